Background: an optimization exercise with open tools, aiming at small area, a short achievable clock period and few clock cycles per item. Do not read the settings as production practice. At most, simulation tests tie the RTL to the original design; equivalence was not proved. Runs are listed by start time; runs that overlapped did not see each other's results, and the first one shown may already differ from the original design. Some runs may be left out. An edit can pass the tests and still lose a function that they never use. No functional check of the RTL was part of runs 1 to 11 and 14. Power and IR drop assume default switching activity.

### flow/config.mk
export PLATFORM = sky130hd
export DESIGN_NAME = inone_rx
export DESIGN_NICKNAME = inone_rx
export VERILOG_FILES = /design/flow/design.v
export SDC_FILE = /design/flow/constraint.sdc
export NUM_CORES = 4
export LEC_CHECK = 0
export CAP_MARGIN = 20
export CORE_MARGIN = 2
export CORE_UTILIZATION = 40
export SLEW_MARGIN = 20
### flow/design.v
module inone_rx (
    input  wire        clk,
    input  wire        rst,           
    input  wire        cmd_valid,
    output wire        cmd_ready,
    input  wire [1:0]  cmd_op,
    input  wire [7:0]  cmd_byte,
    input  wire [31:0] now,           
    output wire        rearm,         
    output wire [5:0]  cursor,
    output wire        raw_ready,
    output wire        pkt_ready,
    output wire [2:0]  outcome,
    output wire [3:0]  lastlen,
    output wire [71:0] last_frame     
);
    localparam OP_APPEND = 2'd0;
    localparam OP_POLL   = 2'd1;
    localparam OP_GET    = 2'd2;
    localparam OC_OK     = 3'd1;
    localparam OC_MAN1   = 3'd2;
    localparam OC_FRM1   = 3'd3;
    localparam OC_LCLASS = 3'd4;
    localparam OC_MAN2   = 3'd5;
    localparam OC_FRM2   = 3'd6;
    localparam OC_CRC    = 3'd7;
    localparam S_IDLE = 3'd0;
    localparam S_MAN1 = 3'd1;
    localparam S_FRM1 = 3'd2;
    localparam S_LCLS = 3'd3;
    localparam S_MAN2 = 3'd4;
    localparam S_FRM2 = 3'd5;
    localparam S_CRC  = 3'd6;
    localparam S_CHK  = 3'd7;
    localparam [31:0] RESYNC_MS = 32'd600;
    localparam [7:0]  CRC_POLY  = 8'h8C;
    reg [7:0]  rxbuf [0:59];
    reg [5:0]  cursor_q;
    reg [31:0] lastact_q;
    reg        raw_ready_q;
    reg        pkt_ready_q;
    reg [2:0]  outcome_q;
    reg [3:0]  lastlen_q;
    reg [71:0] frame_q;
    reg        rearm_q;
    reg [2:0]  state;
    reg [6:0]  idx;        
    reg [59:0] mbuf;       
    reg [29:0] xbuf;       
    reg [71:0] fbuf;       
    reg        err;
    reg [1:0]  nextra;     
    reg [7:0]  crc;
    assign cmd_ready  = (state == S_IDLE);
    assign rearm      = rearm_q;
    assign cursor     = cursor_q;
    assign raw_ready  = raw_ready_q;
    assign pkt_ready  = pkt_ready_q;
    assign outcome    = outcome_q;
    assign lastlen    = lastlen_q;
    assign last_frame = frame_q;
    wire accept = cmd_valid && cmd_ready;
    reg  [6:0] pidx;
    always @(*) begin
        if (state == S_MAN2) pidx = 7'd62 + idx;
        else                 pidx = 7'd2 + idx;
    end
    wire [7:0] pbyte   = rxbuf[pidx[6:2]];
    wire [2:0] ppos    = {pidx[1:0], 1'b0};
    wire       pa      = pbyte[3'd7 - ppos];
    wire       pb      = pbyte[3'd6 - ppos];
    wire       pair_ok = (pa != pb);
    wire [6:0] gbase   = idx * 5;
    wire       m_mark  = mbuf[gbase];
    wire       x_mark  = xbuf[gbase];
    wire       crc_mix = crc[0] ^ fbuf[idx];
    wire [7:0] crc_nxt = (crc >> 1) ^ (crc_mix ? CRC_POLY : 8'h00);
    wire [3:0] flen    = 4'd6 + {2'b00, nextra};
    wire [6:0] crcbits = {flen - 4'd1, 3'b000};
    wire       due     = (cursor_q != 6'd0) && ((now - lastact_q) > RESYNC_MS);
    integer q;
    always @(posedge clk) begin
        if (accept && cmd_op == OP_APPEND)
            rxbuf[cursor_q] <= cmd_byte;
    end
    always @(posedge clk) begin
        if (rst) begin
            cursor_q    <= 6'd0;
            lastact_q   <= 32'd0;
            raw_ready_q <= 1'b0;
            pkt_ready_q <= 1'b0;
            outcome_q   <= 3'd0;
            lastlen_q   <= 4'd0;
            frame_q     <= 72'd0;
            rearm_q     <= 1'b0;
            state       <= S_IDLE;
            idx         <= 7'd0;
            mbuf        <= 60'd0;
            xbuf        <= 30'd0;
            fbuf        <= 72'd0;
            err         <= 1'b0;
            nextra      <= 2'd0;
            crc         <= 8'd0;
        end else begin
            rearm_q <= 1'b0;
            case (state)
            S_IDLE: begin
                if (accept) begin
                    case (cmd_op)
                    OP_APPEND: begin
                        lastact_q <= now;
                        if (cursor_q == 6'd59) begin
                            cursor_q    <= 6'd0;
                            raw_ready_q <= 1'b1;
                            rearm_q     <= 1'b1;
                        end else begin
                            cursor_q <= cursor_q + 6'd1;
                        end
                    end
                    OP_POLL: begin
                        if (due) begin
                            cursor_q <= 6'd0;
                            rearm_q  <= 1'b1;
                        end
                        if (raw_ready_q) begin
                            raw_ready_q <= 1'b0;
                            fbuf        <= 72'd0;
                            err         <= 1'b0;
                            idx         <= 7'd0;
                            state       <= S_MAN1;
                        end
                    end
                    OP_GET: begin
                        pkt_ready_q <= 1'b0;
                    end
                    default: ;
                    endcase
                end
            end
            S_MAN1: begin
                mbuf[idx] <= pa;
                if (!pair_ok) err <= 1'b1;
                if (idx == 7'd59) begin
                    idx   <= 7'd0;
                    state <= S_FRM1;
                    if (err || !pair_ok) begin
                        outcome_q <= OC_MAN1;
                        state     <= S_IDLE;
                    end
                end else begin
                    idx <= idx + 7'd1;
                end
            end
            S_FRM1: begin
                for (q = 0; q < 4; q = q + 1)
                    fbuf[{idx, 2'b00} + q] <= mbuf[gbase + 1 + q];
                if (!m_mark) err <= 1'b1;
                if (idx == 7'd11) begin
                    idx   <= 7'd0;
                    state <= S_LCLS;
                    if (err || !m_mark) begin
                        outcome_q <= OC_FRM1;
                        state     <= S_IDLE;
                    end
                end else begin
                    idx <= idx + 7'd1;
                end
            end
            S_LCLS: begin
                idx <= 7'd0;
                crc <= 8'd0;
                case (fbuf[39:38])
                2'd0: begin nextra <= 2'd0; state <= S_CRC;  end
                2'd1: begin nextra <= 2'd1; state <= S_MAN2; end
                2'd2: begin nextra <= 2'd3; state <= S_MAN2; end
                default: begin
                    outcome_q <= OC_LCLASS;
                    state     <= S_IDLE;
                end
                endcase
            end
            S_MAN2: begin
                xbuf[idx] <= pa;
                if (!pair_ok) err <= 1'b1;
                if (idx == (nextra * 10) - 1) begin
                    idx   <= 7'd0;
                    state <= S_FRM2;
                    if (err || !pair_ok) begin
                        outcome_q <= OC_MAN2;
                        state     <= S_IDLE;
                    end
                end else begin
                    idx <= idx + 7'd1;
                end
            end
            S_FRM2: begin
                for (q = 0; q < 4; q = q + 1)
                    fbuf[7'd48 + {idx, 2'b00} + q] <= xbuf[gbase + 1 + q];
                if (!x_mark) err <= 1'b1;
                if (idx == (nextra * 2) - 1) begin
                    idx   <= 7'd0;
                    state <= S_CRC;
                    if (err || !x_mark) begin
                        outcome_q <= OC_FRM2;
                        state     <= S_IDLE;
                    end
                end else begin
                    idx <= idx + 7'd1;
                end
            end
            S_CRC: begin
                crc <= crc_nxt;
                if (idx == crcbits - 1)
                    state <= S_CHK;
                else
                    idx <= idx + 7'd1;
            end
            S_CHK: begin
                state <= S_IDLE;
                if (crc == fbuf[{flen - 4'd1, 3'b000} +: 8]) begin
                    outcome_q   <= OC_OK;
                    frame_q     <= fbuf;
                    lastlen_q   <= flen;
                    pkt_ready_q <= 1'b1;
                end else begin
                    outcome_q <= OC_CRC;
                end
            end
            endcase
        end
    end
endmodule
### flow/constraint.sdc
create_clock -name core_clock -period 10.0 [get_ports {clk}]
set_input_delay 2.0000 -clock core_clock [delete_from_list [all_inputs] [get_ports {clk}]]
set_output_delay 2.0000 -clock core_clock [all_outputs]
set_load 0.01 [all_outputs]
### flow/run.sh
#!/bin/bash
# synth_recipe.tcl (not shown) runs the flow's synth.tcl, then flattens the netlist and writes it again
# the make line also repeats each setting of config.mk as NAME=value (left out here)
make -C /OpenROAD-flow-scripts/flow DESIGN_CONFIG=/design/flow/config.mk WORK_HOME=/design/flow/orfs CLKGATE_MAP_FILE= SYNTH_SCRIPT=/design/flow/synth_recipe.tcl finish
==> metrics.yaml, run 1 <==
cpLargestDelayFamily: "compound AO/OA/AOI/OAI gates"
final_cell_mix: "nand2_1, nor2_1, dfxtp_1"
power_frac_clock: 0.408
htreeDepth: 2
nFillCells: 7414
ys_seq_elements: 558
regArea_sq_um: 13700
clk_latency_ps: 670
ios: 134
r2r_start: "state[2]"
status: "no timing/DRC/antenna violations"
critical_path_arrival_ps: 7540
finalClockSkew_ps: 37.9
min_from: "lastact_q[15]"
die_area_sq_um: 82500
die_x_um: 287
power_frac_seq: 0.406
postCtsHoldBufs: 0
antenna_found_initial: 0
syn_to_final_growth_pct: 13.8
cts_resized: 0
clock.fmax_mhz: 143
antenna_left: 0
required_ps: 10550
avgRoutedWirePerCell_um: 23.3
first_pass_iters: 9
synth_cell_types: 92
cts.sinks: 558
max-cap-violations: 0
slew_viol_final: 0
start_kind: "flip-flop"
p_per_area_nw_per_um2: 168
clockBufferDepth: 3
num_vias: 26439
gp_congestion: 0.941
cts_tree: "done"
p_sw_frac: 0.296
clockRootBuffer: "clkbuf_16"
port_buffers: 133
finalCriticalPeriod_ps: 6980
path_class: "flip-flop to flip-flop"
grt_max_degree: 182
fin_setup_tns_ps: 0
synth_largest_area_cell: "edfxtp_1"
rows: 103
viasPerCell: 6.10
dpl.cell_count: 4219
switchingPower_mw: 1.82
cp-startpoint: "state[2]"
postSynth.asyncResetShare: 0
slowest_stage: "a21oi_1"
yosysSeqAreaShare: 0.428
initial_core_util: 0.405
die_y_um: 287
slew_headroom: 0.203
place_hpwl_um: 67600
drive_above_1_share: 0.130
pwr-share-comb: 0.186
multi_input_comb_area_sq_um: 17200
syn_area_sq_um: 32100
final_nets: 3346
drc: 0
slowest_delay_ps: 850
critPathMostFrequentCell: "inv_1"
hold_violations: 0
grt_pass1_wl_um: 153000
synth_top_area_share: 0.240
postSynthAreaPerCell_sq_um: 10.0
grt_pass1_vias: 24642
cellLeakagePower_nw: 12.3
cts_buffers: 61
wirelength_um: 101000
syn-num-nets: 3323
synth_edf_count: 256
grt.total_usage: 0.239
synthFlopType: "dfxtp_1"
hp-class: "flip-flop to flip-flop"
core_sq_um: 79300
final_common_cell: "nand2_1"
intPower_mw: 4.32
tightestPinTransition_ps: 1200
cp_max_fo: 34
crit_chain: "inv_1 -> or3_1 -> inv_1 -> ha_1 -> inv_1 -> a21oi_1 -> o21ai_0 -> a32oi_1 -> a32oi_1 -> o41ai_1 -> a211o_1 -> buf_4 -> and2_1 -> buf_4 -> nand3_1 -> a21oi_1"
cts.clk_slew.worst_paths_ps: 70
crit_path_end_kind: "flip-flop"
n_antenna_cell: 0
fin_crit_sh: 0.698
synth_top_cells_by_area: "edfxtp_1, dfxtp_1, mux4_2, mux2i_1, nand2_1"
syn_inst: 3209
drt_iter0_drc: 3462
peakVddDrop_mv: 0.157
path_buf_inv: 5
cts_setup_buffers: 0
instances_no_fill: 4334
grt-ovfl-total: 0
synth_warnings: 1
setup_viol: 0
rsz0062_at_grt: "no"
layer usage:
| metal | vias to the layer above | routed length, um | global-route usage |
|---|---|---|---|
| met4 | 0 | 3440 | 0.0793 |
| met2 | 1302 | 46100 | 0.376 |
| li1 | 12049 | - | - |
| met1 | 12855 | 42300 | 0.330 |
| met3 | 233 | 8980 | 0.0452 |
| met5 | - | 0 | 0 |
per-stage QoR:
| step | instance area (sq um) | utilization | setup slack (ps) | power [mW] | hold slack (ps) |
|---|---|---|---|---|---|
| 2_1_floorplan | 32100 | - | 4690 | 3.30 | 436 |
| 3_5_place_dp | 34300 | 0.433 | 3140 | 3.66 | 447 |
| 4_1_cts | 36500 | 0.461 | 3120 | 6.16 | 456 |
| 6_report | 36500 | 0.461 | 3020 | 6.14 | 454 |
| 5_1_grt | 36500 | 0.461 | 2480 | 6.36 | 474 |
| 3_3_place_gp | 34300 | 0.432 | 3270 | 3.66 | 442 |
final timing paths:
kind	endpoint	slack [ps]	cells past startpoint
setup / recovery	mbuf[21]	3020	16
hold / removal	lastact_q[15]	450	2
setup reg to reg	mbuf[21]	3020	16
hold reg to reg	lastact_q[15]	450	2
synthesized netlist by cell type (53+ instances only):
cell type	count
nor2_1	358
mux2i_1	140
edfxtp_1	256
ha_1	66
mux4_2	191
a31oi_1	53
dfxtp_1	302
nand2_1	370
a21oi_1	244
nor3_1	99
o21ai_0	182
clkbuf_1	150
nand3_1	116
inv_1	61
area by class of cell:
type,instances,share of cell area
Clock buffer,77,0.0471
Clock inverter,38,0.0144
Timing Repair Buffer,190,0.0487
Sequential cell,558,0.376
Inverter,66,0.00678
Multi-Input combinational cell,2355,0.471
Tap cell,1050,0.0360
worst register-to-register path: cells and delay by family, from the launching register on:
kind	cells	cell delay (ps)
AO/OA/AOI/OAI	7	2180
adder cells (fa/ha/maj)	1	820
buffers and inverters	5	2050
flip-flops	1	620
AND/OR/NAND/NOR	3	1220
registers in the layout (all words and copies together) (netlist names), 6 cells and up:
register and flops:
cursor_q 6, mbuf 60, lastact_q 32, idx 7
frame_q 72, crc 8, fbuf 72, rxbuf 256
xbuf 30
kinds of logic after synthesis:
group / after synthesis / share of synthesized area
AND/OR/NAND/NOR: 1132 / 0.157
XOR/XNOR: 70 / 0.0198
multiplexers: 362 / 0.189
flip-flops: 558 / 0.428
buffers and inverters: 296 / 0.0384
adder cells (fa/ha/maj): 69 / 0.0276
AO/OA/AOI/OAI: 722 / 0.140
power groups by stage:
stage | sequential [mW] | clock [mW] | combinational [mW]
6_report | 2.49 | 2.50 | 1.14
4_1_cts | 2.49 | 2.54 | 1.12
5_1_grt | 2.50 | 2.64 | 1.22
3_5_place_dp | 2.54 | 0 | 1.12
2_1_floorplan | 2.50 | 0 | 0.804
3_3_place_gp | 2.54 | 0 | 1.12
==> run 2, diff against run 1 <==
==> flow/design.v (replaced) <==
module inone_rx (
    input  wire        clk,
    input  wire        rst,           
    input  wire        cmd_valid,
    output wire        cmd_ready,
    input  wire [1:0]  cmd_op,
    input  wire [7:0]  cmd_byte,
    input  wire [31:0] now,           
    output wire        rearm,         
    output wire [5:0]  cursor,
    output wire        raw_ready,
    output wire        pkt_ready,
    output wire [2:0]  outcome,
    output wire [3:0]  lastlen,
    output wire [71:0] last_frame     
);
    localparam OP_APPEND = 2'd0;
    localparam OP_POLL   = 2'd1;
    localparam OP_GET    = 2'd2;
    localparam OC_OK     = 3'd1;
    localparam OC_MAN1   = 3'd2;
    localparam OC_FRM1   = 3'd3;
    localparam OC_LCLASS = 3'd4;
    localparam OC_MAN2   = 3'd5;
    localparam OC_FRM2   = 3'd6;
    localparam OC_CRC    = 3'd7;
    localparam [31:0] RESYNC_MS = 32'd600;
    localparam [7:0]  CRC_POLY  = 8'h8C;
    reg [5:0]  cursor_q;
    reg [31:0] lastact_q;
    reg        raw_ready_q;
    reg        pkt_ready_q;
    reg [2:0]  outcome_q;
    reg [3:0]  lastlen_q;
    reg [71:0] frame_q;
    reg        rearm_q;
    reg        wait_q;        
    reg [91:0] d;
    reg [15:0] e1;            
    reg [22:15] e2;           
    reg [4:0]  cnt;           
    reg [7:0]  crc;
    reg        done;
    assign cmd_ready  = ~wait_q;
    assign rearm      = rearm_q;
    assign cursor     = cursor_q;
    assign raw_ready  = raw_ready_q;
    assign pkt_ready  = pkt_ready_q;
    assign outcome    = outcome_q;
    assign lastlen    = lastlen_q;
    assign last_frame = frame_q;
    wire accept    = cmd_valid && !wait_q;
    wire do_append = accept && cmd_op == OP_APPEND;
    wire do_poll   = accept && cmd_op == OP_POLL;
    wire do_get    = accept && cmd_op == OP_GET;
    wire [3:0] bbit = {cmd_byte[1], cmd_byte[3], cmd_byte[5], cmd_byte[7]};
    wire [3:0] berr = {cmd_byte[1] ~^ cmd_byte[0], cmd_byte[3] ~^ cmd_byte[2],
                       cmd_byte[5] ~^ cmd_byte[4], cmd_byte[7] ~^ cmd_byte[6]};
    genvar k;
    generate
        for (k = 0; k < 23; k = k + 1) begin : g_store
            wire we = do_append && cursor_q == k;
            if (k == 0) begin : g_b0
                always @(posedge clk)
                    if (we) begin
                        d[3:2] <= bbit[3:2];
                        e1[0]  <= |berr[3:2];
                    end
            end else if (k < 15) begin : g_b1
                always @(posedge clk)
                    if (we) begin
                        d[4*k +: 4] <= bbit;
                        e1[k]       <= |berr;
                    end
            end else if (k == 15) begin : g_b15
                always @(posedge clk)
                    if (we) begin
                        d[63:60] <= bbit;
                        e1[15]   <= |berr[1:0];
                        e2[15]   <= |berr[3:2];
                    end
            end else begin : g_b2
                always @(posedge clk)
                    if (we) begin
                        d[4*k +: 4] <= bbit;
                        e2[k]       <= |berr;
                    end
            end
        end
    endgenerate
    wire [1:0] cls = {d[51], d[50]};              
    wire man1 = |e1;
    reg  frm1;
    reg  frm2;
    integer g;
    always @(*) begin
        frm1 = 1'b0;
        for (g = 0; g < 12; g = g + 1)
            if (!d[5*g + 2]) frm1 = 1'b1;
        frm2 = 1'b0;
        for (g = 0; g < 6; g = g + 1)
            if (!d[5*g + 62] && (cls[1] || (cls[0] && g < 2))) frm2 = 1'b1;
    end
    wire man2 = ((cls != 2'd0) && (|e2[17:15])) || (cls[1] && (|e2[22:18]));
    reg [2:0] oc;
    always @(*) begin
        if (man1)              oc = OC_MAN1;
        else if (frm1)         oc = OC_FRM1;
        else if (cls == 2'd3)  oc = OC_LCLASS;
        else if (man2)         oc = OC_MAN2;
        else if (frm2)         oc = OC_FRM2;
        else if (crc != 8'd0)  oc = OC_CRC;
        else                   oc = OC_OK;
    end
    wire ok = (oc == OC_OK);
    reg [71:0] fr;
    always @(*) begin
        for (g = 0; g < 18; g = g + 1)
            fr[4*g +: 4] = d[5*g + 3 +: 4];
        if (cls == 2'd0) fr[71:48] = 24'd0;
        if (cls != 2'd2) fr[71:56] = 16'd0;
    end
    wire [3:0] flen = cls[1] ? 4'd9 : cls[0] ? 4'd7 : 4'd6;
    wire [3:0] nib = fr[{cnt, 2'b00} +: 4];
    reg  [7:0] crc_nxt;
    integer q;
    always @(*) begin
        crc_nxt = crc;
        for (q = 0; q < 4; q = q + 1)
            crc_nxt = (crc_nxt >> 1) ^ ((crc_nxt[0] ^ nib[q]) ? CRC_POLY : 8'h00);
    end
    wire [4:0] last = cls[1] ? 5'd17 : cls[0] ? 5'd13 : 5'd11;
    wire restart = do_append && cursor_q <= 6'd22;
    always @(posedge clk) begin
        if (rst || restart) begin
            cnt  <= 5'd0;
            crc  <= 8'd0;
            done <= 1'b0;
        end else if (!done) begin
            cnt <= cnt + 5'd1;
            crc <= crc_nxt;
            if (cnt == last) done <= 1'b1;
        end
    end
    wire due    = (cursor_q != 6'd0) && ((now - lastact_q) > RESYNC_MS);
    wire commit = ((do_poll && raw_ready_q) || wait_q) && done;
    always @(posedge clk) begin
        if (do_append)
            lastact_q <= now;
    end
    always @(posedge clk) begin
        if (rst) begin
            cursor_q    <= 6'd0;
            raw_ready_q <= 1'b0;
            pkt_ready_q <= 1'b0;
            outcome_q   <= 3'd0;
            lastlen_q   <= 4'd0;
            frame_q     <= 72'd0;
            rearm_q     <= 1'b0;
            wait_q      <= 1'b0;
        end else begin
            rearm_q <= 1'b0;
            if (do_append) begin
                if (cursor_q == 6'd59) begin
                    cursor_q    <= 6'd0;
                    raw_ready_q <= 1'b1;
                    rearm_q     <= 1'b1;
                end else begin
                    cursor_q <= cursor_q + 6'd1;
                end
            end
            if (do_poll) begin
                if (due) begin
                    cursor_q <= 6'd0;
                    rearm_q  <= 1'b1;
                end
                if (raw_ready_q) begin
                    raw_ready_q <= 1'b0;
                    if (!done) wait_q <= 1'b1;
                end
            end
            if (do_get)
                pkt_ready_q <= 1'b0;
            if (commit) begin
                wait_q    <= 1'b0;
                outcome_q <= oc;
                if (ok) begin
                    frame_q     <= fr;
                    lastlen_q   <= flen;
                    pkt_ready_q <= 1'b1;
                end
            end
        end
    end
endmodule
==> run 2 against run 1 <==
Critical path type is now primary input to flip-flop. Sequential power down 55%. Clock skew down 25 ps. Sequential share of layout area up 7.6 points. Combinational power down 73%.
==> metrics.yaml, run 2 <==
first_pass_iters: 6
slew_headroom: 0.399
synth_largest_area_cell: "edfxtp_1"
core_sq_um: 28800
viasPerCell: 5.29
yosys.area_share.adder: 0.0410
avgRoutedWirePerCell_um: 17.6
grt_max_degree: 77
setup_viol: 0
cts_buffers: 27
max-cap-violations: 0
yosysSeqAreaShare: 0.547
crit_path_end_kind: "flip-flop"
antenna_found_initial: 0
status: "no timing/DRC/antenna violations"
clockRootBuffer: "clkbuf_16"
syn_to_final_growth_pct: 21.0
n_antenna_cell: 0
start_kind: "primary input"
hold_violations: 0
synth.mux.area_fraction: 0.0515
synth_warnings: 1
peakVddDrop_mv: 0.186
gp_congestion: 0.865
cts.clk_slew.worst_paths_ps: 60
largest_reg_flops: 90
postSynth.asyncResetShare: 0
critical_path_arrival_ps: 5340
synthXorXnorAreaFrac: 0.0299
path_class: "primary input to flip-flop"
finalClockSkew_ps: 13.2
p_per_area_nw_per_um2: 169
required_ps: 10450
postCtsHoldBufs: 0
finalCriticalPeriod_ps: 4890
cts_resized: 0
synth_compound_area_frac: 0.128
ys_seq_elements: 247
top_regs: "d: 90 flops, frame_q: 72 flops, lastact_q: 32 flops"
cts_tree: "done"
cts_setup_buffers: 0
synth_common_cells: "nand2_1, edfxtp_1, a21oi_1"
synth_comb_area_leader: "simple AND/OR/NAND/NOR gates"
htreeDepth: 1
syn-num-nets: 1182
slew_viol_final: 0
initial_core_util: 0.407
clock.fmax_mhz: 204
synth_top_area_share: 0.374
grt_pass1_vias: 8175
cts.sinks: 247
fin_setup_tns_ps: 0
die_area_sq_um: 30700
ios: 134
syn_area_sq_um: 11700
synth_cell_types: 85
clockBufferDepth: 3
final_cell_mix: "nand2_1, edfxtp_1, clkdlybuf4s50_1"
fin_crit_sh: 0.489
tightestPinTransition_ps: 895
grt_pass1_wl_um: 44600
final_common_cell: "nand2_1"
clk_latency_ps: 540
port_buffers: 133
syn_inst: 1100
postSynthAreaPerCell_sq_um: 10.7
num_vias: 8551
top_register: "d"
synth_edf_count: 146
wirelength_um: 28400
rows: 62
synth.most_common_cell: "nand2_1"
synth_top_cells_by_area: "edfxtp_1, dfxtp_1, nand2_1, a21oi_1, ha_1"
die_y_um: 175
grt-ovfl-total: 0
cp_max_fo: 7
cellLeakagePower_nw: 4.86
antenna_left: 0
fin_hold_ws_ps: 450
drc: 0
final_nets: 1292
synth_simple_gate_area_frac: 0.160
synthFlopType: "edfxtp_1"
grt.total_usage: 0.181
die_x_um: 175
rsz0062_at_grt: "no"
hp-class: "flip-flop to flip-flop"
drive_above_1_share: 0.0861
drt_iter0_drc: 563
place_hpwl_um: 20400
## run 2: changes by cell type in the layout (fill, tap and decap cells not counted), moves of 110 or more
cell | before | now
a21oi_1 | 244 | 118
dfxtp_1 | 300 | 101
edfxtp_1 | 256 | 146
mux2i_1 | 140 | 22
mux4_2 | 191 | 16
nand2_1 | 370 | 174
nor2_1 | 351 | 63
o21ai_0 | 181 | 19
## run 2: path summary, 6_finish.rpt
path,startpoint,to,slack (ps),cells past startpoint
hold reg to reg,frame_q[21],frame_q[21],450,2
setup reg to reg,cnt[0],crc[2],6670,9
hold / removal,frame_q[21],frame_q[21],450,2
setup / recovery,now[0],cursor_q[5],5110,14
## run 2: cell families (layout without fill, tap and decap cells)
group,Yosys count,after routing
adders and majority gates,38,38
and+or+nand+nor,389,389
buffers and inverters,108,239
DFF,247,247
AOI/OAI and AO/OA,238,238
muxes,40,40
xor gates and xnor gates,40,40
## run 2: layout make-up
| class | count | area (sq um) |
|---|---|---|
| fillers | 2620 | 14600 |
| flip-flops and latches | 247 | 6410 |
| multi-input cells | 745 | 4820 |
| repair buffers | 144 | 1410 |
| clock buffers | 35 | 736 |
| well taps | 384 | 480 |
| inverters | 45 | 169 |
| clock inverters | 15 | 151 |
## run 2: power breakdown
group / total (mW) / internal [mW] / switching, mW / leakage [nW]
Combinational: 0.304 / 0.134 / 0.170 / 2.29
Clock: 0.983 / 0.575 / 0.409 / 0.432
Sequential: 1.11 / 1.10 / 0.0146 / 2.14
## run 2: layer usage
metal  GRT usage  part of all wire  up-vias
met1       0.237              0.44     4066
li1            -                 -     4221
met2       0.310              0.48      215
met3      0.0296             0.046       49
met4      0.0531             0.026        0
met5           0                 0        -
## run 2: worst max-delay path, cell delays in order
cell and delay [ps]:
clkdlybuf4s50_1 430, inv_1 70, ha_1 160, inv_1 50
fa_1 420, a21o_2 280, a211oi_4 330, and4bb_4 270
o211ai_2 160, nand3_1 90, a311o_1 400, nor4b_4 270
a31oi_4 170, nor4_1 240
## run 2: metrics by stage
step / area [sq um] / util / worst slack (ps) / power [mW] / std cells
3_5_place_dp: 13300 / 0.462 / 4550 / 1.44 / 1565
6_report: 14200 / 0.493 / 5110 / 2.40 / 1615
3_3_place_gp: 13300 / 0.462 / 4620 / 1.43 / 1565
5_1_grt: 14200 / 0.493 / 4870 / 2.50 / 1615
2_1_floorplan: 11700 / - / 2670 / 1.35 / 1100
4_1_cts: 14200 / 0.492 / 5130 / 2.43 / 1615
==> run 3, diff against run 2 <==
--- a/flow/design.v
+++ b/flow/design.v
@@ -43,2 +43,3 @@
     reg        done;
+    reg        run;           
     assign cmd_ready  = ~wait_q;
@@ -123,3 +124,4 @@
     wire [3:0] flen = cls[1] ? 4'd9 : cls[0] ? 4'd7 : 4'd6;
-    wire [3:0] nib = fr[{cnt, 2'b00} +: 4];
+    reg  [3:0] nib;                               
+    always @(posedge clk) nib <= fr[{cnt, 2'b00} +: 4];
     reg  [7:0] crc_nxt;
@@ -137,2 +139,3 @@
             crc  <= 8'd0;
+            run  <= 1'b0;
             done <= 1'b0;
@@ -140,7 +143,12 @@
             cnt <= cnt + 5'd1;
-            crc <= crc_nxt;
-            if (cnt == last) done <= 1'b1;
+            run <= 1'b1;
+            if (run) crc <= crc_nxt;
+            if (cnt == last + 5'd1) done <= 1'b1;
         end
     end
-    wire due    = (cursor_q != 6'd0) && ((now - lastact_q) > RESYNC_MS);
+    wire [10:0] dlo    = {1'b0, now[9:0]} - {1'b0, lastact_q[9:0]};
+    wire [21:0] la_hi1 = lastact_q[31:10] + 22'd1;
+    wire        hi_eq  = dlo[10] ? (now[31:10] == la_hi1) : (now[31:10] == lastact_q[31:10]);
+    wire        recent = hi_eq && (dlo[9:0] <= RESYNC_MS[9:0]);
+    wire due    = (cursor_q != 6'd0) && !recent;
     wire commit = ((do_poll && raw_ready_q) || wait_q) && done;
--- a/flow/config.mk
+++ b/flow/config.mk
@@ -10,2 +10,3 @@
 export CORE_UTILIZATION = 40
+export SETUP_SLACK_MARGIN = 5
 export SLEW_MARGIN = 20
==> run 3 against run 2 <==
Still clean. Register-to-register slack got worse by 30 ps. Synthesized area shrank 7.5%. Clock power is 17% higher. Core utilization up 2.0 points. Routed wire length decreased by 5.5%. Via count fell by 9.6%. Cell count fell by 9.9%. Total power up 3.2%. Sequential share of layout area rose by 2.2 points. Fmax increased by 0.27%. Combinational power decreased by 38%. Largest cell class unchanged.
==> metrics.yaml, run 3 <==
postCtsHoldBufs: 0
slowest_stage: "or4_4"
top_regs: "d: 90 flops, frame_q: 72 flops, lastact_q: 32 flops"
cts.sinks: 252
n_antenna_cell: 0
slew_viol_final: 0
slew_headroom: 0.328
final_nets: 1154
ys_seq_elements: 252
viasPerCell: 5.31
r2r_start: "lastact_q[0]"
num_vias: 7732
drc: 0
r2r_end: "cursor_q[0]"
avgRoutedWirePerCell_um: 18.5
initial_core_util: 0.404
grt_pass1_wl_um: 42000
hold_violations: 0
hp-class: "flip-flop to flip-flop"
cp-startpoint: "now[4]"
die_x_um: 169
multi_input_comb_area_sq_um: 4160
finalCriticalPeriod_ps: 4880
grt_pass1_vias: 7611
fin_setup_tns_ps: 0
cpLargestDelayFamily: "compound AO/OA/AOI/OAI gates"
cts_buffers: 28
rsz0062_at_grt: "no"
final_common_cell: "nand2_1"
synth_largest_area_cell: "edfxtp_1"
instances_no_fill: 1455
worst_slack_ps: 5120
synthFlopType: "edfxtp_1"
clockRootBuffer: "clkbuf_16"
rows: 60
yosysSeqAreaShare: 0.601
reg2reg_depth: 13
grt-ovfl-total: 0
peakVddDrop_mv: 0.132
hold_depth: 2
antenna_found_initial: 0
core_sq_um: 26800
gp_congestion: 0.867
min_from: "frame_q[71]"
wirelength_um: 26800
slowest_delay_ps: 560
dpl.cell_count: 1395
clockBufferDepth: 3
die_area_sq_um: 28400
syn-num-nets: 1024
synth_cell_types: 64
fin_crit_sh: 0.488
syn_to_final_growth_pct: 26.8
ios: 134
first_pass_iters: 5
regArea_sq_um: 6510
r2r_setup_slack_ps: 6640
synth.most_common_cell: "nand2_1"
syn_area_sq_um: 10800
postSynth.asyncResetShare: 0
die_y_um: 169
synth_edf_count: 146
cp_max_fo: 6
top_register: "d"
path_buf_inv: 3
synth_warnings: 1
max-cap-violations: 0
clock.fmax_mhz: 205
pre_cts_ws_ps: 3960
synth_top_cells_by_area: "edfxtp_1, dfxtp_1, nand2_1, a21oi_1, mux4_2"
crit_chain: "clkdlybuf4s50_1 -> ha_4 -> nand3_1 -> o221ai_4 -> buf_6 -> a21oi_4 -> buf_6 -> a2111oi_4 -> a41oi_2 -> a2111o_1 -> or4_4 -> a2111oi_4"
cts_tree: "done"
finalClockSkew_ps: 23.0
postSynthAreaPerCell_sq_um: 11.3
utilization: 0.512
grt_max_degree: 86
port_buffers: 133
critical_path_arrival_ps: 5300
status: "no timing/DRC/antenna violations"
nFillCells: 2359
htreeDepth: 1
clk_latency_ps: 540
syn_inst: 962
crit_path_end_kind: "flip-flop"
p_per_area_nw_per_um2: 180
cts.clk_slew.worst_paths_ps: 60
largest_reg_flops: 90
synth_common_cells: "nand2_1, edfxtp_1, dfxtp_1"
drive_above_1_share: 0.103
tightestPinTransition_ps: 1000
grt.total_usage: 0.186
final_cell_mix: "nand2_1, edfxtp_1, clkdlybuf4s50_1"
min_to: "frame_q[71]"
path_class: "primary input to flip-flop"
antenna_left: 0
start_kind: "primary input"
required_ps: 10420
cellLeakagePower_nw: 4.54
drt_iter0_drc: 542
synth_top_area_share: 0.405
place_hpwl_um: 18400
setup_viol: 0
[run 3: cell types whose count changed after synthesis, sizes merged, moves of 15 or more]
cell    change
buf        -29
clkbuf     +18
o21ai      -16
a21oi      -23
inv        -17
nand2      -15
xor2       +15
ha         -20
[run 3: worst max path at each step]
stage,cells past startpoint,slack [ps],end
floorplan,13,5010,cursor_q[0]
global placement,13,4090,cursor_q[0]
detailed placement,13,3960,cursor_q[0]
CTS,13,5020,cursor_q[0]
global route,10,4980,cursor_q[0]
finish,12,5120,cursor_q[0]
[run 3: cells by family (layout without fill, tap and decap cells)]
family	after synthesis	in the layout	share of synthesized area
AO/OA/AOI/OAI	160	161	0.0934
XOR/XNOR	62	62	0.0501
adder cells (fa/ha/maj)	17	17	0.0203
buffers and inverters	80	231	0.0296
flip-flops	252	252	0.601
multiplexers	35	35	0.0508
AND/OR/NAND/NOR	356	356	0.155
[run 3: cell type report]
class,count,share of cell area
Clock buffer,34,0.0564
Inverter,28,0.00765
Sequential cell,252,0.474
Multi-Input combinational cell,631,0.303
Tap cell,341,0.0311
Clock inverter,18,0.0208
Timing Repair Buffer,151,0.107
[run 3: what timing repair did]
action                                  in CTS  in global routing
pin swaps                                    9                  8
gates resized for setup                      4                 17
gates cloned                                 1                  0
setup buffers                                4                  3
endpoints found under the setup margin       7                  7
[run 3: worst reg2reg max path, delay by kind of cell, from the launching register on]
kind / cells / cell delay [ps]
AND/OR/NAND/NOR: 1 / 560
buffers and inverters: 3 / 400
adder cells (fa/ha/maj): 2 / 440
flip-flops: 1 / 370
AO/OA/AOI/OAI: 7 / 1490
[run 3: report_power, final]
group / total, mW / leakage (nW) / switching, mW / internal, mW
clock: 1.15 / 0.519 / 0.415 / 0.732
sequential: 1.14 / 2.18 / 0.0236 / 1.11
combinational: 0.190 / 1.84 / 0.0996 / 0.0906
total: 2.47 / 4.54 / 0.538 / 1.94
[run 3: metrics by stage]
step / instance area, sq um / hold WS [ps] / total power, mW
after detailed placement: 12500 / 445 / 1.34
final: 13700 / 446 / 2.47
after global routing: 13700 / 465 / 2.56
after floorplan: 10900 / 436 / 1.27
after CTS: 13600 / 452 / 2.49
after global placement: 12500 / 439 / 1.33
[run 3: metal layers]
layer / part of all wire / vias to the layer above / wire [um] / global-route usage
li1: - / 3735 / - / -
met1: 0.46 / 3772 / 12500 / 0.265
met3: 0.051 / 27 / 1360 / 0.0255
met2: 0.47 / 198 / 12700 / 0.309
met5: 0 / - / 0 / 0
met4: 0.013 / 0 / 346 / 0.0345
==> run 4, diff against run 3 <==
--- a/flow/config.mk
+++ b/flow/config.mk
@@ -10,3 +10,2 @@
 export CORE_UTILIZATION = 40
-export SETUP_SLACK_MARGIN = 5
 export SLEW_MARGIN = 20
==> run 4 against run 3 <==
Still clean. Core utilization is 1.2 points lower. Clock power fell by 11%. Fmax fell by 14%. Sequential cell count unchanged. Via count down 0.19%. Hold slack improved by 2.9 ps. Critical path type unchanged. Largest cell class unchanged.
==> metrics.yaml, run 4 <==
cts_resized: 0
switchingPower_mw: 0.518
crit_chain: "clkdlybuf4s50_1 -> inv_1 -> ha_1 -> inv_1 -> fa_1 -> a21oi_1 -> o221ai_2 -> a2111oi_0 -> mux2i_1 -> nor2_1 -> or4_1 -> or4_1 -> a2111oi_4"
n_antenna_cell: 0
fin_crit_sh: 0.567
antenna_found_initial: 0
yosys.area_share.adder: 0.0203
intPower_mw: 1.81
slowest_delay_ps: 730
clockBufferDepth: 3
worst_slack_ps: 4330
core_sq_um: 26800
viasPerCell: 5.33
cts_tree: "done"
synth_common_cells: "nand2_1, edfxtp_1, dfxtp_1"
synth_compound_area_frac: 0.0934
synth_top_cells_by_area: "edfxtp_1, dfxtp_1, nand2_1, a21oi_1, mux4_2"
synth_cell_types: 64
p_per_area_nw_per_um2: 174
synth.mux.area_fraction: 0.0508
grt.total_usage: 0.183
synth.most_common_cell: "nand2_1"
synthFlopType: "edfxtp_1"
cp_max_fo: 7
die_area_sq_um: 28400
die_y_um: 169
synth_simple_gate_area_frac: 0.155
cellLeakagePower_nw: 4.42
clk_latency_ps: 540
status: "no timing/DRC/antenna violations"
final_cell_mix: "nand2_1, edfxtp_1, clkdlybuf4s50_1"
postCtsHoldBufs: 0
synth_edf_count: 146
setup_viol: 0
path_class: "primary input to flip-flop"
power_mw: 2.33
grt_pass1_wl_um: 41200
power_frac_clock: 0.437
finalCriticalPeriod_ps: 5670
top_regs: "d: 90 flops, frame_q: 72 flops, lastact_q: 32 flops"
port_buffers: 133
max-cap-violations: 0
wirelength_um: 25900
synth_comb_area_leader: "simple AND/OR/NAND/NOR gates"
hold_violations: 0
place_hpwl_um: 18100
first_pass_iters: 5
fin_setup_tns_ps: 0
hp-class: "flip-flop to flip-flop"
rows: 60
htreeDepth: 1
finalClockSkew_ps: 8.93
syn_inst: 962
ys_seq_elements: 252
cts_buffers: 28
postSynthAreaPerCell_sq_um: 11.3
largest_reg_flops: 90
top_register: "d"
start_kind: "primary input"
postSynth.asyncResetShare: 0
rsz0062_at_grt: "no"
utilization: 0.500
p_sw_frac: 0.222
syn-num-nets: 1024
peakVddDrop_mv: 0.131
tightestPinTransition_ps: 988
pre_cts_ws_ps: 3740
clock.fmax_mhz: 176
drive_above_1_share: 0.0759
critical_path_arrival_ps: 6110
yosysSeqAreaShare: 0.601
syn_to_final_growth_pct: 23.7
drt_iter0_drc: 584
final_nets: 1146
initial_core_util: 0.404
required_ps: 10440
cts.clk_slew.worst_paths_ps: 60
cts_setup_buffers: 0
grt-ovfl-total: 0
grt_max_degree: 86
synth_largest_area_cell: "edfxtp_1"
antenna_left: 0
cts.sinks: 252
clockRootBuffer: "clkbuf_16"
grt_pass1_vias: 7405
die_x_um: 169
synthXorXnorAreaFrac: 0.0501
slowest_stage: "a2111oi_0"
gp_congestion: 0.882
avgRoutedWirePerCell_um: 17.9
ios: 134
synth_top_area_share: 0.405
slew_viol_final: 0
syn_area_sq_um: 10800
power_frac_seq: 0.487
pwr-share-comb: 0.075
drc: 0
num_vias: 7717
slew_headroom: 0.337
crit_path_end_kind: "flip-flop"
final_common_cell: "nand2_1"
synth_warnings: 1
## run 4: cell counts after synthesis
No cell type changed its count.
## run 4: power groups by stage
stage,Clock [mW],Sequential (mW),Combinational (mW)
detailed placement,0,1.16,0.176
floorplan,0,1.15,0.124
global placement,0,1.16,0.174
CTS,1.04,1.14,0.176
finish,1.02,1.14,0.175
global route,1.08,1.14,0.196
## run 4: cell type report
cell class / count / area, sq um
multi-input combinational: 630 / 4020
fill: 2380 / 13400
sequential: 252 / 6510
clock inverter: 5 / 31.3
clock buffer: 47 / 907
timing repair buffer: 144 / 1410
inverter: 28 / 105
tap: 341 / 427
## run 4: path summary, 6_finish.rpt
kind,cells past startpoint,slack [ps],end,startpoint
setup / recovery,13,4330,cursor_q[0],now[0]
hold / removal,2,450,frame_q[50],frame_q[50]
setup reg to reg,11,5950,cursor_q[0],lastact_q[0]
hold reg to reg,2,450,frame_q[50],frame_q[50]
## run 4: per-layer routing
layer | global-route usage | vias to the layer above | wire (um)
met4 | 0.0461 | 0 | 604
met5 | 0 | - | 0
met1 | 0.267 | 3730 | 12200
met2 | 0.286 | 233 | 11700
met3 | 0.0299 | 40 | 1470
li1 | - | 3714 | -
## run 4: per-stage QoR
stage               hold slack [ps]  cells  instance area (sq um)
global route                    466   1447                  13400
detailed placement              445   1395                  12500
floorplan                       436    962                  10800
CTS                             453   1447                  13400
finish                          449   1447                  13400
global placement                438   1395                  12500
## run 4: critical path, delay by kind of cell
kind,cells,cell delay [ps]
AOI/OAI and AO/OA,4,1560
and+or+nand+nor,3,1190
adders and majority gates,2,560
buffers and inverters,3,530
muxes,1,260
## run 4: cells by family (layout without fill, tap and decap cells)
group	count (synthesis)	after routing
xor gates and xnor gates	62	62
and+or+nand+nor	356	356
AOI/OAI and AO/OA	160	160
DFF	252	252
adders and majority gates	17	17
muxes	35	35
buffers and inverters	80	224
==> run 5, diff against run 4 <==
--- a/flow/design.v
+++ b/flow/design.v
@@ -148,6 +148,27 @@
     end
-    wire [10:0] dlo    = {1'b0, now[9:0]} - {1'b0, lastact_q[9:0]};
-    wire [21:0] la_hi1 = lastact_q[31:10] + 22'd1;
-    wire        hi_eq  = dlo[10] ? (now[31:10] == la_hi1) : (now[31:10] == lastact_q[31:10]);
-    wire        recent = hi_eq && (dlo[9:0] <= RESYNC_MS[9:0]);
+    function automatic le10;                      
+        input [9:0] a, b;
+        integer i;
+        begin
+            le10 = 1'b1;
+            for (i = 0; i < 10; i = i + 1)
+                le10 = (~a[i] & b[i]) | (~(a[i] ^ b[i]) & le10);
+        end
+    endfunction
+    wire [9:0]  la_lo  = lastact_q[9:0];
+    wire [21:0] la_hi  = lastact_q[31:10];
+    wire [10:0] w_lo   = {1'b0, la_lo} + 11'd600;
+    reg  [21:0] cy;
+    integer ci;
+    always @(*) begin
+        cy[0] = 1'b1;
+        for (ci = 1; ci < 22; ci = ci + 1)
+            cy[ci] = cy[ci - 1] & la_hi[ci - 1];
+    end
+    wire [21:0] hx     = now[31:10] ^ la_hi;
+    wire        bor    = !le10(la_lo, now[9:0]);           
+    wire        le_w   = le10(now[9:0], w_lo[9:0]);
+    wire        lo_ok  = bor ? (w_lo[10] && le_w) : (w_lo[10] || le_w);
+    wire        hi_ok  = bor ? (hx == cy) : (hx == 22'd0);
+    wire        recent = hi_ok && lo_ok;
     wire due    = (cursor_q != 6'd0) && !recent;
--- a/flow/config.mk
+++ b/flow/config.mk
@@ -10,2 +10,3 @@
 export CORE_UTILIZATION = 40
+export SETUP_SLACK_MARGIN = 5
 export SLEW_MARGIN = 20
==> run 5 against run 4 <==
Register-to-register slack improved by 880 ps. Sequential cell count unchanged. Non-clock buffer count unchanged. First-iteration DRC count decreased by 10%. Cell area increased by 0.37%. Total power increased by 0.88%. Synthesized area increased by 0.18%. Critical endpoint is now cursor_q[3]. Sequential power about the same. Still clean. Via count decreased by 3.0%.
==> metrics.yaml, run 5 <==
grt.total_usage: 0.181
viasPerCell: 5.21
htreeDepth: 1
path_class: "primary input to flip-flop"
drc: 0
die_area_sq_um: 28500
final_common_cell: "nand2_1"
synth_top_area_share: 0.404
yosysSeqAreaShare: 0.599
n_antenna_cell: 0
hold_violations: 0
syn_to_final_growth_pct: 24.0
cp_max_fo: 7
utilization: 0.502
die_y_um: 169
final_cell_mix: "nand2_1, edfxtp_1, clkdlybuf4s50_1"
die_x_um: 169
hp-class: "flip-flop to flip-flop"
setup_viol: 0
synth_compound_area_frac: 0.0800
initial_core_util: 0.405
drive_above_1_share: 0.0839
path_buf_inv: 1
top_regs: "d: 90 flops, frame_q: 72 flops, lastact_q: 32 flops"
crit_chain: "clkdlybuf4s50_1 -> ha_1 -> a21o_1 -> or4_1 -> a211oi_1 -> nor2_1 -> nor3b_1 -> nand4_4 -> a2111oi_1"
grt_max_degree: 90
syn-num-nets: 1018
drt_iter0_drc: 523
place_hpwl_um: 18000
ys_seq_elements: 252
synth.most_common_cell: "nand2_1"
clock.fmax_mhz: 222
first_pass_iters: 5
cts_tree: "done"
synth_comb_area_leader: "simple AND/OR/NAND/NOR gates"
peakVddDrop_mv: 0.123
antenna_left: 0
finalClockSkew_ps: 13.1
core_sq_um: 26800
postCtsHoldBufs: 0
p_per_area_nw_per_um2: 175
avgRoutedWirePerCell_um: 18.0
num_vias: 7486
yosys.area_share.adder: 0.0288
fin_setup_tns_ps: 0
instances_no_fill: 1438
syn_inst: 948
critical_path_arrival_ps: 4920
synth_edf_count: 146
cts_resized: 0
finalCriticalPeriod_ps: 4510
synth_cell_types: 61
postSynthAreaPerCell_sq_um: 11.4
synth_warnings: 1
synth_top_cells_by_area: "edfxtp_1, dfxtp_1, nand2_1, a21oi_1, mux4_2"
start_kind: "primary input"
postSynth.asyncResetShare: 0
final_nets: 1145
required_ps: 10410
cellLeakagePower_nw: 4.51
clockBufferDepth: 3
syn_area_sq_um: 10900
cts_buffers: 28
tightestPinTransition_ps: 1030
synth.mux.area_fraction: 0.0508
grt_pass1_vias: 7299
grt-ovfl-total: 0
clk_latency_ps: 540
cts_setup_buffers: 0
ios: 134
clockRootBuffer: "clkbuf_16"
cts.clk_slew.worst_paths_ps: 60
slew_headroom: 0.313
synth_common_cells: "nand2_1, edfxtp_1, dfxtp_1"
antenna_found_initial: 0
dpl.cell_count: 1386
synth_simple_gate_area_frac: 0.158
slowest_delay_ps: 470
top_register: "d"
cts.sinks: 252
slowest_stage: "clkdlybuf4s50_1"
max-cap-violations: 0
wirelength_um: 25800
status: "no timing/DRC/antenna violations"
synth_largest_area_cell: "edfxtp_1"
synthFlopType: "edfxtp_1"
port_buffers: 133
gp_congestion: 0.818
slew_viol_final: 0
synthXorXnorAreaFrac: 0.0515
rows: 60
crit_path_end_kind: "flip-flop"
rsz0062_at_grt: "no"
fin_crit_sh: 0.451
cpLargestDelayFamily: "simple AND/OR/NAND/NOR gates"
grt_pass1_wl_um: 40500
largest_reg_flops: 90
-- run 5: cell types whose count changed after synthesis, sizes merged, moves of 5 or more --
cell and delta:
and4 -7, buf +13, clkbuf -18, ha +9, inv +8, nor2 -7
nor4 +8, nor4b +5
-- run 5: metal layers --
layer  share of wire  GRT usage
met1            0.47      0.261
met2            0.45      0.287
met5               0          0
met3           0.055     0.0304
met4           0.018     0.0416
-- run 5: final cells by class --
| class | instances | area [sq um] |
|---|---|---|
| Fill cell | 2380 | 13300 |
| Sequential cell | 252 | 6510 |
| Multi-Input combinational cell | 613 | 4030 |
| Timing Repair Buffer | 144 | 1410 |
| Clock buffer | 35 | 778 |
| Tap cell | 341 | 427 |
| Clock inverter | 17 | 174 |
| Inverter | 36 | 135 |
-- run 5: final timing paths --
kind                             startpoint      endpoint  slack (ps)  cells after the start
worst max-delay path                 now[9]   cursor_q[3]        5490                      9
worst min-delay path            frame_q[59]   frame_q[59]         450                      2
worst max register to register        d[51]  lastlen_q[2]        6830                      8
worst min register to register  frame_q[59]   frame_q[59]         450                      2
-- run 5: through the flow --
stage | total power, mW | setup slack [ps] | hold WS [ps] | area (sq um)
2_1_floorplan | 1.27 | 5380 | 436 | 10900
3_3_place_gp | 1.33 | 4980 | 442 | 12500
3_5_place_dp | 1.33 | 4960 | 446 | 12500
4_1_cts | 2.37 | 5510 | 454 | 13500
5_1_grt | 2.44 | 5330 | 462 | 13500
6_report | 2.35 | 5490 | 449 | 13500
-- run 5: power by group --
group	internal [mW]	switching, mW	leakage, nW
clock network	0.629	0.411	0.458
logic	0.0845	0.0916	1.87
registers	1.11	0.0215	2.18
total	1.83	0.524	4.51
-- run 5: kinds of logic (layout without fill, tap and decap cells) --
kind of cell,Yosys count,count (layout)
AOI/OAI and AO/OA,148,148
xor gates and xnor gates,63,63
adders and majority gates,25,25
buffers and inverters,83,232
DFF,252,252
muxes,35,35
and+or+nand+nor,342,342
-- run 5: worst register-to-register path: cells and delay by family (launching register included) --
family | cells | cell delay, ps
compound gates | 2 | 560
simple gates | 4 | 1130
buf+inv | 2 | 680
flops | 1 | 680
==> run 6, diff against run 5 <==
--- a/flow/config.mk
+++ b/flow/config.mk
@@ -10,3 +10,2 @@
 export CORE_UTILIZATION = 40
-export SETUP_SLACK_MARGIN = 5
 export SLEW_MARGIN = 20
==> run 6 against run 5 <==
Clock-buffer cell count is 1 higher. Critical path type unchanged. Sequential share of layout area up 0.53 points. Cell count down 0.21%. Fmax rose by 2.9%. Clock skew about the same.
==> metrics.yaml, run 6 <==
grt-ovfl-total: 0
final_common_cell: "nand2_1"
first_pass_iters: 4
setup_viol: 0
clockBufferDepth: 3
gp_congestion: 0.788
synth_cell_types: 61
crit_chain: "clkdlybuf4s50_1 -> ha_1 -> a21o_1 -> or4_1 -> a211oi_1 -> nor2_1 -> nor3b_1 -> nand4_4 -> a2111oi_1"
final_cell_mix: "nand2_1, edfxtp_1, clkdlybuf4s50_1"
core_sq_um: 26800
pre_cts_ws_ps: 5060
drc: 0
postCtsHoldBufs: 0
top_regs: "d: 90 flops, frame_q: 72 flops, lastact_q: 32 flops"
antenna_left: 0
final_nets: 1144
r2r_end: "frame_q[52]"
synth_edf_count: 146
n_antenna_cell: 0
yosysSeqAreaShare: 0.599
fin_hold_ws_ps: 446
syn_to_final_growth_pct: 22.6
cts_tree: "done"
fin_crit_sh: 0.438
die_y_um: 169
p_per_area_nw_per_um2: 168
wirelength_um: 26000
drive_above_1_share: 0.0759
switchingPower_mw: 0.507
num_vias: 7482
slew_viol_final: 0
rows: 60
antenna_found_initial: 0
cts.sinks: 252
pwr-share-comb: 0.078
synth_top_area_share: 0.404
initial_core_util: 0.405
hold_violations: 0
avgRoutedWirePerCell_um: 18.1
rsz0062_at_grt: "no"
finalClockSkew_ps: 12.7
cpLargestDelayFamily: "simple AND/OR/NAND/NOR gates"
crit_end: "cursor_q[0]"
synth_common_cells: "nand2_1, edfxtp_1, dfxtp_1"
grt.total_usage: 0.183
tightestPinTransition_ps: 1010
syn_area_sq_um: 10900
clock.fmax_mhz: 228
synth_warnings: 1
critical_path_depth: 9
dpl.cell_count: 1386
status: "no timing/DRC/antenna violations"
p_sw_frac: 0.227
path_class: "primary input to flip-flop"
fin_setup_tns_ps: 0
crit_path_end_kind: "flip-flop"
r2r_setup_slack_ps: 6880
top_register: "d"
intPower_mw: 1.72
start_kind: "primary input"
grt_max_degree: 90
cts.clk_slew.worst_paths_ps: 60
cts_setup_buffers: 0
htreeDepth: 1
clockRootBuffer: "clkbuf_16"
r2r_start: "d[51]"
synthFlopType: "edfxtp_1"
drt_iter0_drc: 703
peakVddDrop_mv: 0.120
synth.most_common_cell: "nand2_1"
largest_reg_flops: 90
syn_inst: 948
cts_buffers: 27
slowest_delay_ps: 450
power_frac_clock: 0.412
cts_resized: 0
slowest_stage: "clkdlybuf4s50_1"
grt_pass1_wl_um: 41100
required_ps: 10410
port_buffers: 133
cp_max_fo: 7
instances_no_fill: 1435
cellLeakagePower_nw: 4.45
grt_pass1_vias: 7319
cp-startpoint: "now[9]"
ys_seq_elements: 252
critical_path_arrival_ps: 4790
ios: 134
die_area_sq_um: 28500
nFillCells: 2439
postSynthAreaPerCell_sq_um: 11.4
viasPerCell: 5.21
clk_latency_ps: 530
reg2reg_depth: 8
postSynth.asyncResetShare: 0
max-cap-violations: 0
hp-class: "flip-flop to flip-flop"
synth_top_cells_by_area: "edfxtp_1, dfxtp_1, nand2_1, a21oi_1, mux4_2"
synth_largest_area_cell: "edfxtp_1"
syn-num-nets: 1018
worst_slack_ps: 5620
utilization: 0.497
place_hpwl_um: 18300
finalCriticalPeriod_ps: 4380
slew_headroom: 0.326
path_buf_inv: 1
die_x_um: 169
power_frac_seq: 0.510
run 6: logic make-up after synthesis:
family | synth area share
and+or+nand+nor | 0.158
DFF | 0.599
adders and majority gates | 0.0288
buffers and inverters | 0.0311
xor gates and xnor gates | 0.0515
muxes | 0.0508
AOI/OAI and AO/OA | 0.0800
run 6: metal layers:
metal  global-route usage  vias to the layer above  share of wire
met5                    0                        -              0
met4               0.0427                        0          0.018
met3               0.0306                       33          0.058
met2                0.286                      222           0.45
met1                0.267                     3583           0.48
li1                     -                     3644              -
run 6: power by group through the flow:
stage          clock network [mW]  logic [mW]  registers (mW)
2_1_floorplan                   0       0.123            1.15
3_3_place_gp                    0       0.174            1.16
3_5_place_dp                    0       0.174            1.16
4_1_cts                     0.938       0.175            1.14
5_1_grt                     0.978       0.192            1.14
6_report                    0.919       0.173            1.14
run 6: worst min-delay path by stage:
stage	startpoint	endpoint	slack [ps]	cells after the start
2_1_floorplan	run	run	440	2
6_report	frame_q[71]	frame_q[71]	450	2
5_1_grt	frame_q[67]	frame_q[67]	470	2
3_5_place_dp	frame_q[71]	frame_q[71]	440	2
4_1_cts	frame_q[71]	frame_q[71]	450	2
3_3_place_gp	frame_q[55]	frame_q[55]	440	2
run 6: layout make-up:
| type | instances | area, sq um | share of cell area |
|---|---|---|---|
| clock buffer | 36 | 709 | 0.0533 |
| tap | 341 | 427 | 0.0321 |
| clock inverter | 13 | 96.3 | 0.00724 |
| timing repair buffer | 144 | 1410 | 0.106 |
| sequential | 252 | 6510 | 0.489 |
| inverter | 36 | 135 | 0.0102 |
| multi-input combinational | 613 | 4030 | 0.303 |
run 6: tightest hold or removal path, stage by stage (launching register included):
cell and delay, ps:
dfxtp_1 300, nand2_1 50, a21oi_1 50
run 6: through the flow:
step	cell area (sq um)	total power, mW
global route	13300	2.31
floorplan	10900	1.27
CTS	13300	2.25
global placement	12500	1.33
detailed placement	12500	1.33
finish	13300	2.23
==> run 7, diff against run 6 <==
==> flow/flow/run.sh (new file) <==
#!/bin/bash
# The standard layout (standard.sh), with the port buffers made as
# sky130_fd_sc_hd__buf_2 instead of the cell buffer_ports picks by itself.
set -euo pipefail
export BUFFER_PORTS_ARGS="-buffer_cell sky130_fd_sc_hd__buf_2"
bash standard.sh > standard.log 2>&1
==> flow/standard.sh (new file) <==
#!/bin/bash
# synth_recipe.tcl (not shown) runs the flow's synth.tcl, then flattens the netlist and writes it again
# the make line also repeats each setting of config.mk as NAME=value (left out here)
make -C /OpenROAD-flow-scripts/flow DESIGN_CONFIG=/design/flow/config.mk WORK_HOME=/design/flow/orfs CLKGATE_MAP_FILE= SYNTH_SCRIPT=/design/flow/synth_recipe.tcl "${@:-finish}"
removed: flow/run.sh
==> run 7 against run 6 <==
Critical path depth is the same. Synthesized cell count unchanged. Clock skew decreased by 2.4 ps. Clock-buffer cell count unchanged. Global-route usage shrank 0.61 points. Clock power is 9% higher. Critical endpoint is now cursor_q[2]. Hold slack improved by 0.76 ps.
==> metrics.yaml, run 7 <==
postCtsHoldBufs: 0
initial_core_util: 0.405
htreeDepth: 1
viasPerCell: 5.18
hp-class: "flip-flop to flip-flop"
crit_chain: "buf_2 -> ha_1 -> a21o_1 -> or4_1 -> a211oi_1 -> nor2_1 -> nor3b_1 -> nand4_4 -> a2111oi_1"
wirelength_um: 25400
slew_viol_final: 0
antenna_found_initial: 0
drc: 0
pwr-share-comb: 0.071
gp_congestion: 0.790
max-cap-violations: 0
synth_top_cells_by_area: "edfxtp_1, dfxtp_1, nand2_1, a21oi_1, mux4_2"
core_sq_um: 26800
r2r_setup_slack_ps: 6930
worst_slack_ps: 5980
cp-startpoint: "now[9]"
status: "no timing/DRC/antenna violations"
switchingPower_mw: 0.506
cts_buffers: 27
intPower_mw: 1.80
finalClockSkew_ps: 10.3
first_pass_iters: 5
antenna_left: 0
grt.total_usage: 0.177
cts_setup_buffers: 0
synth_warnings: 1
pre_cts_ws_ps: 5430
die_x_um: 169
tightestPinTransition_ps: 1010
required_ps: 10400
cts.clk_slew.worst_paths_ps: 60
avgRoutedWirePerCell_um: 17.7
ys_seq_elements: 252
syn_inst: 948
cts_resized: 0
final_common_cell: "nand2_1"
power_frac_seq: 0.494
slowest_delay_ps: 420
synth.mux.area_fraction: 0.0508
yosysSeqAreaShare: 0.599
postSynthAreaPerCell_sq_um: 11.4
clk_latency_ps: 530
drt_iter0_drc: 605
place_hpwl_um: 17800
peakVddDrop_mv: 0.146
num_vias: 7422
start_kind: "primary input"
grt_max_degree: 90
fin_setup_tns_ps: 0
setup_viol: 0
power_frac_clock: 0.434
dpl.cell_count: 1382
rows: 60
synth_cell_types: 61
p_sw_frac: 0.220
postSynth.asyncResetShare: 0
synth_compound_area_frac: 0.0800
slew_headroom: 0.328
top_register: "d"
rsz0062_at_grt: "no"
synth_edf_count: 146
n_antenna_cell: 0
cts_tree: "done"
p_per_area_nw_per_um2: 181
crit_path_end_kind: "flip-flop"
yosys.area_share.adder: 0.0288
cp_max_fo: 7
synth_comb_area_leader: "simple AND/OR/NAND/NOR gates"
clockBufferDepth: 3
cts.sinks: 252
die_y_um: 169
largest_reg_flops: 90
slowest_stage: "nor3b_1"
cellLeakagePower_nw: 4.66
syn-num-nets: 1018
r2r_start: "d[51]"
utilization: 0.474
syn_area_sq_um: 10900
synthXorXnorAreaFrac: 0.0515
grt_pass1_wl_um: 39600
synth_top_area_share: 0.404
hold_depth: 2
path_class: "primary input to flip-flop"
hold_violations: 0
syn_to_final_growth_pct: 17.0
final_cell_mix: "nand2_1, edfxtp_1, buf_2"
synth.most_common_cell: "nand2_1"
grt-ovfl-total: 0
reg2reg_depth: 8
instances_no_fill: 1432
grt_pass1_vias: 7221
clock.fmax_mhz: 249
clockRootBuffer: "clkbuf_16"
ios: 134
fin_crit_sh: 0.402
die_area_sq_um: 28500
min_from: "frame_q[49]"
critical_path_arrival_ps: 4420
port_buffers: 133
final_nets: 1140
drive_above_1_share: 0.192
finalCriticalPeriod_ps: 4020
synth_largest_area_cell: "edfxtp_1"
synthFlopType: "edfxtp_1"
synth_simple_gate_area_frac: 0.158
synth_common_cells: "nand2_1, edfxtp_1, dfxtp_1"
top_regs: "d: 90 flops, frame_q: 72 flops, lastact_q: 32 flops"
run 7: cell counts after synthesis:
No cell type changed its count.
run 7: per-stage QoR:
| stage | power [mW] | hold slack (ps) | instance area, sq um |
|---|---|---|---|
| after floorplan | 1.27 | 436 | 10900 |
| after global placement | 1.32 | 437 | 11800 |
| after detailed placement | 1.32 | 444 | 11800 |
| after CTS | 2.32 | 452 | 12700 |
| after global routing | 2.38 | 462 | 12700 |
| final | 2.30 | 447 | 12700 |
run 7: path summary, 6_finish.rpt:
path,to
setup / recovery,cursor_q[2]
hold reg to reg,frame_q[49]
setup reg to reg,frame_q[48]
hold / removal,frame_q[49]
run 7: power groups by stage:
| stage | clock (mW) | combinational [mW] | sequential [mW] |
|---|---|---|---|
| floorplan | 0 | 0.123 | 1.15 |
| global placement | 0 | 0.162 | 1.16 |
| detailed placement | 0 | 0.165 | 1.16 |
| CTS | 1.02 | 0.166 | 1.14 |
| global route | 1.06 | 0.184 | 1.14 |
| finish | 1.00 | 0.164 | 1.14 |
run 7: cell families (layout without fill, tap and decap cells):
logic type,Yosys count,count (layout)
buf+inv,83,226
simple gates,342,342
xor+xnor,63,63
fa+ha+maj,25,25
flops,252,252
mux,35,35
compound gates,148,148
run 7: layout make-up:
type,instances,area [sq um]
repair buffers,140,718
flip-flops and latches,252,6510
clock inverters,14,170
fillers,2470,14100
multi-input cells,613,4030
inverters,36,135
well taps,341,427
clock buffers,36,719
run 7: layer usage:
metal / wire length, um / GRT usage / up-vias
met1: 11800 / 0.251 / 3556
met3: 1390 / 0.0290 / 25
met4: 301 / 0.0341 / 0
li1: - / - / 3636
met2: 11800 / 0.288 / 205
met5: 0 / 0 / -
run 7: worst max-delay path: cells and delay by family:
kind,cells,cell delay [ps]
buffers and inverters,1,110
AO/OA/AOI/OAI,3,900
adder cells (fa/ha/maj),1,310
AND/OR/NAND/NOR,4,1100
==> run 8, diff against run 7 <==
--- a/flow/flow/run.sh
+++ b/flow/flow/run.sh
@@ -5,2 +5,3 @@
 export BUFFER_PORTS_ARGS="-buffer_cell sky130_fd_sc_hd__buf_2"
+export SETUP_SLACK_MARGIN=6.5
 bash standard.sh > standard.log 2>&1
==> run 8 against run 7 <==
Still clean. Fmax rose by 9.8%. Synthesized cell count did not move. Cell area rose by 3.2%. First-iteration DRC count fell by 22%. Synthesized area did not move. Core utilization rose by 1.5 points. Largest cell class unchanged.
==> metrics.yaml, run 8 <==
status: "no timing/DRC/antenna violations"
nFillCells: 2442
hp-class: "flip-flop to flip-flop"
cellLeakagePower_nw: 4.75
die_area_sq_um: 28500
synth_cell_types: 61
min_from: "frame_q[62]"
port_buffers: 133
synth_top_area_share: 0.404
crit_path_end_kind: "flip-flop"
grt-ovfl-total: 0
htreeDepth: 1
cts_tree: "done"
ys_seq_elements: 252
max-cap-violations: 0
synth_top_cells_by_area: "edfxtp_1, dfxtp_1, nand2_1, a21oi_1, mux4_2"
synth.mux.area_fraction: 0.0508
path_class: "primary input to flip-flop"
critical_path_arrival_ps: 4090
synthFlopType: "edfxtp_1"
cts_buffers: 27
die_y_um: 169
synth_common_cells: "nand2_1, edfxtp_1, dfxtp_1"
antenna_left: 0
core_sq_um: 26800
setup_viol: 0
p_per_area_nw_per_um2: 175
hold_violations: 0
drc: 0
top_regs: "d: 90 flops, frame_q: 72 flops, lastact_q: 32 flops"
cts.clk_slew.worst_paths_ps: 60
place_hpwl_um: 17900
drive_above_1_share: 0.245
syn_area_sq_um: 10900
r2r_setup_slack_ps: 7040
yosys.area_share.adder: 0.0288
cp_max_fo: 7
final_cell_mix: "nand2_1, edfxtp_1, buf_2"
synth_compound_area_frac: 0.0800
power_mw: 2.29
postSynth.asyncResetShare: 0
clockRootBuffer: "clkbuf_16"
peakVddDrop_mv: 0.125
clockBufferDepth: 3
clock.fmax_mhz: 273
ios: 134
grt_pass1_vias: 7447
syn_to_final_growth_pct: 20.8
postSynthAreaPerCell_sq_um: 11.4
wirelength_um: 27100
fin_crit_sh: 0.366
grt.total_usage: 0.187
grt_max_degree: 90
yosysSeqAreaShare: 0.599
final_common_cell: "nand2_1"
final_nets: 1146
viasPerCell: 5.22
syn_inst: 948
slew_headroom: 0.249
synth_simple_gate_area_frac: 0.158
synthXorXnorAreaFrac: 0.0515
largest_reg_flops: 90
rsz0062_at_grt: "yes"
syn-num-nets: 1018
synth.most_common_cell: "nand2_1"
n_antenna_cell: 0
finalCriticalPeriod_ps: 3660
r2r_start: "d[51]"
top_register: "d"
grt_pass1_wl_um: 41500
die_x_um: 169
num_vias: 7508
reg2reg_depth: 8
required_ps: 10430
gp_congestion: 0.805
start_kind: "primary input"
avgRoutedWirePerCell_um: 18.8
finalClockSkew_ps: 13.4
synth_warnings: 1
fin_setup_tns_ps: 0
hold_depth: 2
synth_largest_area_cell: "edfxtp_1"
clk_latency_ps: 530
min_to: "frame_q[62]"
first_pass_iters: 5
rows: 60
tightestPinTransition_ps: 1130
r2r_end: "frame_q[71]"
antenna_found_initial: 0
initial_core_util: 0.405
drt_iter0_drc: 470
synth_comb_area_leader: "simple AND/OR/NAND/NOR gates"
synth_edf_count: 146
slew_viol_final: 0
cts.sinks: 252
[run 8: cell families (layout without fill, tap and decap cells)]
logic type / Yosys count / in the layout
buf+inv: 83 / 227
fa+ha+maj: 25 / 25
flops: 252 / 252
compound gates: 148 / 148
xor+xnor: 63 / 63
simple gates: 342 / 346
mux: 35 / 35
[run 8: worst max path at each step]
stage	from	endpoint	cells after the start
after floorplan	cmd_op[0]	cnt[2]	8
after global placement	now[9]	cursor_q[4]	9
after detailed placement	cmd_op[0]	crc[5]	9
after CTS	now[9]	cursor_q[5]	9
after global routing	now[9]	cursor_q[5]	9
final	now[9]	cursor_q[1]	10
[run 8: final cells by class]
type / instances / area (sq um) / area share
repair buffers: 142 / 768 / 0.0586
flip-flops and latches: 252 / 6510 / 0.496
clock inverters: 12 / 121 / 0.00926
multi-input cells: 617 / 4390 / 0.335
clock buffers: 37 / 763 / 0.0582
well taps: 341 / 427 / 0.0325
inverters: 36 / 135 / 0.0103
[run 8: power by group]
group / total, mW / internal [mW] / leakage [nW] / switching [mW]
Combinational: 0.174 / 0.0783 / 2.14 / 0.0959
Clock: 0.983 / 0.585 / 0.431 / 0.398
Sequential: 1.14 / 1.11 / 2.18 / 0.0234
Total: 2.29 / 1.78 / 4.75 / 0.517
[run 8: what timing repair did]
action,CTS,global route
gates resized for setup,21,14
endpoints found under the setup margin,172,182
hold buffers,0,0
setup buffers,2,1
cloned,3,1
pin swaps,10,7
[run 8: layer usage]
layer  part of all wire  track usage  routed length (um)
met1               0.46        0.258               12400
met2               0.47        0.310               12700
met3              0.056       0.0358                1520
met4              0.016       0.0394                 424
met5                  0            0                   0
[run 8: critical path: stages]
cell and delay, ps:
buf_8 100, ha_4 230, a21o_1 170, or4_4 430, a211oi_4 210, nor2_2 70
nor3b_4 230, nand4_4 240, buf_4 220, a211oi_2 200
[run 8: per-stage QoR]
step / setup WS, ps / hold slack, ps / util / area [sq um] / cells
finish: 6340 / 445 / 0.489 / 13100 / 1437
CTS: 6310 / 451 / 0.486 / 13000 / 1435
global route: 6270 / 468 / 0.489 / 13100 / 1437
detailed placement: 5670 / 443 / 0.448 / 12000 / 1381
floorplan: 5450 / 436 / - / 11100 / 948
global placement: 5740 / 439 / 0.448 / 12000 / 1381
==> run 9, diff against run 8 <==
--- a/flow/design.v
+++ b/flow/design.v
@@ -37,2 +37,3 @@
     reg        wait_q;        
+    reg        tmo_q;         
     reg [91:0] d;
@@ -44,3 +45,3 @@
     reg        run;           
-    assign cmd_ready  = ~wait_q;
+    assign cmd_ready  = ~(wait_q | tmo_q);
     assign rearm      = rearm_q;
@@ -52,3 +53,3 @@
     assign last_frame = frame_q;
-    wire accept    = cmd_valid && !wait_q;
+    wire accept    = cmd_valid && !wait_q && !tmo_q;
     wire do_append = accept && cmd_op == OP_APPEND;
@@ -168,8 +169,14 @@
     wire [21:0] hx     = now[31:10] ^ la_hi;
-    wire        bor    = !le10(la_lo, now[9:0]);           
-    wire        le_w   = le10(now[9:0], w_lo[9:0]);
+    reg         hi0_q, hi1_q;                           
+    reg  [9:0]  nlo_q;
+    always @(posedge clk) begin
+        hi0_q <= (hx == 22'd0);
+        hi1_q <= (hx == cy);
+        nlo_q <= now[9:0];
+    end
+    wire        bor    = !le10(la_lo, nlo_q);           
+    wire        le_w   = le10(nlo_q, w_lo[9:0]);
     wire        lo_ok  = bor ? (w_lo[10] && le_w) : (w_lo[10] || le_w);
-    wire        hi_ok  = bor ? (hx == cy) : (hx == 22'd0);
+    wire        hi_ok  = bor ? hi1_q : hi0_q;
     wire        recent = hi_ok && lo_ok;
-    wire due    = (cursor_q != 6'd0) && !recent;
     wire commit = ((do_poll && raw_ready_q) || wait_q) && done;
@@ -189,2 +196,3 @@
             wait_q      <= 1'b0;
+            tmo_q       <= 1'b0;
         end else begin
@@ -201,6 +209,4 @@
             if (do_poll) begin
-                if (due) begin
-                    cursor_q <= 6'd0;
-                    rearm_q  <= 1'b1;
-                end
+                if (cursor_q != 6'd0)
+                    tmo_q <= 1'b1;
                 if (raw_ready_q) begin
@@ -208,2 +214,9 @@
                     if (!done) wait_q <= 1'b1;
+                end
+            end
+            if (tmo_q) begin
+                tmo_q <= 1'b0;
+                if (!recent) begin
+                    cursor_q <= 6'd0;
+                    rearm_q  <= 1'b1;
                 end
==> run 9 against run 8 <==
Total power grew 7.1%. Cell count increased by 3.5%. Synthesized area rose by 2.0%. Core utilization decreased by 0.51 points. Global-route usage shrank 0.43 points. Critical path type unchanged.
==> metrics.yaml, run 9 <==
die_x_um: 170
antenna_left: 0
nFillCells: 2436
cts.sinks: 265
cts_buffers: 30
slew_headroom: 0.311
required_ps: 10400
n_antenna_cell: 0
cts_tree: "done"
crit_path_end_kind: "flip-flop"
place_hpwl_um: 18300
initial_core_util: 0.409
syn_inst: 970
status: "no timing/DRC/antenna violations"
rows: 60
avgRoutedWirePerCell_um: 17.8
ys_seq_elements: 265
hold_violations: 0
clockBufferDepth: 3
synth_warnings: 1
slew_viol_final: 0
grt_pass1_wl_um: 41300
syn-num-nets: 1040
synth.most_common_cell: "nand2_1"
synthFlopType: "edfxtp_1"
postCtsHoldBufs: 0
start_kind: "primary input"
tightestPinTransition_ps: 1030
fin_setup_tns_ps: 0
final_nets: 1163
use_met1: 0.249
use_met2: 0.298
rsz0062_at_grt: "yes"
syn_area_sq_um: 11100
num_vias: 7611
setup_viol: 0
die_area_sq_um: 29000
finalClockSkew_ps: 12.4
synth_top_area_share: 0.396
cts_setup_buffers: 0
synth_largest_area_cell: "edfxtp_1"
p_per_area_nw_per_um2: 187
synth_edf_count: 146
utilization: 0.484
drt_iter0_drc: 539
synth_cell_types: 65
path_class: "primary input to flip-flop"
antenna_found_initial: 0
cp_max_fo: 57
fin_crit_sh: 0.340
final_common_cell: "nand2_1"
top_register: "d"
hp-class: "flip-flop to flip-flop"
drc: 0
drive_above_1_share: 0.208
first_pass_iters: 5
use_met3: 0.0340
peakVddDrop_mv: 0.133
grt_max_degree: 92
syn_to_final_growth_pct: 18.5
viasPerCell: 5.11
die_y_um: 170
gp_congestion: 0.828
postSynthAreaPerCell_sq_um: 11.4
max-cap-violations: 0
finalCriticalPeriod_ps: 3400
grt_pass1_vias: 7525
cellLeakagePower_nw: 4.86
core_sq_um: 27100
wirelength_um: 26400
clockRootBuffer: "clkbuf_16"
critical_path_arrival_ps: 3810
cts.clk_slew.worst_paths_ps: 60
largest_reg_flops: 90
port_buffers: 133
htreeDepth: 1
clk_latency_ps: 550
final_cell_mix: "nand2_1, edfxtp_1, buf_2"
power_mw: 2.46
top_usage_layer: "met2"
grt.total_usage: 0.183
ios: 134
clock.fmax_mhz: 294
synth_common_cells: "nand2_1, edfxtp_1, dfxtp_1"
postSynth.asyncResetShare: 0
grt-ovfl-total: 0
top_regs: "d: 90 flops, frame_q: 72 flops, lastact_q: 32 flops"
synth_top_cells_by_area: "edfxtp_1, dfxtp_1, nand2_1, a21oi_1, mux4_2"
yosysSeqAreaShare: 0.611
==> run 9: cell types whose count changed after synthesis, sizes merged, moves of 5 or more <==
| cell | change |
|---|---|
| nor4b | -6 |
| xnor2 | +5 |
| o21ai | +25 |
| nor3 | +11 |
| a21oi | -19 |
| xor2 | -10 |
| dfxtp | +13 |
| nand2 | +8 |
| a2111oi | -6 |
==> run 9: logic make-up after synthesis <==
family | Yosys count | share of synthesized area
AND/OR/NAND/NOR | 353 | 0.153
flip-flops | 265 | 0.611
AO/OA/AOI/OAI | 150 | 0.0786
buffers and inverters | 84 | 0.0331
XOR/XNOR | 58 | 0.0459
multiplexers | 35 | 0.0497
adder cells (fa/ha/maj) | 25 | 0.0282
==> run 9: per-layer routing <==
metal / share of wire / wire length [um]
met3: 0.063 / 1660
met5: 0 / 0
met1: 0.45 / 11900
met2: 0.46 / 12200
met4: 0.023 / 595
==> run 9: path summary, 6_finish.rpt <==
check	from	end	slack, ps	cells after the start
hold / removal	frame_q[56]	frame_q[56]	440	2
setup reg to reg	lastact_q[3]	cursor_q[3]	7270	12
setup / recovery	cmd_op[1]	frame_q[44]	6600	8
hold reg to reg	frame_q[56]	frame_q[56]	440	2
==> run 9: layout make-up <==
class | count | area [sq um] | area share
clock buffers | 36 | 815 | 0.0621
clock inverters | 19 | 174 | 0.0133
well taps | 372 | 465 | 0.0355
inverters | 37 | 153 | 0.0116
repair buffers | 137 | 708 | 0.0540
multi-input cells | 622 | 4040 | 0.308
flip-flops and latches | 265 | 6770 | 0.516
==> run 9: worst max-delay path: stages <==
cell and delay, ps:
buf_2 110, and4bb_1 250, a21oi_2 70, nand2b_4 160, or3b_4 420, nand2b_4 470, nand2_1 220, a21oi_1 90
==> run 9: metrics by stage <==
stage                     worst slack (ps)  hold WS [ps]  cells  cell area (sq um)
after detailed placement              5720           437   1432              12100
after global placement                5770           435   1432              12100
after global routing                  6490           463   1488              13100
after CTS                             6580           446   1487              13100
final                                 6600           441   1488              13100
after floorplan                       6480           436    970              11200
==> run 9: what timing repair did <==
item                                    in CTS  in global routing
gates resized for setup                      3                  1
endpoints found under the setup margin      76                 37
pin swaps                                    0                  1
cloned                                       0                  1
endpoints found under the hold margin        0                  0
==> run 9: where the power goes <==
group | total, mW | switching [mW] | internal, mW
Combinational | 0.177 | 0.0974 | 0.0792
Clock | 1.09 | 0.432 | 0.654
Sequential | 1.19 | 0.0243 | 1.17
Total | 2.46 | 0.554 | 1.90
==> run 10, diff against run 9 <==
--- a/flow/flow/run.sh
+++ b/flow/flow/run.sh
@@ -5,3 +5,3 @@
 export BUFFER_PORTS_ARGS="-buffer_cell sky130_fd_sc_hd__buf_2"
-export SETUP_SLACK_MARGIN=6.5
+export SETUP_SLACK_MARGIN=7.0
 bash standard.sh > standard.log 2>&1
==> run 10 against run 9 <==
Register-to-register slack worse by 110 ps. Worst setup slack better by 91 ps. Routed wire length up 17%. Critical path depth up 4. Non-clock buffer count up 72. Global-route usage up 2.2 points. Hold slack better by 13 ps. First-iteration DRC count up 14%. Via count up 7.5%. Critical endpoint is now frame_q[61].
==> metrics.yaml, run 10 <==
grt.total_usage: 0.205
grt_pass1_wl_um: 45400
slew_viol_final: 0
cp_max_fo: 6
crit_chain: "buf_6 -> and4bb_1 -> a21oi_2 -> nand2b_4 -> or3b_4 -> nor2b_4 -> buf_12 -> buf_6 -> buf_12 -> buf_16 -> nand3_1 -> o21ai_1"
drt_iter0_drc: 613
cts.sinks: 265
core_sq_um: 27100
die_y_um: 170
rows: 60
rsz0062_at_grt: "yes"
htreeDepth: 1
port_buffers: 133
cpLargestDelayFamily: "simple AND/OR/NAND/NOR gates"
finalCriticalPeriod_ps: 3310
grt_max_degree: 45
synth_common_cells: "nand2_1, edfxtp_1, dfxtp_1"
drc: 0
clockRootBuffer: "clkbuf_16"
cts_tree: "done"
drive_above_1_share: 0.425
synth_top_cells_by_area: "edfxtp_1, dfxtp_1, nand2_1, a21oi_1, mux4_2"
postSynth.asyncResetShare: 0
grt_pass1_vias: 7852
synth_warnings: 1
required_ps: 10490
synth_edf_count: 146
slowest_stage: "or3b_4"
power_mw: 2.48
final_common_cell: "edfxtp_1"
cts_buffers: 29
clockBufferDepth: 3
top_register: "d"
postSynthAreaPerCell_sq_um: 11.4
fin_hold_ws_ps: 454
r2r_setup_slack_ps: 7160
synth_top_area_share: 0.396
finalClockSkew_ps: 23.8
hp-class: "flip-flop to flip-flop"
ys_seq_elements: 265
largest_reg_flops: 90
num_vias: 8180
place_hpwl_um: 18000
fin_crit_sh: 0.331
slew_headroom: 0.303
avgRoutedWirePerCell_um: 19.7
synthFlopType: "edfxtp_1"
die_x_um: 170
reg2reg_depth: 11
ios: 134
path_class: "primary input to flip-flop"
path_buf_inv: 5
cellLeakagePower_nw: 5.76
gp_congestion: 0.790
yosysSeqAreaShare: 0.611
nFillCells: 2155
status: "no timing/DRC/antenna violations"
top_regs: "d: 90 flops, frame_q: 72 flops, lastact_q: 32 flops"
antenna_found_initial: 2
final_cell_mix: "edfxtp_1, nand2_1, buf_6"
r2r_start: "e2[18]"
syn_to_final_growth_pct: 40.8
final_nets: 1242
setup_viol: 0
clock.fmax_mhz: 302
cp-startpoint: "cmd_op[1]"
slowest_delay_ps: 410
critical_path_depth: 12
wirelength_um: 30900
viasPerCell: 5.21
p_per_area_nw_per_um2: 159
first_pass_iters: 7
fin_setup_tns_ps: 0
synth_largest_area_cell: "edfxtp_1"
critical_path_arrival_ps: 3800
grt-ovfl-total: 0
clk_latency_ps: 570
r2r_end: "frame_q[61]"
initial_core_util: 0.409
syn_inst: 970
crit_end: "frame_q[61]"
tightestPinTransition_ps: 1040
max-cap-violations: 0
crit_path_end_kind: "flip-flop"
peakVddDrop_mv: 0.140
hold_violations: 0
antenna_left: 0
die_area_sq_um: 29000
postCtsHoldBufs: 0
syn_area_sq_um: 11100
synth_cell_types: 65
cts.clk_slew.worst_paths_ps: 60
syn-num-nets: 1040
start_kind: "primary input"
synth.most_common_cell: "nand2_1"
## run 10: cell counts after synthesis
No cell type changed its count.
## run 10: cell families (layout without fill, tap and decap cells)
family / Yosys count / after routing / share of synthesized area
muxes: 35 / 35 / 0.0497
buffers and inverters: 84 / 301 / 0.0331
AOI/OAI and AO/OA: 150 / 150 / 0.0786
other: 0 / 2 / 0
xor gates and xnor gates: 58 / 58 / 0.0459
DFF: 265 / 265 / 0.611
adders and majority gates: 25 / 25 / 0.0282
and+or+nand+nor: 353 / 361 / 0.153
## run 10: worst min-delay path by stage
stage                startpoint           to  slack, ps  cells past startpoint
detailed placement  frame_q[68]  frame_q[68]        440                      2
floorplan                   run          run        440                      2
global route        frame_q[46]  frame_q[46]        470                      2
global placement    frame_q[60]  frame_q[60]        440                      2
CTS                 frame_q[60]  frame_q[60]        450                      2
finish              frame_q[60]  frame_q[60]        450                      2
## run 10: worst reg2reg max path, stage by stage (launching register included)
cell and delay, ps:
edfxtp_1 350, or4_1 530, nor3_2 160, o21bai_1 150, a21oi_4 610, nor2b_4 310, buf_12 140, buf_6 100
buf_12 120, buf_16 120, nand3_1 80, o21ai_1 110
## run 10: repair_timing
item | 4_1_cts | 5_1_grt
setup buffers | 42 | 15
pin swaps | 48 | 43
gates resized for setup | 278 | 78
setup endpoints to repair | 323 | 285
gates cloned | 17 | 6
## run 10: final cells by class
cell class | instances | area (sq um) | share of cell area
Antenna cell | 2 | 5.00 | 0.000321
Clock buffer | 38 | 769 | 0.0493
Clock inverter | 16 | 211 | 0.0136
Inverter | 37 | 156 | 0.0100
Multi-Input combinational cell | 629 | 4840 | 0.310
Sequential cell | 265 | 6910 | 0.443
Tap cell | 372 | 465 | 0.0298
Timing Repair Buffer | 209 | 2230 | 0.143
Timing Repair inverter | 1 | 8.76 | 0.000562
## run 10: stage by stage
stage          worst slack (ps)  utilization  area, sq um  instances
2_1_floorplan              6480            -        11500        970
3_3_place_gp               5780        0.456        12400       1433
3_5_place_dp               5730        0.456        12400       1433
4_1_cts                    6740        0.555        15100       1546
5_1_grt                    6630        0.575        15600       1568
6_report                   6690        0.575        15600       1569
## run 10: layer usage
layer | vias up | global-route usage | share of wire
met2 | 278 | 0.349 | 0.49
li1 | 3892 | - | -
met5 | - | 0 | 0
met1 | 3948 | 0.266 | 0.41
met4 | 0 | 0.0583 | 0.030
met3 | 62 | 0.0426 | 0.069
## run 10: where the power goes
| group | internal (mW) | switching [mW] | total [mW] |
|---|---|---|---|
| Sequential | 1.17 | 0.0255 | 1.19 |
| Clock | 0.650 | 0.440 | 1.09 |
| Combinational | 0.0884 | 0.108 | 0.196 |
| Total | 1.91 | 0.573 | 2.48 |
==> run 11, diff against run 10 <==
--- a/flow/design.v
+++ b/flow/design.v
@@ -182,2 +182,15 @@
     wire commit = ((do_poll && raw_ready_q) || wait_q) && done;
+    wire pre_ok  = !wait_q && !tmo_q && raw_ready_q && done && ok;
+    wire late_ok = wait_q && done && ok;
+    wire is_poll = cmd_valid && !cmd_op[1] && cmd_op[0];
+    wire fen     = (is_poll && pre_ok) || late_ok;
+    always @(posedge clk) begin
+        if (rst) begin
+            frame_q   <= 72'd0;
+            lastlen_q <= 4'd0;
+        end else if (fen) begin
+            frame_q   <= fr;
+            lastlen_q <= flen;
+        end
+    end
     always @(posedge clk) begin
@@ -192,4 +205,2 @@
             outcome_q   <= 3'd0;
-            lastlen_q   <= 4'd0;
-            frame_q     <= 72'd0;
             rearm_q     <= 1'b0;
@@ -228,7 +239,4 @@
                 outcome_q <= oc;
-                if (ok) begin
-                    frame_q     <= fr;
-                    lastlen_q   <= flen;
+                if (ok)
                     pkt_ready_q <= 1'b1;
-                end
             end
--- a/flow/flow/run.sh
+++ b/flow/flow/run.sh
@@ -5,3 +5,3 @@
 export BUFFER_PORTS_ARGS="-buffer_cell sky130_fd_sc_hd__buf_2"
-export SETUP_SLACK_MARGIN=7.0
+export SETUP_SLACK_MARGIN=6.5
 bash standard.sh > standard.log 2>&1
==> run 11 against run 10 <==
Still clean. Routed wire length is 15% lower. Synthesized area is 0.56% higher. Die area is 0.55% higher. Via count is 9.0% lower. Clock power is 5% lower. Total power is 3.1% lower.
==> metrics.yaml, run 11 <==
status: "no timing/DRC/antenna violations"
synth_top_cells_by_area: "edfxtp_1, dfxtp_1, mux2i_1, nor2_1, mux4_2"
wirelength_um: 26300
synth.most_common_cell: "edfxtp_1"
cellLeakagePower_nw: 4.90
ios: 134
first_pass_iters: 5
hold_violations: 0
slew_headroom: 0.389
syn_inst: 921
p_per_area_nw_per_um2: 180
ys_seq_elements: 265
syn_area_sq_um: 11100
synth_edf_count: 146
max-cap-violations: 0
cts.clk_slew.worst_paths_ps: 60
gp_congestion: 0.823
final_nets: 1124
grt_pass1_wl_um: 39800
port_buffers: 133
postCtsHoldBufs: 0
fin_crit_sh: 0.342
clockRootBuffer: "clkbuf_16"
cts.sinks: 265
setup_viol: 0
htreeDepth: 1
final_common_cell: "edfxtp_1"
finalClockSkew_ps: 14.2
yosysSeqAreaShare: 0.608
pre_cts_ws_ps: 5260
synth_largest_area_cell: "edfxtp_1"
postSynth.asyncResetShare: 0
place_hpwl_um: 18000
required_ps: 10170
grt_max_degree: 61
synth.mux.area_fraction: 0.0917
fin_setup_tns_ps: 0
die_x_um: 171
slowest_delay_ps: 580
cts_buffers: 28
crit_chain: "buf_2 -> nor3_2 -> nand2_1 -> inv_2 -> nand3_1 -> nor2_1"
top_register: "d"
nFillCells: 2567
synth_simple_gate_area_frac: 0.140
multi_input_comb_area_sq_um: 4120
synth_comb_area_leader: "simple AND/OR/NAND/NOR gates"
largest_reg_flops: 90
synth_compound_area_frac: 0.0599
num_vias: 7446
clk_latency_ps: 540
top_regs: "d: 90 flops, frame_q: 72 flops, lastact_q: 32 flops"
peakVddDrop_mv: 0.131
start_kind: "primary input"
syn_to_final_growth_pct: 19.5
synth_top_area_share: 0.394
synth_cell_types: 59
cts_tree: "done"
synth_common_cells: "edfxtp_1, dfxtp_1, nor2_1"
slew_viol_final: 0
final_cell_mix: "edfxtp_1, buf_2, dfxtp_1"
drive_above_1_share: 0.213
hp-class: "flip-flop to flip-flop"
viasPerCell: 5.12
slowest_stage: "nor2_1"
stdcell_area_sq_um: 13300
avgRoutedWirePerCell_um: 18.1
syn-num-nets: 990
postSynthAreaPerCell_sq_um: 12.1
synthXorXnorAreaFrac: 0.0448
critical_path_arrival_ps: 3580
cp_max_fo: 9
rows: 61
utilization: 0.482
core_sq_um: 27600
finalCriticalPeriod_ps: 3420
worst_slack_ps: 6580
grt.total_usage: 0.174
drc: 0
path_class: "primary input to flip-flop"
placed_area_sq_um: 12200
yosys.area_share.adder: 0.0270
regArea_sq_um: 6770
clockBufferDepth: 3
initial_core_util: 0.403
antenna_found_initial: 1
synth_warnings: 1
r2r_setup_slack_ps: 7360
drt_iter0_drc: 429
fin_hold_ws_ps: 462
n_antenna_cell: 0
grt-ovfl-total: 0
die_y_um: 171
rsz0062_at_grt: "yes"
die_area_sq_um: 29200
grt_pass1_vias: 7243
clock.fmax_mhz: 293
antenna_left: 0
tightestPinTransition_ps: 916
crit_path_end_kind: "flip-flop"
synthFlopType: "edfxtp_1"
run 11: layout make-up:
class | instances | share of cell area
inverter | 40 | 0.0113
multi-input combinational | 575 | 0.309
tap | 378 | 0.0355
timing repair buffer | 145 | 0.0658
clock inverter | 17 | 0.0130
sequential | 265 | 0.508
clock buffer | 34 | 0.0567
run 11: through the flow:
stage	instances	power, mW
after floorplan	921	1.33
after CTS	1449	2.42
after global placement	1395	1.38
after detailed placement	1395	1.38
after global routing	1454	2.49
final	1454	2.40
run 11: where the power goes:
part | internal (mW) | leakage, nW | switching (mW) | total, mW
registers | 1.17 | 2.28 | 0.0242 | 1.19
clock network | 0.614 | 0.451 | 0.424 | 1.04
logic | 0.0766 | 2.17 | 0.0935 | 0.170
total | 1.86 | 4.90 | 0.542 | 2.40
run 11: final timing paths:
path,startpoint,end,cells past startpoint
worst max register to register,cnt[0],nib[1],5
worst min-delay path,frame_q[54],frame_q[54],2
worst min register to register,frame_q[54],frame_q[54],2
worst max-delay path,cmd_op[0],d[27],6
run 11: kinds of logic after synthesis:
group | count (synthesis)
AO/OA/AOI/OAI | 105
XOR/XNOR | 57
adder cells (fa/ha/maj) | 24
buffers and inverters | 82
flip-flops | 265
multiplexers | 82
AND/OR/NAND/NOR | 306
run 11: what timing repair did:
action,in CTS,in global routing
pin swaps,1,4
endpoints found under the setup margin,80,100
cloned,2,3
resized for setup,14,3
setup buffers,1,2
run 11: critical path, delay by kind of cell:
family / cells / cell delay [ps]
and+or+nand+nor: 4 / 1260
buffers and inverters: 2 / 310
run 11: per-layer routing:
metal / vias to the layer above / part of all wire / GRT usage
met3: 29 / 0.060 / 0.0338
li1: 3611 / - / -
met1: 3614 / 0.45 / 0.236
met5: - / 0.00050 / 0
met2: 190 / 0.48 / 0.293
met4: 2 / 0.013 / 0.0372
==> run 12, diff against run 11 <==
--- a/flow/design.v
+++ b/flow/design.v
@@ -170,3 +170,3 @@
     reg         hi0_q, hi1_q;                           
-    reg  [9:0]  nlo_q;
+    reg         bor_q, lew_q;                           
     always @(posedge clk) begin
@@ -174,8 +174,7 @@
         hi1_q <= (hx == cy);
-        nlo_q <= now[9:0];
-    end
-    wire        bor    = !le10(la_lo, nlo_q);           
-    wire        le_w   = le10(nlo_q, w_lo[9:0]);
-    wire        lo_ok  = bor ? (w_lo[10] && le_w) : (w_lo[10] || le_w);
-    wire        hi_ok  = bor ? hi1_q : hi0_q;
+        bor_q <= !le10(la_lo, now[9:0]);
+        lew_q <= le10(now[9:0], w_lo[9:0]);
+    end
+    wire        lo_ok  = bor_q ? (w_lo[10] && lew_q) : (w_lo[10] || lew_q);
+    wire        hi_ok  = bor_q ? hi1_q : hi0_q;
     wire        recent = hi_ok && lo_ok;
--- a/flow/config.mk
+++ b/flow/config.mk
@@ -10,2 +10,5 @@
 export CORE_UTILIZATION = 40
+export CTS_BUF_LIST = sky130_fd_sc_hd__clkbuf_16
+export CTS_CLUSTER_DIAMETER = 80
+export CTS_CLUSTER_SIZE = 22
 export SLEW_MARGIN = 20
==> run 12 against run 11 <==
Cell count shrank 5.6%. Sequential share of layout area grew 1.4 points. Worst setup slack lost 12 ps. Cell area shrank 4.9%. Total power shrank 14%. Critical path depth shrank 1. Non-clock buffer count shrank 3. Combinational power shrank 4%. Die area shrank 1.3%. Hold slack gained 1.3 ps. Register-to-register slack lost 290 ps. Sequential cell count shrank 8. Critical endpoint is now d[19]. Largest cell class unchanged. Largest power group unchanged.
==> metrics.yaml, run 12 <==
final_common_cell: "edfxtp_1"
max-cap-violations: 0
syn-num-nets: 968
cellLeakagePower_nw: 4.68
grt_max_degree: 86
hold_depth: 2
antenna_found_initial: 3
first_pass_iters: 5
rsz0062_at_grt: "yes"
drt_iter0_drc: 431
drive_above_1_share: 0.209
cts.clk_slew.worst_paths_ps: 90
ios: 134
fin_crit_sh: 0.343
critical_path_depth: 5
die_area_sq_um: 28800
synth_warnings: 1
antenna_left: 0
clockRootBuffer: "clkbuf_16"
die_y_um: 170
rows: 60
htreeDepth: 1
clock.fmax_mhz: 292
reg2reg_depth: 8
syn_area_sq_um: 11000
synth_largest_area_cell: "edfxtp_1"
final_cell_mix: "edfxtp_1, buf_2, dfxtp_1"
slew_viol_final: 0
slowest_delay_ps: 480
slew_headroom: 0.325
drc: 0
clockBufferDepth: 3
synth_cell_types: 67
die_x_um: 170
top_register: "d"
core_sq_um: 27000
hp-class: "flip-flop to flip-flop"
initial_core_util: 0.407
instances_no_fill: 1372
nFillCells: 2450
final_nets: 1088
path_buf_inv: 2
cts_buffers: 17
peakVddDrop_mv: 0.151
crit_path_end_kind: "flip-flop"
synth_top_cells_by_area: "edfxtp_1, dfxtp_1, mux2i_1, nor2_1, mux4_2"
synth_top_area_share: 0.399
cts.sinks: 257
status: "no timing/DRC/antenna violations"
postSynth.asyncResetShare: 0
grt-ovfl-total: 0
port_buffers: 133
start_kind: "primary input"
synth_edf_count: 146
viasPerCell: 5.28
yosysSeqAreaShare: 0.602
top_regs: "d: 90 flops, frame_q: 72 flops, lastact_q: 32 flops"
finalClockSkew_ps: 31.6
cpLargestDelayFamily: "simple AND/OR/NAND/NOR gates"
syn_to_final_growth_pct: 15.2
critical_path_arrival_ps: 3580
place_hpwl_um: 17700
syn_inst: 899
avgRoutedWirePerCell_um: 18.6
clk_latency_ps: 510
ys_seq_elements: 257
postSynthAreaPerCell_sq_um: 12.2
crit_chain: "buf_2 -> nor4bb_4 -> buf_8 -> nand3_1 -> nor2_1"
p_per_area_nw_per_um2: 163
finalCriticalPeriod_ps: 3430
cts_tree: "done"
setup_viol: 0
fin_hold_ws_ps: 464
required_ps: 10150
wirelength_um: 25500
gp_congestion: 0.845
dpl.cell_count: 1337
slowest_stage: "nor2_1"
grt_pass1_vias: 7018
worst_slack_ps: 6570
synthFlopType: "edfxtp_1"
grt.total_usage: 0.175
synth.most_common_cell: "edfxtp_1"
synth_common_cells: "edfxtp_1, nor2_1, dfxtp_1"
hold_violations: 0
postCtsHoldBufs: 0
num_vias: 7240
largest_reg_flops: 90
grt_pass1_wl_um: 39300
tightestPinTransition_ps: 1010
fin_setup_tns_ps: 0
path_class: "primary input to flip-flop"
pre_cts_ws_ps: 5200
cp_max_fo: 46
[run 12: cell count changes after synthesis, moves of 4 or more]
| cell | previous run | this run |
|---|---|---|
| a21oi_1 | 30 | 21 |
| a31oi_1 | 1 | 5 |
| buf_4 | 2 | 8 |
| clkbuf_1 | 28 | 24 |
| dfxtp_1 | 119 | 111 |
| inv_1 | 40 | 30 |
| nand2b_1 | 33 | 29 |
| nand3_1 | 43 | 38 |
| nor3_1 | 13 | 17 |
| nor4_1 | 20 | 7 |
| o21ai_0 | 26 | 19 |
| o21ai_1 | 0 | 10 |
| or4_1 | 2 | 6 |
| xor2_1 | 27 | 23 |
[run 12: worst min-delay path, cell delays in order (launching register included)]
cell      delay [ps]
dfxtp_1          320
nand2b_1          60
o21ai_1           50
[run 12: worst paths after layout]
| path | slack [ps] | to | startpoint |
|---|---|---|---|
| min reg2reg | 460 | frame_q[59] | frame_q[59] |
| min | 460 | frame_q[59] | frame_q[59] |
| max | 6570 | d[19] | cmd_op[1] |
| max reg2reg | 7070 | frame_q[9] | e2[19] |
[run 12: metal layers]
metal / vias to the layer above / routed length, um / global-route usage
li1: 3501 / - / -
met1: 3527 / 11800 / 0.243
met2: 188 / 11900 / 0.287
met5: - / 7 / 0
met3: 22 / 1470 / 0.0331
met4: 2 / 374 / 0.0398
[run 12: cell families after synthesis]
group                      after synthesis  share of synthesized area
and+or+nand+nor                        302                      0.143
DFF                                    257                      0.602
AOI/OAI and AO/OA                      107                     0.0622
muxes                                   82                     0.0931
buffers and inverters                   71                     0.0284
xor gates and xnor gates                56                     0.0447
adders and majority gates               24                     0.0273
[run 12: area by class of cell]
cell class | count | area (sq um) | area share
Antenna cell | 2 | 5.00 | 0.000395
Clock buffer | 17 | 425 | 0.0336
Clock inverter | 12 | 139 | 0.0110
Inverter | 30 | 113 | 0.00890
Multi-Input combinational cell | 571 | 4140 | 0.327
Sequential cell | 257 | 6610 | 0.522
Tap cell | 341 | 427 | 0.0337
Timing Repair Buffer | 142 | 798 | 0.0631
[run 12: power breakdown]
| group | switching, mW | total, mW | internal (mW) |
|---|---|---|---|
| registers | 0.0204 | 1.15 | 1.13 |
| logic | 0.0881 | 0.163 | 0.0751 |
| clock network | 0.370 | 0.744 | 0.374 |
[run 12: what timing repair did]
item                                    4_1_cts  5_1_grt
endpoints found under the setup margin      128       97
setup buffers                                 1        2
hold endpoints to repair                      0        0
cloned                                        1        0
pin swaps                                     1        1
gates resized for setup                       7        4
[run 12: per-stage QoR]
| stage | power [mW] | instance area [sq um] | util |
|---|---|---|---|
| after floorplan | 1.29 | 11000 | - |
| after global placement | 1.34 | 12000 | 0.444 |
| after global routing | 2.14 | 12700 | 0.470 |
| final | 2.06 | 12700 | 0.470 |
| after CTS | 2.09 | 12600 | 0.468 |
| after detailed placement | 1.34 | 12000 | 0.444 |
Testbench counts for the RTL of run 12, summed over its fixed seeds: cycles 15,779, blocks 256.
==> run 13, diff against run 12 <==
--- a/flow/config.mk
+++ b/flow/config.mk
@@ -10,5 +10,5 @@
 export CORE_UTILIZATION = 40
-export CTS_BUF_LIST = sky130_fd_sc_hd__clkbuf_16
-export CTS_CLUSTER_DIAMETER = 80
-export CTS_CLUSTER_SIZE = 22
+export CTS_BUF_LIST = sky130_fd_sc_hd__clkbuf_8
+export CTS_CLUSTER_DIAMETER = 60
+export CTS_CLUSTER_SIZE = 14
 export SLEW_MARGIN = 20
==> run 13 against run 12 <==
Routed wire length is 1.1% higher. Cell count is 1.3% higher. Critical path type is now flip-flop to primary output. Total power is 3.6% lower. First-iteration DRC count is 1.9% higher. Combinational power hardly changed. Via count is 1.3% higher. Critical path depth is 4 lower. Die area stayed put. Critical endpoint is now cursor[3]. Sequential power hardly changed. Still clean. Sequential share of layout area is 0.47 points higher.
==> metrics.yaml, run 13 <==
core_sq_um: 27000
synthFlopType: "edfxtp_1"
power_mw: 1.98
peakVddDrop_mv: 0.109
synth_top_cells_by_area: "edfxtp_1, dfxtp_1, mux2i_1, nor2_1, mux4_2"
yosysSeqAreaShare: 0.602
grt_max_degree: 89
largest_reg_flops: 90
die_x_um: 170
port_buffers: 133
cts_tree: "done"
cp_max_fo: 12
drt_iter0_drc: 439
cellLeakagePower_nw: 4.64
place_hpwl_um: 17700
syn-num-nets: 968
die_area_sq_um: 28800
cts_buffers: 26
clockBufferDepth: 3
ys_seq_elements: 257
syn_to_final_growth_pct: 14.2
die_y_um: 170
critical_path_arrival_ps: 1410
cts.clk_slew.worst_paths_ps: 90
clock.fmax_mhz: 293
first_pass_iters: 8
start_kind: "flip-flop"
multi_input_comb_area_sq_um: 4130
initial_core_util: 0.407
fin_crit_sh: 0.341
postSynthAreaPerCell_sq_um: 12.2
top_regs: "d: 90 flops, frame_q: 72 flops, lastact_q: 32 flops"
drc: 0
rsz0062_at_grt: "no"
clk_latency_ps: 590
postSynth.asyncResetShare: 0
antenna_left: 0
required_ps: 8000
slowest_delay_ps: 620
num_vias: 7331
synth_top_area_share: 0.399
grt_pass1_vias: 7135
fin_hold_ws_ps: 465
slowest_stage: "dfxtp_1"
rows: 60
grt-ovfl-total: 0
synth_common_cells: "edfxtp_1, nor2_1, dfxtp_1"
syn_area_sq_um: 11000
gp_congestion: 0.845
antenna_found_initial: 3
top_register: "d"
p_per_area_nw_per_um2: 158
synth.most_common_cell: "edfxtp_1"
grt_pass1_wl_um: 39400
hold_violations: 0
drive_above_1_share: 0.217
utilization: 0.465
crit_chain: "buf_2"
syn_inst: 899
grt.total_usage: 0.175
synth_edf_count: 146
max-cap-violations: 0
final_nets: 1096
finalCriticalPeriod_ps: 3410
cpLargestDelayFamily: "flip-flops"
synth_cell_types: 67
finalClockSkew_ps: 37.6
setup_viol: 0
final_common_cell: "edfxtp_1"
nFillCells: 2471
slew_headroom: 0.328
clockRootBuffer: "clkbuf_8"
synth_largest_area_cell: "edfxtp_1"
regArea_sq_um: 6610
final_cell_mix: "edfxtp_1, buf_2, dfxtp_1"
hp-class: "flip-flop to flip-flop"
tightestPinTransition_ps: 1010
fin_setup_tns_ps: 0
wirelength_um: 25800
synth_warnings: 1
slew_viol_final: 0
avgRoutedWirePerCell_um: 18.6
postCtsHoldBufs: 0
status: "no timing/DRC/antenna violations"
path_buf_inv: 1
cts.sinks: 257
ios: 134
viasPerCell: 5.27
crit_path_end_kind: "primary output"
htreeDepth: 1
path_class: "flip-flop to primary output"
[run 13: cell counts after synthesis]
No cell type changed its count.
[run 13: per-layer routing]
layer | track usage | vias up | routed length, um
met3 | 0.0357 | 33 | 1530
li1 | - | 3522 | -
met1 | 0.240 | 3582 | 11900
met2 | 0.286 | 192 | 11900
met5 | 0 | - | 7
met4 | 0.0383 | 2 | 488
[run 13: path summary, 6_finish.rpt]
check	startpoint	endpoint	slack (ps)	cells after the start
worst max-delay path	cursor_q[3]	cursor[3]	6590	1
worst min-delay path	frame_q[59]	frame_q[59]	460	2
worst max register to register	e2[19]	frame_q[10]	6990	7
worst min register to register	frame_q[59]	frame_q[59]	460	2
[run 13: final cells by class]
type | count | share of cell area
inverter | 30 | 0.00898
antenna | 2 | 0.000399
clock buffer | 26 | 0.0285
clock inverter | 22 | 0.0122
sequential | 257 | 0.527
tap | 341 | 0.0340
timing repair buffer | 141 | 0.0599
multi-input combinational | 571 | 0.329
[run 13: what timing repair did]
action | CTS | global route
gates resized for setup | 5 | 4
endpoints found under the setup margin | 111 | 63
setup buffers | 1 | 1
cloned | 0 | 1
pin swaps | 0 | 1
[run 13: metrics by stage]
stage                     cells  setup WS [ps]  instance area (sq um)
after floorplan             899           6470                  11000
after global placement     1337           4970                  12000
after detailed placement   1337           5200                  12000
after CTS                  1386           6510                  12500
after global routing       1390           6510                  12500
final                      1390           6590                  12500
[run 13: power by group]
| part | total (mW) | switching, mW | internal, mW |
|---|---|---|---|
| logic | 0.163 | 0.0883 | 0.0750 |
| registers | 1.15 | 0.0204 | 1.13 |
| clock network | 0.669 | 0.388 | 0.281 |
[run 13: cell families (layout without fill, tap and decap cells)]
group	count (synthesis)	count (layout)	share of synthesized area
buffers and inverters	71	219	0.0284
xor gates and xnor gates	56	56	0.0447
and+or+nand+nor	302	302	0.143
muxes	82	82	0.0931
DFF	257	257	0.602
AOI/OAI and AO/OA	107	107	0.0622
adders and majority gates	24	24	0.0273
other	0	2	0
==> run 14, diff against run 13 <==
--- a/flow/design.v
+++ b/flow/design.v
@@ -118,8 +118,5 @@
     reg [71:0] fr;
-    always @(*) begin
+    always @(*)
         for (g = 0; g < 18; g = g + 1)
             fr[4*g +: 4] = d[5*g + 3 +: 4];
-        if (cls == 2'd0) fr[71:48] = 24'd0;
-        if (cls != 2'd2) fr[71:56] = 16'd0;
-    end
     wire [3:0] flen = cls[1] ? 4'd9 : cls[0] ? 4'd7 : 4'd6;
@@ -187,8 +184,16 @@
         if (rst) begin
-            frame_q   <= 72'd0;
-            lastlen_q <= 4'd0;
+            frame_q[47:0] <= 48'd0;
+            lastlen_q     <= 4'd0;
         end else if (fen) begin
-            frame_q   <= fr;
-            lastlen_q <= flen;
-        end
+            frame_q[47:0] <= fr[47:0];
+            lastlen_q     <= flen;
+        end
+        if (rst || (fen && cls == 2'd0))
+            frame_q[55:48] <= 8'd0;
+        else if (fen)
+            frame_q[55:48] <= fr[55:48];
+        if (rst || (fen && cls != 2'd2))
+            frame_q[71:56] <= 16'd0;
+        else if (fen)
+            frame_q[71:56] <= fr[71:56];
     end
==> flow/flow/run.sh (replaced) <==
#!/bin/bash
# The standard layout (standard.sh), with the port buffers made as
# sky130_fd_sc_hd__buf_1 instead of the cell buffer_ports picks by itself.
set -euo pipefail
export BUFFER_PORTS_ARGS="-buffer_cell sky130_fd_sc_hd__buf_1"
export SETUP_SLACK_MARGIN=6.5
bash standard.sh > standard.log 2>&1
==> run 14 against run 13 <==
Routed wire length fell by 0.48%. Die area fell by 0.81%. Synthesized area fell by 0.83%. Total power rose by 0.40%. Sequential cell count did not move. Core utilization fell by 0.34 points. First-iteration DRC count rose by 44%. Hold slack got worse by 11 ps. Still clean on timing, DRC and antenna.
==> metrics.yaml, run 14 <==
critical_path_arrival_ps: 3850
slew_viol_final: 0
finalCriticalPeriod_ps: 3420
p_per_area_nw_per_um2: 160
drt_iter0_drc: 631
crit_path_end_kind: "flip-flop"
synth_cell_types: 60
fin_setup_tns_ps: 0
synth_edf_count: 146
cellLeakagePower_nw: 4.11
tightestPinTransition_ps: 1070
antenna_found_initial: 0
start_kind: "primary input"
grt-ovfl-total: 0
cts.sinks: 257
postSynth.asyncResetShare: 0
grt_pass1_wl_um: 39800
synth_common_cells: "nand2_1, edfxtp_1, dfxtp_1"
largest_reg_flops: 90
final_nets: 1141
cts_tree: "done"
viasPerCell: 5.22
syn-num-nets: 1013
num_vias: 7469
die_x_um: 169
finalClockSkew_ps: 41.5
grt_max_degree: 86
synth.most_common_cell: "nand2_1"
initial_core_util: 0.405
core_sq_um: 26900
top_regs: "d: 90 flops, frame_q: 72 flops, lastact_q: 32 flops"
yosysSeqAreaShare: 0.607
fin_crit_sh: 0.342
htreeDepth: 1
postCtsHoldBufs: 0
worst_slack_ps: 6580
clock.fmax_mhz: 292
postSynthAreaPerCell_sq_um: 11.5
status: "no timing/DRC/antenna violations"
required_ps: 10420
r2r_start: "lastact_q[10]"
clockBufferDepth: 3
wirelength_um: 25700
cts.clk_slew.worst_paths_ps: 90
hp-class: "flip-flop to flip-flop"
synth_warnings: 1
rows: 60
clk_latency_ps: 580
ys_seq_elements: 257
die_area_sq_um: 28600
synthFlopType: "edfxtp_1"
gp_congestion: 0.788
slew_headroom: 0.287
path_class: "primary input to flip-flop"
grt_pass1_vias: 7198
syn_inst: 943
final_cell_mix: "nand2_1, edfxtp_1, buf_1"
pre_cts_ws_ps: 5550
synth_largest_area_cell: "edfxtp_1"
setup_viol: 0
clockRootBuffer: "clkbuf_8"
place_hpwl_um: 17700
first_pass_iters: 5
synth_top_cells_by_area: "edfxtp_1, dfxtp_1, nand2_1, a21oi_1, mux4_2"
cp_max_fo: 12
n_antenna_cell: 0
drc: 0
cts_buffers: 25
ios: 134
die_y_um: 169
hold_violations: 0
top_register: "d"
antenna_left: 0
grt.total_usage: 0.176
peakVddDrop_mv: 0.103
syn_area_sq_um: 10900
port_buffers: 133
max-cap-violations: 0
synth_top_area_share: 0.403
syn_to_final_growth_pct: 14.0
min_from: "frame_q[54]"
cp-startpoint: "cmd_op[0]"
rsz0062_at_grt: "yes"
avgRoutedWirePerCell_um: 17.9
drive_above_1_share: 0.106
-- run 14: changes by cell type after synthesis, moves of 5 or more --
cell,previous run,this run
mux2i_1,65,7
nand2_1,29,147
a21oi_1,21,92
xor2_1,23,32
o21ai_0,19,14
o22ai_1,10,4
nor2_1,113,58
nand2b_1,29,10
buf_6,1,8
nor4_1,7,18
o21ai_1,10,0
-- run 14: per-stage QoR --
stage | cell area, sq um | hold WS, ps | cells | total power [mW] | utilization
global route | 12400 | 474 | 1431 | 2.07 | 0.462
CTS | 12400 | 457 | 1428 | 2.01 | 0.461
detailed placement | 11800 | 443 | 1378 | 1.34 | 0.440
global placement | 11800 | 442 | 1378 | 1.34 | 0.440
finish | 12400 | 454 | 1431 | 1.99 | 0.462
floorplan | 11100 | 451 | 943 | 1.29 | -
-- run 14: final timing paths --
path | endpoint | slack, ps | depth (start not counted)
min reg2reg | frame_q[54] | 450 | 2
max reg2reg | hi1_q | 7370 | 5
max | frame_q[40] | 6580 | 7
min | frame_q[54] | 450 | 2
-- run 14: cell type report --
type / count / area, sq um
flip-flops and latches: 257 / 6610
repair buffers: 150 / 654
fillers: 2531 / 14500
multi-input cells: 604 / 4090
clock inverters: 21 / 171
well taps: 341 / 427
clock buffers: 25 / 344
inverters: 33 / 124
-- run 14: report_power, final --
group	internal [mW]	leakage, nW	switching [mW]
combinational	0.0763	1.58	0.0894
clock	0.296	0.302	0.375
sequential	1.13	2.24	0.0232
total	1.51	4.11	0.488
-- run 14: critical path, cell delays in order --
cell and delay [ps]:
buf_1 230, a41o_1 310, nand4_1 270, buf_4 260, or3_2 580, nand2_1 120, a21oi_1 70
-- run 14: kinds of logic after synthesis --
kind of cell,Yosys count,synth area share
and+or+nand+nor,334,0.146
DFF,257,0.607
AOI/OAI and AO/OA,154,0.0830
buffers and inverters,83,0.0371
xor gates and xnor gates,63,0.0507
muxes,27,0.0478
adders and majority gates,25,0.0287
-- run 14: routing by layer --
layer | GRT usage | vias to the layer above | part of all wire
li1 | - | 3633 | -
met1 | 0.247 | 3593 | 0.46
met2 | 0.284 | 206 | 0.46
met3 | 0.0325 | 37 | 0.059
met4 | 0.0442 | 0 | 0.021
met5 | 0 | - | 0
-- run 14: what timing repair did --
| action | 4_1_cts | 5_1_grt |
|---|---|---|
| pin swaps | 3 | 0 |
| setup buffers | 4 | 2 |
| gates resized for setup | 4 | 4 |
| gates cloned | 0 | 1 |
| setup endpoints to repair | 140 | 51 |
==> run 15, diff against run 14 <==
--- a/flow/design.v
+++ b/flow/design.v
@@ -44,2 +44,4 @@
     reg        done;
+    reg        done2;         
+    reg        ok_q;
     reg        run;           
@@ -57,5 +59,11 @@
     wire do_get    = accept && cmd_op == OP_GET;
-    wire [3:0] bbit = {cmd_byte[1], cmd_byte[3], cmd_byte[5], cmd_byte[7]};
-    wire [3:0] berr = {cmd_byte[1] ~^ cmd_byte[0], cmd_byte[3] ~^ cmd_byte[2],
-                       cmd_byte[5] ~^ cmd_byte[4], cmd_byte[7] ~^ cmd_byte[6]};
+    reg  [3:0] st_bit;        
+    reg  [1:0] st_err;        
+    reg        pend_q;        
+    always @(posedge clk) begin
+        st_bit    <= {cmd_byte[1], cmd_byte[3], cmd_byte[5], cmd_byte[7]};
+        st_err[0] <= (cmd_byte[7] ~^ cmd_byte[6]) | (cmd_byte[5] ~^ cmd_byte[4]);
+        st_err[1] <= (cmd_byte[3] ~^ cmd_byte[2]) | (cmd_byte[1] ~^ cmd_byte[0]);
+        pend_q    <= !rst && do_append && cursor_q <= 6'd22;
+    end
     genvar k;
@@ -63,3 +71,3 @@
         for (k = 0; k < 23; k = k + 1) begin : g_store
-            wire we = do_append && cursor_q == k;
+            wire we = pend_q && cursor_q == k + 1;
             if (k == 0) begin : g_b0
@@ -67,4 +75,4 @@
                     if (we) begin
-                        d[3:2] <= bbit[3:2];
-                        e1[0]  <= |berr[3:2];
+                        d[3:2] <= st_bit[3:2];
+                        e1[0]  <= st_err[1];
                     end
@@ -73,4 +81,4 @@
                     if (we) begin
-                        d[4*k +: 4] <= bbit;
-                        e1[k]       <= |berr;
+                        d[4*k +: 4] <= st_bit;
+                        e1[k]       <= |st_err;
                     end
@@ -79,5 +87,5 @@
                     if (we) begin
-                        d[63:60] <= bbit;
-                        e1[15]   <= |berr[1:0];
-                        e2[15]   <= |berr[3:2];
+                        d[63:60] <= st_bit;
+                        e1[15]   <= st_err[0];
+                        e2[15]   <= st_err[1];
                     end
@@ -86,4 +94,4 @@
                     if (we) begin
-                        d[4*k +: 4] <= bbit;
-                        e2[k]       <= |berr;
+                        d[4*k +: 4] <= st_bit;
+                        e2[k]       <= |st_err;
                     end
@@ -132,3 +140,3 @@
     wire [4:0] last = cls[1] ? 5'd17 : cls[0] ? 5'd13 : 5'd11;
-    wire restart = do_append && cursor_q <= 6'd22;
+    wire restart = pend_q;
     always @(posedge clk) begin
@@ -145,3 +153,6 @@
         end
-    end
+        done2 <= done && !rst && !restart;
+        ok_q  <= ok;
+    end
+    wire rdy = done2 && !pend_q;
     function automatic le10;                      
@@ -177,5 +188,5 @@
     wire        recent = hi_ok && lo_ok;
-    wire commit = ((do_poll && raw_ready_q) || wait_q) && done;
-    wire pre_ok  = !wait_q && !tmo_q && raw_ready_q && done && ok;
-    wire late_ok = wait_q && done && ok;
+    wire commit = ((do_poll && raw_ready_q) || wait_q) && rdy;
+    wire pre_ok  = !wait_q && !tmo_q && raw_ready_q && rdy && ok_q;
+    wire late_ok = wait_q && rdy && ok_q;
     wire is_poll = cmd_valid && !cmd_op[1] && cmd_op[0];
@@ -228,3 +239,3 @@
                     raw_ready_q <= 1'b0;
-                    if (!done) wait_q <= 1'b1;
+                    if (!rdy) wait_q <= 1'b1;
                 end
@@ -243,3 +254,3 @@
                 outcome_q <= oc;
-                if (ok)
+                if (ok_q)
                     pkt_ready_q <= 1'b1;
==> flow/flow/run.sh (replaced) <==
#!/bin/bash
# The standard layout (standard.sh), with the port buffers made as
# sky130_fd_sc_hd__buf_2 instead of the cell buffer_ports picks by itself.
set -euo pipefail
export BUFFER_PORTS_ARGS="-buffer_cell sky130_fd_sc_hd__buf_2"
export SETUP_SLACK_MARGIN=6.5
bash standard.sh > standard.log 2>&1
==> run 15 against run 14 <==
Still clean. Sequential cell count increased by 9. Largest power group unchanged. Synthesized area increased by 0.57%. Total power increased by 2.8%. Critical path type is now flip-flop to primary output.
==> metrics.yaml, run 15 <==
cellLeakagePower_nw: 4.58
port_buffers: 133
syn-num-nets: 1001
slew_viol_final: 0
placed_area_sq_um: 11900
cp_max_fo: 12
htreeDepth: 1
syn_to_final_growth_pct: 13.5
instances_no_fill: 1415
antenna_found_initial: 0
multi_input_comb_area_sq_um: 3850
grt_pass1_vias: 7079
grt-ovfl-total: 0
synth_warnings: 1
syn_area_sq_um: 11000
crit_path_end_kind: "primary output"
pwr-share-comb: 0.077
synth_top_area_share: 0.400
power_frac_clock: 0.339
cts_setup_buffers: 0
postSynth.asyncResetShare: 0
drc: 0
final_common_cell: "nand2_1"
num_vias: 7219
clk_latency_ps: 580
largest_reg_flops: 90
grt_max_degree: 78
finalClockSkew_ps: 36.3
die_x_um: 169
postSynthAreaPerCell_sq_um: 11.8
yosysSeqAreaShare: 0.620
fin_setup_tns_ps: 0
clockBufferDepth: 3
place_hpwl_um: 17400
intPower_mw: 1.56
cts.sinks: 266
clockRootBuffer: "clkbuf_8"
dpl.cell_count: 1368
power_frac_seq: 0.584
syn_inst: 932
stdcell_area_sq_um: 12400
critical_path_arrival_ps: 1370
nFillCells: 2544
final_cell_mix: "nand2_1, edfxtp_1, buf_2"
required_ps: 8000
slowest_stage: "dfxtp_1"
grt_pass1_wl_um: 38500
slew_headroom: 0.283
synthFlopType: "edfxtp_1"
cts.clk_slew.worst_paths_ps: 90
r2r_setup_slack_ps: 7680
crit_chain: "buf_2"
die_y_um: 169
hp-class: "flip-flop to flip-flop"
finalCriticalPeriod_ps: 3370
avgRoutedWirePerCell_um: 17.1
synth_edf_count: 146
rsz0062_at_grt: "yes"
cpLargestDelayFamily: "flip-flops"
clock.fmax_mhz: 297
slowest_delay_ps: 590
viasPerCell: 5.10
regArea_sq_um: 6790
drive_above_1_share: 0.203
p_sw_frac: 0.239
synth.most_common_cell: "nand2_1"
setup_viol: 0
top_regs: "d: 90 flops, frame_q: 72 flops, lastact_q: 32 flops"
tightestPinTransition_ps: 1070
core_sq_um: 27000
final_nets: 1124
synth_cell_types: 60
path_buf_inv: 1
n_antenna_cell: 0
ys_seq_elements: 266
peakVddDrop_mv: 0.110
fin_crit_sh: 0.337
start_kind: "flip-flop"
synth_largest_area_cell: "edfxtp_1"
grt.total_usage: 0.170
rows: 60
gp_congestion: 0.821
wirelength_um: 24200
switchingPower_mw: 0.491
first_pass_iters: 5
ios: 134
drt_iter0_drc: 550
initial_core_util: 0.406
antenna_left: 0
status: "no timing/DRC/antenna violations"
synth_top_cells_by_area: "edfxtp_1, dfxtp_1, nand2_1, mux4_2, a21oi_1"
p_per_area_nw_per_um2: 165
cts_buffers: 26
synth_common_cells: "nand2_1, edfxtp_1, dfxtp_1"
max-cap-violations: 0
hold_violations: 0
path_class: "flip-flop to primary output"
top_register: "d"
die_area_sq_um: 28700
cts_tree: "done"
## run 15: cell types whose count changed in the layout (fill, tap and decap cells not counted), moves of 10 or more
cell	change
nand3_1	-28
xor2_1	-10
a21oi_1	-13
buf_1	-132
buf_2	+132
buf_4	-11
nor2_1	+18
a21oi_2	+10
dfxtp_1	+12
nand2_1	+29
## run 15: power by group through the flow
stage | clock network, mW | registers [mW] | logic [mW]
floorplan | 0 | 1.21 | 0.121
global placement | 0 | 1.22 | 0.157
detailed placement | 0 | 1.22 | 0.158
CTS | 0.717 | 1.20 | 0.159
global route | 0.758 | 1.20 | 0.177
finish | 0.694 | 1.20 | 0.158
## run 15: kinds of logic (layout without fill, tap and decap cells)
kind of cell,count (synthesis),in the layout,synth area share
compound gates,147,147,0.0826
xor+xnor,59,59,0.0472
fa+ha+maj,24,24,0.0274
buf+inv,72,214,0.0310
flops,266,266,0.620
mux,28,28,0.0484
simple gates,336,336,0.144
## run 15: per-stage QoR
stage	total power [mW]	util	hold WS, ps	setup WS, ps
final	2.05	0.461	452	6630
after detailed placement	1.38	0.440	444	5300
after global placement	1.38	0.440	440	5360
after floorplan	1.33	-	400	6590
after global routing	2.14	0.461	473	6480
after CTS	2.07	0.461	456	6550
## run 15: layout make-up
class                           count  area share
Inverter                           29     0.00876
Timing Repair Buffer              138      0.0582
Multi-Input combinational cell    594       0.310
Tap cell                          341      0.0343
Clock buffer                       27      0.0299
Sequential cell                   266       0.546
Clock inverter                     20      0.0130
## run 15: repair_timing
item / CTS / global route
endpoints found under the setup margin: 74 / 74
gates resized for setup: 4 / 5
hold buffers: 0 / 0
## run 15: final timing paths
path / start / end / cells after the start
worst max-delay path: cursor_q[2] / cursor[2] / 1
worst min-delay path: frame_q[51] / frame_q[51] / 2
worst max register to register: cnt[1] / nib[3] / 4
worst min register to register: frame_q[51] / frame_q[51] / 2
## run 15: metal layers
| layer | GRT usage | part of all wire | up-vias |
|---|---|---|---|
| met5 | 0 | 0 | - |
| met4 | 0.0360 | 0.017 | 0 |
| met3 | 0.0315 | 0.057 | 32 |
| met2 | 0.275 | 0.46 | 183 |
| met1 | 0.239 | 0.47 | 3459 |
| li1 | - | - | 3545 |
Testbench counts for the RTL of run 15, summed over its fixed seeds: cycles 15,779, blocks 256.
==> run 16, diff against run 15 <==
==> flow/flow/run.sh (replaced) <==
#!/bin/bash
# The standard layout (standard.sh), with the port buffers made as
# sky130_fd_sc_hd__buf_1 instead of the cell buffer_ports picks by itself.
set -euo pipefail
export BUFFER_PORTS_ARGS="-buffer_cell sky130_fd_sc_hd__buf_1"
export SETUP_SLACK_MARGIN=6.5
bash standard.sh > standard.log 2>&1
==> run 16 against run 15 <==
Cell count is the same. Sequential cell count is the same. Still clean. Non-clock buffer count grew 1. Total power shrank 1.1%. Largest cell class unchanged. Global-route usage grew 0.33 points. Largest power group unchanged.
==> metrics.yaml, run 16 <==
rsz0062_at_grt: "no"
port_buffers: 133
fin_crit_sh: 0.341
top_register: "d"
largest_reg_flops: 90
p_per_area_nw_per_um2: 166
grt.total_usage: 0.173
viasPerCell: 5.11
crit_path_end_kind: "primary output"
fin_setup_tns_ps: 0
grt-ovfl-total: 0
top_usage_layer: "met2"
crit_end: "cmd_ready"
cts_buffers: 26
grt_max_degree: 78
synth_top_area_share: 0.400
r2r_start: "cnt[1]"
avgRoutedWirePerCell_um: 17.3
first_pass_iters: 4
hp-class: "flip-flop to flip-flop"
required_ps: 8000
cts_tree: "done"
initial_core_util: 0.406
wirelength_um: 24500
synth_cell_types: 60
synth_largest_area_cell: "edfxtp_1"
cp_max_fo: 4
clk_latency_ps: 570
ys_seq_elements: 266
tightestPinTransition_ps: 1080
syn-num-nets: 1001
hold_violations: 0
n_antenna_cell: 0
worst_slack_ps: 6590
drc: 0
postCtsHoldBufs: 0
cellLeakagePower_nw: 4.07
final_cell_mix: "nand2_1, edfxtp_1, buf_1"
path_class: "flip-flop to primary output"
cts.sinks: 266
fin_hold_ws_ps: 454
start_kind: "flip-flop"
clockRootBuffer: "clkbuf_8"
synth_edf_count: 146
syn_inst: 932
peakVddDrop_mv: 0.0825
place_hpwl_um: 17400
clockBufferDepth: 3
core_sq_um: 27000
postSynth.asyncResetShare: 0
syn_to_final_growth_pct: 11.8
stdcell_area_sq_um: 12200
finalCriticalPeriod_ps: 3410
synth_warnings: 1
placed_area_sq_um: 11700
yosysSeqAreaShare: 0.620
final_common_cell: "nand2_1"
synth_common_cells: "nand2_1, edfxtp_1, dfxtp_1"
htreeDepth: 1
rows: 60
drive_above_1_share: 0.0782
grt_pass1_wl_um: 39100
setup_viol: 0
syn_area_sq_um: 11000
use_met1: 0.243
drt_iter0_drc: 456
reg2reg_depth: 4
num_vias: 7235
clock.fmax_mhz: 293
die_x_um: 169
status: "no timing/DRC/antenna violations"
slew_headroom: 0.275
die_area_sq_um: 28700
postSynthAreaPerCell_sq_um: 11.8
cp-startpoint: "tmo_q"
final_nets: 1125
top_regs: "d: 90 flops, frame_q: 72 flops, lastact_q: 32 flops"
synth.most_common_cell: "nand2_1"
die_y_um: 169
ios: 134
antenna_found_initial: 0
pre_cts_ws_ps: 5300
critical_path_arrival_ps: 1410
gp_congestion: 0.842
slew_viol_final: 0
finalClockSkew_ps: 20.0
use_met3: 0.0315
max-cap-violations: 0
r2r_end: "nib[3]"
synth_top_cells_by_area: "edfxtp_1, dfxtp_1, nand2_1, mux4_2, a21oi_1"
use_met2: 0.281
r2r_setup_slack_ps: 7620
grt_pass1_vias: 7050
synthFlopType: "edfxtp_1"
antenna_left: 0
cts.clk_slew.worst_paths_ps: 80
==> run 16: final cells by class <==
| type | count | area [sq um] |
|---|---|---|
| clock buffer | 27 | 372 |
| sequential | 266 | 6790 |
| multi-input combinational | 594 | 3850 |
| inverter | 29 | 109 |
| timing repair buffer | 139 | 566 |
| fill | 2524 | 14700 |
| clock inverter | 19 | 135 |
| tap | 341 | 427 |
==> run 16: routing by layer <==
metal,share of wire,routed length [um],up-vias
li1,-,-,3535
met1,0.46,11400,3477
met2,0.46,11400,190
met3,0.056,1370,33
met4,0.019,474,0
met5,0,0,-
==> run 16: stage by stage <==
| stage | util | power (mW) | instances |
|---|---|---|---|
| CTS | 0.454 | 2.05 | 1414 |
| floorplan | - | 1.33 | 932 |
| global route | 0.454 | 2.11 | 1415 |
| finish | 0.454 | 2.03 | 1415 |
| global placement | 0.434 | 1.38 | 1368 |
| detailed placement | 0.434 | 1.38 | 1368 |
==> run 16: worst max-delay path, stage by stage, from the launching register on <==
cell and delay (ps):
dfxtp_1 370, nor2_1 280, buf_1 190
==> run 16: power by group <==
part	switching [mW]	internal, mW
sequential	0.0276	1.17
combinational	0.0802	0.0734
clock	0.388	0.287
==> run 16: worst min-delay path by stage <==
stage	cells past startpoint	endpoint	from	slack, ps
3_5_place_dp	2	frame_q[4]	frame_q[4]	450
5_1_grt	2	frame_q[11]	frame_q[11]	480
6_report	2	frame_q[24]	frame_q[24]	450
2_1_floorplan	0	e1[15]	st_err[0]	400
4_1_cts	2	frame_q[4]	frame_q[4]	460
3_3_place_gp	2	frame_q[52]	frame_q[52]	440
==> run 16: cell families after synthesis <==
logic type               synth area share
adder cells (fa/ha/maj)            0.0274
buffers and inverters              0.0310
AO/OA/AOI/OAI                      0.0826
flip-flops                          0.620
AND/OR/NAND/NOR                     0.144
XOR/XNOR                           0.0472
multiplexers                       0.0484
==> run 16: repair_timing <==
action / CTS / global route
pin swaps: 0 / 0
endpoints found under the setup margin: 74 / 78
setup buffers: 0 / 1
resized for setup: 5 / 3
==> run 17, diff against run 16 <==
==> flow/flow/run.sh (replaced) <==
#!/bin/bash
# The standard layout (standard.sh), with the port buffers made as
# sky130_fd_sc_hd__buf_2 instead of the cell buffer_ports picks by itself.
set -euo pipefail
export BUFFER_PORTS_ARGS="-buffer_cell sky130_fd_sc_hd__buf_2"
export SETUP_SLACK_MARGIN=6.8
bash standard.sh > standard.log 2>&1
==> run 17 against run 16 <==
Via count up 1.2%. Clock skew down 1.5 ps. Non-clock buffer count rose by 9.
==> metrics.yaml, run 17 <==
slowest_delay_ps: 360
n_antenna_cell: 0
grt_max_degree: 78
instances_no_fill: 1425
final_nets: 1135
yosysSeqAreaShare: 0.620
htreeDepth: 1
clock.fmax_mhz: 315
cts.clk_slew.worst_paths_ps: 90
cp_max_fo: 2
intPower_mw: 1.55
drive_above_1_share: 0.225
power_frac_clock: 0.336
place_hpwl_um: 17400
power_frac_seq: 0.586
hold_violations: 0
fin_crit_sh: 0.317
clockBufferDepth: 3
hp-class: "flip-flop to flip-flop"
grt_pass1_vias: 6987
switchingPower_mw: 0.493
path_buf_inv: 1
crit_path_end_kind: "primary output"
grt_pass1_wl_um: 38300
ys_seq_elements: 266
crit_chain: "nor2_4 -> buf_6"
grt-ovfl-total: 0
synth_cell_types: 60
synth_common_cells: "nand2_1, edfxtp_1, dfxtp_1"
die_x_um: 169
placed_area_sq_um: 11900
nFillCells: 2579
die_y_um: 169
tightestPinTransition_ps: 997
dpl.cell_count: 1369
postSynth.asyncResetShare: 0
regArea_sq_um: 6810
top_register: "d"
final_cell_mix: "nand2_1, edfxtp_1, buf_2"
synthFlopType: "edfxtp_1"
viasPerCell: 5.14
cts_tree: "done"
start_kind: "flip-flop"
final_common_cell: "nand2_1"
wirelength_um: 24800
synth_top_area_share: 0.400
antenna_found_initial: 0
synth_edf_count: 146
clk_latency_ps: 570
clockRootBuffer: "clkbuf_8"
top_regs: "d: 90 flops, frame_q: 72 flops, lastact_q: 32 flops"
avgRoutedWirePerCell_um: 17.4
initial_core_util: 0.406
critical_path_arrival_ps: 1170
required_ps: 8000
die_area_sq_um: 28700
path_class: "flip-flop to primary output"
first_pass_iters: 5
p_sw_frac: 0.242
gp_congestion: 0.833
finalClockSkew_ps: 18.5
synth_largest_area_cell: "edfxtp_1"
grt.total_usage: 0.169
antenna_left: 0
cpLargestDelayFamily: "flip-flops"
port_buffers: 133
max-cap-violations: 0
largest_reg_flops: 90
pre_cts_ws_ps: 5290
fin_hold_ws_ps: 452
synth_warnings: 1
multi_input_comb_area_sq_um: 3910
slew_headroom: 0.330
drt_iter0_drc: 517
core_sq_um: 27000
slew_viol_final: 0
syn_area_sq_um: 11000
drc: 0
cts_buffers: 26
rsz0062_at_grt: "yes"
syn-num-nets: 1001
synth_top_cells_by_area: "edfxtp_1, dfxtp_1, nand2_1, mux4_2, a21oi_1"
num_vias: 7321
p_per_area_nw_per_um2: 162
synth.most_common_cell: "nand2_1"
ios: 134
syn_inst: 932
status: "no timing/DRC/antenna violations"
fin_setup_tns_ps: 0
setup_viol: 0
pwr-share-comb: 0.078
syn_to_final_growth_pct: 15.1
postSynthAreaPerCell_sq_um: 11.8
slowest_stage: "dfxtp_4"
utilization: 0.468
worst_slack_ps: 6830
stdcell_area_sq_um: 12600
finalCriticalPeriod_ps: 3170
cts.sinks: 266
power_mw: 2.04
peakVddDrop_mv: 0.108
rows: 60
cellLeakagePower_nw: 4.69
==> run 17: cells by family (layout without fill, tap and decap cells) <==
kind of cell / count (synthesis) / count (layout) / synth area share
buffers and inverters: 72 / 223 / 0.0310
AO/OA/AOI/OAI: 147 / 148 / 0.0826
flip-flops: 266 / 266 / 0.620
adder cells (fa/ha/maj): 24 / 24 / 0.0274
multiplexers: 28 / 28 / 0.0484
AND/OR/NAND/NOR: 336 / 336 / 0.144
XOR/XNOR: 59 / 59 / 0.0472
==> run 17: path summary, 6_finish.rpt <==
| kind | start | endpoint | slack (ps) | depth (start not counted) |
|---|---|---|---|---|
| worst max-delay path | tmo_q | cmd_ready | 6830 | 2 |
| worst min-delay path | frame_q[20] | frame_q[20] | 450 | 2 |
| worst max register to register | cnt[1] | nib[3] | 7640 | 4 |
| worst min register to register | frame_q[20] | frame_q[20] | 450 | 2 |
==> run 17: area by class of cell <==
type / count / share of cell area
flip-flops and latches: 266 / 0.540
repair buffers: 148 / 0.0656
inverters: 29 / 0.00864
clock inverters: 17 / 0.00993
multi-input cells: 595 / 0.310
well taps: 341 / 0.0338
clock buffers: 29 / 0.0317
==> run 17: per-layer routing <==
metal  part of all wire  track usage  up-vias
met2               0.46        0.271      201
met3              0.058       0.0329       33
met1               0.47        0.239     3521
met5                  0            0        -
li1                   -            -     3566
met4              0.020       0.0398        0
==> run 17: timing repair <==
| item | 4_1_cts | 5_1_grt |
|---|---|---|
| setup buffers | 4 | 4 |
| cloned | 0 | 2 |
| pin swaps | 1 | 1 |
| resized for setup | 23 | 7 |
| hold buffers | 0 | 0 |
| endpoints found under the hold margin | 0 | 0 |
| endpoints found under the setup margin | 81 | 78 |
==> run 17: tightest hold or removal path, cell delays in order (launching register included) <==
cell and delay [ps]:
dfxtp_1 310, nand2_1 50, a21oi_1 50
==> run 17: power groups by stage <==
| stage | Combinational (mW) | Sequential [mW] | Clock [mW] |
|---|---|---|---|
| global placement | 0.157 | 1.22 | 0 |
| finish | 0.159 | 1.20 | 0.685 |
| detailed placement | 0.159 | 1.22 | 0 |
| global route | 0.178 | 1.20 | 0.745 |
| floorplan | 0.123 | 1.21 | 0 |
| CTS | 0.160 | 1.20 | 0.709 |
==> run 18, diff against run 17 <==
==> flow/flow/run.sh (replaced) <==
#!/bin/bash
# The standard layout (standard.sh), with the port buffers made as
# sky130_fd_sc_hd__buf_1 instead of the cell buffer_ports picks by itself.
set -euo pipefail
export BUFFER_PORTS_ARGS="-buffer_cell sky130_fd_sc_hd__buf_1"
export SETUP_SLACK_MARGIN=7.1
bash standard.sh > standard.log 2>&1
==> run 18 against run 17 <==
Sequential share of layout area decreased by 4.7 points. Synthesized area unchanged. Non-clock buffer count increased by 43. Total power decreased by 0.19%. Cell count increased by 4.1%. Highest routed layer unchanged.
==> metrics.yaml, run 18 <==
status: "no timing/DRC/antenna violations"
final_cell_mix: "nand2_1, edfxtp_1, buf_6"
final_common_cell: "nand2_1"
wirelength_um: 28600
worst_slack_ps: 6810
cts_buffers: 27
grt-ovfl-total: 0
synthFlopType: "edfxtp_1"
clock.fmax_mhz: 314
synth_largest_area_cell: "edfxtp_1"
slew_headroom: 0.206
max-cap-violations: 0
finalCriticalPeriod_ps: 3190
syn_to_final_growth_pct: 28.3
place_hpwl_um: 17500
start_kind: "flip-flop"
largest_reg_flops: 90
top_register: "d"
peakVddDrop_mv: 0.106
finalClockSkew_ps: 19.8
hp-class: "flip-flop to flip-flop"
postCtsHoldBufs: 0
htreeDepth: 1
intPower_mw: 1.53
avgRoutedWirePerCell_um: 19.3
power_frac_seq: 0.587
pre_cts_ws_ps: 5590
syn_inst: 932
die_area_sq_um: 28700
grt_pass1_vias: 7487
power_frac_clock: 0.332
synth_top_cells_by_area: "edfxtp_1, dfxtp_1, nand2_1, mux4_2, a21oi_1"
rsz0062_at_grt: "yes"
port_buffers: 133
required_ps: 8000
syn_area_sq_um: 11000
crit_chain: "nor2_4 -> buf_6"
synth_top_area_share: 0.400
path_class: "flip-flop to primary output"
utilization: 0.521
rows: 60
fin_setup_tns_ps: 0
cts_tree: "done"
top_regs: "d: 90 flops, frame_q: 72 flops, lastact_q: 32 flops"
synth_warnings: 1
die_x_um: 169
grt.total_usage: 0.194
slowest_stage: "dfxtp_2"
placed_area_sq_um: 11800
num_vias: 7939
postSynth.asyncResetShare: 0
core_sq_um: 27000
antenna_found_initial: 0
tightestPinTransition_ps: 1190
cp_max_fo: 3
drive_above_1_share: 0.312
yosysSeqAreaShare: 0.620
cellLeakagePower_nw: 5.04
cts.sinks: 266
syn-num-nets: 1001
drc: 0
pwr-share-comb: 0.081
p_per_area_nw_per_um2: 145
ys_seq_elements: 266
cts.clk_slew.worst_paths_ps: 90
synth_common_cells: "nand2_1, edfxtp_1, dfxtp_1"
postSynthAreaPerCell_sq_um: 11.8
critical_path_arrival_ps: 1190
clockRootBuffer: "clkbuf_8"
viasPerCell: 5.35
n_antenna_cell: 0
die_y_um: 169
fin_crit_sh: 0.319
hold_violations: 0
first_pass_iters: 5
clk_latency_ps: 570
grt_pass1_wl_um: 42900
final_nets: 1193
synth.most_common_cell: "nand2_1"
crit_path_end_kind: "primary output"
synth_edf_count: 146
slew_viol_final: 0
setup_viol: 0
stdcell_area_sq_um: 14000
grt_max_degree: 65
p_sw_frac: 0.250
switchingPower_mw: 0.508
clockBufferDepth: 3
synth_cell_types: 60
initial_core_util: 0.406
gp_congestion: 0.857
drt_iter0_drc: 563
slowest_delay_ps: 370
ios: 134
antenna_left: 0
## run 18: cell counts after synthesis
Identical to the previous run, type by type.
## run 18: cells by family (layout without fill, tap and decap cells)
family / count (synthesis) / after routing / share of synthesized area
multiplexers: 28 / 28 / 0.0484
AO/OA/AOI/OAI: 147 / 148 / 0.0826
AND/OR/NAND/NOR: 336 / 350 / 0.144
buffers and inverters: 72 / 268 / 0.0310
flip-flops: 266 / 266 / 0.620
adder cells (fa/ha/maj): 24 / 24 / 0.0274
XOR/XNOR: 59 / 59 / 0.0472
## run 18: final timing paths
check,from,endpoint,slack [ps],cells past startpoint
worst max-delay path,wait_q,cmd_ready,6810,2
worst min-delay path,frame_q[25],frame_q[25],460,2
worst max register to register,cnt[1],nib[3],7600,4
worst min register to register,frame_q[25],frame_q[25],460,2
## run 18: final cells by class
cell class	instances	area, sq um
inverters	29	116
fillers	2318	12900
flip-flops and latches	266	6920
clock buffers	29	399
repair buffers	191	1840
well taps	341	427
clock inverters	19	128
multi-input cells	609	4220
## run 18: per-stage QoR
step                      instances  hold slack, ps  power [mW]
after global placement         1368             443        1.38
after CTS                      1456             464        2.06
after global routing           1484             478        2.12
final                          1484             463        2.04
after detailed placement       1368             446        1.38
after floorplan                 932             400        1.34
## run 18: metal layers
layer | up-vias | share of wire | GRT usage
met5 | - | 0 | 0
met1 | 3867 | 0.43 | 0.264
li1 | 3714 | - | -
met3 | 52 | 0.068 | 0.0292
met4 | 0 | 0.027 | 0.0565
met2 | 306 | 0.47 | 0.324
## run 18: worst max-delay path: cells and delay by family, from the launching register on
kind	cells	cell delay, ps
flip-flops	1	370
AND/OR/NAND/NOR	1	130
buffers and inverters	1	120
## run 18: what timing repair did
action,4_1_cts,5_1_grt
endpoints found under the hold margin,0,0
gates resized for setup,317,21
setup buffers,22,23
pin swaps,3,5
setup endpoints to repair,165,168
cloned,18,5
## run 18: power groups by stage
stage | clock network, mW | logic [mW] | registers, mW
floorplan | 0 | 0.126 | 1.21
global placement | 0 | 0.158 | 1.22
detailed placement | 0 | 0.159 | 1.22
CTS | 0.700 | 0.163 | 1.20
global route | 0.738 | 0.182 | 1.20
finish | 0.676 | 0.165 | 1.20
==> run 19, diff against run 18 <==
--- a/flow/design.v
+++ b/flow/design.v
@@ -38,2 +38,3 @@
     reg        tmo_q;         
+    reg        ready_q;       
     reg [91:0] d;
@@ -47,3 +48,3 @@
     reg        run;           
-    assign cmd_ready  = ~(wait_q | tmo_q);
+    assign cmd_ready  = ready_q;
     assign rearm      = rearm_q;
@@ -55,3 +56,3 @@
     assign last_frame = frame_q;
-    wire accept    = cmd_valid && !wait_q && !tmo_q;
+    wire accept    = cmd_valid && ready_q;
     wire do_append = accept && cmd_op == OP_APPEND;
@@ -189,3 +190,4 @@
     wire commit = ((do_poll && raw_ready_q) || wait_q) && rdy;
-    wire pre_ok  = !wait_q && !tmo_q && raw_ready_q && rdy && ok_q;
+    reg  pre_q;               
+    wire pre_ok  = pre_q;
     wire late_ok = wait_q && rdy && ok_q;
@@ -214,2 +216,12 @@
     end
+    wire tmo_d  = do_poll && cursor_q != 6'd0;
+    wire wait_d = ((do_poll && raw_ready_q) || wait_q) && !rdy;
+    always @(posedge clk)
+        ready_q <= rst || !(tmo_d || wait_d);
+    wire raw_d   = !rst && ((do_append && cursor_q == 6'd59) ||
+                            (raw_ready_q && !do_poll));
+    wire done2_d = done && !rst && !restart;
+    wire pend_d  = !rst && do_append && cursor_q <= 6'd22;
+    always @(posedge clk)
+        pre_q <= !(tmo_d || wait_d) && raw_d && done2_d && !pend_d && ok;
     always @(posedge clk) begin
--- a/flow/flow/run.sh
+++ b/flow/flow/run.sh
@@ -5,3 +5,3 @@
 export BUFFER_PORTS_ARGS="-buffer_cell sky130_fd_sc_hd__buf_1"
-export SETUP_SLACK_MARGIN=7.1
+export SETUP_SLACK_MARGIN=6.8
 bash standard.sh > standard.log 2>&1
==> run 19 against run 18 <==
Cell count shrank 0.34%. Critical endpoint is now outcome[2]. Clock power grew 17%. Sequential power is essentially flat. Largest cell class unchanged. Register-to-register slack is essentially flat. Total power grew 5.3%. Synthesized cell count grew 3.4%. Critical path depth shrank 1. Combinational power shrank 8%. Clock skew grew 25 ps. Non-clock buffer count shrank 50.
==> metrics.yaml, run 19 <==
syn-num-nets: 1033
postCtsHoldBufs: 0
final_cell_mix: "nand2_1, edfxtp_1, buf_1"
postSynthAreaPerCell_sq_um: 11.5
port_buffers: 133
die_area_sq_um: 29000
largest_reg_flops: 90
cts.clk_slew.worst_paths_ps: 90
wirelength_um: 25300
final_nets: 1156
syn_area_sq_um: 11100
antenna_left: 0
cpLargestDelayFamily: "flip-flops"
first_pass_iters: 5
slowest_stage: "dfxtp_1"
drt_iter0_drc: 473
start_kind: "flip-flop"
stdcell_area_sq_um: 12600
min_from: "tmo_q"
yosysSeqAreaShare: 0.617
rows: 60
p_per_area_nw_per_um2: 170
regArea_sq_um: 6850
top_register: "d"
clock.fmax_mhz: 318
path_class: "flip-flop to primary output"
finalCriticalPeriod_ps: 3150
hp-class: "flip-flop to flip-flop"
r2r_end: "nib[3]"
utilization: 0.466
place_hpwl_um: 17700
cts.sinks: 268
use_met1: 0.238
grt_pass1_wl_um: 40300
top_regs: "d: 90 flops, frame_q: 72 flops, lastact_q: 32 flops"
reg2reg_depth: 4
synth_edf_count: 146
peakVddDrop_mv: 0.123
synth_cell_types: 65
fin_hold_ws_ps: 429
syn_to_final_growth_pct: 14.1
setup_viol: 0
synth_warnings: 1
initial_core_util: 0.408
synth_largest_area_cell: "edfxtp_1"
r2r_setup_slack_ps: 7600
placed_area_sq_um: 11900
use_met3: 0.0307
path_buf_inv: 1
r2r_start: "cnt[1]"
core_sq_um: 27100
top_usage_layer: "met2"
min_to: "tmo_q"
tightestPinTransition_ps: 1040
cts_buffers: 26
clockBufferDepth: 3
slew_headroom: 0.305
critical_path_arrival_ps: 1150
ios: 134
gp_congestion: 0.773
clk_latency_ps: 590
synth.most_common_cell: "nand2_1"
grt-ovfl-total: 0
cp_max_fo: 2
grt_pass1_vias: 7350
avgRoutedWirePerCell_um: 17.1
hold_violations: 0
slowest_delay_ps: 350
crit_chain: "buf_1"
crit_path_end_kind: "primary output"
grt_max_degree: 80
htreeDepth: 1
synth_top_area_share: 0.396
die_x_um: 170
critical_path_depth: 1
cts_tree: "done"
max-cap-violations: 0
rsz0062_at_grt: "no"
fin_setup_tns_ps: 0
synth_common_cells: "nand2_1, edfxtp_1, dfxtp_1"
synthFlopType: "edfxtp_1"
ys_seq_elements: 268
final_common_cell: "nand2_1"
num_vias: 7492
use_met2: 0.298
n_antenna_cell: 0
finalClockSkew_ps: 44.9
die_y_um: 170
nFillCells: 2531
slew_viol_final: 0
syn_inst: 964
multi_input_comb_area_sq_um: 3990
postSynth.asyncResetShare: 0
synth_top_cells_by_area: "edfxtp_1, dfxtp_1, nand2_1, mux4_2, a21oi_1"
viasPerCell: 5.07
antenna_found_initial: 0
required_ps: 8000
status: "no timing/DRC/antenna violations"
drc: 0
cellLeakagePower_nw: 4.21
hold_depth: 1
clockRootBuffer: "clkbuf_8"
drive_above_1_share: 0.0976
grt.total_usage: 0.176
fin_crit_sh: 0.315
## run 19: cell types whose count changed in the layout (fill, tap and decap cells not counted), moves of 12 or more
cell	change
dfxtp_2	-73
a21oi_2	-15
and2_4	-12
buf_6	-92
dfxtp_1	+80
buf_4	-37
nand3_1	+18
buf_1	+82
## run 19: repair_timing
action | in CTS | in global routing
setup buffers | 1 | 1
cloned | 0 | 0
setup endpoints to repair | 11 | 42
gates resized for setup | 18 | 11
## run 19: through the flow
step	instances	power [mW]	worst slack, ps
2_1_floorplan	964	1.34	6270
3_3_place_gp	1428	1.38	6210
3_5_place_dp	1429	1.38	6190
4_1_cts	1478	2.17	6750
5_1_grt	1479	2.23	6800
6_report	1479	2.14	6850
## run 19: how the worst max path moves through the flow
stage                 start           end  slack [ps]
2_1_floorplan     cmd_valid   cursor_q[0]        6270
3_3_place_gp      cmd_valid  lastlen_q[0]        6210
3_5_place_dp      cmd_valid  lastlen_q[0]        6190
4_1_cts         cursor_q[3]     cursor[3]        6750
5_1_grt         cursor_q[4]     cursor[4]        6800
6_report       outcome_q[2]    outcome[2]        6850
## run 19: power by group
part | switching (mW) | internal (mW)
combinational | 0.0771 | 0.0739
sequential | 0.0289 | 1.18
clock | 0.391 | 0.396
total | 0.498 | 1.65
## run 19: area by class of cell
type	instances	share of cell area
Clock buffer	28	0.0305
Multi-Input combinational cell	619	0.316
Clock inverter	20	0.0184
Tap cell	372	0.0369
Inverter	31	0.00922
Timing Repair Buffer	141	0.0461
Sequential cell	268	0.543
## run 19: cell families (layout without fill, tap and decap cells)
logic type / count (synthesis) / count (layout) / share of synthesized area
multiplexers: 30 / 30 / 0.0498
flip-flops: 268 / 268 / 0.617
AND/OR/NAND/NOR: 365 / 365 / 0.156
AO/OA/AOI/OAI: 149 / 149 / 0.0809
buffers and inverters: 77 / 220 / 0.0281
XOR/XNOR: 51 / 51 / 0.0410
adder cells (fa/ha/maj): 24 / 24 / 0.0271
## run 19: layer usage
metal  up-vias  share of wire
li1       3675              -
met1      3595           0.45
met2       186           0.48
met5         -              0
met4         0          0.020
met3        36          0.052
Testbench counts for the RTL of run 19, summed over its fixed seeds: cycles 15,779, blocks 256.
==> run 20, diff against run 19 <==
--- a/flow/design.v
+++ b/flow/design.v
@@ -38,3 +38,2 @@
     reg        tmo_q;         
-    reg        ready_q;       
     reg [91:0] d;
@@ -48,3 +47,3 @@
     reg        run;           
-    assign cmd_ready  = ready_q;
+    assign cmd_ready  = ~(wait_q | tmo_q);
     assign rearm      = rearm_q;
@@ -56,3 +55,3 @@
     assign last_frame = frame_q;
-    wire accept    = cmd_valid && ready_q;
+    wire accept    = cmd_valid && !wait_q && !tmo_q;
     wire do_append = accept && cmd_op == OP_APPEND;
@@ -190,4 +189,3 @@
     wire commit = ((do_poll && raw_ready_q) || wait_q) && rdy;
-    reg  pre_q;               
-    wire pre_ok  = pre_q;
+    wire pre_ok  = !wait_q && !tmo_q && raw_ready_q && rdy && ok_q;
     wire late_ok = wait_q && rdy && ok_q;
@@ -216,12 +214,2 @@
     end
-    wire tmo_d  = do_poll && cursor_q != 6'd0;
-    wire wait_d = ((do_poll && raw_ready_q) || wait_q) && !rdy;
-    always @(posedge clk)
-        ready_q <= rst || !(tmo_d || wait_d);
-    wire raw_d   = !rst && ((do_append && cursor_q == 6'd59) ||
-                            (raw_ready_q && !do_poll));
-    wire done2_d = done && !rst && !restart;
-    wire pend_d  = !rst && do_append && cursor_q <= 6'd22;
-    always @(posedge clk)
-        pre_q <= !(tmo_d || wait_d) && raw_d && done2_d && !pend_d && ok;
     always @(posedge clk) begin
==> run 20 against run 19 <==
Still clean. Global-route usage fell by 0.51 points. Total power shrank 6.6%. Core utilization fell by 0.50 points. Largest cell class unchanged.
==> metrics.yaml, run 20 <==
antenna_left: 0
hold_depth: 2
hp-class: "flip-flop to flip-flop"
n_antenna_cell: 0
core_sq_um: 27000
r2r_start: "cnt[1]"
instances_no_fill: 1421
drt_iter0_drc: 416
syn_inst: 932
syn_area_sq_um: 11000
grt.total_usage: 0.171
avgRoutedWirePerCell_um: 17.6
ios: 134
first_pass_iters: 5
top_register: "d"
die_area_sq_um: 28700
finalClockSkew_ps: 58.4
final_cell_mix: "nand2_1, edfxtp_1, buf_1"
gp_congestion: 0.834
largest_reg_flops: 90
fin_crit_sh: 0.319
top_regs: "d: 90 flops, frame_q: 72 flops, lastact_q: 32 flops"
num_vias: 7328
finalCriticalPeriod_ps: 3190
clk_latency_ps: 600
synth_top_area_share: 0.400
r2r_end: "nib[3]"
ys_seq_elements: 266
die_y_um: 169
postSynthAreaPerCell_sq_um: 11.8
die_x_um: 169
syn_to_final_growth_pct: 13.4
grt_pass1_wl_um: 38600
htreeDepth: 1
port_buffers: 133
cts.clk_slew.worst_paths_ps: 90
synth_cell_types: 60
slowest_stage: "dfxtp_4"
slowest_delay_ps: 360
min_from: "frame_q[15]"
antenna_found_initial: 0
grt-ovfl-total: 0
syn-num-nets: 1001
rows: 60
slew_headroom: 0.270
path_class: "flip-flop to primary output"
initial_core_util: 0.406
postCtsHoldBufs: 0
reg2reg_depth: 4
start_kind: "flip-flop"
postSynth.asyncResetShare: 0
tightestPinTransition_ps: 1090
synth_top_cells_by_area: "edfxtp_1, dfxtp_1, nand2_1, mux4_2, a21oi_1"
synthFlopType: "edfxtp_1"
critical_path_arrival_ps: 1190
slew_viol_final: 0
drive_above_1_share: 0.109
place_hpwl_um: 17400
wirelength_um: 25000
clock.fmax_mhz: 314
cpLargestDelayFamily: "flip-flops"
fin_setup_tns_ps: 0
status: "no timing/DRC/antenna violations"
rsz0062_at_grt: "yes"
synth.most_common_cell: "nand2_1"
cellLeakagePower_nw: 4.20
r2r_setup_slack_ps: 7590
crit_path_end_kind: "primary output"
grt_pass1_vias: 7080
cts_buffers: 25
crit_chain: "nor2_4 -> buf_6"
hold_violations: 0
nFillCells: 2541
peakVddDrop_mv: 0.111
synth_edf_count: 146
required_ps: 8000
cts.sinks: 266
synth_warnings: 1
final_common_cell: "nand2_1"
grt_max_degree: 79
yosysSeqAreaShare: 0.620
path_buf_inv: 1
clockRootBuffer: "clkbuf_8"
synth_largest_area_cell: "edfxtp_1"
setup_viol: 0
synth_common_cells: "nand2_1, edfxtp_1, dfxtp_1"
cp_max_fo: 2
dpl.cell_count: 1369
clockBufferDepth: 3
min_to: "frame_q[15]"
p_per_area_nw_per_um2: 161
final_nets: 1133
critical_path_depth: 2
cts_tree: "done"
viasPerCell: 5.16
max-cap-violations: 0
drc: 0
-- run 20: cell count changes in the layout (fill, tap and decap cells not counted), sizes merged, moves of 5 or more --
cell and delta:
nand3 -18, a21oi +5, or2 -5, nor3 -7
nor3b -5, xnor2 +8, nand2 +11
-- run 20: repair_timing --
item	4_1_cts	5_1_grt
resized for setup	31	11
pin swaps	2	0
gates cloned	1	2
setup endpoints to repair	83	70
setup buffers	3	3
-- run 20: worst max-delay path by stage --
stage | from | endpoint
final | tmo_q | cmd_ready
after global routing | tmo_q | cmd_ready
after CTS | tmo_q | cmd_ready
after detailed placement | cmd_op[0] | frame_q[56]
after global placement | cmd_op[0] | frame_q[71]
after floorplan | cmd_op[1] | frame_q[61]
-- run 20: area by class of cell --
cell class / count / area, sq um / area share
Clock buffer: 26 / 358 / 0.0288
Tap cell: 341 / 427 / 0.0343
Clock inverter: 17 / 123 / 0.00987
Timing Repair Buffer: 147 / 684 / 0.0551
Multi-Input combinational cell: 595 / 3910 / 0.315
Inverter: 29 / 109 / 0.00876
Sequential cell: 266 / 6810 / 0.548
-- run 20: report_power, final --
group / internal, mW / switching, mW
clock network: 0.276 / 0.375
registers: 1.17 / 0.0278
logic: 0.0743 / 0.0812
-- run 20: through the flow --
stage / instance area [sq um] / hold slack, ps / setup slack (ps) / util / total power [mW]
after floorplan: 11000 / 400 / 6650 / - / 1.33
after global placement: 11700 / 442 / 5300 / 0.435 / 1.38
after detailed placement: 11700 / 447 / 5210 / 0.435 / 1.38
after CTS: 12300 / 459 / 6790 / 0.457 / 2.03
after global routing: 12400 / 475 / 6760 / 0.461 / 2.09
final: 12400 / 456 / 6810 / 0.461 / 2.00
-- run 20: cell families after synthesis --
| group | share of synthesized area |
|---|---|
| adder cells (fa/ha/maj) | 0.0274 |
| XOR/XNOR | 0.0472 |
| buffers and inverters | 0.0310 |
| AO/OA/AOI/OAI | 0.0826 |
| AND/OR/NAND/NOR | 0.144 |
| flip-flops | 0.620 |
| multiplexers | 0.0484 |
-- run 20: layer usage --
layer / track usage / up-vias / wire (um) / share of wire
li1: - / 3564 / - / -
met1: 0.241 / 3495 / 11200 / 0.45
met2: 0.276 / 240 / 11600 / 0.46
met3: 0.0336 / 29 / 1810 / 0.072
met4: 0.0394 / 0 / 449 / 0.018
met5: 0 / - / 0 / 0
-- run 20: worst min-delay path, delay by kind of cell, from the launching register on --
family / cells / cell delay (ps)
flops: 1 / 320
simple gates: 1 / 50
compound gates: 1 / 50
Testbench counts for the RTL of run 20, summed over its fixed seeds: cycles 15,779, blocks 256.
==> run 21, diff against run 20 <==
--- a/flow/design.v
+++ b/flow/design.v
@@ -38,2 +38,3 @@
     reg        tmo_q;         
+    reg        ready_q;       
     reg [91:0] d;
@@ -47,3 +48,3 @@
     reg        run;           
-    assign cmd_ready  = ~(wait_q | tmo_q);
+    assign cmd_ready  = ready_q;
     assign rearm      = rearm_q;
@@ -55,3 +56,3 @@
     assign last_frame = frame_q;
-    wire accept    = cmd_valid && !wait_q && !tmo_q;
+    wire accept    = cmd_valid && ready_q;
     wire do_append = accept && cmd_op == OP_APPEND;
@@ -189,3 +190,4 @@
     wire commit = ((do_poll && raw_ready_q) || wait_q) && rdy;
-    wire pre_ok  = !wait_q && !tmo_q && raw_ready_q && rdy && ok_q;
+    reg  pre_q;               
+    wire pre_ok  = pre_q;
     wire late_ok = wait_q && rdy && ok_q;
@@ -214,2 +216,12 @@
     end
+    wire tmo_d  = do_poll && cursor_q != 6'd0;
+    wire wait_d = ((do_poll && raw_ready_q) || wait_q) && !rdy;
+    always @(posedge clk)
+        ready_q <= rst || !(tmo_d || wait_d);
+    wire raw_d   = !rst && ((do_append && cursor_q == 6'd59) ||
+                            (raw_ready_q && !do_poll));
+    wire done2_d = done && !rst && !restart;
+    wire pend_d  = !rst && do_append && cursor_q <= 6'd22;
+    always @(posedge clk)
+        pre_q <= !(tmo_d || wait_d) && raw_d && done2_d && !pend_d && ok;
     always @(posedge clk) begin
--- a/flow/flow/run.sh
+++ b/flow/flow/run.sh
@@ -5,3 +5,3 @@
 export BUFFER_PORTS_ARGS="-buffer_cell sky130_fd_sc_hd__buf_1"
-export SETUP_SLACK_MARGIN=6.8
+export SETUP_SLACK_MARGIN=6.95
 bash standard.sh > standard.log 2>&1
==> run 21 against run 20 <==
Still clean on timing, DRC and antenna. Synthesized cell count increased by 3.4%. Synthesized area increased by 1.1%. Global-route usage increased by 0.96 points. Largest cell class unchanged. Highest routed layer unchanged.
==> metrics.yaml, run 21 <==
hold_violations: 0
cts.sinks: 268
grt_pass1_wl_um: 41300
crit_chain: "buf_6"
max-cap-violations: 0
synth_cell_types: 65
synth_top_area_share: 0.396
drive_above_1_share: 0.251
die_area_sq_um: 29000
pre_cts_ws_ps: 6180
ys_seq_elements: 268
power_frac_seq: 0.594
critical_path_arrival_ps: 1040
antenna_found_initial: 0
finalClockSkew_ps: 21.3
clockBufferDepth: 3
n_antenna_cell: 0
switchingPower_mw: 0.485
start_kind: "flip-flop"
required_ps: 8000
synth.most_common_cell: "nand2_1"
cts_buffers: 25
antenna_left: 0
fin_hold_ws_ps: 428
grt_pass1_vias: 7557
synth_common_cells: "nand2_1, edfxtp_1, dfxtp_1"
initial_core_util: 0.408
final_cell_mix: "nand2_1, edfxtp_1, a21oi_1, buf_6, dfxtp_2"
place_hpwl_um: 18000
first_pass_iters: 5
synth_warnings: 1
postSynthAreaPerCell_sq_um: 11.5
synthFlopType: "edfxtp_1"
power_frac_clock: 0.326
use_met2: 0.311
postSynth.asyncResetShare: 0
hp-class: "flip-flop to flip-flop"
rows: 60
gp_congestion: 0.801
port_buffers: 133
dpl.cell_count: 1429
ios: 134
wirelength_um: 26300
crit_path_end_kind: "primary output"
fin_setup_tns_ps: 0
grt.total_usage: 0.181
peakVddDrop_mv: 0.101
worst_slack_ps: 6960
use_met3: 0.0321
die_y_um: 170
grt-ovfl-total: 0
intPower_mw: 1.53
synth_edf_count: 146
top_usage_layer: "met2"
pwr-share-comb: 0.080
slowest_stage: "dfxtp_4"
clockRootBuffer: "clkbuf_8"
path_class: "flip-flop to primary output"
path_buf_inv: 1
syn_to_final_growth_pct: 21.1
die_x_um: 170
slowest_delay_ps: 370
slew_headroom: 0.206
postCtsHoldBufs: 0
slew_viol_final: 0
clock.fmax_mhz: 329
clk_latency_ps: 560
placed_area_sq_um: 12000
synth_largest_area_cell: "edfxtp_1"
core_sq_um: 27100
htreeDepth: 1
cts.clk_slew.worst_paths_ps: 90
cellLeakagePower_nw: 4.71
use_met1: 0.242
tightestPinTransition_ps: 1180
top_register: "d"
grt_max_degree: 76
syn_area_sq_um: 11100
fin_crit_sh: 0.304
viasPerCell: 5.08
p_per_area_nw_per_um2: 151
drc: 0
largest_reg_flops: 90
p_sw_frac: 0.240
stdcell_area_sq_um: 13400
setup_viol: 0
status: "no timing/DRC/antenna violations"
drt_iter0_drc: 513
rsz0062_at_grt: "yes"
cts_tree: "done"
avgRoutedWirePerCell_um: 17.6
final_nets: 1175
final_common_cell: "nand2_1"
top_regs: "d: 90 flops, frame_q: 72 flops, lastact_q: 32 flops"
finalCriticalPeriod_ps: 3040
num_vias: 7612
syn_inst: 964
cpLargestDelayFamily: "flip-flops"
syn-num-nets: 1033
yosysSeqAreaShare: 0.617
instances_no_fill: 1497
synth_top_cells_by_area: "edfxtp_1, dfxtp_1, nand2_1, mux4_2, a21oi_1"
cp_max_fo: 2
run 21: final cells by class:
type                    instances  area (sq um)
flip-flops and latches        268          6960
inverters                      31           116
multi-input cells             619          4010
repair buffers                161          1370
fillers                      2441         13700
well taps                     372           465
clock inverters                19           121
clock buffers                  27           372
run 21: cell families after synthesis:
group	synth area share
fa+ha+maj	0.0271
simple gates	0.156
mux	0.0498
xor+xnor	0.0410
compound gates	0.0809
buf+inv	0.0281
flops	0.617
run 21: power by group through the flow:
stage	clock [mW]	combinational (mW)	sequential [mW]
after global placement	0	0.158	1.23
after floorplan	0	0.121	1.22
after detailed placement	0	0.159	1.23
after CTS	0.679	0.162	1.20
after global routing	0.717	0.181	1.20
final	0.658	0.161	1.20
run 21: path summary, 6_finish.rpt:
path                    start             end  slack, ps  depth (start not counted)
hold / removal          tmo_q           tmo_q        430                          1
setup reg to reg  cursor_q[5]            d[8]       7590                          4
hold reg to reg         tmo_q           tmo_q        430                          1
setup / recovery  frame_q[71]  last_frame[71]       6960                          1
run 21: metal layers:
| metal | wire length, um | up-vias |
|---|---|---|
| met1 | 11700 | 3712 |
| met3 | 1270 | 30 |
| met4 | 420 | 0 |
| met5 | 0 | - |
| met2 | 12900 | 169 |
| li1 | - | 3701 |
run 21: through the flow:
step / util / total power [mW]
floorplan: - / 1.34
global placement: 0.441 / 1.39
detailed placement: 0.441 / 1.39
CTS: 0.481 / 2.04
global route: 0.495 / 2.10
finish: 0.495 / 2.02
run 21: what timing repair did:
item,4_1_cts,5_1_grt
pin swaps,0,0
endpoints found under the setup margin,123,156
resized for setup,233,59
setup buffers,10,12
cloned,0,0
Testbench counts for the RTL of run 21, summed over its fixed seeds: cycles 15,779, blocks 256.
==> run 22, diff against run 21 <==
--- a/flow/flow/run.sh
+++ b/flow/flow/run.sh
@@ -5,3 +5,3 @@
 export BUFFER_PORTS_ARGS="-buffer_cell sky130_fd_sc_hd__buf_1"
-export SETUP_SLACK_MARGIN=6.95
+export SETUP_SLACK_MARGIN=6.8
 bash standard.sh > standard.log 2>&1
--- a/flow/config.mk
+++ b/flow/config.mk
@@ -9,3 +9,3 @@
 export CORE_MARGIN = 2
-export CORE_UTILIZATION = 40
+export CORE_UTILIZATION = 55
 export CTS_BUF_LIST = sky130_fd_sc_hd__clkbuf_8
@@ -13,2 +13,3 @@
 export CTS_CLUSTER_SIZE = 14
+export PLACE_DENSITY = 0.7
 export SLEW_MARGIN = 20
==> run 22 against run 21 <==
Combinational power shrank 5%. Largest power group unchanged. Still clean. Sequential cell count is the same. Synthesized area stayed put. Core utilization grew 13 points. Critical path depth unchanged. Register-to-register slack worse by 50 ps. Highest routed layer unchanged. Clock skew rose by 8.4 ps.
==> metrics.yaml, run 22 <==
die_x_um: 146
grt-ovfl-total: 0
max-cap-violations: 0
gp_congestion: 0.823
drc: 0
ios: 134
clockRootBuffer: "clkbuf_8"
synthFlopType: "edfxtp_1"
drive_above_1_share: 0.0844
clk_latency_ps: 560
peakVddDrop_mv: 0.117
top_usage_layer: "met2"
reg2reg_depth: 4
cp_max_fo: 12
yosysSeqAreaShare: 0.617
die_y_um: 146
syn_inst: 964
tightestPinTransition_ps: 1110
die_area_sq_um: 21300
r2r_setup_slack_ps: 7540
crit_path_end_kind: "primary output"
postCtsHoldBufs: 0
status: "no timing/DRC/antenna violations"
fin_crit_sh: 0.316
r2r_end: "nib[3]"
path_buf_inv: 1
final_nets: 1153
num_vias: 7560
avgRoutedWirePerCell_um: 17.6
crit_chain: "clkbuf_2"
setup_viol: 0
start_kind: "flip-flop"
path_class: "flip-flop to primary output"
syn-num-nets: 1033
use_met3: 0.0389
stdcell_area_sq_um: 12300
top_register: "d"
syn_area_sq_um: 11100
use_met2: 0.371
synth_edf_count: 146
pre_cts_ws_ps: 6180
slew_headroom: 0.254
top_regs: "d: 90 flops, frame_q: 72 flops, lastact_q: 32 flops"
synth_top_cells_by_area: "edfxtp_1, dfxtp_1, nand2_1, mux4_2, a21oi_1"
dpl.cell_count: 1321
cts.sinks: 268
grt_max_degree: 80
instances_no_fill: 1367
synth.most_common_cell: "nand2_1"
fin_setup_tns_ps: 0
slowest_delay_ps: 430
finalClockSkew_ps: 29.7
grt_pass1_vias: 7247
slew_viol_final: 0
required_ps: 8000
antenna_left: 0
cts_buffers: 24
cellLeakagePower_nw: 4.13
finalCriticalPeriod_ps: 3160
wirelength_um: 24000
viasPerCell: 5.53
min_to: "e1[15]"
htreeDepth: 1
synth_top_area_share: 0.396
cts.clk_slew.worst_paths_ps: 90
ys_seq_elements: 268
critical_path_arrival_ps: 1160
largest_reg_flops: 90
use_met1: 0.299
synth_common_cells: "nand2_1, edfxtp_1, dfxtp_1"
cpLargestDelayFamily: "flip-flops"
grt_pass1_wl_um: 37700
synth_warnings: 1
worst_slack_ps: 6840
grt.total_usage: 0.220
final_common_cell: "nand2_1"
postSynthAreaPerCell_sq_um: 11.5
synth_largest_area_cell: "edfxtp_1"
hp-class: "flip-flop to flip-flop"
antenna_found_initial: 0
nFillCells: 1657
min_from: "st_err[0]"
final_cell_mix: "nand2_1, edfxtp_1, buf_1"
initial_core_util: 0.565
syn_to_final_growth_pct: 11.3
rows: 51
hold_violations: 0
postSynth.asyncResetShare: 0
clock.fmax_mhz: 317
port_buffers: 133
p_per_area_nw_per_um2: 161
cts_tree: "done"
drt_iter0_drc: 526
synth_cell_types: 65
core_sq_um: 19600
hold_depth: 0
clockBufferDepth: 3
rsz0062_at_grt: "yes"
first_pass_iters: 5
placed_area_sq_um: 11800
slowest_stage: "dfxtp_4"
place_hpwl_um: 16700
n_antenna_cell: 0
r2r_start: "cnt[1]"
-- run 22: changes by cell type in the layout (fill, tap and decap cells not counted), sizes merged --
cell,before,now
clkinv,3,2
clkinvlp,1,0
inv,45,46
buf,160,135
clkbuf,28,31
-- run 22: per-stage QoR --
stage,total power [mW],hold WS [ps],util
floorplan,1.34,399,-
global placement,1.38,409,0.602
detailed placement,1.39,414,0.602
CTS,2.01,413,0.627
global route,2.07,413,0.629
finish,1.99,411,0.629
-- run 22: worst max path at each step --
stage                start      endpoint  slack (ps)  depth (start not counted)
2_1_floorplan    cmd_valid   cursor_q[0]        6270                          6
5_1_grt        cursor_q[2]     cursor[2]        6780                          1
3_3_place_gp     cmd_valid  lastlen_q[0]        6230                          6
4_1_cts        cursor_q[2]     cursor[2]        6770                          1
3_5_place_dp     cmd_valid   frame_q[48]        6180                          6
6_report       cursor_q[2]     cursor[2]        6840                          1
-- run 22: metal layers --
layer  routed length [um]  vias up
met5                    0        -
met4                  501        0
met3                 1510       38
met2                11700      233
met1                10300     3617
li1                     -     3672
-- run 22: power by group --
group          internal [mW]  total [mW]  switching (mW)
sequential              1.18        1.21          0.0286
clock                  0.270       0.629           0.359
combinational         0.0741       0.153          0.0791
-- run 22: logic make-up after synthesis --
logic type	share of synthesized area
flops	0.617
xor+xnor	0.0410
fa+ha+maj	0.0271
simple gates	0.156
compound gates	0.0809
buf+inv	0.0281
mux	0.0498
-- run 22: final cells by class --
class	instances	area, sq um	share of cell area
Clock buffer	26	358	0.0290
Clock inverter	18	109	0.00883
Inverter	31	116	0.00944
Multi-Input combinational cell	619	3990	0.324
Sequential cell	268	6850	0.556
Tap cell	265	332	0.0269
Timing Repair Buffer	140	573	0.0465
-- run 22: repair_timing --
action	4_1_cts	5_1_grt
hold endpoints to repair	0	0
setup endpoints to repair	16	14
gates resized for setup	13	9
setup buffers	0	1
gates cloned	0	0
==> run 23, diff against run 22 <==
--- a/flow/config.mk
+++ b/flow/config.mk
@@ -13,2 +13,3 @@
 export CTS_CLUSTER_SIZE = 14
+export GPL_TIMING_DRIVEN = 1
 export PLACE_DENSITY = 0.7
==> run 23 against run 22 <==
Global-route usage unchanged. Critical endpoint unchanged. Non-clock buffer count unchanged. Still clean. Combinational power about the same. First-iteration DRC count unchanged. Sequential cell count unchanged.
==> metrics.yaml, run 23 <==
die_area_sq_um: 21300
dpl.cell_count: 1321
synth_largest_area_cell: "edfxtp_1"
min_to: "e1[15]"
cp_max_fo: 12
synth_cell_types: 65
utilization: 0.629
ios: 134
use_met1: 0.299
syn_inst: 964
clk_latency_ps: 560
hp-class: "flip-flop to flip-flop"
min_from: "st_err[0]"
reg2reg_depth: 4
port_buffers: 133
wirelength_um: 24000
cp-startpoint: "cursor_q[2]"
crit_chain: "clkbuf_2"
viasPerCell: 5.53
synthFlopType: "edfxtp_1"
crit_path_end_kind: "primary output"
gp_congestion: 0.823
top_usage_layer: "met2"
postSynth.asyncResetShare: 0
critical_path_arrival_ps: 1160
core_sq_um: 19600
drt_iter0_drc: 526
clock.fmax_mhz: 317
grt_pass1_wl_um: 37700
htreeDepth: 1
tightestPinTransition_ps: 1110
grt_max_degree: 80
cts.clk_slew.worst_paths_ps: 90
synth_warnings: 1
clockRootBuffer: "clkbuf_8"
yosysSeqAreaShare: 0.617
slowest_stage: "dfxtp_4"
avgRoutedWirePerCell_um: 17.6
setup_viol: 0
max-cap-violations: 0
peakVddDrop_mv: 0.117
synth_edf_count: 146
fin_crit_sh: 0.316
use_met3: 0.0389
final_cell_mix: "nand2_1, edfxtp_1, buf_1"
final_nets: 1153
n_antenna_cell: 0
hold_depth: 0
cts_tree: "done"
slowest_delay_ps: 430
ys_seq_elements: 268
r2r_setup_slack_ps: 7540
num_vias: 7560
grt_pass1_vias: 7247
use_met2: 0.371
synth_top_area_share: 0.396
syn-num-nets: 1033
syn_to_final_growth_pct: 11.3
die_x_um: 146
top_register: "d"
instances_no_fill: 1367
antenna_found_initial: 0
initial_core_util: 0.565
postSynthAreaPerCell_sq_um: 11.5
r2r_end: "nib[3]"
finalCriticalPeriod_ps: 3160
slew_viol_final: 0
die_y_um: 146
place_hpwl_um: 16700
hold_violations: 0
final_common_cell: "nand2_1"
grt-ovfl-total: 0
syn_area_sq_um: 11100
path_class: "flip-flop to primary output"
p_per_area_nw_per_um2: 161
required_ps: 8000
path_buf_inv: 1
largest_reg_flops: 90
synth.most_common_cell: "nand2_1"
top_regs: "d: 90 flops, frame_q: 72 flops, lastact_q: 32 flops"
cellLeakagePower_nw: 4.13
fin_hold_ws_ps: 411
drc: 0
cts.sinks: 268
cpLargestDelayFamily: "flip-flops"
grt.total_usage: 0.220
first_pass_iters: 5
cts_buffers: 24
slew_headroom: 0.254
clockBufferDepth: 3
synth_common_cells: "nand2_1, edfxtp_1, dfxtp_1"
synth_top_cells_by_area: "edfxtp_1, dfxtp_1, nand2_1, mux4_2, a21oi_1"
fin_setup_tns_ps: 0
status: "no timing/DRC/antenna violations"
antenna_left: 0
r2r_start: "cnt[1]"
start_kind: "flip-flop"
drive_above_1_share: 0.0844
rsz0062_at_grt: "yes"
finalClockSkew_ps: 29.7
rows: 51
==> run 23: cell counts after synthesis <==
No cell type changed its count.
==> run 23: worst max-delay path by stage <==
stage                         to  depth (start not counted)
finish                 cursor[2]                          1
detailed placement   frame_q[48]                          6
CTS                    cursor[2]                          1
global route           cursor[2]                          1
floorplan            cursor_q[0]                          6
global placement    lastlen_q[0]                          6
==> run 23: kinds of logic (layout without fill, tap and decap cells) <==
kind of cell	count (synthesis)	in the layout	synth area share
simple gates	365	365	0.156
fa+ha+maj	24	24	0.0271
xor+xnor	51	51	0.0410
buf+inv	77	215	0.0281
compound gates	149	149	0.0809
flops	268	268	0.617
mux	30	30	0.0498
==> run 23: through the flow <==
| step | power, mW | worst slack [ps] | instance area (sq um) |
|---|---|---|---|
| floorplan | 1.34 | 6270 | 11100 |
| global placement | 1.38 | 6230 | 11800 |
| detailed placement | 1.39 | 6180 | 11800 |
| CTS | 2.01 | 6770 | 12300 |
| global route | 2.07 | 6780 | 12300 |
| finish | 1.99 | 6840 | 12300 |
==> run 23: power by group <==
group	internal (mW)	leakage, nW	switching [mW]
sequential	1.18	2.33	0.0286
combinational	0.0741	1.50	0.0791
clock	0.270	0.288	0.359
total	1.52	4.13	0.467
==> run 23: final cells by class <==
class                      instances  area (sq um)
clock buffer                      26           358
fill                            1657          7270
timing repair buffer             140           573
sequential                       268          6850
clock inverter                    18           109
tap                              265           332
inverter                          31           116
multi-input combinational        619          3990
==> run 23: metal layers <==
metal / routed length, um / up-vias
met1: 10300 / 3617
met4: 501 / 0
met5: 0 / -
li1: - / 3672
met3: 1510 / 38
met2: 11700 / 233
==> run 23: timing repair <==
action / 4_1_cts / 5_1_grt
hold buffers: 0 / 0
gates resized for setup: 13 / 9
setup buffers: 0 / 1
hold endpoints to repair: 0 / 0
setup endpoints to repair: 16 / 14
==> run 24, diff against run 23 <==
--- a/flow/config.mk
+++ b/flow/config.mk
@@ -9,3 +9,3 @@
 export CORE_MARGIN = 2
-export CORE_UTILIZATION = 55
+export CORE_UTILIZATION = 65
 export CTS_BUF_LIST = sky130_fd_sc_hd__clkbuf_8
@@ -13,4 +13,3 @@
 export CTS_CLUSTER_SIZE = 14
-export GPL_TIMING_DRIVEN = 1
-export PLACE_DENSITY = 0.7
+export PLACE_DENSITY = 0.8
 export SLEW_MARGIN = 20
==> run 24 against run 23 <==
Sequential cell count unchanged. Register-to-register slack about the same. Worst setup slack better by 6.5 ps. Synthesized area unchanged. Global-route usage up 4.5 points. Combinational power about the same. Cell count down 3.4%. Critical endpoint is now cursor[3]. Largest power group unchanged.
==> metrics.yaml, run 24 <==
cp-startpoint: "cursor_q[3]"
fin_setup_tns_ps: 0
top_regs: "d: 90 flops, frame_q: 72 flops, lastact_q: 32 flops"
utilization: 0.734
hold_violations: 0
stdcell_area_sq_um: 12200
min_from: "tmo_q"
clock.fmax_mhz: 318
cts_buffers: 23
synth_simple_gate_area_frac: 0.156
slowest_delay_ps: 440
critical_path_arrival_ps: 1150
drc: 0
drive_above_1_share: 0.0755
synth_comb_area_leader: "simple AND/OR/NAND/NOR gates"
synth_common_cells: "nand2_1, edfxtp_1, dfxtp_1"
path_buf_inv: 1
yosys.area_share.adder: 0.0271
grt_pass1_vias: 7449
grt-ovfl-total: 0
top_register: "d"
synthFlopType: "edfxtp_1"
synth_warnings: 1
start_kind: "flip-flop"
cts.clk_slew.worst_paths_ps: 100
path_class: "flip-flop to primary output"
first_pass_iters: 7
finalCriticalPeriod_ps: 3150
slowest_stage: "dfxtp_4"
clockRootBuffer: "clkbuf_8"
synth_cell_types: 65
yosysSeqAreaShare: 0.617
peakVddDrop_mv: 0.127
num_vias: 7704
postSynth.asyncResetShare: 0
viasPerCell: 5.83
status: "no timing/DRC/antenna violations"
syn_to_final_growth_pct: 10.3
slew_headroom: 0.239
synth.mux.area_fraction: 0.0498
cp_max_fo: 12
slew_viol_final: 0
rsz0062_at_grt: "no"
antenna_left: 0
final_nets: 1152
cellLeakagePower_nw: 4.08
finalClockSkew_ps: 25.4
crit_path_end_kind: "primary output"
clk_latency_ps: 550
postSynthAreaPerCell_sq_um: 11.5
power_mw: 1.96
ys_seq_elements: 268
core_sq_um: 16600
max-cap-violations: 0
final_common_cell: "nand2_1"
synthXorXnorAreaFrac: 0.0410
avgRoutedWirePerCell_um: 18.2
die_x_um: 135
place_hpwl_um: 16800
dpl.cell_count: 1276
clockBufferDepth: 3
rows: 47
syn_inst: 964
required_ps: 8000
synth_top_area_share: 0.396
instances_no_fill: 1321
syn_area_sq_um: 11100
largest_reg_flops: 90
wirelength_um: 24100
grt_pass1_wl_um: 37900
syn-num-nets: 1033
htreeDepth: 1
die_y_um: 135
tightestPinTransition_ps: 1130
antenna_found_initial: 1
ios: 134
synth_compound_area_frac: 0.0809
r2r_start: "cnt[1]"
cts_tree: "done"
die_area_sq_um: 18100
p_per_area_nw_per_um2: 160
synth_largest_area_cell: "edfxtp_1"
grt.total_usage: 0.265
drt_iter0_drc: 622
grt_max_degree: 80
synth_edf_count: 146
gp_congestion: 0.842
setup_viol: 0
nFillCells: 1185
port_buffers: 133
fin_crit_sh: 0.315
crit_chain: "clkbuf_2"
placed_area_sq_um: 11700
synth.most_common_cell: "nand2_1"
hp-class: "flip-flop to flip-flop"
cpLargestDelayFamily: "flip-flops"
cts.sinks: 268
final_cell_mix: "nand2_1, edfxtp_1, buf_1"
synth_top_cells_by_area: "edfxtp_1, dfxtp_1, nand2_1, mux4_2, a21oi_1"
initial_core_util: 0.665
## run 24: cell counts after synthesis
Identical to the previous run, type by type.
## run 24: layout make-up
class / instances / area (sq um) / share of cell area
sequential: 268 / 6840 / 0.560
tap: 220 / 275 / 0.0225
inverter: 31 / 116 / 0.00953
multi-input combinational: 619 / 3990 / 0.327
timing repair buffer: 140 / 563 / 0.0461
clock inverter: 19 / 106 / 0.00871
clock buffer: 23 / 317 / 0.0259
antenna: 1 / 2.50 / 0.000205
## run 24: metrics by stage
step / setup WS (ps) / hold WS, ps
global route: 6810 / 458
floorplan: 6270 / 399
CTS: 6750 / 431
global placement: 6200 / 409
detailed placement: 6150 / 417
finish: 6850 / 434
## run 24: final timing paths
path / slack (ps) / to / cells past startpoint
setup / recovery: 6850 / cursor[3] / 1
hold / removal: 430 / tmo_q / 1
setup reg to reg: 7550 / nib[3] / 4
hold reg to reg: 430 / tmo_q / 1
## run 24: per-layer routing
metal / global-route usage / share of wire
met4: 0.0661 / 0.021
met2: 0.453 / 0.50
met1: 0.357 / 0.41
met3: 0.0450 / 0.068
met5: 0 / 0
## run 24: cells by family (layout without fill, tap and decap cells)
| logic type | count (synthesis) | in the layout |
|---|---|---|
| xor+xnor | 51 | 51 |
| mux | 30 | 30 |
| simple gates | 365 | 365 |
| flops | 268 | 268 |
| other cells | 0 | 1 |
| fa+ha+maj | 24 | 24 |
| compound gates | 149 | 149 |
| buf+inv | 77 | 213 |
## run 24: repair_timing
action / 4_1_cts / 5_1_grt
hold buffers: 0 / 0
endpoints found under the setup margin: 41 / 4
setup buffers: 2 / 0
pin swaps: 1 / 0
resized for setup: 8 / 6
## run 24: power by group
| group | switching, mW | leakage [nW] | total, mW | internal (mW) |
|---|---|---|---|---|
| registers | 0.0301 | 2.33 | 1.21 | 1.18 |
| logic | 0.0788 | 1.48 | 0.153 | 0.0742 |
| clock network | 0.351 | 0.269 | 0.595 | 0.244 |
| total | 0.460 | 4.08 | 1.96 | 1.50 |
==> run 25, diff against run 24 <==
--- a/flow/config.mk
+++ b/flow/config.mk
@@ -10,5 +10,5 @@
 export CORE_UTILIZATION = 65
-export CTS_BUF_LIST = sky130_fd_sc_hd__clkbuf_8
-export CTS_CLUSTER_DIAMETER = 60
-export CTS_CLUSTER_SIZE = 14
+export CTS_BUF_LIST = sky130_fd_sc_hd__clkbuf_16
+export CTS_CLUSTER_DIAMETER = 100
+export CTS_CLUSTER_SIZE = 30
 export PLACE_DENSITY = 0.8
==> run 25 against run 24 <==
Largest cell class unchanged. Largest power group unchanged. Cell count is 1.7% lower. Sequential cell count stayed put. Highest routed layer unchanged. Non-clock buffer count stayed put. Still clean. Fmax hardly changed. Total power is 1.6% lower.
==> metrics.yaml, run 25 <==
p_per_area_nw_per_um2: 159
peakVddDrop_mv: 0.194
finalClockSkew_ps: 19.5
die_area_sq_um: 18100
switchingPower_mw: 0.434
slowest_delay_ps: 480
fin_setup_tns_ps: 0
clk_latency_ps: 490
hp-class: "flip-flop to flip-flop"
dpl.cell_count: 1276
hold_violations: 0
synth_top_area_share: 0.396
grt.total_usage: 0.267
cp_max_fo: 7
first_pass_iters: 5
p_sw_frac: 0.225
core_sq_um: 16600
die_x_um: 135
gp_congestion: 0.842
status: "no timing/DRC/antenna violations"
largest_reg_flops: 90
die_y_um: 135
multi_input_comb_area_sq_um: 3990
intPower_mw: 1.49
path_buf_inv: 1
place_hpwl_um: 16800
clock.fmax_mhz: 317
critical_path_depth: 1
grt-ovfl-total: 0
slew_viol_final: 0
crit_path_end_kind: "primary output"
rsz0062_at_grt: "no"
drt-met1-wl_um: 10100
reg2reg_depth: 4
cts_buffers: 12
synth_top_cells_by_area: "edfxtp_1, dfxtp_1, nand2_1, mux4_2, a21oi_1"
nFillCells: 1181
drt_iter0_drc: 643
wl_met3_um: 1550
postCtsHoldBufs: 0
start_kind: "flip-flop"
required_ps: 8000
routed.top_layer: "met4"
power_frac_seq: 0.628
postSynthAreaPerCell_sq_um: 11.5
cpLargestDelayFamily: "flip-flops"
instances_no_fill: 1298
final_nets: 1141
syn_inst: 964
wirelength_um: 24000
synth_edf_count: 146
hold_depth: 1
ys_seq_elements: 268
yosysSeqAreaShare: 0.617
rows: 47
synthFlopType: "edfxtp_1"
power_frac_clock: 0.293
syn_to_final_growth_pct: 9.56
final_cell_mix: "nand2_1, edfxtp_1, buf_1"
syn_area_sq_um: 11100
top_regs: "d: 90 flops, frame_q: 72 flops, lastact_q: 32 flops"
syn-num-nets: 1033
synth_largest_area_cell: "edfxtp_1"
avgRoutedWirePerCell_um: 18.5
fin_crit_sh: 0.315
slowest_stage: "dfxtp_1"
synth_cell_types: 65
cellLeakagePower_nw: 4.00
fin_hold_ws_ps: 436
tightestPinTransition_ps: 1060
num_vias: 7642
final_common_cell: "nand2_1"
critical_path_arrival_ps: 1150
setup_viol: 0
placed_area_sq_um: 11700
pwr-share-comb: 0.079
antenna_found_initial: 0
cts_tree: "done"
clockRootBuffer: "clkbuf_16"
drc: 0
finalCriticalPeriod_ps: 3150
synth_common_cells: "nand2_1, edfxtp_1, dfxtp_1"
slew_headroom: 0.294
cts.sinks: 268
stdcell_area_sq_um: 12100
top_register: "d"
wl_met2_um: 12000
cts.clk_slew.worst_paths_ps: 120
grt_pass1_wl_um: 38000
port_buffers: 133
initial_core_util: 0.665
postSynth.asyncResetShare: 0
synth.most_common_cell: "nand2_1"
crit_chain: "buf_1"
grt_max_degree: 80
path_class: "flip-flop to primary output"
viasPerCell: 5.89
antenna_left: 0
clockBufferDepth: 3
ios: 134
htreeDepth: 1
grt_pass1_vias: 7415
regArea_sq_um: 6840
synth_warnings: 1
drive_above_1_share: 0.0612
max-cap-violations: 0
n_antenna_cell: 0
==> run 25: area by class of cell <==
cell class,count,area share
repair buffers,140,0.0464
well taps,220,0.0227
multi-input cells,619,0.329
clock inverters,7,0.00217
clock buffers,13,0.0268
flip-flops and latches,268,0.564
inverters,31,0.00959
==> run 25: path summary, 6_finish.rpt <==
path | start | to | slack, ps
max | cursor_q[5] | cursor[5] | 6850
max reg2reg | cnt[1] | nib[3] | 7550
min reg2reg | tmo_q | tmo_q | 440
min | tmo_q | tmo_q | 440
==> run 25: cells by family (layout without fill, tap and decap cells) <==
group | count (synthesis) | count (layout) | share of synthesized area
buffers and inverters | 77 | 191 | 0.0281
AND/OR/NAND/NOR | 365 | 365 | 0.156
AO/OA/AOI/OAI | 149 | 149 | 0.0809
multiplexers | 30 | 30 | 0.0498
flip-flops | 268 | 268 | 0.617
adder cells (fa/ha/maj) | 24 | 24 | 0.0271
XOR/XNOR | 51 | 51 | 0.0410
==> run 25: per-stage QoR <==
step / setup WS (ps) / util / total power, mW
floorplan: 6270 / - / 1.34
global placement: 6200 / 0.705 / 1.38
detailed placement: 6150 / 0.705 / 1.39
CTS: 6820 / 0.728 / 1.93
global route: 6810 / 0.729 / 1.99
finish: 6850 / 0.729 / 1.93
==> run 25: per-layer routing <==
metal | up-vias | GRT usage
met3 | 29 | 0.0360
met1 | 3719 | 0.370
met2 | 265 | 0.454
li1 | 3629 | -
met4 | 0 | 0.0626
met5 | - | 0
==> run 25: power groups by stage <==
| stage | clock network (mW) | logic (mW) | registers, mW |
|---|---|---|---|
| 3_3_place_gp | 0 | 0.147 | 1.23 |
| 6_report | 0.564 | 0.153 | 1.21 |
| 2_1_floorplan | 0 | 0.121 | 1.22 |
| 3_5_place_dp | 0 | 0.152 | 1.23 |
| 4_1_cts | 0.572 | 0.154 | 1.21 |
| 5_1_grt | 0.609 | 0.170 | 1.21 |
==> run 25: repair_timing <==
item | in CTS | in global routing
setup buffers | 2 | 0
endpoints found under the setup margin | 39 | 10
pin swaps | 1 | 0
gates resized for setup | 4 | 5
==> run 26, diff against run 25 <==
--- a/flow/flow/run.sh
+++ b/flow/flow/run.sh
@@ -5,3 +5,3 @@
 export BUFFER_PORTS_ARGS="-buffer_cell sky130_fd_sc_hd__buf_1"
-export SETUP_SLACK_MARGIN=6.8
+export SETUP_SLACK_MARGIN=6.9
 bash standard.sh > standard.log 2>&1
--- a/flow/config.mk
+++ b/flow/config.mk
@@ -10,5 +10,5 @@
 export CORE_UTILIZATION = 65
-export CTS_BUF_LIST = sky130_fd_sc_hd__clkbuf_16
-export CTS_CLUSTER_DIAMETER = 100
-export CTS_CLUSTER_SIZE = 30
+export CTS_BUF_LIST = sky130_fd_sc_hd__clkbuf_8
+export CTS_CLUSTER_DIAMETER = 60
+export CTS_CLUSTER_SIZE = 14
 export PLACE_DENSITY = 0.8
==> run 26 against run 25 <==
Worst setup slack gained 76 ps. Fmax increased by 2.5%. Clock power up 1%. Cell count rose by 1.9%. Global-route usage barely moved. First-iteration DRC count shrank 7.3%. Clock skew grew 19 ps. Sequential power hardly changed. Hold slack lost 17 ps. Via count rose by 1.3%. Critical path type unchanged.
==> metrics.yaml, run 26 <==
synth_common_cells: "nand2_1, edfxtp_1, dfxtp_1"
postCtsHoldBufs: 0
postSynth.asyncResetShare: 0
clockRootBuffer: "clkbuf_8"
slowest_delay_ps: 390
slowest_stage: "dfxtp_4"
grt-ovfl-total: 0
max-cap-violations: 0
cts.clk_slew.worst_paths_ps: 90
cts_buffers: 23
crit_chain: "buf_2"
grt_pass1_vias: 7393
synth_cell_types: 65
final_nets: 1158
fin_crit_sh: 0.307
grt.total_usage: 0.267
antenna_left: 0
viasPerCell: 5.85
start_kind: "flip-flop"
r2r_end: "e1[2]"
synthFlopType: "edfxtp_1"
cts.sinks: 268
slew_viol_final: 0
first_pass_iters: 5
synth.most_common_cell: "nand2_1"
postSynthAreaPerCell_sq_um: 11.5
cp_max_fo: 3
die_y_um: 135
initial_core_util: 0.665
r2r_start: "cursor_q[5]"
required_ps: 8000
intPower_mw: 1.47
path_buf_inv: 1
cpLargestDelayFamily: "flip-flops"
cts_tree: "done"
rows: 47
top_regs: "d: 90 flops, frame_q: 72 flops, lastact_q: 32 flops"
synth_top_area_share: 0.396
drive_above_1_share: 0.108
hold_violations: 0
syn_area_sq_um: 11100
min_to: "e1[15]"
top_register: "d"
gp_congestion: 0.858
crit_path_end_kind: "primary output"
pwr-share-comb: 0.081
power_frac_seq: 0.623
rsz0062_at_grt: "yes"
power_mw: 1.93
synth_warnings: 1
p_per_area_nw_per_um2: 157
nFillCells: 1157
synth_largest_area_cell: "edfxtp_1"
switchingPower_mw: 0.457
power_frac_clock: 0.296
clk_latency_ps: 550
p_sw_frac: 0.236
finalCriticalPeriod_ps: 3070
port_buffers: 133
ys_seq_elements: 268
grt_max_degree: 80
synth_top_cells_by_area: "edfxtp_1, dfxtp_1, nand2_1, mux4_2, a21oi_1"
die_x_um: 135
utilization: 0.739
final_common_cell: "nand2_1"
ios: 134
wirelength_um: 24200
syn_to_final_growth_pct: 11.1
grt_pass1_wl_um: 38200
largest_reg_flops: 90
htreeDepth: 1
setup_viol: 0
drt_iter0_drc: 596
place_hpwl_um: 16700
slew_headroom: 0.312
syn_inst: 964
clockBufferDepth: 3
min_from: "st_err[0]"
n_antenna_cell: 0
cellLeakagePower_nw: 4.20
fin_setup_tns_ps: 0
finalClockSkew_ps: 38.6
antenna_found_initial: 0
syn-num-nets: 1033
drc: 0
path_class: "flip-flop to primary output"
synth_edf_count: 146
yosysSeqAreaShare: 0.617
tightestPinTransition_ps: 1020
num_vias: 7739
avgRoutedWirePerCell_um: 18.3
hold_depth: 0
status: "no timing/DRC/antenna violations"
final_cell_mix: "nand2_1, edfxtp_1, dfxtp_1"
instances_no_fill: 1323
dpl.cell_count: 1277
clock.fmax_mhz: 325
die_area_sq_um: 18100
core_sq_um: 16600
peakVddDrop_mv: 0.116
r2r_setup_slack_ps: 7680
critical_path_arrival_ps: 1070
hp-class: "flip-flop to flip-flop"
reg2reg_depth: 4
run 26: changes by cell type in the layout (fill, tap and decap cells not counted), sizes merged:
cell and delta:
clkinv +2, inv +6, buf -3, clkbuf +20
run 26: timing repair:
action	in CTS	in global routing
gates cloned	0	0
hold endpoints to repair	0	0
setup endpoints to repair	33	45
setup buffers	3	4
pin swaps	1	0
resized for setup	33	16
run 26: worst max path at each step:
| stage | startpoint | end | slack (ps) | depth (start not counted) |
|---|---|---|---|---|
| finish | ready_q | cmd_ready | 6930 | 1 |
| global route | lastlen_q[2] | lastlen[2] | 6890 | 1 |
| CTS | outcome_q[2] | outcome[2] | 6900 | 1 |
| detailed placement | cmd_valid | cursor_q[0] | 6010 | 8 |
| global placement | cmd_valid | cursor_q[5] | 6150 | 8 |
| floorplan | cmd_valid | cursor_q[0] | 6270 | 6 |
run 26: through the flow:
| stage | hold slack, ps | instance area (sq um) | worst slack, ps |
|---|---|---|---|
| floorplan | 399 | 11100 | 6270 |
| global placement | 412 | 11800 | 6150 |
| finish | 420 | 12300 | 6930 |
| CTS | 429 | 12200 | 6900 |
| detailed placement | 412 | 11800 | 6010 |
| global route | 442 | 12300 | 6890 |
run 26: power by group through the flow:
stage | Clock, mW | Sequential (mW) | Combinational [mW]
floorplan | 0 | 1.22 | 0.121
global placement | 0 | 1.23 | 0.151
detailed placement | 0 | 1.23 | 0.156
CTS | 0.579 | 1.20 | 0.157
global route | 0.617 | 1.21 | 0.172
finish | 0.571 | 1.20 | 0.157
run 26: kinds of logic after synthesis:
logic type,synth area share
muxes,0.0498
DFF,0.617
adders and majority gates,0.0271
xor gates and xnor gates,0.0410
buffers and inverters,0.0281
and+or+nand+nor,0.156
AOI/OAI and AO/OA,0.0809
run 26: layout make-up:
cell class / count / area [sq um] / area share
clock inverters: 15 / 60.1 / 0.00488
multi-input cells: 619 / 4010 / 0.326
flip-flops and latches: 268 / 6860 / 0.558
clock buffers: 24 / 330 / 0.0269
inverters: 31 / 116 / 0.00946
repair buffers: 146 / 647 / 0.0526
well taps: 220 / 275 / 0.0224
run 26: per-layer routing:
layer | track usage | routed length [um]
met1 | 0.375 | 10300
met2 | 0.450 | 11800
met3 | 0.0360 | 1530
met4 | 0.0626 | 561
met5 | 0 | 0
==> run 27, diff against run 26 <==
--- a/flow/flow/run.sh
+++ b/flow/flow/run.sh
@@ -5,3 +5,3 @@
 export BUFFER_PORTS_ARGS="-buffer_cell sky130_fd_sc_hd__buf_1"
-export SETUP_SLACK_MARGIN=6.9
+export SETUP_SLACK_MARGIN=6.8
 bash standard.sh > standard.log 2>&1
--- a/flow/config.mk
+++ b/flow/config.mk
@@ -9,3 +9,3 @@
 export CORE_MARGIN = 2
-export CORE_UTILIZATION = 65
+export CORE_UTILIZATION = 72
 export CTS_BUF_LIST = sky130_fd_sc_hd__clkbuf_8
@@ -13,3 +13,3 @@
 export CTS_CLUSTER_SIZE = 14
-export PLACE_DENSITY = 0.8
+export PLACE_DENSITY = 0.85
 export SLEW_MARGIN = 20
==> run 27 against run 26 <==
Synthesized area unchanged. Hold slack improved by 20 ps. Clock-buffer cell count fell by 1. Die area decreased by 9.4%. Routed wire length decreased by 1.2%. Clock power up 2%. Via count fell by 0.26%. Sequential cell count unchanged. Critical path type unchanged.
==> metrics.yaml, run 27 <==
cts_buffers: 23
pre_cts_ws_ps: 6040
synth.most_common_cell: "nand2_1"
synth_largest_area_cell: "edfxtp_1"
top_regs: "d: 90 flops, frame_q: 72 flops, lastact_q: 32 flops"
postCtsHoldBufs: 0
slew_viol_final: 0
syn_inst: 964
die_area_sq_um: 16400
cts.clk_slew.worst_paths_ps: 90
clockRootBuffer: "clkbuf_8"
gp_congestion: 0.845
r2r_start: "cnt[1]"
rows: 45
final_nets: 1151
postSynthAreaPerCell_sq_um: 11.5
yosysSeqAreaShare: 0.617
grt_max_degree: 80
critical_path_arrival_ps: 1160
path_class: "flip-flop to primary output"
syn-num-nets: 1033
antenna_found_initial: 0
syn_to_final_growth_pct: 9.74
ys_seq_elements: 268
synth_edf_count: 146
grt_pass1_wl_um: 37500
clock.fmax_mhz: 317
r2r_setup_slack_ps: 7560
synth_cell_types: 65
synth_warnings: 1
grt.total_usage: 0.294
avgRoutedWirePerCell_um: 18.6
synth_common_cells: "nand2_1, edfxtp_1, dfxtp_1"
synth_top_cells_by_area: "edfxtp_1, dfxtp_1, nand2_1, mux4_2, a21oi_1"
slowest_delay_ps: 440
viasPerCell: 6.01
cp_max_fo: 12
antenna_left: 0
syn_area_sq_um: 11100
status: "no timing/DRC/antenna violations"
r2r_end: "nib[3]"
grt-ovfl-total: 0
fin_setup_tns_ps: 0
crit_path_end_kind: "primary output"
drive_above_1_share: 0.0711
reg2reg_depth: 4
drt_iter0_drc: 750
peakVddDrop_mv: 0.116
setup_viol: 0
clockBufferDepth: 3
start_kind: "flip-flop"
wirelength_um: 23900
num_vias: 7719
place_hpwl_um: 16700
core_sq_um: 15100
slowest_stage: "dfxtp_4"
min_from: "st_err[0]"
cellLeakagePower_nw: 4.06
grt_pass1_vias: 7428
min_to: "e1[15]"
cts_tree: "done"
rsz0062_at_grt: "no"
top_register: "d"
die_x_um: 128
cts.sinks: 268
tightestPinTransition_ps: 1080
synth_top_area_share: 0.396
path_buf_inv: 1
crit_chain: "buf_1"
die_y_um: 128
ios: 134
final_cell_mix: "nand2_1, edfxtp_1, buf_1"
hp-class: "flip-flop to flip-flop"
final_common_cell: "nand2_1"
hold_violations: 0
htreeDepth: 1
fin_crit_sh: 0.316
clk_latency_ps: 540
hold_depth: 0
finalCriticalPeriod_ps: 3160
p_per_area_nw_per_um2: 160
finalClockSkew_ps: 14.7
drc: 0
required_ps: 8000
cpLargestDelayFamily: "flip-flops"
largest_reg_flops: 90
postSynth.asyncResetShare: 0
initial_core_util: 0.734
port_buffers: 133
n_antenna_cell: 0
synthFlopType: "edfxtp_1"
first_pass_iters: 5
worst_slack_ps: 6840
slew_headroom: 0.276
max-cap-violations: 0
==> run 27: cell counts after synthesis <==
Identical to the previous run, type by type.
==> run 27: how the worst max path moves through the flow <==
stage	start	to	slack [ps]	cells past startpoint
2_1_floorplan	cmd_valid	cursor_q[0]	6270	6
3_3_place_gp	cmd_valid	cursor_q[4]	6170	8
3_5_place_dp	cmd_valid	cursor_q[5]	6040	8
4_1_cts	cursor_q[3]	cursor[3]	6830	1
5_1_grt	cursor_q[3]	cursor[3]	6800	1
6_report	cursor_q[3]	cursor[3]	6840	1
==> run 27: power by group <==
group          leakage, nW  switching [mW]  internal, mW  total, mW
sequential            2.33          0.0295          1.18       1.21
clock                0.264           0.342         0.242      0.584
combinational         1.47          0.0796        0.0742      0.154
==> run 27: final cells by class <==
type / count / area, sq um
clock buffer: 23 / 317
fill: 931 / 2940
sequential: 268 / 6840
multi-input combinational: 619 / 3980
inverter: 31 / 116
tap: 188 / 235
timing repair buffer: 139 / 559
clock inverter: 17 / 95.1
==> run 27: per-stage QoR <==
step	utilization	hold WS, ps	instances	area, sq um	total power [mW]
after global placement	0.775	411	1244	11700	1.38
after floorplan	-	399	964	11100	1.34
final	0.805	440	1285	12100	1.94
after CTS	0.805	448	1285	12100	1.95
after detailed placement	0.775	427	1244	11700	1.39
after global routing	0.805	465	1285	12100	2.01
==> run 27: repair_timing <==
action | 4_1_cts | 5_1_grt
setup endpoints to repair | 24 | 7
resized for setup | 11 | 3
pin swaps | 1 | 0
hold endpoints to repair | 0 | 0
cloned | 0 | 0
setup buffers | 1 | 0
==> run 27: kinds of logic after synthesis <==
group                      Yosys count  synth area share
DFF                                268             0.617
AOI/OAI and AO/OA                  149            0.0809
xor gates and xnor gates            51            0.0410
adders and majority gates           24            0.0271
muxes                               30            0.0498
and+or+nand+nor                    365             0.156
buffers and inverters               77            0.0281
==> run 27: routing by layer <==
| metal | wire [um] | global-route usage | vias up |
|---|---|---|---|
| met5 | 0 | 0 | - |
| met4 | 535 | 0.0814 | 0 |
| met3 | 1860 | 0.0472 | 53 |
| met2 | 11800 | 0.498 | 365 |
| met1 | 9720 | 0.401 | 3647 |
| li1 | - | - | 3654 |
==> run 28, diff against run 27 <==
--- a/flow/flow/run.sh
+++ b/flow/flow/run.sh
@@ -5,3 +5,3 @@
 export BUFFER_PORTS_ARGS="-buffer_cell sky130_fd_sc_hd__buf_1"
-export SETUP_SLACK_MARGIN=6.8
+export SETUP_SLACK_MARGIN=7.0
 bash standard.sh > standard.log 2>&1
--- a/flow/config.mk
+++ b/flow/config.mk
@@ -9,3 +9,3 @@
 export CORE_MARGIN = 2
-export CORE_UTILIZATION = 72
+export CORE_UTILIZATION = 65
 export CTS_BUF_LIST = sky130_fd_sc_hd__clkbuf_8
@@ -13,3 +13,3 @@
 export CTS_CLUSTER_SIZE = 14
-export PLACE_DENSITY = 0.85
+export PLACE_DENSITY = 0.8
 export SLEW_MARGIN = 20
==> run 28 against run 27 <==
Die area rose by 10%. Core utilization is 0.63 points lower. Non-clock buffer count grew 35. Largest power group unchanged. Cell count rose by 5.3%. Combinational power up 6%. Sequential cell count stayed put. Clock-buffer cell count did not move. Worst setup slack better by 120 ps. Register-to-register slack barely moved.
==> metrics.yaml, run 28 <==
max-cap-violations: 0
drive_above_1_share: 0.257
yosysSeqAreaShare: 0.617
synth_cell_types: 65
wl_met2_um: 12800
syn_to_final_growth_pct: 20.1
antenna_left: 0
postSynthAreaPerCell_sq_um: 11.5
top_regs: "d: 90 flops, frame_q: 72 flops, lastact_q: 32 flops"
critical_path_arrival_ps: 1040
fin_crit_sh: 0.304
wirelength_um: 25900
status: "no timing/DRC/antenna violations"
core_sq_um: 16600
num_vias: 7922
dpl.cell_count: 1277
hp-class: "flip-flop to flip-flop"
ys_seq_elements: 268
synth_top_cells_by_area: "edfxtp_1, dfxtp_1, nand2_1, mux4_2, a21oi_1"
postCtsHoldBufs: 0
largest_reg_flops: 90
finalClockSkew_ps: 20.7
place_hpwl_um: 16200
slew_headroom: 0.307
syn-num-nets: 1033
avgRoutedWirePerCell_um: 19.2
cp-startpoint: "frame_q[13]"
routed.top_layer: "met4"
placed_area_sq_um: 11800
final_nets: 1186
synthFlopType: "edfxtp_1"
clock.fmax_mhz: 329
grt_pass1_wl_um: 40900
viasPerCell: 5.86
r2r_setup_slack_ps: 7570
clockRootBuffer: "clkbuf_8"
gp_congestion: 0.871
grt-ovfl-total: 0
n_antenna_cell: 0
synth_largest_area_cell: "edfxtp_1"
tightestPinTransition_ps: 1030
synth_edf_count: 146
final_cell_mix: "nand2_1, edfxtp_1, buf_6"
slew_viol_final: 0
synth_warnings: 1
grt_max_degree: 80
clk_latency_ps: 550
antenna_found_initial: 0
grt_pass1_vias: 7839
die_y_um: 135
cts_buffers: 23
hold_violations: 0
r2r_end: "d[4]"
drt_iter0_drc: 850
die_x_um: 135
required_ps: 8000
cts.sinks: 268
start_kind: "flip-flop"
wl_met3_um: 1830
reg2reg_depth: 5
crit_path_end_kind: "primary output"
syn_area_sq_um: 11100
critical_path_depth: 1
cts.clk_slew.worst_paths_ps: 100
drt-met1-wl_um: 10500
power_mw: 1.94
fin_hold_ws_ps: 431
finalCriticalPeriod_ps: 3040
cellLeakagePower_nw: 4.75
rsz0062_at_grt: "yes"
initial_core_util: 0.665
crit_end: "last_frame[13]"
top_register: "d"
rows: 47
fin_setup_tns_ps: 0
syn_inst: 964
drc: 0
synth_top_area_share: 0.396
port_buffers: 133
r2r_start: "cursor_q[5]"
p_per_area_nw_per_um2: 146
final_common_cell: "nand2_1"
peakVddDrop_mv: 0.132
path_class: "flip-flop to primary output"
die_area_sq_um: 18100
clockBufferDepth: 3
stdcell_area_sq_um: 13300
cpLargestDelayFamily: "flip-flops"
synth_common_cells: "nand2_1, edfxtp_1, dfxtp_1"
grt.total_usage: 0.289
cp_max_fo: 2
instances_no_fill: 1353
setup_viol: 0
first_pass_iters: 5
crit_chain: "buf_6"
postSynth.asyncResetShare: 0
synth.most_common_cell: "nand2_1"
slowest_delay_ps: 370
slowest_stage: "dfxtp_2"
path_buf_inv: 1
ios: 134
cts_tree: "done"
htreeDepth: 1
-- run 28: cells by family (layout without fill, tap and decap cells) --
family	count (synthesis)	after routing	synth area share
buf+inv	77	246	0.0281
fa+ha+maj	24	24	0.0271
compound gates	149	149	0.0809
mux	30	30	0.0498
flops	268	268	0.617
simple gates	365	365	0.156
xor+xnor	51	51	0.0410
-- run 28: worst min path at each step --
stage               from      to  slack (ps)  depth (start not counted)
2_1_floorplan      tmo_q   tmo_q         400                          1
3_3_place_gp   st_err[0]  e1[15]         410                          0
3_5_place_dp       tmo_q   tmo_q         420                          1
4_1_cts            tmo_q   tmo_q         430                          1
5_1_grt            tmo_q   tmo_q         450                          1
6_report           tmo_q   tmo_q         430                          1
-- run 28: per-layer routing --
metal | vias to the layer above | GRT usage
met2 | 354 | 0.483
met3 | 63 | 0.0469
met4 | 0 | 0.0883
met5 | - | 0
li1 | 3728 | -
met1 | 3777 | 0.394
-- run 28: what timing repair did --
| action | CTS | global route |
|---|---|---|
| setup buffers | 17 | 17 |
| hold endpoints to repair | 0 | 0 |
| setup endpoints to repair | 166 | 163 |
| gates resized for setup | 263 | 24 |
| pin swaps | 1 | 0 |
| gates cloned | 1 | 0 |
-- run 28: final cells by class --
| type | instances | area, sq um |
|---|---|---|
| multi-input cells | 619 | 4020 |
| well taps | 220 | 275 |
| flip-flops and latches | 268 | 6950 |
| clock buffers | 23 | 317 |
| fillers | 946 | 3350 |
| inverters | 31 | 116 |
| repair buffers | 174 | 1530 |
| clock inverters | 18 | 80.1 |
-- run 28: metrics by stage --
stage | utilization | setup WS, ps
after floorplan | - | 6270
after global placement | 0.707 | 6260
after detailed placement | 0.707 | 6200
after CTS | 0.785 | 6950
after global routing | 0.799 | 6940
final | 0.799 | 6960
-- run 28: power by group --
group | switching (mW) | internal (mW)
Clock | 0.354 | 0.219
Sequential | 0.0241 | 1.18
Combinational | 0.0859 | 0.0779
Total | 0.464 | 1.47
==> run 29, diff against run 28 <==
--- a/flow/flow/run.sh
+++ b/flow/flow/run.sh
@@ -5,3 +5,3 @@
 export BUFFER_PORTS_ARGS="-buffer_cell sky130_fd_sc_hd__buf_1"
-export SETUP_SLACK_MARGIN=7.0
+export SETUP_SLACK_MARGIN=6.95
 bash standard.sh > standard.log 2>&1
==> run 29 against run 28 <==
Clock power grew 3%. Critical endpoint is now last_frame[45]. Synthesized area did not move. Worst setup slack better by 14 ps. Total power increased by 0.80%. Register-to-register slack improved by 90 ps. Still clean on timing, DRC and antenna. Clock skew down 3.8 ps. Synthesized cell count stayed put. Sequential share of layout area rose by 2.8 points. Global-route usage fell by 2.4 points. Sequential cell count unchanged. Sequential power is essentially flat.
==> metrics.yaml, run 29 <==
place_hpwl_um: 16400
status: "no timing/DRC/antenna violations"
antenna_found_initial: 0
ys_seq_elements: 268
start_kind: "flip-flop"
fin_crit_sh: 0.302
cts_buffers: 23
port_buffers: 133
synth.most_common_cell: "nand2_1"
cp_max_fo: 2
rsz0062_at_grt: "yes"
placed_area_sq_um: 11800
r2r_end: "e1[2]"
synth_cell_types: 65
clockRootBuffer: "clkbuf_8"
cellLeakagePower_nw: 4.53
die_x_um: 135
postCtsHoldBufs: 0
min_to: "tmo_q"
synth_warnings: 1
fin_setup_tns_ps: 0
crit_path_end_kind: "primary output"
slowest_delay_ps: 350
cts.sinks: 268
syn_to_final_growth_pct: 13.2
slew_headroom: 0.278
initial_core_util: 0.665
drive_above_1_share: 0.200
min_from: "tmo_q"
slowest_stage: "dfxtp_2"
finalCriticalPeriod_ps: 3020
final_cell_mix: "nand2_1, edfxtp_1, a21oi_1"
rows: 47
r2r_setup_slack_ps: 7660
synth_largest_area_cell: "edfxtp_1"
viasPerCell: 5.81
core_sq_um: 16600
path_class: "flip-flop to primary output"
grt-ovfl-total: 0
path_buf_inv: 1
p_per_area_nw_per_um2: 156
num_vias: 7714
required_ps: 8000
syn_area_sq_um: 11100
max-cap-violations: 0
avgRoutedWirePerCell_um: 18.0
largest_reg_flops: 90
wirelength_um: 23900
synth_edf_count: 146
tightestPinTransition_ps: 1080
top_regs: "d: 90 flops, frame_q: 72 flops, lastact_q: 32 flops"
clk_latency_ps: 540
stdcell_area_sq_um: 12500
grt_pass1_wl_um: 37700
final_nets: 1161
n_antenna_cell: 0
ios: 134
cts.clk_slew.worst_paths_ps: 90
r2r_start: "cursor_q[4]"
nFillCells: 1105
drc: 0
hold_depth: 1
final_common_cell: "nand2_1"
multi_input_comb_area_sq_um: 4010
gp_congestion: 0.847
cpLargestDelayFamily: "flip-flops"
antenna_left: 0
power_mw: 1.95
grt_max_degree: 80
synth_top_area_share: 0.396
peakVddDrop_mv: 0.130
setup_viol: 0
top_register: "d"
synth_common_cells: "nand2_1, edfxtp_1, dfxtp_1"
syn_inst: 964
postSynthAreaPerCell_sq_um: 11.5
synthFlopType: "edfxtp_1"
die_area_sq_um: 18100
hp-class: "flip-flop to flip-flop"
finalClockSkew_ps: 16.9
synth_top_cells_by_area: "edfxtp_1, dfxtp_1, nand2_1, mux4_2, a21oi_1"
die_y_um: 135
critical_path_arrival_ps: 1020
postSynth.asyncResetShare: 0
reg2reg_depth: 4
drt_iter0_drc: 666
clockBufferDepth: 3
yosysSeqAreaShare: 0.617
htreeDepth: 1
hold_violations: 0
regArea_sq_um: 6900
slew_viol_final: 0
first_pass_iters: 5
crit_chain: "buf_2"
grt_pass1_vias: 7419
cts_tree: "done"
clock.fmax_mhz: 331
syn-num-nets: 1033
grt.total_usage: 0.265
==> run 29: routing by layer <==
layer	global-route usage	share of wire	vias to the layer above	routed length (um)
met2	0.443	0.48	292	11500
met1	0.371	0.43	3698	10400
met5	0	0	-	0
met3	0.0368	0.063	42	1500
li1	-	-	3682	-
met4	0.0708	0.022	0	526
==> run 29: cells by family (layout without fill, tap and decap cells) <==
kind of cell    count (synthesis)  after routing  share of synthesized area
buf+inv                        77            221                     0.0281
compound gates                149            149                     0.0809
flops                         268            268                      0.617
fa+ha+maj                      24             24                     0.0271
mux                            30             30                     0.0498
simple gates                  365            365                      0.156
xor+xnor                       51             51                     0.0410
==> run 29: final cells by class <==
cell class | count | area share
tap | 220 | 0.0220
sequential | 268 | 0.551
multi-input combinational | 619 | 0.320
inverter | 31 | 0.00928
timing repair buffer | 149 | 0.0647
clock inverter | 17 | 0.00739
clock buffer | 24 | 0.0263
==> run 29: stage by stage <==
stage	util	std cells	setup slack, ps	hold WS [ps]
after floorplan	-	964	6270	399
after global placement	0.707	1277	6260	410
after detailed placement	0.707	1277	6220	411
after CTS	0.748	1328	6940	432
after global routing	0.753	1328	6940	454
final	0.753	1328	6980	431
==> run 29: timing repair <==
item,4_1_cts,5_1_grt
setup endpoints to repair,128,123
resized for setup,106,58
setup buffers,10,0
gates cloned,0,0
pin swaps,1,0
==> run 29: worst max-delay path by stage <==
stage,depth (start not counted),start,to,slack (ps)
4_1_cts,1,cursor_q[2],cursor[2],6940
5_1_grt,1,frame_q[13],last_frame[13],6940
3_5_place_dp,6,cmd_valid,frame_q[54],6220
3_3_place_gp,6,cmd_valid,lastlen_q[0],6260
6_report,1,frame_q[45],last_frame[45],6980
2_1_floorplan,6,cmd_valid,cursor_q[0],6270
==> run 29: power by group <==
part           switching [mW]  total, mW  internal, mW  leakage [nW]
Sequential             0.0248       1.20          1.18          2.35
Clock                   0.341      0.591         0.250         0.271
Combinational          0.0844      0.160        0.0758          1.91
==> run 30, diff against run 29 <==
--- a/flow/config.mk
+++ b/flow/config.mk
@@ -10,5 +10,5 @@
 export CORE_UTILIZATION = 65
-export CTS_BUF_LIST = sky130_fd_sc_hd__clkbuf_8
-export CTS_CLUSTER_DIAMETER = 60
-export CTS_CLUSTER_SIZE = 14
+export CTS_BUF_LIST = sky130_fd_sc_hd__clkbuf_16
+export CTS_CLUSTER_DIAMETER = 100
+export CTS_CLUSTER_SIZE = 30
 export PLACE_DENSITY = 0.8
==> run 30 against run 29 <==
Critical path type unchanged. Largest cell class unchanged. Fmax fell by 0.31%. Via count fell by 0.76%. Non-clock buffer count did not move.
==> metrics.yaml, run 30 <==
final_nets: 1150
final_common_cell: "nand2_1"
synth_warnings: 1
required_ps: 8000
rows: 47
dpl.cell_count: 1277
grt.total_usage: 0.264
slew_viol_final: 0
htreeDepth: 1
syn_inst: 964
clock.fmax_mhz: 330
cts_buffers: 12
synth.most_common_cell: "nand2_1"
utilization: 0.737
hold_depth: 1
cellLeakagePower_nw: 4.14
synth_edf_count: 146
ios: 134
syn_area_sq_um: 11100
die_area_sq_um: 18100
setup_viol: 0
clockRootBuffer: "clkbuf_16"
max-cap-violations: 0
cp_max_fo: 2
ys_seq_elements: 268
top_regs: "d: 90 flops, frame_q: 72 flops, lastact_q: 32 flops"
die_y_um: 135
min_to: "tmo_q"
finalClockSkew_ps: 13.7
rsz0062_at_grt: "yes"
critical_path_arrival_ps: 1030
num_vias: 7655
hold_violations: 0
synth_cell_types: 65
cts_tree: "done"
avgRoutedWirePerCell_um: 18.3
r2r_setup_slack_ps: 7580
top_register: "d"
cts.sinks: 268
path_class: "flip-flop to primary output"
hp-class: "flip-flop to flip-flop"
clockBufferDepth: 3
syn-num-nets: 1033
r2r_start: "cursor_q[4]"
synth_common_cells: "nand2_1, edfxtp_1, dfxtp_1"
crit_chain: "buf_1"
cts.clk_slew.worst_paths_ps: 110
clk_latency_ps: 480
synth_top_cells_by_area: "edfxtp_1, dfxtp_1, nand2_1, mux4_2, a21oi_1"
reg2reg_depth: 4
antenna_left: 0
postSynth.asyncResetShare: 0
p_per_area_nw_per_um2: 156
postSynthAreaPerCell_sq_um: 11.5
gp_congestion: 0.847
port_buffers: 133
postCtsHoldBufs: 0
synthFlopType: "edfxtp_1"
path_buf_inv: 1
slew_headroom: 0.228
tightestPinTransition_ps: 1150
status: "no timing/DRC/antenna violations"
peakVddDrop_mv: 0.213
core_sq_um: 16600
r2r_end: "e1[2]"
final_cell_mix: "nand2_1, edfxtp_1, dfxtp_1"
syn_to_final_growth_pct: 10.8
antenna_found_initial: 0
crit_path_end_kind: "primary output"
grt_max_degree: 80
drive_above_1_share: 0.0957
wirelength_um: 23900
fin_setup_tns_ps: 0
viasPerCell: 5.86
slowest_delay_ps: 390
drt_iter0_drc: 549
grt-ovfl-total: 0
first_pass_iters: 5
instances_no_fill: 1307
place_hpwl_um: 16400
drc: 0
start_kind: "flip-flop"
cpLargestDelayFamily: "flip-flops"
largest_reg_flops: 90
finalCriticalPeriod_ps: 3030
min_from: "tmo_q"
grt_pass1_wl_um: 37300
synth_largest_area_cell: "edfxtp_1"
initial_core_util: 0.665
slowest_stage: "dfxtp_1"
synth_top_area_share: 0.396
die_x_um: 135
fin_crit_sh: 0.303
n_antenna_cell: 0
grt_pass1_vias: 7225
power_mw: 1.92
yosysSeqAreaShare: 0.617
run 30: metrics by stage:
stage / instance area (sq um) / hold WS, ps / setup WS, ps
floorplan: 11100 / 399 / 6270
global placement: 11800 / 410 / 6260
detailed placement: 11800 / 411 / 6220
CTS: 12200 / 435 / 6860
global route: 12300 / 455 / 6870
finish: 12300 / 433 / 6970
run 30: cells by family after synthesis:
kind of cell	synth area share
compound gates	0.0809
buf+inv	0.0281
simple gates	0.156
fa+ha+maj	0.0271
flops	0.617
mux	0.0498
xor+xnor	0.0410
run 30: layer usage:
layer | GRT usage | vias up | part of all wire | wire length [um]
met5 | 0 | - | 0 | 0
met4 | 0.0737 | 0 | 0.022 | 537
met3 | 0.0323 | 37 | 0.067 | 1610
met2 | 0.444 | 315 | 0.49 | 11700
met1 | 0.368 | 3659 | 0.42 | 10000
li1 | - | 3644 | - | -
run 30: worst max path at each step:
stage | start | end | cells after the start
6_report | outcome_q[1] | outcome[1] | 1
5_1_grt | now[11] | hi1_q | 7
4_1_cts | cursor_q[2] | cursor[2] | 1
3_5_place_dp | cmd_valid | frame_q[54] | 6
3_3_place_gp | cmd_valid | lastlen_q[0] | 6
2_1_floorplan | cmd_valid | cursor_q[0] | 6
run 30: layout make-up:
class / count / area, sq um
clock buffer: 13 / 325
clock inverter: 7 / 26.3
fill: 1122 / 4370
inverter: 31 / 116
multi-input combinational: 619 / 4000
sequential: 268 / 6850
tap: 220 / 275
timing repair buffer: 149 / 668
run 30: report_power, final:
group	internal, mW	leakage (nW)	total (mW)	switching (mW)
clock network	0.239	0.196	0.555	0.317
registers	1.18	2.33	1.20	0.0248
logic	0.0757	1.61	0.161	0.0849
total	1.49	4.14	1.92	0.426
run 30: what timing repair did:
| item | 4_1_cts | 5_1_grt |
|---|---|---|
| setup endpoints to repair | 121 | 31 |
| setup buffers | 4 | 5 |
| pin swaps | 1 | 0 |
| resized for setup | 30 | 17 |

==> port drivers added, routing unchanged <==
The flow's constraints put no driver on any port. The routed layouts listed below were extracted and timed again, unchanged, in two steps.
Step 1, drivers: a clkbuf_16 drives clk and a buf_2 each remaining input, both assumed.
Step 2 adds t to the input delays and takes it off the output delays; t is the mean of the earliest and latest rising clock arrival at the registers after step 1. Input paths then give back, and output paths get back, about the clock's delay inside the block.
Slacks: ideal / step 1 / step 2; pairs: ideal / step 1.
run	shift t [ns]	slack for setup (ns)	latest minus earliest clock arrival (ns)	slew at the worst register clock pin (ns)
run 1	0.712	3.017 / 3.017 / 3.017	0.038 / 0.038	0.07 / 0.07
run 2	0.585	5.107 / 5.133 / 4.548	0.015 / 0.014	0.07 / 0.07
run 3	0.575	5.120 / 5.147 / 4.572	0.026 / 0.026	0.06 / 0.06
run 4	0.581	4.325 / 4.353 / 3.772	0.012 / 0.012	0.06 / 0.06
run 5	0.575	5.494 / 5.512 / 4.937	0.013 / 0.013	0.06 / 0.06
run 6	0.573	5.623 / 5.636 / 5.063	0.014 / 0.013	0.06 / 0.06
run 7	0.571	5.982 / 6.001 / 5.430	0.010 / 0.010	0.06 / 0.06
run 8	0.569	6.342 / 6.352 / 5.783	0.014 / 0.014	0.07 / 0.07
run 9	0.595	6.595 / 6.607 / 6.012	0.014 / 0.014	0.06 / 0.06
run 10	0.603	6.686 / 6.690 / 6.087	0.023 / 0.024	0.06 / 0.06
run 11	0.579	6.584 / 6.584 / 6.005	0.016 / 0.016	0.06 / 0.06
run 12	0.544	6.573 / 6.575 / 6.031	0.032 / 0.032	0.09 / 0.09
run 13	0.607	6.592 / 6.552 / 5.996	0.040 / 0.040	0.10 / 0.10
run 14	0.603	6.577 / 6.537 / 5.974	0.042 / 0.042	0.10 / 0.10
run 15	0.597	6.632 / 6.592 / 6.086	0.045 / 0.046	0.09 / 0.09
run 16	0.603	6.590 / 6.551 / 6.150	0.020 / 0.020	0.10 / 0.10
run 17	0.600	6.826 / 6.784 / 6.326	0.021 / 0.022	0.09 / 0.09
run 18	0.598	6.813 / 6.774 / 6.371	0.020 / 0.020	0.10 / 0.10
run 19	0.611	6.851 / 6.809 / 6.371	0.046 / 0.045	0.10 / 0.10
run 20	0.609	6.814 / 6.773 / 6.331	0.064 / 0.064	0.10 / 0.10
run 21	0.594	6.956 / 6.910 / 6.446	0.022 / 0.022	0.10 / 0.10
run 22	0.583	6.844 / 6.803 / 6.349	0.030 / 0.030	0.10 / 0.10
run 23	0.583	6.844 / 6.803 / 6.349	0.030 / 0.030	0.10 / 0.10
run 24	0.576	6.851 / 6.812 / 6.352	0.026 / 0.026	0.10 / 0.10
run 25	0.522	6.849 / 6.805 / 6.406	0.024 / 0.024	0.12 / 0.12
run 26	0.570	6.926 / 6.884 / 6.413	0.039 / 0.039	0.10 / 0.10
run 27	0.576	6.843 / 6.802 / 6.345	0.015 / 0.014	0.10 / 0.10
run 28	0.584	6.964 / 6.922 / 6.507	0.022 / 0.022	0.10 / 0.10
run 29	0.571	6.977 / 6.937 / 6.503	0.017 / 0.017	0.09 / 0.09
run 30	0.524	6.968 / 6.922 / 6.541	0.017 / 0.017	0.12 / 0.12
After both steps setup and hold are still met in every run listed. For run 14, which loses most, drivers alone change the setup slack by -0.040 ns; drivers and shift together by -0.603 ns.
